This design comes from an exercise in tuning for small area and a short achievable clock period on the open sky130 flow, not from production work. At most, simulation tests tie the RTL to the original design; equivalence was not proved. Order is by start time. A run may have started before the one above it ended, and the first run may already hold edits. The series may have gaps, and a smaller design here may also do less where the tests do not look. No functional check of the RTL was part of runs 2, 3, 5 to 9 and 16.

**design/flow/config.mk**
```make
export PLATFORM = sky130hd
export DESIGN_NAME = voice_synth
export DESIGN_NICKNAME = voice_synth
export VERILOG_FILES = /design/flow/design.v
export SDC_FILE = /design/flow/constraint.sdc
export NUM_CORES = 4
export LEC_CHECK = 0
export CAP_MARGIN = 20
export CORE_MARGIN = 2
export CORE_UTILIZATION = 40
export SLEW_MARGIN = 20
```
**design/flow/constraint.sdc**
```tcl
create_clock -name core_clock -period 90.0 [get_ports {clk}]
set_input_delay 18.0000 -clock core_clock [delete_from_list [all_inputs] [get_ports {clk}]]
set_output_delay 18.0000 -clock core_clock [all_outputs]
set_load 0.01 [all_outputs]
```
**design/flow/design.v**
```verilog
module synth_osc #(
    parameter W  = 16,    
    parameter PW = 12     
) (
    input  wire          clk,
    input  wire          rst,
    input  wire          kind,      
    input  wire [PW-1:0] period,
    input  wire          ack,
    output reg  [W-1:0]  sample,
    output reg           rdy
);
    localparam [1:0] S_COMPUTE = 2'd0, S_WAITING = 2'd1, S_READY = 2'd2;
    localparam [W-1:0] MAXS = {W{1'b1}};
    reg [1:0]    state;
    reg [PW-1:0] current;
    wire [PW-1:0] half = period >> 1;
    wire [W-1:0] sq_sample = (current > half) ? MAXS : {W{1'b0}};
    wire [W+PW-1:0] tri_num    = MAXS * current;
    wire [W+PW-1:0] tri_target = tri_num / half;
    wire [W-1:0]    tri_sample = (current > half) ? tri_target[W-1:0]
                                                  : (MAXS - (tri_target[W-1:0] - MAXS));
    wire [PW-1:0] next_current = (current + 1'b1 == period) ? {PW{1'b0}} : current + 1'b1;
    always @(posedge clk) begin
        if (rst) begin
            state   <= S_COMPUTE;
            current <= {PW{1'b0}};
            sample  <= {W{1'b0}};
            rdy     <= 1'b0;
        end else begin
            case (state)
                S_COMPUTE: begin
                    sample  <= kind ? tri_sample : sq_sample;
                    current <= next_current;
                    state   <= S_WAITING;
                end
                S_WAITING: begin
                    if (!ack) begin
                        rdy   <= 1'b1;
                        state <= S_READY;
                    end
                end
                S_READY: begin
                    if (ack) begin
                        rdy   <= 1'b0;
                        state <= S_COMPUTE;
                    end
                end
                default: state <= S_COMPUTE;
            endcase
        end
    end
endmodule
module voice_synth #(
    parameter NV = 4,     
    parameter W  = 16,    
    parameter P  = 8,     
    parameter PW = 12,    
    parameter DW = 16     
) (
    input  wire             clk,
    input  wire             rst,
    input  wire [DW-1:0]    cfg_divisor,
    input  wire [NV-1:0]    cfg_kind,
    input  wire [NV*PW-1:0] cfg_period,
    input  wire             tx_ready,
    output wire [P-1:0]     tx_data,
    output reg              tx_accept
);
    localparam A = W + $clog2(NV);
    localparam [1:0] M_COMPUTE = 2'd0, M_SENDACK = 2'd1, M_IDLE = 2'd2;
    wire [NV*W-1:0] samples;
    wire [NV-1:0]   rdys;
    reg             ack;
    genvar g;
    generate
        for (g = 0; g < NV; g = g + 1) begin : voice
            synth_osc #(.W(W), .PW(PW)) osc (
                .clk    (clk),
                .rst    (rst),
                .kind   (cfg_kind[g]),
                .period (cfg_period[g*PW +: PW]),
                .ack    (ack),
                .sample (samples[g*W +: W]),
                .rdy    (rdys[g])
            );
        end
    endgenerate
    reg [A-1:0] sum;
    integer i;
    always @(*) begin
        sum = {A{1'b0}};
        for (i = 0; i < NV; i = i + 1)
            sum = sum + samples[i*W +: W];
    end
    reg [1:0]    mstate;
    reg [DW-1:0] div;
    reg [A-1:0]  mixed;
    reg [P-1:0]  out_byte;
    wire [A-1:0] average = mixed / NV;
    wire [P-1:0] narrow  = average[W-1:W-P];
    assign tx_data = out_byte;
    always @(posedge clk) begin
        if (rst) begin
            mstate    <= M_COMPUTE;
            div       <= {DW{1'b0}};
            mixed     <= {A{1'b0}};
            out_byte  <= {P{1'b0}};
            ack       <= 1'b0;
            tx_accept <= 1'b0;
        end else begin
            div <= (div + 1'b1 == cfg_divisor) ? {DW{1'b0}} : div + 1'b1;
            case (mstate)
                M_COMPUTE: begin
                    if (&rdys) begin
                        mixed  <= sum;
                        mstate <= M_SENDACK;
                    end
                end
                M_SENDACK: begin
                    ack <= 1'b1;
                    if (tx_ready) begin
                        out_byte  <= narrow;
                        tx_accept <= 1'b1;
                        mstate    <= M_IDLE;
                    end
                end
                M_IDLE: begin
                    ack       <= 1'b0;
                    tx_accept <= 1'b0;
                    if (div == {DW{1'b0}})
                        mstate <= M_COMPUTE;
                end
                default: mstate <= M_COMPUTE;
            endcase
        end
    end
endmodule
```
**design/flow/run.sh**
```bash
#!/bin/bash
# synth_recipe.tcl (not shown) runs the flow's synth.tcl, then flattens the netlist and writes it again
# the make line also repeats each setting of config.mk as NAME=value (left out here)
make -C /OpenROAD-flow-scripts/flow DESIGN_CONFIG=/design/flow/config.mk WORK_HOME=/design/flow/orfs CLKGATE_MAP_FILE= SYNTH_SCRIPT=/design/flow/synth_recipe.tcl finish
```
==> flow_metrics.py, run 1 <==
metrics = {
    "synth": {
        "synth_adder_area_share_pct": 25.0,
        "synth_compound_area_share_pct": 30.6,
        "synth_edf_count": 0,
        "synth_xor_area_share_pct": 6.12,
        "synth-simple-area-share_pct": 26.1,
        "netlist_area_mm2": 0.0878,
        "synth_comb_area_leader": "compound AO/OA/AOI/OAI gates",
        "synth-async-reset-ratio_pct": 0,
        "netlist-cell-type-count": 161,
        "ys_warn_count": 2,
        "synth_flop_cell": "dfxtp_1",
        "yosysSeqAreaShare_pct": 3.65,
        "syn_inst": 12069,
        "synth_nets": 13743,
        "avgSynthCellArea_um2": 7.27,
        "ys_ff_latch": 160,
        "synthMuxAreaShare_pct": 4.12,
    },
    "drt": {
        "wire_per_inst_um": 19.0,
        "vias": 96279,
        "vias_per_cell": 6.04,
        "drc_errors": 0,
        "totalWireLength_mm": 303,
        "drtIter0Drc": 5995,
        "ant_nets": 0,
        "drt_pass1_iterations": 8,
    },
    "worst_hold_path": {
        "min_path_type": "register to register",
        "min_to": "out_byte[2]",
        "min_from": "out_byte[2]",
        "hold_depth": 2,
    },
    "die": {
        "num_rows": 171,
        "io_pins": 80,
        "die_h_um": 472,
        "die-area_mm2": 0.223,
        "start_util_pct": 40.3,
        "die_width_um": 472,
        "placeableCoreArea_mm2": 0.218,
    },
    "critical_path": {
        "rr_worst_depth": 375,
        "path_max_fanout": 10,
        "cp.required_ps": 90360,
        "crit_type": "primary input to register",
        "slowest_delay_ps": 580,
        "worstReg2RegStart": "voice[3].osc.current[9]",
        "r2r_end": "voice[3].osc.sample[8]",
        "path_common_cell": "o21a_1",
        "critPathLaunchType": "primary input",
        "cp_slowest_cell": "or4_4",
        "reg2reg_slack_ps": 14960,
        "cp.arrival_ps": 87530,
        "worst_setup_path_end_kind": "register",
    },
    "layout": {
        "syn_to_final_growth_pct": 19.6,
        "multi_input_area_mm2": 0.0849,
        "fin_nets": 14744,
        "final_cells": 15940,
        "layout-drive-gt1-share_pct": 19.5,
        "fillCellCount": 21553,
        "seqCellArea_mm2": 0.00320,
    },
    "place": {
        "hpwl_mm": 243,
        "finalWeightedCongestion": 0.918,
        "place_ws_ps": -3190,
        "placed_cells": 15538,
        "port_buffers": 79,
    },
    "grt": {
        "grt_pass1_wl_mm": 478,
        "grt_pass1_vias": 91623,
        "antenna_found_initial": 7,
        "grt.total_usage_pct": 25.5,
        "grt_overflow_total": 0,
        "grt_max_degree": 73,
    },
    "outcome": {
        "status": "timing/DRC/antenna clean",
    },
    "sta": {
        "final_hold_viol_count": 0,
        "tns_ps": 0,
        "grt_setup_unrepaired": "yes",
        "fmax_ghz": 0.0115,
        "slew_viol_final": 0,
        "skew_ps": 21.2,
        "slew-limit-headroom_pct": 35.3,
        "min_period_ps": 87170,
        "post-route-period-util_pct": 96.9,
        "tightest_slew_ps": 965,
        "setup_viol": 0,
        "setup_ws_ps": 2830,
    },
    "clock_network": {
        "clock_latency_ps": 520,
        "cts.clk_slew.worst_paths_ps": 80,
        "cts_hold_buf": 0,
        "cts_tree": "built",
        "clkSinkCount": 160,
        "htreeDepth": 4,
        "cts_buffer_depth": 2,
        "cts-root-buf": "clkbuf_16",
        "cts_made_buffers": 17,
    },
    "job": {
        "cap_viol_max_count": 0,
    },
}
cell type report:
class / instances / share of cell area (%)
Sequential cell: 160 / 3.05
Clock inverter: 14 / 0.134
Antenna cell: 3 / 0.00715
Multi-Input combinational cell: 10939 / 80.9
Tap cell: 2854 / 3.40
Clock buffer: 18 / 0.409
Inverter: 635 / 2.28
Timing Repair Buffer: 1317 / 9.77
cells in the mapped netlist, drive strengths merged (125+ instances only):
cell type | instances | area, um2
a21o | 272 | 2040
xnor2 | 399 | 3510
nor3 | 779 | 4040
o21ai | 590 | 2990
or2 | 139 | 870
inv | 635 | 2390
dfxtp | 160 | 3200
clkbuf | 251 | 945
o21a | 660 | 4960
and3 | 125 | 798
a31oi | 132 | 838
or3 | 140 | 891
nand3 | 294 | 1520
nand2b | 134 | 838
nand2 | 996 | 3760
ha | 1356 | 17000
a211oi | 155 | 1290
fa | 247 | 4940
o31ai | 346 | 2660
a21oi | 809 | 4140
nand4 | 196 | 1270
o211ai | 127 | 963
and2 | 137 | 862
nor2 | 1119 | 4230
mux2 | 211 | 2390
nor4 | 128 | 1070
xor2 | 211 | 1860
metal layers:
metal / track usage (%) / wire length (um) / vias to the layer above
li1: - / - / 47528
met2: 45.0 / 147000 / 2124
met4: 6.23 / 7600 / 0
met1: 33.7 / 138000 / 46225
met5: 0 / 0 / -
met3: 1.54 / 11100 / 402
worst max-delay path, delay by kind of cell:
kind | cells | cell delay [ps]
adders and majority gates | 28 | 8120
buffers and inverters | 19 | 2440
AOI/OAI and AO/OA | 221 | 40990
muxes | 6 | 1810
and+or+nand+nor | 89 | 15990
metrics by stage:
step / utilization [%] / hold slack [ps] / cell area, um2
5_1_grt: 48.2 / 490 / 105000
6_report: 48.2 / 463 / 105000
4_1_cts: 45.5 / 464 / 99100
2_1_floorplan: - / 442 / 88400
3_3_place_gp: 45.0 / 451 / 97800
3_5_place_dp: 45.0 / 454 / 97800
placed cells by master, fill, tap and decap left out, types with 93 or more instances in the layout:
cell and instances:
mux2i_1 109, and3_1 108, xnor2_1 397, o31ai_1 313, nor2b_1 104, dfxtp_1 160
fa_1 247, or3_1 130, o211ai_1 125, nand4_1 191, nor3_1 743, inv_1 621
o21a_1 653, nand2_1 961, mux2_2 197, nor4_1 93, a21oi_2 124, a21oi_1 658
a211oi_1 116, nor2_1 1005, or2_2 122, a21o_1 268, ha_1 1307, and2_1 119
nand3_1 265, buf_4 1201, o21ai_0 450, nand2b_1 128, xor2_1 209, a31oi_1 115
worst max-delay path by stage:
stage                         startpoint                       to
after floorplan            cfg_period[6]  voice[0].osc.sample[12]
after global placement     cfg_period[6]  voice[0].osc.sample[12]
after detailed placement   cfg_period[6]  voice[0].osc.sample[12]
after CTS                 cfg_period[46]   voice[3].osc.sample[8]
after global routing      cfg_period[42]   voice[3].osc.sample[8]
final                     cfg_period[42]   voice[3].osc.sample[8]
kinds of logic after synthesis:
logic type,count (synthesis)
flip-flops,160
adder cells (fa/ha/maj),1609
AND/OR/NAND/NOR,4537
AO/OA/AOI/OAI,3846
multiplexers,332
XOR/XNOR,610
buffers and inverters,975
registers in the layout (all words and copies together) (netlist names):
signal	flops
mstate	2
out_byte	8
voice.osc.sample	64
voice.osc.state	8
voice.osc.current	48
mixed	8
tx_accept	1
voice.osc.rdy	4
ack	1
div	16
what timing repair did:
action | 4_1_cts | 5_1_grt
pin swaps | 15 | 475
setup buffers | 38 | 323
gates resized for setup | 89 | 801
endpoints found under the setup margin | 63 | 64
cloned | 1 | 6
Power of run 1 is not shown: default switching activity piles up to over one toggle a cycle in this logic, so the estimate is an artifact.
==> run 2, diff against run 1 <==
==> design/flow/design.v (replaced) <==
module synth_osc (
    input  wire        clk,
    input  wire        rst,
    input  wire        kind_in,    
    input  wire [11:0] period_in,
    input  wire        use_beta,   
    input  wire [1:0]  sel,        
    input  wire        adv,        
    output wire [3:0]  digit,
    output wire        e
);
    reg [10:0] h;
    reg        kind;
    reg [10:0] beta;    
    reg [1:0]  a;
    reg [10:0] r;
    always @(posedge clk) begin
        h    <= period_in[11:1];
        kind <= kind_in;
    end
    wire z  = &beta;           
    wire hz = ~|h;             
    wire [15:0] nb = {5'b11111, ~beta};
    reg  [3:0]  nbits;
    always @(*) begin
        case (sel)
            2'd0: nbits = nb[15:12];
            2'd1: nbits = nb[11:8];
            2'd2: nbits = nb[7:4];
            default: nbits = nb[3:0];
        endcase
    end
    wire [10:0] r0 = use_beta ? beta : r;
    wire [11:0] t1 = {r0, nbits[3]};
    wire        q1 = t1 >= {1'b0, h};
    wire [10:0] r1 = q1 ? t1 - h : t1[10:0];
    wire [11:0] t2 = {r1, nbits[2]};
    wire        q2 = t2 >= {1'b0, h};
    wire [10:0] r2 = q2 ? t2 - h : t2[10:0];
    wire [11:0] t3 = {r2, nbits[1]};
    wire        q3 = t3 >= {1'b0, h};
    wire [10:0] r3 = q3 ? t3 - h : t3[10:0];
    wire [11:0] t4 = {r3, nbits[0]};
    wire        q4 = t4 >= {1'b0, h};
    wire [10:0] r4 = q4 ? t4 - h : t4[10:0];
    always @(posedge clk)
        r <= r4;
    wire a1 = (a == 2'd1);
    wire a2 = (a == 2'd2);
    wire en = kind & ~z;
    wire cm = kind ? (~a1 | z) : ((a1 & ~z) | a2);
    assign e = kind & ~(a1 & z);
    assign digit = {4{cm}} ^ ({q1, q2, q3, q4} & {4{en}});
    wire [10:0] binc = beta + 11'd1;
    wire        last = (binc + 11'd1 == h);      
    wire        wrap = hz | last | a2;
    always @(posedge clk) begin
        if (rst) begin
            a    <= 2'd0;
            beta <= 11'h7ff;
        end else if (adv) begin
            beta <= wrap ? 11'h7ff : binc;
            if (wrap)
                a <= (hz | a2) ? 2'd0 : (a == 2'd0) ? 2'd1 : (period_in[0] ? 2'd2 : 2'd0);
        end
    end
endmodule
module voice_synth #(
    parameter NV = 4,     
    parameter W  = 16,    
    parameter P  = 8,     
    parameter PW = 12,    
    parameter DW = 16     
) (
    input  wire             clk,
    input  wire             rst,
    input  wire [DW-1:0]    cfg_divisor,
    input  wire [NV-1:0]    cfg_kind,
    input  wire [NV*PW-1:0] cfg_period,
    input  wire             tx_ready,
    output wire [P-1:0]     tx_data,
    output reg              tx_accept
);
    localparam [1:0] S_COMPUTE = 2'd0, S_WAITING = 2'd1, S_READY = 2'd2;
    localparam [1:0] M_COMPUTE = 2'd0, M_SENDACK = 2'd1, M_IDLE = 2'd2;
    localparam [1:0] I_IDLE = 2'd0, I_IT2 = 2'd1, I_IT3 = 2'd2, I_IT4 = 2'd3;
    reg  [1:0]  vstate;
    reg  [1:0]  mstate;
    reg         ack;
    reg  [15:0] div;
    reg  [7:0]  out_byte;
    reg  [1:0]  it;
    reg  [17:0] acc;
    assign tx_data = out_byte;
    wire [15:0] digits;
    wire [3:0]  es;
    genvar g;
    generate
        for (g = 0; g < 4; g = g + 1) begin : voice
            synth_osc osc (
                .clk       (clk),
                .rst       (rst),
                .kind_in   (cfg_kind[g]),
                .period_in (cfg_period[g*12 +: 12]),
                .use_beta  (it == I_IDLE),
                .sel       (it),
                .adv       (it == I_IT4),
                .digit     (digits[g*4 +: 4]),
                .e         (es[g])
            );
        end
    endgenerate
    wire [5:0] dsum = digits[3:0] + digits[7:4] + digits[11:8] + digits[15:12];
    wire [2:0] ne   = es[0] + es[1] + es[2] + es[3];
    wire [17:0] step = {acc[13:0], 4'b0} + {12'b0, dsum}
                     - ((it == I_IT4) ? {15'b0, ne} : 18'd0);
    wire [2:0] nk = cfg_kind[0] + cfg_kind[1] + cfg_kind[2] + cfg_kind[3];
    wire accept = (mstate == M_SENDACK) & tx_ready;
    always @(posedge clk) begin
        if (rst) begin
            it  <= I_IT4;
            acc <= nk * 18'd4095;
        end else begin
            it <= (it == I_IDLE) ? (accept ? I_IT2 : I_IDLE) : it + 2'd1;
            if (it == I_IDLE)
                acc[5:0] <= dsum;
            else
                acc <= step;
        end
    end
    always @(posedge clk) begin
        if (rst) begin
            vstate    <= S_COMPUTE;
            mstate    <= M_COMPUTE;
            div       <= 16'd0;
            out_byte  <= 8'd0;
            ack       <= 1'b0;
            tx_accept <= 1'b0;
        end else begin
            div <= (div + 1'b1 == cfg_divisor) ? 16'd0 : div + 1'b1;
            case (vstate)
                S_COMPUTE: vstate <= S_WAITING;
                S_WAITING: if (!ack) vstate <= S_READY;
                S_READY:   if (ack)  vstate <= S_COMPUTE;
                default:   vstate <= S_COMPUTE;
            endcase
            case (mstate)
                M_COMPUTE: if (vstate == S_READY) mstate <= M_SENDACK;
                M_SENDACK: begin
                    ack <= 1'b1;
                    if (tx_ready) begin
                        out_byte  <= acc[17:10];
                        tx_accept <= 1'b1;
                        mstate    <= M_IDLE;
                    end
                end
                M_IDLE: begin
                    ack       <= 1'b0;
                    tx_accept <= 1'b0;
                    if (div == 16'd0)
                        mstate <= M_COMPUTE;
                end
                default: mstate <= M_COMPUTE;
            endcase
        end
    end
endmodule
==> run 2 against run 1 <==
Net effect: critical path depth down 345; area after synthesis down 76%; routed wire length down 81%; flip-flop and latch count up 34; count of clock-buffer cells in the layout unchanged; core utilization down 4.1 points; first-iteration DRC count down 82%; worst hold slack worse by 6.1 ps; die area down 75%; final cell count down 79%; synthesized cell count down 78%.
==> flow_metrics.py, run 2 <==
metrics = {
    "place": {
        "placed_cell_area_mm2": 0.0226,
        "port_buffers": 79,
        "placed_cells": 3353,
        "hpwl_mm": 46.7,
        "finalWeightedCongestion": 0.897,
    },
    "clock_network": {
        "cts_resized": 0,
        "cts_made_buffers": 17,
        "clock_latency_ps": 510,
        "cts-root-buf": "clkbuf_16",
        "post-cts-setup-buffer-count": 0,
        "clkSinkCount": 194,
        "cts_tree": "built",
        "cts.clk_slew.worst_paths_ps": 80,
        "cts_buffer_depth": 2,
        "htreeDepth": 4,
        "cts_hold_buf": 0,
    },
    "sta": {
        "skew_ps": 16.0,
        "tns_ps": 0,
        "grt_setup_unrepaired": "no",
        "setup_viol": 0,
        "final_hold_viol_count": 0,
        "slew_viol_final": 0,
        "post-route-period-util_pct": 23.6,
        "tightest_slew_ps": 857,
        "min_period_ps": 21280,
        "slew-limit-headroom_pct": 42.6,
        "fmax_ghz": 0.0470,
    },
    "grt": {
        "grt.total_usage_pct": 21.5,
        "grt_pass1_vias": 18562,
        "grt_overflow_total": 0,
        "grt_max_degree": 72,
        "antenna_found_initial": 0,
        "grt_pass1_wl_mm": 95.3,
    },
    "worst_hold_path": {
        "min_path_type": "register to register",
    },
    "layout": {
        "fin_nets": 3019,
        "multi_input_area_mm2": 0.0162,
        "seqCellArea_mm2": 0.00400,
        "final_common_cell": "nand2_1",
        "num_antenna_cells": 0,
        "reg_top3": "voice.osc.beta: 44 flops, voice.osc.h: 44 flops, voice.osc.r: 44 flops",
        "final_cells": 3385,
        "fillCellCount": 5206,
        "layout_common_cells": "275 x nand2_1, 231 x ha_1, 201 x nor2_1",
        "finish.utilization_pct": 44.2,
        "layout-drive-gt1-share_pct": 7.93,
        "syn_to_final_growth_pct": 9.24,
        "final_area_mm2": 0.0232,
    },
    "die": {
        "die_h_um": 234,
        "num_rows": 84,
        "start_util_pct": 40.4,
        "placeableCoreArea_mm2": 0.0526,
        "die-area_mm2": 0.0550,
        "die_width_um": 234,
        "io_pins": 80,
    },
    "drt": {
        "totalWireLength_mm": 59.0,
        "vias": 19306,
        "ant_nets": 0,
        "drt_pass1_iterations": 5,
        "wire_per_inst_um": 17.4,
        "vias_per_cell": 5.70,
        "drtIter0Drc": 1098,
        "drc_errors": 0,
    },
    "synth": {
        "synth_edf_count": 12,
        "avgSynthCellArea_um2": 7.95,
        "netlist.area_leader.share_pct": 17.1,
        "synth_nets": 3007,
        "synthTopCellsByArea": "dfxtp_1 17%, ha_1 14%, xnor2_1 7.0%",
        "synth_most_common_cell": "nand2_1",
        "netlist-cell-type-count": 87,
        "synth_flop_cell": "dfxtp_1",
        "yosysTopAreaCell": "dfxtp_1",
        "syn_inst": 2672,
        "ys_ff_latch": 194,
        "netlist_area_mm2": 0.0212,
        "yosys-top-cells-count": "275 x nand2_1, 233 x ha_1, 201 x nor2_1",
        "ys_warn_count": 2,
        "yosysSeqAreaShare_pct": 18.8,
        "synth-async-reset-ratio_pct": 0,
    },
    "critical_path": {
        "cp.arrival_ps": 21530,
        "cp.required_ps": 90250,
        "worst_setup_path_end_kind": "register",
        "critPathLaunchType": "primary input",
        "crit_type": "primary input to register",
        "path_max_fanout": 6,
    },
    "outcome": {
        "status": "timing/DRC/antenna clean",
    },
    "job": {
        "cap_viol_max_count": 0,
    },
}
## run 2: cell count changes after synthesis, moves of 316 or more
cell / change
a21oi_1: -638
ha_1: -1123
inv_1: -454
nand2_1: -714
nor2_1: -909
nor3_1: -695
o21a_1: -633
o21ai_0: -400
o31ai_1: -316
## run 2: metrics by stage
| stage | worst slack, ps | hold WS, ps |
|---|---|---|
| after global routing | 68410 | 477 |
| after global placement | 68290 | 437 |
| after floorplan | 69010 | 421 |
| final | 68720 | 456 |
| after detailed placement | 68200 | 448 |
| after CTS | 68730 | 459 |
## run 2: routing by layer
metal | vias to the layer above | track usage, % | routed length, um
met3 | 72 | 3.36 | 2560
li1 | 9617 | - | -
met2 | 455 | 35.8 | 27200
met1 | 9162 | 28.8 | 28100
met5 | - | 0 | 0
met4 | 0 | 6.01 | 1150
## run 2: layout make-up
class                   count  share of cell area, %
clock inverters            14                  0.733
repair buffers             95                   3.90
multi-input cells        2199                   69.7
well taps                 688                   3.71
clock buffers              18                   1.85
inverters                 177                   2.86
flip-flops and latches    194                   17.3
## run 2: cell families after synthesis
logic type | share of synthesized area [%]
simple gates | 19.9
compound gates | 19.8
buf+inv | 5.09
xor+xnor | 11.4
fa+ha+maj | 16.6
flops | 18.8
mux | 8.35
## run 2: final timing paths
check,start,endpoint,slack [ps],cells past startpoint
worst max-delay path,cfg_kind[1],acc[14],68720,18
worst min-delay path,out_byte[6],out_byte[6],460,2
worst max register to register,it[0],acc[17],73200,57
worst min register to register,out_byte[6],out_byte[6],460,2
## run 2: worst max-delay path, stage by stage
cell and delay, ps:
clkdlybuf4s50_1 520, fa_1 440, ha_1 230, inv_1 70, ha_1 150, inv_1 60
ha_1 420, ha_1 240, inv_1 90, fa_1 170, inv_1 80, fa_1 410
a21oi_1 170, nor2b_1 60, o21ai_0 140, nand3_1 90, o21ai_0 110, a21oi_1 60
Power of run 2 is left out for the same reason.
==> run 3, diff against run 2 <==
--- a/design/flow/design.v
+++ b/design/flow/design.v
@@ -32,17 +32,25 @@
     end
+    function [11:0] dstep(input [10:0] rin, input nbit, input [10:0] hh);
+        reg [11:0] t;
+        reg [11:0] d;
+        reg        bw;
+        integer    i;
+        begin
+            t  = {rin, nbit};
+            bw = 1'b0;
+            for (i = 0; i < 11; i = i + 1) begin
+                d[i] = t[i] ^ hh[i] ^ bw;
+                bw   = (~t[i] & hh[i]) | (~(t[i] ^ hh[i]) & bw);
+            end
+            bw = ~t[11] & bw;
+            dstep = bw ? {1'b0, t[10:0]} : {1'b1, d[10:0]};
+        end
+    endfunction
     wire [10:0] r0 = use_beta ? beta : r;
-    wire [11:0] t1 = {r0, nbits[3]};
-    wire        q1 = t1 >= {1'b0, h};
-    wire [10:0] r1 = q1 ? t1 - h : t1[10:0];
-    wire [11:0] t2 = {r1, nbits[2]};
-    wire        q2 = t2 >= {1'b0, h};
-    wire [10:0] r2 = q2 ? t2 - h : t2[10:0];
-    wire [11:0] t3 = {r2, nbits[1]};
-    wire        q3 = t3 >= {1'b0, h};
-    wire [10:0] r3 = q3 ? t3 - h : t3[10:0];
-    wire [11:0] t4 = {r3, nbits[0]};
-    wire        q4 = t4 >= {1'b0, h};
-    wire [10:0] r4 = q4 ? t4 - h : t4[10:0];
+    wire [11:0] s1 = dstep(r0,       nbits[3], h);
+    wire [11:0] s2 = dstep(s1[10:0], nbits[2], h);
+    wire [11:0] s3 = dstep(s2[10:0], nbits[1], h);
+    wire [11:0] s4 = dstep(s3[10:0], nbits[0], h);
     always @(posedge clk)
-        r <= r4;
+        r <= s4[10:0];
     wire a1 = (a == 2'd1);
@@ -52,6 +60,21 @@
     assign e = kind & ~(a1 & z);
-    assign digit = {4{cm}} ^ ({q1, q2, q3, q4} & {4{en}});
-    wire [10:0] binc = beta + 11'd1;
-    wire        last = (binc + 11'd1 == h);      
-    wire        wrap = hz | last | a2;
+    assign digit = {4{cm}} ^ ({s1[11], s2[11], s3[11], s4[11]} & {4{en}});
+    reg [10:0] binc;
+    reg [10:0] binc2;
+    reg        cy;
+    integer    k;
+    always @(*) begin
+        cy = 1'b1;
+        for (k = 0; k < 11; k = k + 1) begin
+            binc[k] = beta[k] ^ cy;
+            cy      = beta[k] & cy;
+        end
+        cy = 1'b1;
+        for (k = 0; k < 11; k = k + 1) begin
+            binc2[k] = binc[k] ^ cy;
+            cy       = binc[k] & cy;
+        end
+    end
+    wire last = (binc2 == h);
+    wire wrap = hz | last | a2;
     always @(posedge clk) begin
@@ -112,7 +135,18 @@
     endgenerate
-    wire [5:0] dsum = digits[3:0] + digits[7:4] + digits[11:8] + digits[15:12];
-    wire [2:0] ne   = es[0] + es[1] + es[2] + es[3];
-    wire [17:0] step = {acc[13:0], 4'b0} + {12'b0, dsum}
-                     - ((it == I_IT4) ? {15'b0, ne} : 18'd0);
+    wire [6:0] dsum = digits[3:0] + digits[7:4] + digits[11:8] + digits[15:12]
+                    - ((it == I_IT4) ? (es[0] + es[1] + es[2] + es[3]) : 3'd0);
+    reg [17:0] step;
+    reg        cy;
+    integer    k;
+    always @(*) begin
+        step[3:0] = dsum[3:0];
+        cy = 1'b0;
+        for (k = 4; k < 18; k = k + 1) begin
+            step[k] = acc[k-4] ^ dsum[k > 6 ? 6 : k] ^ cy;
+            cy      = (acc[k-4] & dsum[k > 6 ? 6 : k]) | ((acc[k-4] ^ dsum[k > 6 ? 6 : k]) & cy);
+        end
+    end
     wire [2:0] nk = cfg_kind[0] + cfg_kind[1] + cfg_kind[2] + cfg_kind[3];
+    wire [17:0] acc0 = {4'b0, nk[2] | (nk[1] & nk[0]), nk[1] & ~nk[0] | nk[2],
+                        {10{|cfg_kind}}, nk[1] ^ nk[0], nk[0]};
     wire accept = (mstate == M_SENDACK) & tx_ready;
@@ -121,3 +155,3 @@
             it  <= I_IT4;
-            acc <= nk * 18'd4095;
+            acc <= acc0;
         end else begin
@@ -125,5 +159,14 @@
             if (it == I_IDLE)
-                acc[5:0] <= dsum;
+                acc[5:0] <= dsum[5:0];
             else
                 acc <= step;
+        end
+    end
+    reg [15:0] dinc;
+    reg        dc;
+    always @(*) begin
+        dc = 1'b1;
+        for (k = 0; k < 16; k = k + 1) begin
+            dinc[k] = div[k] ^ dc;
+            dc      = div[k] & dc;
         end
@@ -139,3 +182,3 @@
         end else begin
-            div <= (div + 1'b1 == cfg_divisor) ? 16'd0 : div + 1'b1;
+            div <= (dinc == cfg_divisor) ? 16'd0 : dinc;
             case (vstate)
==> run 3 against run 2 <==
Net effect: first-iteration DRC count is 44% lower; fmax is 29% lower; still clean; highest routed layer unchanged; non-clock buffer count shrank 2; routed wire length down 34%.
==> flow_metrics.py, run 3 <==
metrics = {
    "drt": {
        "vias_per_cell": 5.35,
        "drtIter0Drc": 618,
        "vias": 11637,
        "drc_errors": 0,
        "totalWireLength_mm": 38.8,
        "drt_pass1_iterations": 5,
        "ant_nets": 0,
        "wire_per_inst_um": 17.8,
    },
    "synth": {
        "synth_edf_count": 8,
        "yosysSeqAreaShare_pct": 24.3,
        "synth-async-reset-ratio_pct": 0,
        "netlist-cell-type-count": 71,
        "ys_warn_count": 2,
        "ys_ff_latch": 194,
        "synthTopCellsByArea": "dfxtp_1 23%, fa_1 23%, ha_1 9.6%",
        "synth_flop_cell": "dfxtp_1",
        "yosysTopAreaCell": "dfxtp_1",
        "yosys-top-cells-count": "186 x dfxtp_1, 186 x fa_1, 148 x inv_1, 148 x nand2_1, 125 x ha_1",
        "netlist.area_leader.share_pct": 22.8,
        "netlist_area_mm2": 0.0163,
        "avgSynthCellArea_um2": 10.3,
        "synth_nets": 1972,
        "syn_inst": 1590,
    },
    "grt": {
        "grt_overflow_total": 0,
        "grt.total_usage_pct": 19.3,
        "grt_pass1_vias": 12273,
        "grt_pass1_wl_mm": 64.5,
        "antenna_found_initial": 0,
        "grt_max_degree": 53,
    },
    "die": {
        "die-area_mm2": 0.0424,
        "placeableCoreArea_mm2": 0.0400,
        "num_rows": 73,
        "io_pins": 80,
        "die_h_um": 206,
        "die_width_um": 206,
        "start_util_pct": 40.8,
    },
    "job": {
        "cap_viol_max_count": 0,
    },
    "clock_network": {
        "cts.clk_slew.worst_paths_ps": 80,
        "cts_resized": 0,
        "cts_made_buffers": 17,
        "cts_buffer_depth": 2,
        "htreeDepth": 4,
        "cts_hold_buf": 0,
        "post-cts-setup-buffer-count": 0,
        "clkSinkCount": 194,
        "cts-root-buf": "clkbuf_16",
        "clock_latency_ps": 470,
        "cts_tree": "built",
    },
    "sta": {
        "holdWs_ps": 455,
        "min_period_ps": 30150,
        "final_hold_viol_count": 0,
        "tightest_slew_ps": 1000,
        "slew_viol_final": 0,
        "post-route-period-util_pct": 33.5,
        "setup_viol": 0,
        "grt_setup_unrepaired": "no",
        "fmax_ghz": 0.0332,
        "skew_ps": 8.41,
        "slew-limit-headroom_pct": 32.7,
        "tns_ps": 0,
    },
    "place": {
        "hpwl_mm": 31.0,
        "finalWeightedCongestion": 0.879,
        "port_buffers": 79,
        "placed_cell_area_mm2": 0.0176,
    },
    "critical_path": {
        "reg2reg_slack_ps": 59850,
        "path_common_cell": "fa_1",
        "cp-endpoint": "acc[17]",
        "r2r_end": "acc[17]",
        "critPathLaunchType": "register",
        "path_max_fanout": 46,
        "slowest_delay_ps": 620,
        "crit_type": "register to register",
        "worstReg2RegStart": "it[0]",
        "cp_slowest_cell": "buf_4",
        "rr_worst_depth": 92,
        "cp.required_ps": 90390,
        "cp.arrival_ps": 30540,
        "worst_setup_path_end_kind": "register",
        "crit_start": "it[0]",
    },
    "layout": {
        "syn_to_final_growth_pct": 11.6,
        "reg_top3": "voice.osc.beta: 44 flops, voice.osc.h: 44 flops, voice.osc.r: 44 flops",
        "fin_nets": 2019,
        "layout_common_cells": "186 x fa_1, 186 x dfxtp_1, 148 x nand2_1, 148 x inv_1",
        "layout-drive-gt1-share_pct": 9.27,
        "num_antenna_cells": 0,
        "final_area_mm2": 0.0182,
    },
    "outcome": {
        "status": "timing/DRC/antenna clean",
    },
    "worst_hold_path": {
        "min_path_type": "register to register",
    },
}
run 3: changes by cell type in the layout (fill, tap and decap cells not counted), sizes merged, moves of 41 or more:
cell | before | now
a21o | 44 | 3
mux2 | 123 | 81
a21oi | 151 | 58
xor2 | 102 | 55
fa | 31 | 186
o21ai | 140 | 46
nand3 | 74 | 3
nor3 | 66 | 20
nor2 | 201 | 63
ha | 233 | 125
nand2 | 275 | 149
mux2i | 38 | 123
xnor2 | 171 | 25
run 3: routing by layer:
layer / vias up / track usage, % / wire length, um
li1: 5595 / - / -
met1: 5815 / 24.8 / 17300
met2: 174 / 33.5 / 19600
met3: 53 / 3.11 / 1170
met4: 0 / 5.15 / 668
met5: - / 0 / 0
run 3: cells by family (layout without fill, tap and decap cells):
group | after synthesis | in the layout | synth area share, %
muxes | 204 | 204 | 13.2
xor gates and xnor gates | 80 | 80 | 4.30
DFF | 194 | 194 | 24.3
buffers and inverters | 214 | 274 | 5.32
and+or+nand+nor | 351 | 351 | 10.4
AOI/OAI and AO/OA | 236 | 236 | 10.1
adders and majority gates | 311 | 311 | 32.4
run 3: cell type report:
class | count | area, um2
clock buffer | 17 | 425
timing repair buffer | 93 | 891
multi-input combinational | 1182 | 11500
clock inverter | 15 | 193
sequential | 194 | 3960
inverter | 149 | 559
tap | 525 | 657
fill | 3789 | 21800
run 3: stage by stage:
stage,setup slack (ps),std cells,util [%]
6_report,59850,2175,45.5
5_1_grt,58380,2175,45.5
4_1_cts,59700,2175,45.5
3_5_place_dp,59790,2143,43.9
3_3_place_gp,60420,2143,43.9
2_1_floorplan,61280,1590,-
run 3: worst min-delay path by stage:
stage | startpoint | depth (start not counted) | to | slack (ps)
after floorplan | ack | 1 | vstate[1] | 420
after global placement | out_byte[3] | 2 | out_byte[3] | 450
after detailed placement | out_byte[3] | 2 | out_byte[3] | 450
after CTS | out_byte[3] | 2 | out_byte[3] | 460
after global routing | out_byte[3] | 2 | out_byte[3] | 480
final | out_byte[3] | 2 | out_byte[3] | 450
run 3: worst max-delay path: cells and delay by family, from the launching register on:
family / cells / cell delay [ps]
simple gates: 5 / 1240
buf+inv: 13 / 1580
compound gates: 9 / 1770
xor+xnor: 3 / 400
fa+ha+maj: 58 / 23240
flops: 1 / 360
mux: 4 / 1390
Power of run 3 is left out for the same reason.
==> run 4, diff against run 3 <==
--- a/design/flow/design.v
+++ b/design/flow/design.v
@@ -34,14 +34,7 @@
         reg [11:0] t;
-        reg [11:0] d;
-        reg        bw;
-        integer    i;
+        reg [12:0] d;
         begin
-            t  = {rin, nbit};
-            bw = 1'b0;
-            for (i = 0; i < 11; i = i + 1) begin
-                d[i] = t[i] ^ hh[i] ^ bw;
-                bw   = (~t[i] & hh[i]) | (~(t[i] ^ hh[i]) & bw);
-            end
-            bw = ~t[11] & bw;
-            dstep = bw ? {1'b0, t[10:0]} : {1'b1, d[10:0]};
+            t = {rin, nbit};
+            d = {1'b0, t} - {2'b0, hh};
+            dstep = d[12] ? {1'b0, t[10:0]} : {1'b1, d[10:0]};
         end
@@ -62,3 +55,3 @@
     reg [10:0] binc;
-    reg [10:0] binc2;
+    reg [10:0] b2;
     reg        cy;
@@ -71,9 +64,10 @@
         end
+        b2[0] = beta[0];
         cy = 1'b1;
-        for (k = 0; k < 11; k = k + 1) begin
-            binc2[k] = binc[k] ^ cy;
-            cy       = binc[k] & cy;
-        end
-    end
-    wire last = (binc2 == h);
+        for (k = 1; k < 11; k = k + 1) begin
+            b2[k] = beta[k] ^ cy;
+            cy    = beta[k] & cy;
+        end
+    end
+    wire last = (b2 == h);
     wire wrap = hz | last | a2;
@@ -137,16 +131,27 @@
                     - ((it == I_IT4) ? (es[0] + es[1] + es[2] + es[3]) : 3'd0);
-    reg [17:0] step;
-    reg        cy;
-    integer    k;
-    always @(*) begin
-        step[3:0] = dsum[3:0];
-        cy = 1'b0;
-        for (k = 4; k < 18; k = k + 1) begin
-            step[k] = acc[k-4] ^ dsum[k > 6 ? 6 : k] ^ cy;
-            cy      = (acc[k-4] & dsum[k > 6 ? 6 : k]) | ((acc[k-4] ^ dsum[k > 6 ? 6 : k]) & cy);
-        end
-    end
-    wire [2:0] nk = cfg_kind[0] + cfg_kind[1] + cfg_kind[2] + cfg_kind[3];
-    wire [17:0] acc0 = {4'b0, nk[2] | (nk[1] & nk[0]), nk[1] & ~nk[0] | nk[2],
-                        {10{|cfg_kind}}, nk[1] ^ nk[0], nk[0]};
+    wire [2:0]  lo  = {1'b0, acc[1:0]} + {1'b0, dsum[5:4]};
+    wire        inc = ~dsum[6] & lo[2];
+    wire        dec = dsum[6] & ~|acc[1:0];
+    reg  [11:0] ones, zeros;
+    integer     k;
+    always @(*) begin
+        ones[0] = 1'b1; zeros[0] = 1'b1;
+        for (k = 1; k < 12; k = k + 1) begin
+            ones[k]  = ones[k-1] & acc[k+1];
+            zeros[k] = zeros[k-1] & ~acc[k+1];
+        end
+    end
+    wire [17:0] step = {acc[13:2] ^ ((ones & {12{inc}}) | (zeros & {12{dec}})),
+                        dsum[6] ? acc[1:0] - 2'd1 : lo[1:0],
+                        dsum[3:0]};
+    reg [17:0] acc0;
+    always @(*) begin
+        case (cfg_kind)
+            4'b0000: acc0 = 18'd0;
+            4'b0001, 4'b0010, 4'b0100, 4'b1000: acc0 = 18'd4095;
+            4'b0111, 4'b1011, 4'b1101, 4'b1110: acc0 = 18'd12285;
+            4'b1111: acc0 = 18'd16380;
+            default: acc0 = 18'd8190;
+        endcase
+    end
     wire accept = (mstate == M_SENDACK) & tx_ready;
==> run 4 against run 3 <==
Net effect: first-iteration DRC count rose by 36%; flip-flop and latch count did not move; count of clock-buffer cells in the layout did not move; die area rose by 17%; worst hold slack got worse by 5.7 ps; critical path depth fell by 91; clock skew rose by 2.3 ps; still clean; worst setup slack improved by 11000 ps.
==> flow_metrics.py, run 4 <==
metrics = {
    "sta": {
        "slew-limit-headroom_pct": 28.9,
        "post-route-period-util_pct": 21.6,
        "skew_ps": 10.8,
        "grt_setup_unrepaired": "no",
        "fmax_ghz": 0.0516,
        "tightest_slew_ps": 1060,
        "min_period_ps": 19400,
        "setup_viol": 0,
        "slew_viol_final": 0,
        "tns_ps": 0,
        "final_hold_viol_count": 0,
    },
    "clock_network": {
        "cts-root-buf": "clkbuf_16",
        "htreeDepth": 4,
        "cts.clk_slew.worst_paths_ps": 80,
        "clock_latency_ps": 490,
        "cts_tree": "built",
        "clkSinkCount": 194,
        "cts_hold_buf": 0,
        "cts_buffer_depth": 2,
        "post-cts-setup-buffer-count": 0,
        "cts_made_buffers": 17,
        "cts_resized": 0,
    },
    "place": {
        "hpwl_mm": 37.6,
        "finalWeightedCongestion": 0.858,
        "port_buffers": 79,
    },
    "layout": {
        "fin_nets": 2670,
        "final_common_cell": "ha_1",
        "syn_to_final_growth_pct": 10.2,
        "layout_common_cells": "282 x ha_1, 207 x nand2_1, 182 x dfxtp_1",
        "reg_top3": "voice.osc.beta: 44 flops, voice.osc.h: 44 flops, voice.osc.r: 44 flops",
        "layout-drive-gt1-share_pct": 9.30,
        "num_antenna_cells": 0,
    },
    "critical_path": {
        "crit_family": "buffers and inverters",
        "cp_slowest_cell": "clkdlybuf4s50_1",
        "slowest_delay_ps": 550,
        "cp.required_ps": 72000,
        "crit_type": "register to output port",
        "path_max_fanout": 3,
        "cp_num_buf_inv": 1,
        "worst_setup_path_end_kind": "output port",
        "crit_chain": "clkdlybuf4s50_1",
        "cp.arrival_ps": 1400,
        "critPathLaunchType": "register",
    },
    "synth": {
        "netlist.area_leader.share_pct": 19.0,
        "ys_ff_latch": 194,
        "synth-async-reset-ratio_pct": 0,
        "netlist_area_mm2": 0.0192,
        "syn_inst": 2236,
        "ys_warn_count": 2,
        "synth_edf_count": 12,
        "avgSynthCellArea_um2": 8.59,
        "synth_nets": 2619,
        "synth_most_common_cell": "ha_1",
        "yosysTopAreaCell": "dfxtp_1",
        "yosysSeqAreaShare_pct": 20.8,
        "synthTopCellsByArea": "dfxtp_1 19%, ha_1 19%, mux2_2 7.0%",
        "synth_flop_cell": "dfxtp_1",
        "yosys-top-cells-count": "284 x ha_1, 207 x nand2_1, 182 x dfxtp_1",
        "netlist-cell-type-count": 98,
    },
    "outcome": {
        "status": "timing/DRC/antenna clean",
    },
    "drt": {
        "totalWireLength_mm": 47.5,
        "wire_per_inst_um": 16.3,
        "drc_errors": 0,
        "vias_per_cell": 5.49,
        "drtIter0Drc": 838,
        "vias": 16012,
        "ant_nets": 0,
        "drt_pass1_iterations": 6,
    },
    "grt": {
        "grt_overflow_total": 0,
        "antenna_found_initial": 0,
        "grt_pass1_vias": 15687,
        "grt.total_usage_pct": 19.5,
        "grt_max_degree": 73,
        "grt_pass1_wl_mm": 79.0,
    },
    "die": {
        "die-area_mm2": 0.0498,
        "num_rows": 80,
        "start_util_pct": 40.4,
        "die_h_um": 223,
        "die_width_um": 223,
        "io_pins": 80,
        "placeableCoreArea_mm2": 0.0475,
    },
    "worst_hold_path": {
        "min_path_type": "register to register",
    },
    "job": {
        "cap_viol_max_count": 0,
    },
}
run 4: through the flow:
stage / hold slack [ps] / utilization (%) / setup slack [ps] / instance area [um2] / instances
5_1_grt: 473 / 44.5 / 70530 / 21200 / 2915
3_3_place_gp: 429 / 43.3 / 70140 / 20600 / 2883
6_report: 449 / 44.5 / 70600 / 21200 / 2915
3_5_place_dp: 442 / 43.3 / 70140 / 20600 / 2883
4_1_cts: 449 / 44.5 / 70560 / 21200 / 2915
2_1_floorplan: 421 / - / 70940 / 19200 / 2236
run 4: final timing paths:
path	startpoint	to	slack, ps	cells past startpoint
worst max-delay path	tx_accept	tx_accept	70600	1
worst min-delay path	ack	vstate[1]	450	1
worst max register to register	it[0]	acc[17]	74520	52
worst min register to register	ack	vstate[1]	450	1
run 4: final cells by class:
cell class	instances	area, um2
inverters	141	529
fillers	4667	26400
clock buffers	17	425
repair buffers	92	883
flip-flops and latches	194	4000
clock inverters	15	166
multi-input cells	1841	14400
well taps	615	769
run 4: kinds of logic (layout without fill, tap and decap cells):
kind of cell | count (synthesis) | in the layout | synth area share (%)
mux | 201 | 201 | 11.5
fa+ha+maj | 312 | 312 | 21.4
buf+inv | 201 | 265 | 4.30
xor+xnor | 193 | 193 | 8.80
simple gates | 621 | 621 | 15.4
compound gates | 514 | 514 | 17.7
flops | 194 | 194 | 20.8
run 4: routing by layer:
layer  up-vias  global-route usage, %  share of wire [%]  wire length [um]
li1       8144                      -                  -                 -
met1      7580                   25.5                 48             22900
met2       244                   33.4                 47             22400
met3        44                   2.98                3.1              1460
met4         0                   5.56                1.6               757
met5         -                      0                  0                 0
Power of run 4 is left out for the same reason.
==> run 5, diff against run 4 <==
--- a/design/flow/design.v
+++ b/design/flow/design.v
@@ -41,7 +41,24 @@
     endfunction
+    function [11:0] dstep_r(input [10:0] rin, input nbit, input [10:0] hh);
+        reg [11:0] t;
+        reg [11:0] d;
+        reg        bw;
+        integer    i;
+        begin
+            t  = {rin, nbit};
+            bw = 1'b0;
+            for (i = 0; i < 11; i = i + 1) begin
+                d[i] = t[i] ^ hh[i] ^ bw;
+                bw   = (~t[i] & hh[i]) | (~(t[i] ^ hh[i]) & bw);
+            end
+            bw = ~t[11] & bw;
+            dstep_r = bw ? {1'b0, t[10:0]} : {1'b1, d[10:0]};
+        end
+    endfunction
     wire [10:0] r0 = use_beta ? beta : r;
-    wire [11:0] s1 = dstep(r0,       nbits[3], h);
-    wire [11:0] s2 = dstep(s1[10:0], nbits[2], h);
-    wire [11:0] s3 = dstep(s2[10:0], nbits[1], h);
-    wire [11:0] s4 = dstep(s3[10:0], nbits[0], h);
+    localparam [3:0] RM = 4'b1100;
+    wire [11:0] s1 = RM[3] ? dstep_r(r0,       nbits[3], h) : dstep(r0,       nbits[3], h);
+    wire [11:0] s2 = RM[2] ? dstep_r(s1[10:0], nbits[2], h) : dstep(s1[10:0], nbits[2], h);
+    wire [11:0] s3 = RM[1] ? dstep_r(s2[10:0], nbits[1], h) : dstep(s2[10:0], nbits[1], h);
+    wire [11:0] s4 = RM[0] ? dstep_r(s3[10:0], nbits[0], h) : dstep(s3[10:0], nbits[0], h);
     always @(posedge clk)
==> run 5 against run 4 <==
Net effect: critical path type is now register to register; worst setup slack worse by 720 ps; register-to-register slack worse by 4600 ps; first-iteration DRC count is 7.0% lower; via count is 16% lower; still clean on timing, DRC and antenna; global-route usage is 0.55 points lower; die area is 9.3% lower; flip-flop and latch count is the same; non-clock buffer count decreased by 2; core utilization increased by 0.46 points; critical path depth up 66; final cell count fell by 13%; sequential share of layout area up 1.8 points.
==> flow_metrics.py, run 5 <==
metrics = {
    "outcome": {
        "status": "timing/DRC/antenna clean",
    },
    "clock_network": {
        "cts.clk_slew.worst_paths_ps": 80,
        "cts-root-buf": "clkbuf_16",
        "clkSinkCount": 194,
        "cts_hold_buf": 0,
        "clock_latency_ps": 490,
        "htreeDepth": 4,
        "cts_buffer_depth": 2,
        "cts_tree": "built",
        "cts_made_buffers": 17,
        "cts_resized": 0,
        "post-cts-setup-buffer-count": 0,
    },
    "critical_path": {
        "cp_slowest_cell": "buf_4",
        "critPathLaunchType": "register",
        "cp.required_ps": 90220,
        "path_common_cell": "fa_1",
        "slowest_delay_ps": 700,
        "worst_setup_path_end_kind": "register",
        "crit_type": "register to register",
        "path_max_fanout": 66,
        "reg2reg_slack_ps": 69880,
        "cp.arrival_ps": 20340,
    },
    "layout": {
        "fillCellCount": 4213,
        "final_area_mm2": 0.0193,
        "reg_top3": "voice.osc.beta: 44 flops, voice.osc.h: 44 flops, voice.osc.r: 44 flops",
        "num_antenna_cells": 0,
        "layout-drive-gt1-share_pct": 8.41,
        "final_common_cell": "ha_1",
        "syn_to_final_growth_pct": 11.2,
        "layout_common_cells": "202 x ha_1, 182 x dfxtp_1, 167 x nand2_1",
        "fin_nets": 2301,
    },
    "sta": {
        "holdWs_ps": 456,
        "tightest_slew_ps": 896,
        "setup_viol": 0,
        "fmax_ghz": 0.0497,
        "slew-limit-headroom_pct": 40.1,
        "post-route-period-util_pct": 22.4,
        "tns_ps": 0,
        "slew_viol_final": 0,
        "skew_ps": 7.83,
        "min_period_ps": 20120,
        "grt_setup_unrepaired": "no",
        "final_hold_viol_count": 0,
    },
    "place": {
        "finalWeightedCongestion": 0.855,
        "placed_cell_area_mm2": 0.0187,
        "port_buffers": 79,
        "hpwl_mm": 32.6,
    },
    "drt": {
        "drc_errors": 0,
        "wl_met2_mm": 19.0,
        "drtIter0Drc": 779,
        "wire_per_inst_um": 16.1,
        "wl_met3_mm": 1.54,
        "ant_nets": 0,
        "drt_pass1_iterations": 7,
        "top_layer": "met4",
        "totalWireLength_mm": 40.7,
        "vias_per_cell": 5.32,
        "m1WireLength_mm": 19.3,
        "vias": 13425,
    },
    "synth": {
        "netlist.area_leader.share_pct": 21.0,
        "ys_ff_latch": 194,
        "yosysTopAreaCell": "dfxtp_1",
        "synth_flop_cell": "dfxtp_1",
        "synth_most_common_cell": "ha_1",
        "avgSynthCellArea_um2": 9.29,
        "synthTopCellsByArea": "dfxtp_1 21%, ha_1 15%, fa_1 12%",
        "yosysSeqAreaShare_pct": 23.0,
        "synth_edf_count": 12,
        "synth-async-reset-ratio_pct": 0,
        "yosys-top-cells-count": "204 x ha_1, 182 x dfxtp_1, 167 x nand2_1",
        "netlist_area_mm2": 0.0174,
        "netlist-cell-type-count": 82,
        "syn_inst": 1871,
        "ys_warn_count": 2,
        "synth_nets": 2246,
    },
    "grt": {
        "antenna_found_initial": 0,
        "grt_max_degree": 67,
        "grt.total_usage_pct": 19.0,
        "grt_overflow_total": 0,
        "grt_pass1_wl_mm": 68.1,
        "grt_pass1_vias": 13440,
    },
    "die": {
        "io_pins": 80,
        "num_rows": 76,
        "placeableCoreArea_mm2": 0.0430,
        "start_util_pct": 40.4,
        "die_width_um": 212,
        "die_h_um": 212,
        "die-area_mm2": 0.0451,
    },
    "job": {
        "cap_viol_max_count": 0,
    },
    "worst_hold_path": {
        "min_path_type": "register to register",
    },
}
==> run 5: stage by stage <==
stage          instances  util [%]  setup WS (ps)
6_report            2524      45.0          69880
5_1_grt             2524      45.0          68510
4_1_cts             2524      44.9          69870
3_5_place_dp        2492      43.6          69930
3_3_place_gp        2492      43.6          69970
2_1_floorplan       1871         -          70940
==> run 5: logic make-up (layout without fill, tap and decap cells) <==
group / after synthesis / count (layout) / share of synthesized area, %
muxes: 216 / 216 / 13.1
buffers and inverters: 180 / 248 / 4.12
and+or+nand+nor: 497 / 497 / 13.8
AOI/OAI and AO/OA: 343 / 343 / 12.8
adders and majority gates: 304 / 304 / 26.2
DFF: 194 / 194 / 23.0
xor gates and xnor gates: 137 / 137 / 6.90
==> run 5: worst paths after layout <==
path          from   endpoint  depth (start not counted)
max          it[0]    acc[17]                         67
min reg2reg    ack  vstate[1]                          1
max reg2reg  it[0]    acc[17]                         67
min            ack  vstate[1]                          1
==> run 5: area by class of cell <==
cell class / count / area (um2) / area share [%]
Clock inverter: 15 / 150 / 0.777
Timing Repair Buffer: 90 / 868 / 4.49
Multi-Input combinational cell: 1497 / 12700 / 65.6
Inverter: 126 / 473 / 2.45
Tap cell: 585 / 732 / 3.79
Clock buffer: 17 / 425 / 2.20
Sequential cell: 194 / 4000 / 20.7
==> run 5: critical path, delay by kind of cell (launching register included) <==
kind | cells | cell delay (ps)
adder cells (fa/ha/maj) | 27 | 10810
AO/OA/AOI/OAI | 13 | 2580
flip-flops | 1 | 360
multiplexers | 4 | 1380
buffers and inverters | 10 | 1980
XOR/XNOR | 1 | 240
AND/OR/NAND/NOR | 12 | 2430
==> run 5: metal layers <==
layer / global-route usage (%) / vias to the layer above
li1: - / 6741
met1: 24.8 / 6348
met2: 31.5 / 269
met3: 3.43 / 67
met4: 6.34 / 0
met5: 0 / -
Power of run 5 is left out for the same reason.
==> run 6, diff against run 5 <==
--- a/design/flow/design.v
+++ b/design/flow/design.v
@@ -58,3 +58,3 @@
     wire [10:0] r0 = use_beta ? beta : r;
-    localparam [3:0] RM = 4'b1100;
+    localparam [3:0] RM = 4'b0011;
     wire [11:0] s1 = RM[3] ? dstep_r(r0,       nbits[3], h) : dstep(r0,       nbits[3], h);
==> run 6 against run 5 <==
Net effect: fmax rose by 1.4%; critical endpoint unchanged; core utilization hardly changed; worst setup slack better by 270 ps; via count grew 4.3%; largest cell class unchanged.
==> flow_metrics.py, run 6 <==
metrics = {
    "outcome": {
        "status": "timing/DRC/antenna clean",
    },
    "grt": {
        "grt_pass1_vias": 14165,
        "antenna_found_initial": 0,
        "grt_overflow_total": 0,
        "grt.total_usage_pct": 19.5,
        "grt_max_degree": 69,
        "grt_pass1_wl_mm": 73.0,
    },
    "clock_network": {
        "cts_resized": 0,
        "cts_hold_buf": 0,
        "cts_made_buffers": 17,
        "clkSinkCount": 194,
        "post-cts-setup-buffer-count": 0,
        "cts_tree": "built",
        "clock_latency_ps": 490,
        "cts_buffer_depth": 2,
        "cts.clk_slew.worst_paths_ps": 90,
        "htreeDepth": 4,
        "cts-root-buf": "clkbuf_16",
    },
    "critical_path": {
        "slowest_delay_ps": 710,
        "cp_slowest_cell": "buf_4",
        "crit_type": "register to register",
        "cp.required_ps": 90220,
        "path_common_cell": "fa_1",
        "critPathLaunchType": "register",
        "path_max_fanout": 68,
        "cp.arrival_ps": 20070,
        "worst_setup_path_end_kind": "register",
    },
    "sta": {
        "skew_ps": 13.1,
        "fmax_ghz": 0.0504,
        "slew_viol_final": 0,
        "tightest_slew_ps": 982,
        "final_hold_viol_count": 0,
        "setup_ws_ps": 70150,
        "tns_ps": 0,
        "min_period_ps": 19850,
        "setup_viol": 0,
        "slew-limit-headroom_pct": 34.6,
        "post-route-period-util_pct": 22.1,
        "grt_setup_unrepaired": "no",
        "holdWs_ps": 459,
    },
    "job": {
        "cap_viol_max_count": 0,
    },
    "layout": {
        "final_common_cell": "ha_1",
        "multi_input_area_mm2": 0.0131,
        "layout_common_cells": "202 x ha_1, 182 x dfxtp_1, 164 x nand2_1",
        "seqCellArea_mm2": 0.00400,
        "syn_to_final_growth_pct": 10.9,
        "num_antenna_cells": 0,
        "layout-drive-gt1-share_pct": 8.33,
        "fin_nets": 2354,
        "final_cells": 2584,
        "reg_top3": "voice.osc.beta: 44 flops, voice.osc.h: 44 flops, voice.osc.r: 44 flops",
        "fillCellCount": 4320,
    },
    "drt": {
        "vias_per_cell": 5.42,
        "drt_pass1_iterations": 5,
        "drtIter0Drc": 788,
        "vias": 13998,
        "ant_nets": 0,
        "wire_per_inst_um": 16.9,
        "drc_errors": 0,
        "totalWireLength_mm": 43.8,
    },
    "synth": {
        "netlist-cell-type-count": 87,
        "avgSynthCellArea_um2": 9.24,
        "yosysSeqAreaShare_pct": 22.4,
        "yosys-top-cells-count": "204 x ha_1, 182 x dfxtp_1, 164 x nand2_1",
        "yosysTopAreaCell": "dfxtp_1",
        "synth_edf_count": 12,
        "netlist_area_mm2": 0.0179,
        "synth_comb_area_leader": "adder cells",
        "ys_ff_latch": 194,
        "synth_compound_area_share_pct": 14.4,
        "synth_nets": 2310,
        "synth_adder_area_share_pct": 25.5,
        "synth-async-reset-ratio_pct": 0,
        "synth_flop_cell": "dfxtp_1",
        "ys_warn_count": 2,
        "synthMuxAreaShare_pct": 12.5,
        "netlist.area_leader.share_pct": 20.4,
        "synth_most_common_cell": "ha_1",
        "synth_xor_area_share_pct": 6.86,
        "synthTopCellsByArea": "dfxtp_1 20%, ha_1 14%, fa_1 11%",
        "synth-simple-area-share_pct": 14.1,
        "syn_inst": 1935,
    },
    "die": {
        "die_width_um": 215,
        "num_rows": 77,
        "die-area_mm2": 0.0464,
        "io_pins": 80,
        "placeableCoreArea_mm2": 0.0441,
        "start_util_pct": 40.5,
        "die_h_um": 215,
    },
    "place": {
        "placed_cells": 2552,
        "place_ws_ps": 70120,
        "hpwl_mm": 35.0,
        "finalWeightedCongestion": 0.902,
        "port_buffers": 79,
    },
    "worst_hold_path": {
        "min_path_type": "register to register",
    },
}
[run 6: cell count changes after synthesis, moves of 6 or more]
cell      before  now
o21ai_0       81  103
o31ai_1       32   19
a21o_1        17   24
mux2i_1      125  105
mux2_1         3   10
o21a_1        10   27
mux2_4         2   10
clkbuf_1      29   40
o21ai_1        1    7
nand3b_1       1   10
[run 6: final timing paths]
path / startpoint / end / slack, ps / cells after the start
setup reg to reg: it[0] / acc[17] / 70150 / 64
setup / recovery: it[0] / acc[17] / 70150 / 64
hold reg to reg: ack / vstate[1] / 460 / 1
hold / removal: ack / vstate[1] / 460 / 1
[run 6: cells by family (layout without fill, tap and decap cells)]
logic type	Yosys count	after routing
xor gates and xnor gates	140	140
and+or+nand+nor	505	505
AOI/OAI and AO/OA	399	399
DFF	194	194
adders and majority gates	304	304
muxes	207	207
buffers and inverters	186	243
[run 6: area by class of cell]
type	count	area share, %
flip-flops and latches	194	20.2
repair buffers	90	4.38
well taps	592	3.74
clock buffers	17	2.15
inverters	121	2.29
clock inverters	15	1.03
multi-input cells	1555	66.2
[run 6: worst max-delay path, delay by kind of cell, from the launching register on]
family                     cells  cell delay (ps)
buffers and inverters          8             1330
DFF                            1              370
adders and majority gates     28            10880
and+or+nand+nor                8             2310
AOI/OAI and AO/OA             13             2470
xor gates and xnor gates       2              460
muxes                          5             1710
[run 6: stage by stage]
step,cell area (um2),util (%)
6_report,19800,44.9
5_1_grt,19800,44.9
4_1_cts,19800,44.9
3_5_place_dp,19200,43.5
3_3_place_gp,19200,43.5
2_1_floorplan,17900,-
[run 6: routing by layer]
layer / up-vias / part of all wire [%] / GRT usage, %
li1: 6998 / - / -
met4: 0 / 1.5 / 5.20
met3: 42 / 3.1 / 3.30
met5: - / 0 / 0
met2: 220 / 48 / 33.2
met1: 6738 / 47 / 25.5
Power of run 6 is left out for the same reason.
==> run 7, diff against run 6 <==
--- a/design/flow/design.v
+++ b/design/flow/design.v
@@ -58,3 +58,3 @@
     wire [10:0] r0 = use_beta ? beta : r;
-    localparam [3:0] RM = 4'b0011;
+    localparam [3:0] RM = 4'b1100;
     wire [11:0] s1 = RM[3] ? dstep_r(r0,       nbits[3], h) : dstep(r0,       nbits[3], h);
--- a/design/flow/config.mk
+++ b/design/flow/config.mk
@@ -10,2 +10,3 @@
 export CORE_UTILIZATION = 40
+export CTS_BUF_LIST = sky130_fd_sc_hd__clkbuf_8
 export SLEW_MARGIN = 20
==> run 7 against run 6 <==
Net effect: fmax shrank 1.3%; routed wire length shrank 7.3%; count of clock-buffer cells in the layout is the same; non-clock buffer count is the same; final area shrank 3.5%; register-to-register slack lost 260 ps; worst hold slack gained 2.2 ps; core utilization shrank 0.43 points; final cell count shrank 2.3%; first-iteration DRC count shrank 4.9%; die area shrank 2.8%; critical path type unchanged.
==> flow_metrics.py, run 7 <==
metrics = {
    "outcome": {
        "status": "timing/DRC/antenna clean",
    },
    "layout": {
        "final_cells": 2524,
        "layout-drive-gt1-share_pct": 8.41,
        "final_common_cell": "ha_1",
        "syn_to_final_growth_pct": 10.1,
        "layout_common_cells": "202 x ha_1, 182 x dfxtp_1, 167 x nand2_1",
        "fillCellCount": 4234,
        "reg_top3": "voice.osc.beta: 44 flops, voice.osc.h: 44 flops, voice.osc.r: 44 flops",
        "fin_nets": 2301,
        "num_antenna_cells": 0,
    },
    "drt": {
        "ant_nets": 0,
        "vias_per_cell": 5.32,
        "drc_errors": 0,
        "drt_pass1_iterations": 10,
        "totalWireLength_mm": 40.6,
        "drtIter0Drc": 749,
        "wire_per_inst_um": 16.1,
        "vias": 13436,
    },
    "die": {
        "io_pins": 80,
        "start_util_pct": 40.4,
        "die-area_mm2": 0.0451,
        "num_rows": 76,
        "placeableCoreArea_mm2": 0.0430,
        "die_width_um": 212,
        "die_h_um": 212,
    },
    "clock_network": {
        "cts_made_buffers": 17,
        "cts.clk_slew.worst_paths_ps": 120,
        "cts_tree": "built",
        "cts_resized": 0,
        "htreeDepth": 4,
        "cts_hold_buf": 0,
        "cts-root-buf": "clkbuf_8",
        "cts_buffer_depth": 2,
        "post-cts-setup-buffer-count": 0,
        "clkSinkCount": 194,
        "clock_latency_ps": 570,
    },
    "place": {
        "hpwl_mm": 32.6,
        "port_buffers": 79,
        "placed_cells": 2492,
        "finalWeightedCongestion": 0.855,
    },
    "synth": {
        "synth_edf_count": 12,
        "syn_inst": 1871,
        "synthTopCellsByArea": "dfxtp_1 21%, ha_1 15%, fa_1 12%",
        "synth_flop_cell": "dfxtp_1",
        "netlist_area_mm2": 0.0174,
        "netlist-cell-type-count": 82,
        "ys_ff_latch": 194,
        "synth_most_common_cell": "ha_1",
        "yosysSeqAreaShare_pct": 23.0,
        "synth-async-reset-ratio_pct": 0,
        "netlist.area_leader.share_pct": 21.0,
        "ys_warn_count": 2,
        "yosysTopAreaCell": "dfxtp_1",
        "synth_nets": 2246,
        "yosys-top-cells-count": "204 x ha_1, 182 x dfxtp_1, 167 x nand2_1",
        "avgSynthCellArea_um2": 9.29,
    },
    "sta": {
        "slew-limit-headroom_pct": 38.5,
        "tightest_slew_ps": 921,
        "slew_viol_final": 0,
        "final_hold_viol_count": 0,
        "holdWs_ps": 462,
        "min_period_ps": 20110,
        "tns_ps": 0,
        "skew_ps": 13.4,
        "setup_viol": 0,
        "post-route-period-util_pct": 22.3,
        "fmax_ghz": 0.0497,
        "grt_setup_unrepaired": "no",
    },
    "critical_path": {
        "path_common_cell": "fa_1",
        "crit_type": "register to register",
        "slowest_delay_ps": 690,
        "worst_setup_path_end_kind": "register",
        "rr_worst_depth": 67,
        "cp_slowest_cell": "buf_4",
        "critPathLaunchType": "register",
        "cp.required_ps": 90310,
        "cp.arrival_ps": 20430,
        "path_max_fanout": 66,
    },
    "worst_hold_path": {
        "hold_depth": 1,
        "min_path_type": "register to register",
    },
    "grt": {
        "grt.total_usage_pct": 18.9,
        "antenna_found_initial": 0,
        "grt_overflow_total": 0,
        "grt_pass1_wl_mm": 67.9,
        "grt_max_degree": 67,
        "grt_pass1_vias": 13386,
    },
    "job": {
        "cap_viol_max_count": 0,
    },
}
## run 7: kinds of logic after synthesis
logic type | after synthesis | share of synthesized area [%]
and+or+nand+nor | 497 | 13.8
AOI/OAI and AO/OA | 343 | 12.8
adders and majority gates | 304 | 26.2
muxes | 216 | 13.1
DFF | 194 | 23.0
buffers and inverters | 180 | 4.12
xor gates and xnor gates | 137 | 6.90
## run 7: layer usage
metal | routed length, um | up-vias | track usage (%)
li1 | - | 6747 | -
met1 | 19400 | 6367 | 24.8
met2 | 18800 | 262 | 31.3
met3 | 1440 | 60 | 3.07
met4 | 895 | 0 | 6.90
met5 | 0 | - | 0
## run 7: through the flow
step	utilization, %	cell area (um2)	setup slack [ps]
final	44.5	19100	69890
after global routing	44.5	19100	68510
after CTS	44.5	19100	69870
after detailed placement	43.6	18700	69930
after global placement	43.6	18700	69970
after floorplan	-	17400	70940
## run 7: cell type report
cell class	instances	area (um2)	share of cell area [%]
Timing Repair Buffer	90	868	4.54
Clock inverter	15	150	0.785
Multi-Input combinational cell	1497	12700	66.2
Sequential cell	194	4000	20.9
Tap cell	585	732	3.83
Clock buffer	17	234	1.22
Inverter	126	473	2.47
## run 7: path summary, 6_finish.rpt
check | startpoint | to | slack, ps
worst max-delay path | it[0] | acc[17] | 69890
worst min-delay path | ack | vstate[1] | 460
worst max register to register | it[0] | acc[17] | 69890
worst min register to register | ack | vstate[1] | 460
## run 7: worst max-delay path, delay by kind of cell (launching register included)
family / cells / cell delay, ps
compound gates: 13 / 2580
xor+xnor: 1 / 240
fa+ha+maj: 27 / 10820
buf+inv: 10 / 1980
flops: 1 / 370
mux: 4 / 1380
simple gates: 12 / 2420
Power of run 7 is left out for the same reason.
==> run 8, diff against run 7 <==
==> design/flow/flow/run.sh (new file) <==
#!/bin/bash
# The standard layout (standard.sh, unchanged synthesis), with the
# port buffers made of sky130_fd_sc_hd__buf_1 instead of the default cell.
set -euo pipefail
bash standard.sh BUFFER_PORTS_ARGS="-buffer_cell sky130_fd_sc_hd__buf_1" finish > standard.log 2>&1
==> design/flow/standard.sh (new file) <==
#!/bin/bash
# synth_recipe.tcl (not shown) runs the flow's synth.tcl, then flattens the netlist and writes it again
# the make line also repeats each setting of config.mk as NAME=value (left out here)
make -C /OpenROAD-flow-scripts/flow DESIGN_CONFIG=/design/flow/config.mk WORK_HOME=/design/flow/orfs CLKGATE_MAP_FILE= SYNTH_SCRIPT=/design/flow/synth_recipe.tcl "${@:-finish}"
--- a/design/flow/config.mk
+++ b/design/flow/config.mk
@@ -10,3 +10,2 @@
 export CORE_UTILIZATION = 40
-export CTS_BUF_LIST = sky130_fd_sc_hd__clkbuf_8
 export SLEW_MARGIN = 20
removed: design/flow/run.sh
==> run 8 against run 7 <==
Net effect: still clean on timing, DRC and antenna; final area is 1.4% lower; routed wire length is 0.16% lower; fmax is 2.1% lower; worst setup slack worse by 440 ps; sequential share of layout area is 0.30 points higher; area after synthesis stayed put; die area stayed put; non-clock buffer count is 1 higher; first-iteration DRC count is 14% lower; flip-flop and latch count stayed put; register-to-register slack worse by 440 ps; synthesized cell count stayed put; critical path type unchanged; critical endpoint unchanged; largest cell class unchanged.
==> flow_metrics.py, run 8 <==
metrics = {
    "outcome": {
        "status": "timing/DRC/antenna clean",
    },
    "layout": {
        "reg_top3": "voice.osc.beta: 44 flops, voice.osc.h: 44 flops, voice.osc.r: 44 flops",
        "seqCellArea_mm2": 0.00400,
        "layout_common_cells": "202 x ha_1, 182 x dfxtp_1, 167 x nand2_1",
        "num_antenna_cells": 0,
        "syn_to_final_growth_pct": 8.52,
        "multi_input_area_mm2": 0.0127,
        "fin_nets": 2302,
        "final_common_cell": "ha_1",
        "fillCellCount": 4215,
        "layout-drive-gt1-share_pct": 8.45,
    },
    "synth": {
        "netlist_area_mm2": 0.0174,
        "netlist.area_leader.share_pct": 21.0,
        "yosysTopAreaCell": "dfxtp_1",
        "synth_nets": 2246,
        "syn_inst": 1871,
        "yosysSeqAreaShare_pct": 23.0,
        "synthTopCellsByArea": "dfxtp_1 21%, ha_1 15%, fa_1 12%",
        "synth_flop_cell": "dfxtp_1",
        "synth_edf_count": 12,
        "synth-async-reset-ratio_pct": 0,
        "yosys-top-cells-count": "204 x ha_1, 182 x dfxtp_1, 167 x nand2_1",
        "synth_most_common_cell": "ha_1",
        "avgSynthCellArea_um2": 9.29,
        "ys_ff_latch": 194,
        "netlist-cell-type-count": 82,
        "ys_warn_count": 2,
    },
    "sta": {
        "setup_viol": 0,
        "tns_ps": 0,
        "skew_ps": 11.1,
        "grt_setup_unrepaired": "no",
        "fmax_ghz": 0.0487,
        "slew_viol_final": 0,
        "tightest_slew_ps": 899,
        "slew-limit-headroom_pct": 40.0,
        "min_period_ps": 20550,
        "final_hold_viol_count": 0,
        "post-route-period-util_pct": 22.8,
    },
    "clock_network": {
        "cts.clk_slew.worst_paths_ps": 70,
        "post-cts-setup-buffer-count": 0,
        "cts_tree": "built",
        "cts_made_buffers": 17,
        "cts-root-buf": "clkbuf_16",
        "cts_hold_buf": 0,
        "cts_buffer_depth": 2,
        "htreeDepth": 4,
        "clock_latency_ps": 490,
        "cts_resized": 0,
        "clkSinkCount": 194,
    },
    "critical_path": {
        "worst_setup_path_end_kind": "register",
        "rr_worst_depth": 68,
        "slowest_delay_ps": 680,
        "cp_num_buf_inv": 8,
        "critPathLaunchType": "register",
        "crit_family": "adder cells",
        "crit_type": "register to register",
        "path_common_cell": "fa_1",
        "cp.arrival_ps": 20770,
        "cp_slowest_cell": "nor2_2",
        "worst-path-stages": 68,
        "path_max_fanout": 25,
        "cp.required_ps": 90220,
    },
    "die": {
        "placeableCoreArea_mm2": 0.0430,
        "die_width_um": 212,
        "io_pins": 80,
        "die-area_mm2": 0.0451,
        "start_util_pct": 40.4,
        "num_rows": 76,
        "die_h_um": 212,
    },
    "worst_hold_path": {
        "hold_depth": 2,
        "min_path_type": "register to register",
    },
    "grt": {
        "met3_usage_pct": 2.92,
        "grt_pass1_vias": 13534,
        "met2_usage_pct": 32.6,
        "grt_pass1_wl_mm": 68.0,
        "grt_overflow_total": 0,
        "grt-busiest-layer": "met2",
        "antenna_found_initial": 0,
        "grt_use_met1_pct": 24.4,
        "grt.total_usage_pct": 18.9,
        "grt_max_degree": 53,
    },
    "job": {
        "cap_viol_max_count": 0,
    },
    "place": {
        "finalWeightedCongestion": 0.861,
        "hpwl_mm": 32.6,
        "port_buffers": 79,
    },
    "drt": {
        "totalWireLength_mm": 40.5,
        "wire_per_inst_um": 16.0,
        "drc_errors": 0,
        "drt_pass1_iterations": 5,
        "vias": 13280,
        "drtIter0Drc": 646,
        "ant_nets": 0,
        "vias_per_cell": 5.26,
    },
}
==> run 8: cell counts after synthesis <==
No cell type changed its count.
==> run 8: final timing paths <==
| kind | start | to | slack, ps |
|---|---|---|---|
| worst max-delay path | it[0] | acc[17] | 69450 |
| worst min-delay path | out_byte[4] | out_byte[4] | 460 |
| worst min register to register | out_byte[4] | out_byte[4] | 460 |
| worst max register to register | it[0] | acc[17] | 69450 |
==> run 8: worst register-to-register path: cells and delay by family (launching register included) <==
kind / cells / cell delay (ps)
buffers and inverters: 8 / 690
multiplexers: 3 / 1090
flip-flops: 1 / 430
AO/OA/AOI/OAI: 15 / 3500
XOR/XNOR: 1 / 290
adder cells (fa/ha/maj): 29 / 11110
AND/OR/NAND/NOR: 12 / 3180
==> run 8: through the flow <==
step | utilization (%) | cell area [um2] | instances | hold slack (ps) | worst slack (ps)
floorplan | - | 17400 | 1871 | 421 | 70940
global placement | 42.5 | 18300 | 2493 | 438 | 69890
detailed placement | 42.5 | 18300 | 2493 | 447 | 69450
CTS | 43.9 | 18900 | 2525 | 458 | 69370
global route | 43.9 | 18900 | 2525 | 486 | 68150
finish | 43.9 | 18900 | 2525 | 457 | 69450
==> run 8: cells by family after synthesis <==
kind of cell             after synthesis  share of synthesized area [%]
flip-flops                           194                           23.0
AO/OA/AOI/OAI                        343                           12.8
AND/OR/NAND/NOR                      497                           13.8
adder cells (fa/ha/maj)              304                           26.2
multiplexers                         216                           13.1
XOR/XNOR                             137                           6.90
buffers and inverters                180                           4.12
==> run 8: cell type report <==
| type | instances | area share [%] |
|---|---|---|
| multi-input cells | 1497 | 67.2 |
| flip-flops and latches | 194 | 21.2 |
| well taps | 585 | 3.88 |
| inverters | 126 | 2.51 |
| clock buffers | 18 | 2.33 |
| repair buffers | 91 | 2.06 |
| clock inverters | 14 | 0.809 |
==> run 8: routing by layer <==
layer / part of all wire (%) / vias to the layer above
li1: - / 6752
met1: 48 / 6260
met2: 48 / 230
met3: 3.0 / 38
met4: 1.6 / 0
met5: 0 / -
Power of run 8 is left out for the same reason.
==> run 9, diff against run 8 <==
--- a/design/flow/config.mk
+++ b/design/flow/config.mk
@@ -10,2 +10,3 @@
 export CORE_UTILIZATION = 40
+export CTS_BUF_LIST = sky130_fd_sc_hd__clkbuf_8
 export SLEW_MARGIN = 20
==> run 9 against run 8 <==
Net effect: flip-flop and latch count unchanged; sequential share of layout area increased by 0.22 points; global-route usage decreased by 0.085 points; non-clock buffer count unchanged; area after synthesis unchanged; first-iteration DRC count decreased by 2.0%; still clean on timing, DRC and antenna.
==> flow_metrics.py, run 9 <==
metrics = {
    "layout": {
        "final_cells": 2525,
        "reg_top3": "voice.osc.beta: 44 flops, voice.osc.h: 44 flops, voice.osc.r: 44 flops",
        "layout_common_cells": "202 x ha_1, 182 x dfxtp_1, 167 x nand2_1",
        "fillCellCount": 4236,
        "final_common_cell": "ha_1",
        "num_antenna_cells": 0,
        "multi_input_area_mm2": 0.0127,
        "seqCellArea_mm2": 0.00400,
        "syn_to_final_growth_pct": 7.42,
        "layout-drive-gt1-share_pct": 8.45,
        "fin_nets": 2302,
    },
    "worst_hold_path": {
        "min_to": "vstate[1]",
        "min_path_type": "register to register",
        "hold_depth": 1,
        "min_from": "ack",
    },
    "die": {
        "start_util_pct": 40.4,
        "die-area_mm2": 0.0451,
        "die_h_um": 212,
        "num_rows": 76,
        "io_pins": 80,
        "placeableCoreArea_mm2": 0.0430,
        "die_width_um": 212,
    },
    "synth": {
        "syn_inst": 1871,
        "synth_nets": 2246,
        "synth_most_common_cell": "ha_1",
        "synth_flop_cell": "dfxtp_1",
        "synth-async-reset-ratio_pct": 0,
        "netlist-cell-type-count": 82,
        "yosys-top-cells-count": "204 x ha_1, 182 x dfxtp_1, 167 x nand2_1",
        "yosysTopAreaCell": "dfxtp_1",
        "netlist_area_mm2": 0.0174,
        "ys_ff_latch": 194,
        "ys_warn_count": 2,
        "yosysSeqAreaShare_pct": 23.0,
        "netlist.area_leader.share_pct": 21.0,
        "avgSynthCellArea_um2": 9.29,
        "synthTopCellsByArea": "dfxtp_1 21%, ha_1 15%, fa_1 12%",
        "synth_edf_count": 12,
    },
    "critical_path": {
        "path_max_fanout": 25,
        "slowest_delay_ps": 680,
        "cp_slowest_cell": "nor2_2",
        "crit_type": "register to register",
        "cp.arrival_ps": 20800,
        "path_common_cell": "fa_1",
        "worstReg2RegStart": "it[0]",
        "r2r_end": "acc[17]",
        "cp.required_ps": 90290,
        "rr_worst_depth": 68,
        "critPathLaunchType": "register",
        "reg2reg_slack_ps": 69490,
        "worst_setup_path_end_kind": "register",
    },
    "sta": {
        "tightest_slew_ps": 900,
        "min_period_ps": 20510,
        "setup_viol": 0,
        "slew-limit-headroom_pct": 39.9,
        "tns_ps": 0,
        "post-route-period-util_pct": 22.8,
        "skew_ps": 15.3,
        "grt_setup_unrepaired": "no",
        "final_hold_viol_count": 0,
        "slew_viol_final": 0,
        "fmax_ghz": 0.0488,
        "setup_ws_ps": 69490,
    },
    "grt": {
        "grt_pass1_vias": 13540,
        "grt_overflow_total": 0,
        "grt.total_usage_pct": 18.8,
        "grt_pass1_wl_mm": 67.9,
        "antenna_found_initial": 0,
        "grt_max_degree": 53,
    },
    "place": {
        "placed_cells": 2493,
        "port_buffers": 79,
        "place_ws_ps": 69450,
        "hpwl_mm": 32.6,
        "finalWeightedCongestion": 0.861,
    },
    "clock_network": {
        "clkSinkCount": 194,
        "post-cts-setup-buffer-count": 0,
        "cts_hold_buf": 0,
        "htreeDepth": 4,
        "cts_resized": 0,
        "cts_buffer_depth": 2,
        "clock_latency_ps": 560,
        "cts_made_buffers": 17,
        "cts_tree": "built",
        "cts.clk_slew.worst_paths_ps": 110,
        "cts-root-buf": "clkbuf_8",
    },
    "drt": {
        "wl_met3_mm": 1.34,
        "vias_per_cell": 5.25,
        "vias": 13251,
        "drt_pass1_iterations": 5,
        "drc_errors": 0,
        "top_layer": "met4",
        "wl_met2_mm": 19.4,
        "wire_per_inst_um": 16.0,
        "ant_nets": 0,
        "m1WireLength_mm": 19.0,
        "totalWireLength_mm": 40.3,
        "drtIter0Drc": 633,
    },
    "job": {
        "cap_viol_max_count": 0,
    },
    "outcome": {
        "status": "timing/DRC/antenna clean",
    },
}
## run 9: cell counts after synthesis
Identical to the previous run, type by type.
## run 9: layout make-up
cell class | instances | share of cell area [%]
Clock buffer | 18 | 1.33
Clock inverter | 14 | 0.818
Inverter | 126 | 2.53
Multi-Input combinational cell | 1497 | 67.9
Sequential cell | 194 | 21.4
Tap cell | 585 | 3.92
Timing Repair Buffer | 91 | 2.08
## run 9: metal layers
layer	global-route usage (%)	vias up
li1	-	6746
met1	24.3	6217
met2	32.5	257
met3	2.92	31
met4	5.18	0
met5	0	-
## run 9: worst max path at each step
stage,start,endpoint
6_report,it[0],acc[17]
2_1_floorplan,cfg_divisor[7],div[10]
4_1_cts,it[0],acc[17]
3_5_place_dp,it[0],acc[17]
5_1_grt,it[0],acc[17]
3_3_place_gp,it[0],acc[17]
## run 9: kinds of logic after synthesis
kind of cell	synth area share, %
simple gates	13.8
fa+ha+maj	26.2
mux	13.1
compound gates	12.8
xor+xnor	6.90
flops	23.0
buf+inv	4.12
## run 9: stage by stage
step                area, um2  util [%]  hold slack (ps)
finish                  18700      43.4              461
global route            18700      43.4              491
CTS                     18700      43.4              463
detailed placement      18300      42.5              447
global placement        18300      42.5              438
floorplan               17400         -              421
## run 9: critical path, delay by kind of cell, from the launching register on
family / cells / cell delay, ps
buf+inv: 8 / 690
mux: 3 / 1060
simple gates: 12 / 3170
compound gates: 15 / 3460
xor+xnor: 1 / 280
flops: 1 / 440
fa+ha+maj: 29 / 11090
Power of run 9 is left out for the same reason.
==> run 10, diff against run 9 <==
--- a/design/flow/design.v
+++ b/design/flow/design.v
@@ -6,3 +6,4 @@
     input  wire        use_beta,   
-    input  wire [1:0]  sel,        
+    input  wire        it2,        
+    input  wire        it3,        
     input  wire        adv,        
@@ -23,11 +24,3 @@
     wire [15:0] nb = {5'b11111, ~beta};
-    reg  [3:0]  nbits;
-    always @(*) begin
-        case (sel)
-            2'd0: nbits = nb[15:12];
-            2'd1: nbits = nb[11:8];
-            2'd2: nbits = nb[7:4];
-            default: nbits = nb[3:0];
-        endcase
-    end
+    wire [3:0]  nbits = use_beta ? nb[15:12] : it2 ? nb[11:8] : it3 ? nb[7:4] : nb[3:0];
     function [11:0] dstep(input [10:0] rin, input nbit, input [10:0] hh);
@@ -58,3 +51,3 @@
     wire [10:0] r0 = use_beta ? beta : r;
-    localparam [3:0] RM = 4'b1100;
+    localparam [3:0] RM = 4'b0111;
     wire [11:0] s1 = RM[3] ? dstep_r(r0,       nbits[3], h) : dstep(r0,       nbits[3], h);
@@ -119,3 +112,2 @@
     localparam [1:0] M_COMPUTE = 2'd0, M_SENDACK = 2'd1, M_IDLE = 2'd2;
-    localparam [1:0] I_IDLE = 2'd0, I_IT2 = 2'd1, I_IT3 = 2'd2, I_IT4 = 2'd3;
     reg  [1:0]  vstate;
@@ -125,3 +117,3 @@
     reg  [7:0]  out_byte;
-    reg  [1:0]  it;
+    reg         idle, it2, it3, it4, fin;
     reg  [17:0] acc;
@@ -138,5 +130,6 @@
                 .period_in (cfg_period[g*12 +: 12]),
-                .use_beta  (it == I_IDLE),
-                .sel       (it),
-                .adv       (it == I_IT4),
+                .use_beta  (idle),
+                .it2       (it2),
+                .it3       (it3),
+                .adv       (it4),
                 .digit     (digits[g*4 +: 4]),
@@ -146,27 +139,30 @@
     endgenerate
-    wire [6:0] dsum = digits[3:0] + digits[7:4] + digits[11:8] + digits[15:12]
-                    - ((it == I_IT4) ? (es[0] + es[1] + es[2] + es[3]) : 3'd0);
-    wire [2:0]  lo  = {1'b0, acc[1:0]} + {1'b0, dsum[5:4]};
-    wire        inc = ~dsum[6] & lo[2];
-    wire        dec = dsum[6] & ~|acc[1:0];
-    reg  [11:0] ones, zeros;
-    integer     k;
-    always @(*) begin
-        ones[0] = 1'b1; zeros[0] = 1'b1;
-        for (k = 1; k < 12; k = k + 1) begin
-            ones[k]  = ones[k-1] & acc[k+1];
-            zeros[k] = zeros[k-1] & ~acc[k+1];
-        end
-    end
-    wire [17:0] step = {acc[13:2] ^ ((ones & {12{inc}}) | (zeros & {12{dec}})),
-                        dsum[6] ? acc[1:0] - 2'd1 : lo[1:0],
-                        dsum[3:0]};
-    reg [17:0] acc0;
+    wire [4:0] early  = {2'b0, digits[3:1]} + {2'b0, digits[7:5]}
+                      + {2'b0, digits[11:9]} + {2'b0, digits[15:13]};
+    wire [6:0] dearly = {1'b0, early, 1'b0} - (it4 ? (es[0] + es[1] + es[2] + es[3]) : 3'd0);
+    reg  [6:0] dreg;      
+    reg  [3:0] dlate;     
+    wire [6:0] dsum_r = dreg + (dlate[0] + dlate[1] + dlate[2] + dlate[3]);
+    reg [17:0] step;
+    reg        cy;
+    integer    k;
+    always @(*) begin
+        step[3:0] = dsum_r[3:0];
+        cy = 1'b0;
+        for (k = 4; k < 18; k = k + 1) begin
+            step[k] = acc[k-4] ^ dsum_r[k > 6 ? 6 : k] ^ cy;
+            cy      = (acc[k-4] & dsum_r[k > 6 ? 6 : k]) | ((acc[k-4] ^ dsum_r[k > 6 ? 6 : k]) & cy);
+        end
+    end
+    reg [9:0] acc0;
+    reg [6:0] dreg0;
     always @(*) begin
         case (cfg_kind)
-            4'b0000: acc0 = 18'd0;
-            4'b0001, 4'b0010, 4'b0100, 4'b1000: acc0 = 18'd4095;
-            4'b0111, 4'b1011, 4'b1101, 4'b1110: acc0 = 18'd12285;
-            4'b1111: acc0 = 18'd16380;
-            default: acc0 = 18'd8190;
+            4'b0000: begin acc0 = 10'd0;   dreg0 = 7'd0;  end
+            4'b0001, 4'b0010, 4'b0100, 4'b1000:
+                     begin acc0 = 10'd255; dreg0 = 7'd15; end
+            4'b0111, 4'b1011, 4'b1101, 4'b1110:
+                     begin acc0 = 10'd765; dreg0 = 7'd45; end
+            4'b1111: begin acc0 = 10'd1020; dreg0 = 7'd60; end
+            default: begin acc0 = 10'd510; dreg0 = 7'd30; end
         endcase
@@ -176,9 +172,21 @@
         if (rst) begin
-            it  <= I_IT4;
-            acc <= acc0;
+            idle <= 1'b0;
+            it2  <= 1'b0;
+            it3  <= 1'b0;
+            it4  <= 1'b1;
+            fin  <= 1'b0;
+            acc   <= {8'd0, acc0};
+            dreg  <= dreg0;
+            dlate <= 4'd0;
         end else begin
-            it <= (it == I_IDLE) ? (accept ? I_IT2 : I_IDLE) : it + 2'd1;
-            if (it == I_IDLE)
-                acc[5:0] <= dsum[5:0];
-            else
+            idle <= (idle & ~accept) | it4;
+            it2  <= idle & accept;
+            it3  <= it2;
+            it4  <= it3;
+            fin  <= it4;
+            dreg  <= dearly;
+            dlate <= {digits[0], digits[4], digits[8], digits[12]};
+            if (it2)
+                acc <= {11'd0, dsum_r};
+            else if (it3 | it4 | fin)
                 acc <= step;
@@ -186,2 +194,3 @@
     end
+    wire [7:0] sum_byte = fin ? step[17:10] : acc[17:10];
     reg [15:0] dinc;
@@ -216,3 +225,3 @@
                     if (tx_ready) begin
-                        out_byte  <= acc[17:10];
+                        out_byte  <= sum_byte;
                         tx_accept <= 1'b1;
==> design/flow/run.sh (new file) <==
#!/bin/bash
# synth_recipe.tcl (not shown) runs the flow's synth.tcl, then flattens the netlist and writes it again
# the make line also repeats each setting of config.mk as NAME=value (left out here)
make -C /OpenROAD-flow-scripts/flow DESIGN_CONFIG=/design/flow/config.mk WORK_HOME=/design/flow/orfs CLKGATE_MAP_FILE= SYNTH_SCRIPT=/design/flow/synth_recipe.tcl finish
removed: design/flow/flow/run.sh
removed: design/flow/standard.sh
==> run 10 against run 9 <==
Net effect: routed wire length decreased by 3.2%; final cell count down 1.9%; critical path depth shrank 67; still clean on timing, DRC and antenna; worst hold slack improved by 1.7 ps; clock skew up 35 ps; area after synthesis decreased by 0.14%; critical path type is now register to output port; critical endpoint is now tx_accept.
==> flow_metrics.py, run 10 <==
metrics = {
    "grt": {
        "grt_pass1_wl_mm": 67.0,
        "grt_pass1_vias": 13477,
        "grt_overflow_total": 0,
        "grt.total_usage_pct": 18.3,
        "grt_max_degree": 57,
        "antenna_found_initial": 1,
    },
    "clock_network": {
        "cts_made_buffers": 42,
        "cts_buffer_depth": 3,
        "cts-root-buf": "clkbuf_8",
        "cts_resized": 0,
        "clock_latency_ps": 620,
        "post-cts-setup-buffer-count": 0,
        "cts_hold_buf": 0,
        "cts_tree": "built",
        "cts.clk_slew.worst_paths_ps": 60,
        "clkSinkCount": 208,
        "htreeDepth": 2,
    },
    "die": {
        "io_pins": 80,
        "die_width_um": 212,
        "num_rows": 76,
        "die_h_um": 212,
        "start_util_pct": 40.4,
        "placeableCoreArea_mm2": 0.0430,
        "die-area_mm2": 0.0451,
    },
    "synth": {
        "synth_flop_cell": "dfxtp_1",
        "avgSynthCellArea_um2": 9.70,
        "netlist_area_mm2": 0.0174,
        "ys_ff_latch": 208,
        "synth_nets": 2164,
        "yosysSeqAreaShare_pct": 24.6,
        "ys_warn_count": 2,
        "netlist.area_leader.share_pct": 22.8,
        "synth_most_common_cell": "dfxtp_1",
        "syn_inst": 1790,
        "yosysTopAreaCell": "dfxtp_1",
        "yosys-top-cells-count": "198 x dfxtp_1, 156 x ha_1, 152 x nand2_1",
        "synthTopCellsByArea": "dfxtp_1 23%, fa_1 17%, ha_1 11%",
        "synth_edf_count": 10,
        "synth-async-reset-ratio_pct": 0,
        "netlist-cell-type-count": 73,
    },
    "sta": {
        "tightest_slew_ps": 1020,
        "slew-limit-headroom_pct": 31.8,
        "fmax_ghz": 0.0513,
        "holdWs_ps": 463,
        "slew_viol_final": 0,
        "setup_viol": 0,
        "tns_ps": 0,
        "skew_ps": 50.3,
        "final_hold_viol_count": 0,
        "grt_setup_unrepaired": "no",
        "min_period_ps": 19510,
        "post-route-period-util_pct": 21.7,
    },
    "place": {
        "hpwl_mm": 30.4,
        "port_buffers": 79,
        "placed_cell_area_mm2": 0.0187,
        "finalWeightedCongestion": 0.816,
    },
    "drt": {
        "drc_errors": 0,
        "drt_pass1_iterations": 5,
        "vias_per_cell": 5.16,
        "drtIter0Drc": 608,
        "wire_per_inst_um": 15.8,
        "vias": 12780,
        "totalWireLength_mm": 39.0,
        "ant_nets": 0,
    },
    "critical_path": {
        "crit_family": "buffers and inverters",
        "cp.required_ps": 72000,
        "cp_num_buf_inv": 1,
        "slowest_delay_ps": 540,
        "path_max_fanout": 3,
        "worst_setup_path_end_kind": "output port",
        "worstReg2RegStart": "idle",
        "critPathLaunchType": "register",
        "cp.arrival_ps": 1510,
        "crit_type": "register to output port",
        "crit_chain": "clkdlybuf4s50_1",
        "cp_slowest_cell": "clkdlybuf4s50_1",
        "crit_start": "tx_accept",
    },
    "layout": {
        "fillCellCount": 4159,
        "syn_to_final_growth_pct": 12.6,
        "reg_top3": "voice.osc.beta: 44 flops, voice.osc.h: 44 flops, voice.osc.r: 44 flops",
        "multi_input_area_mm2": 0.0123,
        "layout-drive-gt1-share_pct": 8.73,
        "layout_common_cells": "196 x dfxtp_1, 156 x ha_1, 152 x nand2_1",
        "final_area_mm2": 0.0195,
        "fin_nets": 2236,
        "final_common_cell": "dfxtp_1",
        "seqCellArea_mm2": 0.00427,
    },
    "worst_hold_path": {
        "min_from": "ack",
        "min_path_type": "register to register",
    },
    "outcome": {
        "status": "timing/DRC/antenna clean",
    },
    "job": {
        "cap_viol_max_count": 0,
    },
}
## run 10: cell count changes after synthesis, moves of 16 or more
cell,before,now
dfxtp_1,182,198
mux2_1,3,33
ha_1,204,156
o31ai_1,32,5
fa_1,100,147
mux2_2,86,66
clkbuf_1,29,48
a211oi_1,8,24
## run 10: area by class of cell
class / count / area share [%]
clock inverter: 22 / 0.839
inverter: 138 / 2.65
sequential: 208 / 21.8
timing repair buffer: 95 / 4.63
clock buffer: 49 / 3.45
multi-input combinational: 1377 / 62.8
tap: 585 / 3.74
antenna: 2 / 0.0256
## run 10: per-stage QoR
| stage | worst slack [ps] | std cells | util [%] |
|---|---|---|---|
| 6_report | 70490 | 2476 | 45.5 |
| 5_1_grt | 70080 | 2475 | 45.5 |
| 4_1_cts | 70410 | 2474 | 45.5 |
| 3_5_place_dp | 70070 | 2403 | 43.5 |
| 3_3_place_gp | 70110 | 2403 | 43.5 |
| 2_1_floorplan | 70710 | 1790 | - |
## run 10: cells by family after synthesis
| kind of cell | count (synthesis) | synth area share [%] |
|---|---|---|
| XOR/XNOR | 115 | 5.80 |
| buffers and inverters | 205 | 4.70 |
| adder cells (fa/ha/maj) | 303 | 28.2 |
| AO/OA/AOI/OAI | 287 | 10.7 |
| flip-flops | 208 | 24.6 |
| multiplexers | 234 | 14.3 |
| AND/OR/NAND/NOR | 438 | 11.7 |
## run 10: path summary, 6_finish.rpt
check,to,slack (ps),cells after the start
setup / recovery,tx_accept,70490,1
hold / removal,vstate[1],460,1
setup reg to reg,voice[2].osc.r[1],71200,55
hold reg to reg,vstate[1],460,1
## run 10: metal layers
metal / GRT usage (%) / part of all wire [%] / wire length [um]
met5: 0 / 0 / 0
met4: 6.05 / 2.4 / 949
met3: 2.64 / 3.7 / 1430
met2: 30.7 / 47 / 18300
met1: 24.2 / 47 / 18400
Power of run 10 is left out for the same reason.
==> run 11, diff against run 10 <==
==> design/flow/flow/run.sh (new file) <==
#!/bin/bash
# The standard layout (standard.sh, unchanged synthesis), with the
# port buffers made of sky130_fd_sc_hd__buf_1 instead of the default cell.
set -euo pipefail
bash standard.sh BUFFER_PORTS_ARGS="-buffer_cell sky130_fd_sc_hd__buf_1" finish > standard.log 2>&1
==> design/flow/standard.sh (new file) <==
#!/bin/bash
# synth_recipe.tcl (not shown) runs the flow's synth.tcl, then flattens the netlist and writes it again
# the make line also repeats each setting of config.mk as NAME=value (left out here)
make -C /OpenROAD-flow-scripts/flow DESIGN_CONFIG=/design/flow/config.mk WORK_HOME=/design/flow/orfs CLKGATE_MAP_FILE= SYNTH_SCRIPT=/design/flow/synth_recipe.tcl "${@:-finish}"
--- a/design/flow/config.mk
+++ b/design/flow/config.mk
@@ -10,3 +10,3 @@
 export CORE_UTILIZATION = 40
-export CTS_BUF_LIST = sky130_fd_sc_hd__clkbuf_8
+export CTS_BUF_LIST = sky130_fd_sc_hd__clkbuf_4 sky130_fd_sc_hd__clkbuf_8
 export SLEW_MARGIN = 20
removed: design/flow/run.sh
==> run 11 against run 10 <==
Net effect: still clean; die area unchanged; flip-flop and latch count unchanged; routed wire length down 0.15%; register-to-register slack better by 290 ps; clock skew down 30 ps; worst hold slack worse by 14 ps; non-clock buffer count up 1; count of clock-buffer cells in the layout up 14; final area down 2.2%; critical path type unchanged; critical endpoint unchanged; highest routed layer unchanged.
==> flow_metrics.py, run 11 <==
metrics = {
    "grt": {
        "grt_max_degree": 71,
        "antenna_found_initial": 0,
        "grt.total_usage_pct": 18.1,
        "grt_pass1_wl_mm": 66.0,
        "grt_pass1_vias": 13097,
        "grt_overflow_total": 0,
    },
    "drt": {
        "drc_errors": 0,
        "vias_per_cell": 5.16,
        "drtIter0Drc": 598,
        "totalWireLength_mm": 39.0,
        "drt_pass1_iterations": 5,
        "ant_nets": 0,
        "vias": 12796,
        "wire_per_inst_um": 15.7,
    },
    "synth": {
        "yosysTopAreaCell": "dfxtp_1",
        "netlist-cell-type-count": 73,
        "netlist.area_leader.share_pct": 22.8,
        "ys_ff_latch": 208,
        "yosysSeqAreaShare_pct": 24.6,
        "synth_edf_count": 10,
        "syn_inst": 1790,
        "ys_warn_count": 2,
        "synth_flop_cell": "dfxtp_1",
        "synth-async-reset-ratio_pct": 0,
        "synth_most_common_cell": "dfxtp_1",
        "yosys-top-cells-count": "198 x dfxtp_1, 156 x ha_1, 152 x nand2_1",
        "avgSynthCellArea_um2": 9.70,
        "synthTopCellsByArea": "dfxtp_1 23%, fa_1 17%, ha_1 11%",
        "synth_nets": 2164,
        "netlist_area_mm2": 0.0174,
    },
    "clock_network": {
        "clkSinkCount": 208,
        "htreeDepth": 2,
        "cts_tree": "built",
        "cts-root-buf": "clkbuf_8",
        "clock_latency_ps": 600,
        "post-cts-setup-buffer-count": 0,
        "cts_hold_buf": 0,
        "cts.clk_slew.worst_paths_ps": 60,
        "cts_resized": 0,
        "cts_buffer_depth": 3,
        "cts_made_buffers": 42,
    },
    "place": {
        "port_buffers": 79,
        "hpwl_mm": 30.5,
        "place_ws_ps": 70450,
        "finalWeightedCongestion": 0.851,
    },
    "critical_path": {
        "rr_worst_depth": 55,
        "worst-path-stages": 1,
        "cp_num_buf_inv": 1,
        "reg2reg_slack_ps": 71490,
        "cp.required_ps": 72000,
        "crit_type": "register to output port",
        "cp_slowest_cell": "dfxtp_1",
        "crit_family": "flip-flops",
        "cp.arrival_ps": 1100,
        "worst_setup_path_end_kind": "output port",
        "slowest_delay_ps": 360,
        "path_max_fanout": 3,
        "crit_chain": "buf_1",
        "critPathLaunchType": "register",
    },
    "worst_hold_path": {
        "min_path_type": "register to register",
        "hold_depth": 1,
    },
    "sta": {
        "final_hold_viol_count": 0,
        "slew_viol_final": 0,
        "slew-limit-headroom_pct": 33.3,
        "skew_ps": 19.9,
        "post-route-period-util_pct": 21.2,
        "fmax_ghz": 0.0524,
        "setup_viol": 0,
        "min_period_ps": 19100,
        "tns_ps": 0,
        "tightest_slew_ps": 988,
        "setup_ws_ps": 70900,
        "grt_setup_unrepaired": "no",
    },
    "layout": {
        "layout_common_cells": "196 x dfxtp_1, 156 x ha_1, 152 x nand2_1",
        "multi_input_area_mm2": 0.0123,
        "seqCellArea_mm2": 0.00427,
        "layout-drive-gt1-share_pct": 9.66,
        "syn_to_final_growth_pct": 10.1,
        "fillCellCount": 4217,
        "reg_top3": "voice.osc.beta: 44 flops, voice.osc.h: 44 flops, voice.osc.r: 44 flops",
        "fin_nets": 2237,
        "final_common_cell": "dfxtp_1",
    },
    "outcome": {
        "status": "timing/DRC/antenna clean",
    },
    "die": {
        "die_width_um": 212,
        "placeableCoreArea_mm2": 0.0430,
        "io_pins": 80,
        "num_rows": 76,
        "start_util_pct": 40.4,
        "die_h_um": 212,
        "die-area_mm2": 0.0451,
    },
    "job": {
        "cap_viol_max_count": 0,
    },
}
run 11: final timing paths:
kind / from / to
setup / recovery: tx_accept / tx_accept
hold / removal: ack / vstate[1]
setup reg to reg: idle / voice[2].osc.r[1]
hold reg to reg: ack / vstate[1]
run 11: cell type report:
| type | count | area share [%] |
|---|---|---|
| Sequential cell | 208 | 22.3 |
| Antenna cell | 1 | 0.0131 |
| Clock inverter | 12 | 0.589 |
| Tap cell | 585 | 3.83 |
| Clock buffer | 63 | 4.08 |
| Timing Repair Buffer | 96 | 2.23 |
| Inverter | 138 | 2.71 |
| Multi-Input combinational cell | 1377 | 64.2 |
run 11: cell families after synthesis:
logic type	Yosys count	share of synthesized area [%]
flops	208	24.6
simple gates	438	11.7
xor+xnor	115	5.80
buf+inv	205	4.70
fa+ha+maj	303	28.2
mux	234	14.3
compound gates	287	10.7
run 11: metrics by stage:
step                      hold slack (ps)  area, um2  instances  util [%]
final                                 448      19100       2480      44.5
after global routing                  476      19100       2479      44.5
after CTS                             457      19100       2479      44.5
after detailed placement              460      18200       2404      42.4
after global placement                439      18200       2404      42.4
after floorplan                       421      17400       1790         -
run 11: metal layers:
metal	wire, um	global-route usage [%]
met1	18400	23.9
met2	18300	30.5
met3	1390	2.67
met4	872	5.57
met5	0	0
Power of run 11 is left out for the same reason.
==> run 12, diff against run 11 <==
--- a/design/flow/config.mk
+++ b/design/flow/config.mk
@@ -10,3 +10,5 @@
 export CORE_UTILIZATION = 40
-export CTS_BUF_LIST = sky130_fd_sc_hd__clkbuf_4 sky130_fd_sc_hd__clkbuf_8
+export CTS_BUF_LIST = sky130_fd_sc_hd__clkbuf_8
+export CTS_CLUSTER_DIAMETER = 50
+export CTS_CLUSTER_SIZE = 12
 export SLEW_MARGIN = 20
==> run 12 against run 11 <==
Net effect: worst setup slack worse by 14 ps; flip-flop and latch count unchanged; first-iteration DRC count fell by 4.8%; sequential share of layout area rose by 0.17 points; final area fell by 0.75%; area after synthesis did not move; via count down 0.39%.
==> flow_metrics.py, run 12 <==
metrics = {
    "outcome": {
        "status": "timing/DRC/antenna clean",
    },
    "synth": {
        "yosysTopAreaCell": "dfxtp_1",
        "ys_warn_count": 2,
        "yosys-top-cells-count": "198 x dfxtp_1, 156 x ha_1, 152 x nand2_1",
        "synth_most_common_cell": "dfxtp_1",
        "avgSynthCellArea_um2": 9.70,
        "synth_nets": 2164,
        "syn_inst": 1790,
        "yosysSeqAreaShare_pct": 24.6,
        "netlist-cell-type-count": 73,
        "synth-async-reset-ratio_pct": 0,
        "synth_flop_cell": "dfxtp_1",
        "ys_ff_latch": 208,
        "synth_edf_count": 10,
        "synthTopCellsByArea": "dfxtp_1 23%, fa_1 17%, ha_1 11%",
        "netlist.area_leader.share_pct": 22.8,
        "netlist_area_mm2": 0.0174,
    },
    "clock_network": {
        "cts_hold_buf": 0,
        "cts-root-buf": "clkbuf_8",
        "cts.clk_slew.worst_paths_ps": 70,
        "cts_tree": "built",
        "post-cts-setup-buffer-count": 0,
        "clock_latency_ps": 610,
        "cts_resized": 0,
        "cts_made_buffers": 34,
        "htreeDepth": 2,
        "clkSinkCount": 208,
        "cts_buffer_depth": 3,
    },
    "critical_path": {
        "worst_setup_path_end_kind": "output port",
        "crit_family": "flip-flops",
        "cp_num_buf_inv": 1,
        "slowest_delay_ps": 360,
        "cp.arrival_ps": 1120,
        "cp.required_ps": 72000,
        "crit_type": "register to output port",
        "cp_slowest_cell": "dfxtp_1",
        "path_max_fanout": 3,
        "crit_chain": "buf_1",
        "critPathLaunchType": "register",
    },
    "sta": {
        "slew_viol_final": 0,
        "fmax_ghz": 0.0523,
        "tightest_slew_ps": 961,
        "setup_viol": 0,
        "tns_ps": 0,
        "final_hold_viol_count": 0,
        "post-route-period-util_pct": 21.2,
        "skew_ps": 45.0,
        "grt_setup_unrepaired": "no",
        "min_period_ps": 19120,
        "slew-limit-headroom_pct": 35.1,
    },
    "layout": {
        "seqCellArea_mm2": 0.00427,
        "fillCellCount": 4214,
        "syn_to_final_growth_pct": 9.32,
        "layout_common_cells": "196 x dfxtp_1, 156 x ha_1, 152 x nand2_1",
        "final_area_mm2": 0.0190,
        "reg_top3": "voice.osc.beta: 44 flops, voice.osc.h: 44 flops, voice.osc.r: 44 flops",
        "multi_input_area_mm2": 0.0123,
        "num_antenna_cells": 0,
        "final_common_cell": "dfxtp_1",
        "fin_nets": 2229,
        "layout-drive-gt1-share_pct": 8.83,
    },
    "grt": {
        "antenna_found_initial": 0,
        "grt_pass1_wl_mm": 65.6,
        "grt.total_usage_pct": 17.9,
        "grt_overflow_total": 0,
        "grt_pass1_vias": 13001,
        "grt_max_degree": 71,
    },
    "place": {
        "port_buffers": 79,
        "finalWeightedCongestion": 0.851,
        "placed_cell_area_mm2": 0.0182,
        "hpwl_mm": 30.5,
    },
    "die": {
        "die_width_um": 212,
        "die-area_mm2": 0.0451,
        "placeableCoreArea_mm2": 0.0430,
        "start_util_pct": 40.4,
        "io_pins": 80,
        "die_h_um": 212,
        "num_rows": 76,
    },
    "drt": {
        "totalWireLength_mm": 38.8,
        "drt_pass1_iterations": 5,
        "vias_per_cell": 5.17,
        "wire_per_inst_um": 15.7,
        "drc_errors": 0,
        "drtIter0Drc": 569,
        "vias": 12746,
        "ant_nets": 0,
    },
    "worst_hold_path": {
        "min_path_type": "register to register",
    },
    "job": {
        "cap_viol_max_count": 0,
    },
}
==> run 12: cell types whose count changed in the layout (fill, tap and decap cells not counted) <==
cell	previous run	this run
clkinv_2	9	2
bufinv_16	2	3
inv_8	0	3
inv_1	138	142
clkbuf_4	14	0
clkinv_4	0	6
clkinvlp_4	1	4
inv_6	0	6
diode_2	1	0
clkbuf_8	49	34
==> run 12: path summary, 6_finish.rpt <==
kind / cells after the start / to / from / slack (ps)
hold / removal: 1 / vstate[1] / ack / 430
hold reg to reg: 1 / vstate[1] / ack / 430
setup reg to reg: 55 / voice[2].osc.r[1] / idle / 71540
setup / recovery: 1 / tx_accept / tx_accept / 70880
==> run 12: cell families (layout without fill, tap and decap cells) <==
kind of cell | after synthesis | after routing | share of synthesized area (%)
and+or+nand+nor | 438 | 438 | 11.7
DFF | 208 | 208 | 24.6
muxes | 234 | 234 | 14.3
adders and majority gates | 303 | 303 | 28.2
xor gates and xnor gates | 115 | 115 | 5.80
buffers and inverters | 205 | 296 | 4.70
AOI/OAI and AO/OA | 287 | 287 | 10.7
==> run 12: through the flow <==
| step | util (%) | cells | hold WS [ps] | setup WS [ps] |
|---|---|---|---|---|
| 2_1_floorplan | - | 1790 | 421 | 70710 |
| 3_3_place_gp | 42.4 | 2404 | 439 | 70450 |
| 3_5_place_dp | 42.4 | 2404 | 460 | 70450 |
| 4_1_cts | 44.1 | 2466 | 442 | 70830 |
| 5_1_grt | 44.1 | 2466 | 473 | 70480 |
| 6_report | 44.1 | 2466 | 435 | 70880 |
==> run 12: area by class of cell <==
type / count / share of cell area, %
inverter: 138 / 2.73
multi-input combinational: 1377 / 64.7
clock buffer: 34 / 2.47
sequential: 208 / 22.5
tap: 585 / 3.86
clock inverter: 28 / 1.50
timing repair buffer: 96 / 2.24
==> run 12: metal layers <==
metal	share of wire, %	vias up	routed length (um)	global-route usage (%)
met4	2.1	0	829	5.33
met2	47	184	18200	30.3
met5	0	-	0	0
met3	3.3	56	1300	2.36
met1	48	6158	18500	24.0
li1	-	6348	-	-
Power of run 12 is left out for the same reason.
==> run 13, diff against run 12 <==
--- a/design/flow/design.v
+++ b/design/flow/design.v
@@ -12,3 +12,3 @@
 );
-    reg [10:0] h;
+    reg [10:0] hn;      
     reg        kind;
@@ -18,3 +18,3 @@
     always @(posedge clk) begin
-        h    <= period_in[11:1];
+        hn   <= ~period_in[11:1];
         kind <= kind_in;
@@ -22,6 +22,6 @@
     wire z  = &beta;           
-    wire hz = ~|h;             
+    wire hz = &hn;             
     wire [15:0] nb = {5'b11111, ~beta};
     wire [3:0]  nbits = use_beta ? nb[15:12] : it2 ? nb[11:8] : it3 ? nb[7:4] : nb[3:0];
-    function [11:0] dstep(input [10:0] rin, input nbit, input [10:0] hh);
+    function [11:0] dstep(input [10:0] rin, input nbit, input [10:0] hnn);
         reg [11:0] t;
@@ -30,20 +30,20 @@
             t = {rin, nbit};
-            d = {1'b0, t} - {2'b0, hh};
-            dstep = d[12] ? {1'b0, t[10:0]} : {1'b1, d[10:0]};
+            d = {1'b0, t} + {2'b01, hnn} + 13'd1;
+            dstep = d[12] ? {1'b1, d[10:0]} : {1'b0, t[10:0]};
         end
     endfunction
-    function [11:0] dstep_r(input [10:0] rin, input nbit, input [10:0] hh);
+    function [11:0] dstep_r(input [10:0] rin, input nbit, input [10:0] hnn);
         reg [11:0] t;
         reg [11:0] d;
-        reg        bw;
+        reg        c;
         integer    i;
         begin
-            t  = {rin, nbit};
-            bw = 1'b0;
+            t = {rin, nbit};
+            c = 1'b1;
             for (i = 0; i < 11; i = i + 1) begin
-                d[i] = t[i] ^ hh[i] ^ bw;
-                bw   = (~t[i] & hh[i]) | (~(t[i] ^ hh[i]) & bw);
+                d[i] = t[i] ^ hnn[i] ^ c;
+                c    = (t[i] & hnn[i]) | ((t[i] ^ hnn[i]) & c);
             end
-            bw = ~t[11] & bw;
-            dstep_r = bw ? {1'b0, t[10:0]} : {1'b1, d[10:0]};
+            c = t[11] | c;
+            dstep_r = c ? {1'b1, d[10:0]} : {1'b0, t[10:0]};
         end
@@ -51,7 +51,6 @@
     wire [10:0] r0 = use_beta ? beta : r;
-    localparam [3:0] RM = 4'b0111;
-    wire [11:0] s1 = RM[3] ? dstep_r(r0,       nbits[3], h) : dstep(r0,       nbits[3], h);
-    wire [11:0] s2 = RM[2] ? dstep_r(s1[10:0], nbits[2], h) : dstep(s1[10:0], nbits[2], h);
-    wire [11:0] s3 = RM[1] ? dstep_r(s2[10:0], nbits[1], h) : dstep(s2[10:0], nbits[1], h);
-    wire [11:0] s4 = RM[0] ? dstep_r(s3[10:0], nbits[0], h) : dstep(s3[10:0], nbits[0], h);
+    wire [11:0] s1 = dstep  (r0,       nbits[3], hn);
+    wire [11:0] s2 = dstep_r(s1[10:0], nbits[2], hn);
+    wire [11:0] s3 = dstep_r(s2[10:0], nbits[1], hn);
+    wire [11:0] s4 = dstep_r(s3[10:0], nbits[0], hn);
     always @(posedge clk)
@@ -81,3 +80,3 @@
     end
-    wire last = (b2 == h);
+    wire last = (b2 == ~hn);
     wire wrap = hz | last | a2;
@@ -117,3 +116,4 @@
     reg  [7:0]  out_byte;
-    reg         idle, it2, it3, it4, fin;
+    reg         idle, it3, it4, fin;
+    wire        it2 = tx_accept;    
     reg  [17:0] acc;
@@ -173,3 +173,2 @@
             idle <= 1'b0;
-            it2  <= 1'b0;
             it3  <= 1'b0;
@@ -182,3 +181,2 @@
             idle <= (idle & ~accept) | it4;
-            it2  <= idle & accept;
             it3  <= it2;
--- a/design/flow/config.mk
+++ b/design/flow/config.mk
@@ -11,4 +11,4 @@
 export CTS_BUF_LIST = sky130_fd_sc_hd__clkbuf_8
-export CTS_CLUSTER_DIAMETER = 50
-export CTS_CLUSTER_SIZE = 12
+export CTS_CLUSTER_DIAMETER = 80
+export CTS_CLUSTER_SIZE = 20
 export SLEW_MARGIN = 20
==> run 13 against run 12 <==
Net effect: highest routed layer is now met5; fmax shrank 1.9%; critical path depth grew 1; critical endpoint unchanged; area after synthesis grew 0.51%; largest cell class unchanged; still clean on timing, DRC and antenna; core utilization shrank 0.66 points; first-iteration DRC count shrank 22%.
==> flow_metrics.py, run 13 <==
metrics = {
    "clock_network": {
        "cts_tree": "built",
        "clkSinkCount": 207,
        "cts_resized": 0,
        "cts_buffer_depth": 3,
        "cts-root-buf": "clkbuf_8",
        "cts.clk_slew.worst_paths_ps": 110,
        "cts_made_buffers": 21,
        "cts_hold_buf": 0,
        "htreeDepth": 1,
        "post-cts-setup-buffer-count": 0,
        "clock_latency_ps": 580,
    },
    "place": {
        "placed_cells": 2399,
        "port_buffers": 79,
        "finalWeightedCongestion": 0.848,
        "hpwl_mm": 29.8,
        "placed_cell_area_mm2": 0.0183,
    },
    "critical_path": {
        "cp.required_ps": 72000,
        "slowest_delay_ps": 400,
        "worst_setup_path_end_kind": "output port",
        "cp_slowest_cell": "buf_4",
        "crit_family": "buffers and inverters",
        "crit_type": "register to output port",
        "cp.arrival_ps": 1490,
        "critPathLaunchType": "register",
        "cp_num_buf_inv": 2,
        "crit_chain": "buf_4 -> buf_1",
        "path_max_fanout": 38,
    },
    "job": {
        "cap_viol_max_count": 0,
    },
    "synth": {
        "yosysTopAreaCell": "dfxtp_1",
        "synth_edf_count": 10,
        "netlist_area_mm2": 0.0174,
        "synth_flop_cell": "dfxtp_1",
        "netlist.area_leader.share_pct": 22.6,
        "synthTopCellsByArea": "dfxtp_1 23%, fa_1 17%, ha_1 11%",
        "syn_inst": 1788,
        "avgSynthCellArea_um2": 9.76,
        "netlist-cell-type-count": 77,
        "ys_ff_latch": 207,
        "synth-async-reset-ratio_pct": 0,
        "synth_nets": 2162,
        "ys_warn_count": 2,
        "synth_most_common_cell": "dfxtp_1",
        "yosys-top-cells-count": "197 x dfxtp_1, 164 x inv_1, 156 x ha_1",
        "yosysSeqAreaShare_pct": 24.3,
    },
    "die": {
        "io_pins": 80,
        "placeableCoreArea_mm2": 0.0431,
        "die-area_mm2": 0.0453,
        "num_rows": 76,
        "die_h_um": 213,
        "die_width_um": 213,
        "start_util_pct": 40.5,
    },
    "layout": {
        "final_cells": 2436,
        "reg_top3": "voice.osc.beta: 44 flops, voice.osc.hn: 44 flops, voice.osc.r: 44 flops",
        "multi_input_area_mm2": 0.0123,
        "fin_nets": 2211,
        "final_common_cell": "dfxtp_1",
        "seqCellArea_mm2": 0.00425,
        "final_area_mm2": 0.0187,
        "syn_to_final_growth_pct": 7.36,
        "layout_common_cells": "195 x dfxtp_1, 164 x inv_1, 156 x ha_1",
        "fillCellCount": 4194,
        "num_antenna_cells": 0,
        "layout-drive-gt1-share_pct": 8.70,
    },
    "grt": {
        "met2_usage_pct": 29.0,
        "grt_max_degree": 52,
        "grt_pass1_vias": 12711,
        "grt_overflow_total": 0,
        "grt.total_usage_pct": 17.4,
        "antenna_found_initial": 2,
        "grt-busiest-layer": "met2",
        "grt_use_met1_pct": 23.7,
        "grt_pass1_wl_mm": 64.0,
        "met3_usage_pct": 2.56,
    },
    "drt": {
        "drt_pass1_iterations": 5,
        "drc_errors": 0,
        "vias": 12585,
        "totalWireLength_mm": 38.1,
        "wire_per_inst_um": 15.6,
        "vias_per_cell": 5.17,
        "drtIter0Drc": 444,
        "ant_nets": 0,
    },
    "sta": {
        "tightest_slew_ps": 969,
        "setup_viol": 0,
        "min_period_ps": 19490,
        "final_hold_viol_count": 0,
        "slew-limit-headroom_pct": 34.5,
        "slew_viol_final": 0,
        "fmax_ghz": 0.0513,
        "tns_ps": 0,
        "post-route-period-util_pct": 21.7,
        "skew_ps": 15.8,
        "grt_setup_unrepaired": "no",
    },
    "worst_hold_path": {
        "min_path_type": "register to register",
    },
    "outcome": {
        "status": "timing/DRC/antenna clean",
    },
}
==> run 13: changes by cell type after synthesis, sizes merged, moves of 12 or more <==
cell	before	now
mux2	100	84
nand2	152	129
inv	138	165
clkbuf	48	36
o21ai	69	57
xnor2	70	47
mux2i	134	155
xor2	45	63
==> run 13: cell type report <==
| class | count | area share, % |
|---|---|---|
| Clock buffer | 21 | 1.54 |
| Clock inverter | 16 | 0.975 |
| Inverter | 165 | 3.31 |
| Multi-Input combinational cell | 1354 | 65.6 |
| Sequential cell | 207 | 22.7 |
| Tap cell | 585 | 3.91 |
| Timing Repair Buffer | 88 | 1.95 |
==> run 13: metrics by stage <==
step	hold slack (ps)	worst slack, ps	util (%)
after floorplan	421	70810	-
after global placement	434	70450	42.4
after global routing	470	69800	43.5
after detailed placement	435	70400	42.4
after CTS	453	70450	43.5
final	451	70510	43.5
==> run 13: logic make-up (layout without fill, tap and decap cells) <==
group	count (synthesis)	in the layout	synth area share (%)
adders and majority gates	303	303	28.1
buffers and inverters	227	290	5.20
xor gates and xnor gates	110	110	5.52
and+or+nand+nor	424	424	11.5
AOI/OAI and AO/OA	278	278	11.1
muxes	239	239	14.3
DFF	207	207	24.3
==> run 13: path summary, 6_finish.rpt <==
| kind | slack [ps] | startpoint | endpoint | cells past startpoint |
|---|---|---|---|---|
| setup reg to reg | 70870 | idle | voice[2].osc.r[10] | 48 |
| hold reg to reg | 450 | ack | vstate[1] | 1 |
| hold / removal | 450 | ack | vstate[1] | 1 |
| setup / recovery | 70510 | tx_accept | tx_accept | 2 |
==> run 13: routing by layer <==
layer,up-vias,wire (um)
li1,6254,-
met1,6116,18200
met2,164,17800
met3,47,1360
met4,4,629
met5,-,17
Power of run 13 is left out for the same reason.
==> run 14, diff against run 13 <==
--- a/design/flow/config.mk
+++ b/design/flow/config.mk
@@ -11,4 +11,4 @@
 export CTS_BUF_LIST = sky130_fd_sc_hd__clkbuf_8
-export CTS_CLUSTER_DIAMETER = 80
-export CTS_CLUSTER_SIZE = 20
+export CTS_CLUSTER_DIAMETER = 60
+export CTS_CLUSTER_SIZE = 16
 export SLEW_MARGIN = 20
==> run 14 against run 13 <==
Net effect: final cell count increased by 0.78%; count of clock-buffer cells in the layout is 10 higher; core utilization up 0.57 points; sequential share of layout area fell by 0.29 points.
==> flow_metrics.py, run 14 <==
metrics = {
    "critical_path": {
        "worstReg2RegStart": "idle",
        "path_max_fanout": 38,
        "cp.required_ps": 72000,
        "crit_start": "tx_accept",
        "slowest_delay_ps": 400,
        "crit_family": "buffers and inverters",
        "cp_num_buf_inv": 2,
        "reg2reg_slack_ps": 70910,
        "critPathLaunchType": "register",
        "crit_chain": "buf_4 -> buf_1",
        "cp.arrival_ps": 1550,
        "cp_slowest_cell": "buf_4",
        "worst_setup_path_end_kind": "output port",
        "crit_type": "register to output port",
    },
    "sta": {
        "slew-limit-headroom_pct": 31.4,
        "post-route-period-util_pct": 21.7,
        "setup_viol": 0,
        "skew_ps": 25.2,
        "min_period_ps": 19550,
        "tns_ps": 0,
        "slew_viol_final": 0,
        "fmax_ghz": 0.0511,
        "final_hold_viol_count": 0,
        "tightest_slew_ps": 1020,
        "grt_setup_unrepaired": "no",
    },
    "synth": {
        "yosysTopAreaCell": "dfxtp_1",
        "synth-async-reset-ratio_pct": 0,
        "synthTopCellsByArea": "dfxtp_1 23%, fa_1 17%, ha_1 11%",
        "synth_most_common_cell": "dfxtp_1",
        "netlist_area_mm2": 0.0174,
        "ys_ff_latch": 207,
        "avgSynthCellArea_um2": 9.76,
        "synth_flop_cell": "dfxtp_1",
        "ys_warn_count": 2,
        "syn_inst": 1788,
        "netlist-cell-type-count": 77,
        "synth_edf_count": 10,
        "yosysSeqAreaShare_pct": 24.3,
        "netlist.area_leader.share_pct": 22.6,
        "synth_nets": 2162,
        "yosys-top-cells-count": "197 x dfxtp_1, 164 x inv_1, 156 x ha_1",
    },
    "drt": {
        "ant_nets": 0,
        "vias_per_cell": 5.14,
        "wire_per_inst_um": 15.6,
        "drt_pass1_iterations": 5,
        "drc_errors": 0,
        "vias": 12627,
        "totalWireLength_mm": 38.2,
        "drtIter0Drc": 434,
    },
    "clock_network": {
        "clock_latency_ps": 640,
        "cts_buffer_depth": 3,
        "cts-root-buf": "clkbuf_8",
        "clkSinkCount": 207,
        "cts.clk_slew.worst_paths_ps": 90,
        "cts_hold_buf": 0,
        "post-cts-setup-buffer-count": 0,
        "cts_made_buffers": 30,
        "cts_resized": 0,
        "cts_tree": "built",
        "htreeDepth": 1,
    },
    "place": {
        "port_buffers": 79,
        "hpwl_mm": 29.8,
        "finalWeightedCongestion": 0.848,
    },
    "layout": {
        "reg_top3": "voice.osc.beta: 44 flops, voice.osc.hn: 44 flops, voice.osc.r: 44 flops",
        "layout_common_cells": "195 x dfxtp_1, 165 x inv_1, 156 x ha_1",
        "final_common_cell": "dfxtp_1",
        "finish.utilization_pct": 44.0,
        "fin_nets": 2220,
        "layout-drive-gt1-share_pct": 9.47,
        "num_antenna_cells": 0,
        "syn_to_final_growth_pct": 8.77,
    },
    "outcome": {
        "status": "timing/DRC/antenna clean",
    },
    "die": {
        "die-area_mm2": 0.0453,
        "die_h_um": 213,
        "start_util_pct": 40.5,
        "die_width_um": 213,
        "num_rows": 76,
        "io_pins": 80,
        "placeableCoreArea_mm2": 0.0431,
    },
    "worst_hold_path": {
        "min_from": "ack",
        "min_path_type": "register to register",
    },
    "grt": {
        "grt_max_degree": 52,
        "antenna_found_initial": 2,
        "grt.total_usage_pct": 17.4,
        "grt_overflow_total": 0,
        "grt_pass1_vias": 12808,
        "grt_pass1_wl_mm": 64.2,
    },
    "job": {
        "cap_viol_max_count": 0,
    },
}
-- run 14: changes by cell type in the layout (fill, tap and decap cells not counted), sizes merged --
cell	previous run	this run
clkinv	5	16
clkbuf	22	32
clkinvlp	0	1
bufinv	1	0
inv	175	173
-- run 14: cell families (layout without fill, tap and decap cells) --
family          after synthesis  count (layout)  share of synthesized area (%)
xor+xnor                    110             110                           5.52
compound gates              278             278                           11.1
flops                       207             207                           24.3
buf+inv                     227             309                           5.20
simple gates                424             424                           11.5
fa+ha+maj                   303             303                           28.1
mux                         239             239                           14.3
-- run 14: area by class of cell --
| class | count | area [um2] |
|---|---|---|
| fill | 4177 | 24100 |
| timing repair buffer | 88 | 365 |
| clock inverter | 25 | 292 |
| clock buffer | 31 | 427 |
| tap | 585 | 732 |
| multi-input combinational | 1354 | 12300 |
| sequential | 207 | 4250 |
| inverter | 165 | 619 |
-- run 14: final timing paths --
kind                         to  cells past startpoint
max reg2reg  voice[2].osc.r[10]                     48
max                   tx_accept                      2
min reg2reg           vstate[1]                      1
min                   vstate[1]                      1
-- run 14: metrics by stage --
stage	instance area, um2	worst slack (ps)	std cells	hold WS (ps)
final	19000	70450	2455	448
after global routing	19000	69820	2455	467
after CTS	19000	70360	2455	451
after detailed placement	18300	70400	2399	435
after global placement	18300	70450	2399	434
after floorplan	17400	70810	1788	421
-- run 14: per-layer routing --
| layer | GRT usage, % | routed length, um | vias to the layer above |
|---|---|---|---|
| met5 | 0 | 17 | - |
| met4 | 4.20 | 631 | 4 |
| met3 | 2.57 | 1520 | 47 |
| met2 | 29.1 | 18000 | 179 |
| met1 | 23.7 | 18100 | 6112 |
| li1 | - | - | 6285 |
Power of run 14 is left out for the same reason.
==> run 15, diff against run 14 <==
==> design/flow/design.v: back to that of run 10 <==
--- a/design/flow/config.mk
+++ b/design/flow/config.mk
@@ -11,4 +11,4 @@
 export CTS_BUF_LIST = sky130_fd_sc_hd__clkbuf_8
-export CTS_CLUSTER_DIAMETER = 60
-export CTS_CLUSTER_SIZE = 16
+export CTS_CLUSTER_DIAMETER = 80
+export CTS_CLUSTER_SIZE = 20
 export SLEW_MARGIN = 20
==> run 15 against run 14 <==
Net effect: final cell count fell by 0.61%; non-clock buffer count rose by 8; core utilization fell by 0.53 points; flip-flop and latch count rose by 1; critical path depth fell by 1; fmax rose by 2.2%; count of clock-buffer cells in the layout fell by 10; highest routed layer is now met4; worst hold slack improved by 8.0 ps; first-iteration DRC count rose by 38%; register-to-register slack improved by 620 ps; synthesized cell count rose by 0.11%.
==> flow_metrics.py, run 15 <==
metrics = {
    "outcome": {
        "status": "timing/DRC/antenna clean",
    },
    "clock_network": {
        "clock_latency_ps": 590,
        "cts_resized": 0,
        "clkSinkCount": 208,
        "post-cts-setup-buffer-count": 0,
        "cts_tree": "built",
        "cts.clk_slew.worst_paths_ps": 120,
        "cts_hold_buf": 0,
        "cts_buffer_depth": 3,
        "cts-root-buf": "clkbuf_8",
        "cts_made_buffers": 20,
        "htreeDepth": 1,
    },
    "synth": {
        "netlist_area_mm2": 0.0174,
        "netlist-cell-type-count": 73,
        "yosysTopAreaCell": "dfxtp_1",
        "ys_ff_latch": 208,
        "synth_edf_count": 10,
        "synth_flop_cell": "dfxtp_1",
        "syn_inst": 1790,
        "avgSynthCellArea_um2": 9.70,
        "ys_warn_count": 2,
        "yosysSeqAreaShare_pct": 24.6,
        "synthTopCellsByArea": "dfxtp_1 23%, fa_1 17%, ha_1 11%",
        "yosys-top-cells-count": "198 x dfxtp_1, 156 x ha_1, 152 x nand2_1",
        "netlist.area_leader.share_pct": 22.8,
        "synth_nets": 2164,
        "synth_most_common_cell": "dfxtp_1",
        "synth-async-reset-ratio_pct": 0,
    },
    "place": {
        "port_buffers": 79,
        "finalWeightedCongestion": 0.851,
        "hpwl_mm": 30.5,
    },
    "drt": {
        "drc_errors": 0,
        "ant_nets": 0,
        "wire_per_inst_um": 15.7,
        "totalWireLength_mm": 38.3,
        "drt_pass1_iterations": 5,
        "vias": 12661,
        "vias_per_cell": 5.19,
        "drtIter0Drc": 598,
    },
    "layout": {
        "syn_to_final_growth_pct": 7.78,
        "fin_nets": 2215,
        "num_antenna_cells": 0,
        "layout-drive-gt1-share_pct": 7.65,
        "layout_common_cells": "196 x dfxtp_1, 156 x ha_1, 152 x nand2_1",
        "reg_top3": "voice.osc.beta: 44 flops, voice.osc.h: 44 flops, voice.osc.r: 44 flops",
        "final_common_cell": "dfxtp_1",
        "fillCellCount": 4242,
    },
    "grt": {
        "antenna_found_initial": 0,
        "grt_pass1_wl_mm": 65.3,
        "grt_overflow_total": 0,
        "grt.total_usage_pct": 17.7,
        "grt_max_degree": 71,
        "grt_pass1_vias": 12913,
    },
    "die": {
        "die_width_um": 212,
        "num_rows": 76,
        "die_h_um": 212,
        "start_util_pct": 40.4,
        "placeableCoreArea_mm2": 0.0430,
        "io_pins": 80,
        "die-area_mm2": 0.0451,
    },
    "sta": {
        "post-route-period-util_pct": 21.3,
        "skew_ps": 27.7,
        "setup_viol": 0,
        "fmax_ghz": 0.0523,
        "min_period_ps": 19130,
        "tightest_slew_ps": 986,
        "grt_setup_unrepaired": "no",
        "tns_ps": 0,
        "slew_viol_final": 0,
        "final_hold_viol_count": 0,
        "slew-limit-headroom_pct": 33.4,
    },
    "critical_path": {
        "cp.required_ps": 72000,
        "crit_type": "register to output port",
        "reg2reg_slack_ps": 71530,
        "cp.arrival_ps": 1130,
        "slowest_delay_ps": 380,
        "worstReg2RegStart": "idle",
        "critPathLaunchType": "register",
        "cp_slowest_cell": "dfxtp_1",
        "worst_setup_path_end_kind": "output port",
        "crit_chain": "buf_1",
        "rr_worst_depth": 55,
        "r2r_end": "voice[2].osc.r[1]",
        "crit_family": "flip-flops",
        "path_max_fanout": 3,
        "cp_num_buf_inv": 1,
        "worst-path-stages": 1,
    },
    "job": {
        "cap_viol_max_count": 0,
    },
    "worst_hold_path": {
        "min_path_type": "register to register",
        "hold_depth": 1,
        "min_to": "vstate[1]",
        "min_from": "ack",
    },
}
## run 15: cell families (layout without fill, tap and decap cells)
family / count (synthesis) / in the layout / share of synthesized area, %
and+or+nand+nor: 438 / 438 / 11.7
muxes: 234 / 234 / 14.3
buffers and inverters: 205 / 270 / 4.70
xor gates and xnor gates: 115 / 115 / 5.80
AOI/OAI and AO/OA: 287 / 287 / 10.7
adders and majority gates: 303 / 303 / 28.2
DFF: 208 / 208 / 24.6
## run 15: per-stage QoR
step,hold WS (ps),worst slack [ps],instances,utilization [%],cell area (um2)
global placement,439,70450,2404,42.4,18200
finish,456,70870,2440,43.5,18700
floorplan,421,70710,1790,-,17400
global route,490,70460,2440,43.5,18700
CTS,469,70820,2440,43.5,18700
detailed placement,460,70450,2404,42.4,18200
## run 15: worst max path at each step
stage,start,end
final,tx_accept,tx_accept
after global placement,rst,acc[2]
after floorplan,rst,acc[0]
after global routing,idle,voice[2].osc.r[10]
after detailed placement,rst,acc[0]
after CTS,tx_accept,tx_accept
## run 15: layer usage
layer | vias to the layer above | share of wire (%) | global-route usage [%]
met2 | 153 | 47 | 30.4
met3 | 47 | 2.9 | 1.88
met5 | - | 0 | 0
met4 | 0 | 1.7 | 3.79
met1 | 6160 | 48 | 24.0
li1 | 6301 | - | -
## run 15: layout make-up
class                           instances  area (um2)  area share (%)
Clock buffer                           21         289            1.55
Timing Repair Buffer                   96         425            2.27
Sequential cell                       208        4270            22.8
Tap cell                              585         732            3.91
Multi-Input combinational cell       1377       12300            65.6
Inverter                              138         518            2.77
Clock inverter                         15         196            1.05
Power of run 15 is left out for the same reason.
==> run 16, diff against run 15 <==
--- a/design/flow/design.v
+++ b/design/flow/design.v
@@ -12,3 +12,3 @@
 );
-    reg [10:0] h;
+    reg [10:0] hn;      
     reg        kind;
@@ -18,3 +18,3 @@
     always @(posedge clk) begin
-        h    <= period_in[11:1];
+        hn   <= ~period_in[11:1];
         kind <= kind_in;
@@ -22,6 +22,6 @@
     wire z  = &beta;           
-    wire hz = ~|h;             
+    wire hz = &hn;             
     wire [15:0] nb = {5'b11111, ~beta};
     wire [3:0]  nbits = use_beta ? nb[15:12] : it2 ? nb[11:8] : it3 ? nb[7:4] : nb[3:0];
-    function [11:0] dstep(input [10:0] rin, input nbit, input [10:0] hh);
+    function [11:0] dstep(input [10:0] rin, input nbit, input [10:0] hnn);
         reg [11:0] t;
@@ -30,20 +30,20 @@
             t = {rin, nbit};
-            d = {1'b0, t} - {2'b0, hh};
-            dstep = d[12] ? {1'b0, t[10:0]} : {1'b1, d[10:0]};
+            d = {1'b0, t} + {2'b01, hnn} + 13'd1;
+            dstep = d[12] ? {1'b1, d[10:0]} : {1'b0, t[10:0]};
         end
     endfunction
-    function [11:0] dstep_r(input [10:0] rin, input nbit, input [10:0] hh);
+    function [11:0] dstep_r(input [10:0] rin, input nbit, input [10:0] hnn);
         reg [11:0] t;
         reg [11:0] d;
-        reg        bw;
+        reg        c;
         integer    i;
         begin
-            t  = {rin, nbit};
-            bw = 1'b0;
+            t = {rin, nbit};
+            c = 1'b1;
             for (i = 0; i < 11; i = i + 1) begin
-                d[i] = t[i] ^ hh[i] ^ bw;
-                bw   = (~t[i] & hh[i]) | (~(t[i] ^ hh[i]) & bw);
+                d[i] = t[i] ^ hnn[i] ^ c;
+                c    = (t[i] & hnn[i]) | ((t[i] ^ hnn[i]) & c);
             end
-            bw = ~t[11] & bw;
-            dstep_r = bw ? {1'b0, t[10:0]} : {1'b1, d[10:0]};
+            c = t[11] | c;
+            dstep_r = c ? {1'b1, d[10:0]} : {1'b0, t[10:0]};
         end
@@ -51,7 +51,6 @@
     wire [10:0] r0 = use_beta ? beta : r;
-    localparam [3:0] RM = 4'b0111;
-    wire [11:0] s1 = RM[3] ? dstep_r(r0,       nbits[3], h) : dstep(r0,       nbits[3], h);
-    wire [11:0] s2 = RM[2] ? dstep_r(s1[10:0], nbits[2], h) : dstep(s1[10:0], nbits[2], h);
-    wire [11:0] s3 = RM[1] ? dstep_r(s2[10:0], nbits[1], h) : dstep(s2[10:0], nbits[1], h);
-    wire [11:0] s4 = RM[0] ? dstep_r(s3[10:0], nbits[0], h) : dstep(s3[10:0], nbits[0], h);
+    wire [11:0] s1 = dstep  (r0,       nbits[3], hn);
+    wire [11:0] s2 = dstep_r(s1[10:0], nbits[2], hn);
+    wire [11:0] s3 = dstep_r(s2[10:0], nbits[1], hn);
+    wire [11:0] s4 = dstep_r(s3[10:0], nbits[0], hn);
     always @(posedge clk)
@@ -81,3 +80,3 @@
     end
-    wire last = (b2 == h);
+    wire last = (b2 == ~hn);
     wire wrap = hz | last | a2;
==> run 16 against run 15 <==
Net effect: still clean; clock skew grew 6.3 ps; core utilization rose by 0.47 points; fmax decreased by 3.0%; first-iteration DRC count decreased by 0.67%.
==> flow_metrics.py, run 16 <==
metrics = {
    "outcome": {
        "status": "timing/DRC/antenna clean",
    },
    "job": {
        "cap_viol_max_count": 0,
    },
    "clock_network": {
        "cts.clk_slew.worst_paths_ps": 120,
        "cts_buffer_depth": 3,
        "cts_hold_buf": 0,
        "clkSinkCount": 208,
        "cts_made_buffers": 22,
        "cts_resized": 0,
        "cts-root-buf": "clkbuf_8",
        "post-cts-setup-buffer-count": 0,
        "htreeDepth": 1,
        "clock_latency_ps": 590,
        "cts_tree": "built",
    },
    "synth": {
        "yosysTopAreaCell": "dfxtp_1",
        "synth_comb_area_leader": "adder cells",
        "synth_edf_count": 10,
        "avgSynthCellArea_um2": 9.72,
        "synth_xor_area_share_pct": 5.62,
        "synthMuxAreaShare_pct": 14.6,
        "netlist.area_leader.share_pct": 22.5,
        "ys_warn_count": 2,
        "synth_compound_area_share_pct": 10.6,
        "synth_flop_cell": "dfxtp_1",
        "yosysSeqAreaShare_pct": 24.2,
        "synth_most_common_cell": "dfxtp_1",
        "ys_ff_latch": 208,
        "yosys-top-cells-count": "198 x dfxtp_1, 169 x inv_1, 156 x ha_1, 156 x mux2i_1, 147 x fa_1",
        "netlist_area_mm2": 0.0176,
        "synth-async-reset-ratio_pct": 0,
        "synth-simple-area-share_pct": 12.0,
        "synthTopCellsByArea": "dfxtp_1 22%, fa_1 17%, ha_1 11%",
        "netlist-cell-type-count": 85,
        "syn_inst": 1813,
        "synth_nets": 2187,
        "synth_adder_area_share_pct": 27.8,
    },
    "die": {
        "die-area_mm2": 0.0458,
        "die_width_um": 214,
        "num_rows": 76,
        "io_pins": 80,
        "die_h_um": 214,
        "placeableCoreArea_mm2": 0.0433,
        "start_util_pct": 40.7,
    },
    "sta": {
        "skew_ps": 34.0,
        "fmax_ghz": 0.0507,
        "final_hold_viol_count": 0,
        "tightest_slew_ps": 939,
        "slew-limit-headroom_pct": 36.6,
        "grt_setup_unrepaired": "no",
        "setup_viol": 0,
        "tns_ps": 0,
        "min_period_ps": 19730,
        "setup_ws_ps": 70270,
        "slew_viol_final": 0,
        "post-route-period-util_pct": 21.9,
    },
    "critical_path": {
        "worst_setup_path_end_kind": "register",
        "path_common_cell": "fa_1",
        "cp.required_ps": 90490,
        "cp_slowest_cell": "dfxtp_2",
        "critPathLaunchType": "register",
        "path_max_fanout": 34,
        "slowest_delay_ps": 960,
        "cp.arrival_ps": 20220,
        "crit_type": "register to register",
    },
    "drt": {
        "drc_errors": 0,
        "vias": 12871,
        "ant_nets": 0,
        "totalWireLength_mm": 40.4,
        "drt_pass1_iterations": 5,
        "drtIter0Drc": 594,
        "vias_per_cell": 5.23,
        "wire_per_inst_um": 16.4,
    },
    "grt": {
        "grt_overflow_total": 0,
        "grt_max_degree": 57,
        "antenna_found_initial": 1,
        "grt_pass1_vias": 12969,
        "grt.total_usage_pct": 17.7,
        "grt_pass1_wl_mm": 67.2,
    },
    "layout": {
        "syn_to_final_growth_pct": 7.98,
        "layout_common_cells": "196 x dfxtp_1, 169 x inv_1, 156 x mux2i_1, 156 x ha_1, 147 x fa_1",
        "final_common_cell": "dfxtp_1",
        "layout-drive-gt1-share_pct": 9.16,
        "reg_top3": "voice.osc.beta: 44 flops, voice.osc.hn: 44 flops, voice.osc.r: 44 flops",
        "fin_nets": 2235,
        "num_antenna_cells": 0,
        "final_area_mm2": 0.0190,
    },
    "place": {
        "port_buffers": 79,
        "hpwl_mm": 31.3,
        "place_ws_ps": 70270,
        "finalWeightedCongestion": 0.860,
        "placed_cell_area_mm2": 0.0185,
    },
    "worst_hold_path": {
        "min_path_type": "register to register",
    },
}
==> run 16: changes by cell type after synthesis, sizes merged, moves of 8 or more <==
cell / previous run / this run
xnor2: 70 / 54
mux2: 100 / 89
inv: 138 / 169
xor2: 45 / 59
o21ai: 69 / 56
mux2i: 134 / 156
o221ai: 10 / 2
a21oi: 94 / 82
nand4: 17 / 25
nand2: 152 / 128
==> run 16: final timing paths <==
kind	from	endpoint	slack, ps	cells past startpoint
setup reg to reg	idle	voice[2].osc.r[10]	70270	51
hold reg to reg	ack	vstate[1]	470	1
setup / recovery	idle	voice[2].osc.r[10]	70270	51
hold / removal	ack	vstate[1]	470	1
==> run 16: cells by family after synthesis <==
group                    after synthesis
XOR/XNOR                             113
multiplexers                         245
AO/OA/AOI/OAI                        272
AND/OR/NAND/NOR                      435
adder cells (fa/ha/maj)              303
flip-flops                           208
buffers and inverters                237
==> run 16: worst max-delay path: cells and delay by family (launching register included) <==
family / cells / cell delay [ps]
buffers and inverters: 4 / 930
muxes: 5 / 1460
DFF: 1 / 960
and+or+nand+nor: 7 / 2130
AOI/OAI and AO/OA: 4 / 1120
adders and majority gates: 31 / 12920
==> run 16: layout make-up <==
class / count / area (um2)
fill: 4118 / 24200
multi-input combinational: 1368 / 12400
sequential: 208 / 4270
tap: 585 / 732
inverter: 169 / 634
timing repair buffer: 92 / 395
clock buffer: 23 / 317
clock inverter: 17 / 253
==> run 16: routing by layer <==
metal / wire, um / vias to the layer above / global-route usage, %
met4: 593 / 2 / 3.45
met2: 19100 / 210 / 30.0
met3: 1510 / 46 / 1.93
met1: 19200 / 6248 / 24.4
met5: 11 / - / 0
li1: - / 6365 / -
==> run 16: metrics by stage <==
step	hold slack, ps	instances	utilization [%]
floorplan	421	1813	-
global placement	454	2422	42.7
detailed placement	454	2422	42.7
CTS	476	2462	44.0
global route	511	2462	44.0
finish	475	2462	44.0
Power of run 16 is left out for the same reason.
==> run 17, diff against run 16 <==
==> design/flow/design.v: back to that of run 10 <==
--- a/design/flow/config.mk
+++ b/design/flow/config.mk
@@ -9,6 +9,6 @@
 export CORE_MARGIN = 2
-export CORE_UTILIZATION = 40
+export CORE_UTILIZATION = 60
 export CTS_BUF_LIST = sky130_fd_sc_hd__clkbuf_8
-export CTS_CLUSTER_DIAMETER = 80
-export CTS_CLUSTER_SIZE = 20
+export CTS_CLUSTER_DIAMETER = 60
+export CTS_CLUSTER_SIZE = 16
 export SLEW_MARGIN = 20
==> run 17 against run 16 <==
Net effect: worst setup slack better by 620 ps; area after synthesis down 1.5%; final area down 2.8%; critical path type is now primary input to register; register-to-register slack better by 950 ps; die area down 34%; still clean; critical path depth down 46; final cell count down 8.7%; clock skew down 11 ps; first-iteration DRC count up 15%; sequential share of layout area up 0.64 points; critical endpoint is now div[13].
==> flow_metrics.py, run 17 <==
metrics = {
    "sta": {
        "final_hold_viol_count": 0,
        "setup_viol": 0,
        "grt_setup_unrepaired": "no",
        "min_period_ps": 19110,
        "tightest_slew_ps": 1020,
        "post-route-period-util_pct": 21.2,
        "fmax_ghz": 0.0523,
        "slew-limit-headroom_pct": 30.9,
        "skew_ps": 23.5,
        "slew_viol_final": 0,
        "tns_ps": 0,
    },
    "synth": {
        "yosys-top-cells-count": "198 x dfxtp_1, 156 x ha_1, 152 x nand2_1",
        "synthTopCellsByArea": "dfxtp_1 23%, fa_1 17%, ha_1 11%",
        "synth_flop_cell": "dfxtp_1",
        "synth_edf_count": 10,
        "synth_nets": 2164,
        "netlist_area_mm2": 0.0174,
        "yosysTopAreaCell": "dfxtp_1",
        "yosysSeqAreaShare_pct": 24.6,
        "synth-async-reset-ratio_pct": 0,
        "synth_most_common_cell": "dfxtp_1",
        "ys_ff_latch": 208,
        "syn_inst": 1790,
        "ys_warn_count": 2,
        "netlist-cell-type-count": 73,
        "netlist.area_leader.share_pct": 22.8,
        "avgSynthCellArea_um2": 9.70,
    },
    "layout": {
        "layout_common_cells": "196 x dfxtp_1, 156 x ha_1, 152 x nand2_1",
        "fillCellCount": 2453,
        "final_common_cell": "dfxtp_1",
        "layout-drive-gt1-share_pct": 7.99,
        "reg_top3": "voice.osc.beta: 44 flops, voice.osc.h: 44 flops, voice.osc.r: 44 flops",
        "syn_to_final_growth_pct": 6.63,
        "num_antenna_cells": 0,
        "fin_nets": 2219,
        "final_cells": 2248,
        "finish.utilization_pct": 64.6,
    },
    "outcome": {
        "status": "timing/DRC/antenna clean",
    },
    "die": {
        "placeableCoreArea_mm2": 0.0286,
        "die-area_mm2": 0.0303,
        "die_width_um": 174,
        "die_h_um": 174,
        "start_util_pct": 60.6,
        "io_pins": 80,
        "num_rows": 62,
    },
    "grt": {
        "antenna_found_initial": 0,
        "grt_pass1_vias": 12958,
        "grt_pass1_wl_mm": 65.1,
        "grt.total_usage_pct": 25.9,
        "grt_max_degree": 57,
        "grt_overflow_total": 0,
    },
    "job": {
        "cap_viol_max_count": 0,
    },
    "drt": {
        "drt_pass1_iterations": 5,
        "wire_per_inst_um": 16.8,
        "vias_per_cell": 5.61,
        "drtIter0Drc": 686,
        "vias": 12615,
        "totalWireLength_mm": 37.9,
        "drc_errors": 0,
        "ant_nets": 0,
    },
    "critical_path": {
        "cp.required_ps": 90460,
        "path_max_fanout": 16,
        "critPathLaunchType": "primary input",
        "cp.arrival_ps": 19570,
        "crit_type": "primary input to register",
        "worst_setup_path_end_kind": "register",
    },
    "clock_network": {
        "clkSinkCount": 208,
        "post-cts-setup-buffer-count": 0,
        "cts.clk_slew.worst_paths_ps": 100,
        "htreeDepth": 1,
        "cts_buffer_depth": 3,
        "cts_tree": "built",
        "cts_made_buffers": 25,
        "cts-root-buf": "clkbuf_8",
        "cts_hold_buf": 0,
        "cts_resized": 0,
        "clock_latency_ps": 580,
    },
    "place": {
        "placed_cells": 2202,
        "hpwl_mm": 29.4,
        "finalWeightedCongestion": 0.816,
        "port_buffers": 79,
    },
    "worst_hold_path": {
        "min_path_type": "register to register",
    },
}
run 17: changes by cell type in the layout (fill, tap and decap cells not counted), sizes merged, moves of 11 or more:
cell / delta
xor2: -14
inv: -33
mux2i: -22
o21ai: +13
mux2: +11
xnor2: +16
a21oi: +12
nand2: +24
run 17: logic make-up (layout without fill, tap and decap cells):
logic type,Yosys count,after routing,synth area share (%)
XOR/XNOR,115,115,5.80
flip-flops,208,208,24.6
AND/OR/NAND/NOR,438,438,11.7
multiplexers,234,234,14.3
AO/OA/AOI/OAI,287,287,10.7
adder cells (fa/ha/maj),303,303,28.2
buffers and inverters,205,279,4.70
run 17: worst paths after layout:
| check | from | to | slack (ps) | cells after the start |
|---|---|---|---|---|
| max | cfg_divisor[14] | div[13] | 70890 | 5 |
| min | ack | vstate[1] | 470 | 1 |
| max reg2reg | idle | voice[2].osc.r[1] | 71220 | 57 |
| min reg2reg | ack | vstate[1] | 470 | 1 |
run 17: metrics by stage:
stage | area [um2] | setup slack [ps] | hold WS, ps
global route | 18500 | 70110 | 505
floorplan | 17400 | 70710 | 421
global placement | 18000 | 70320 | 446
finish | 18500 | 70890 | 473
detailed placement | 18000 | 70290 | 466
CTS | 18500 | 70830 | 480
run 17: layer usage:
layer | vias to the layer above | track usage, % | wire length [um] | part of all wire (%)
met2 | 191 | 43.3 | 17600 | 46
li1 | 6306 | - | - | -
met4 | 0 | 4.76 | 620 | 1.6
met3 | 41 | 2.67 | 1070 | 2.8
met5 | - | 0 | 0 | 0
met1 | 6077 | 37.0 | 18600 | 49
run 17: area by class of cell:
cell class	count	area (um2)	area share (%)
clock buffer	25	344	1.86
clock inverter	21	201	1.09
inverter	138	518	2.80
multi-input combinational	1377	12300	66.3
sequential	208	4270	23.1
tap	384	480	2.60
timing repair buffer	95	418	2.26
run 17: worst max-delay path, stage by stage:
cell and delay [ps]:
buf_1 80, xor2_1 130, nor4_1 450, a41oi_1 550
and2_1 360
Power of run 17 is left out for the same reason.
==> run 18, diff against run 17 <==
--- a/design/flow/config.mk
+++ b/design/flow/config.mk
@@ -9,3 +9,3 @@
 export CORE_MARGIN = 2
-export CORE_UTILIZATION = 60
+export CORE_UTILIZATION = 70
 export CTS_BUF_LIST = sky130_fd_sc_hd__clkbuf_8
@@ -13,2 +13,3 @@
 export CTS_CLUSTER_SIZE = 16
+export PLACE_DENSITY = 0.75
 export SLEW_MARGIN = 20
==> run 18 against run 17 <==
Net effect: synthesized cell count unchanged; first-iteration DRC count rose by 24%; final cell count down 2.8%; sequential share of layout area increased by 0.14 points.
==> flow_metrics.py, run 18 <==
metrics = {
    "critical_path": {
        "crit_family": "flip-flops",
        "critPathLaunchType": "register",
        "cp_num_buf_inv": 1,
        "path_max_fanout": 3,
        "crit_chain": "buf_1",
        "slowest_delay_ps": 370,
        "reg2reg_slack_ps": 71200,
        "cp.required_ps": 72000,
        "cp.arrival_ps": 1100,
        "cp_slowest_cell": "dfxtp_1",
        "r2r_end": "voice[2].osc.r[3]",
        "crit_type": "register to output port",
        "worstReg2RegStart": "idle",
        "rr_worst_depth": 55,
        "worst_setup_path_end_kind": "output port",
    },
    "drt": {
        "drt_pass1_iterations": 5,
        "ant_nets": 0,
        "wl_met3_mm": 1.62,
        "m1WireLength_mm": 17.1,
        "wl_met2_mm": 17.4,
        "top_layer": "met4",
        "totalWireLength_mm": 37.0,
        "vias_per_cell": 5.87,
        "vias": 12811,
        "drc_errors": 0,
        "wire_per_inst_um": 16.9,
        "drtIter0Drc": 854,
    },
    "grt": {
        "grt.total_usage_pct": 29.7,
        "grt_max_degree": 57,
        "grt_overflow_total": 0,
        "antenna_found_initial": 0,
        "grt_pass1_wl_mm": 63.8,
        "grt_pass1_vias": 13258,
    },
    "die": {
        "die_width_um": 161,
        "die_h_um": 161,
        "start_util_pct": 71.4,
        "placeableCoreArea_mm2": 0.0243,
        "io_pins": 80,
        "die-area_mm2": 0.0261,
        "num_rows": 57,
    },
    "clock_network": {
        "cts_resized": 0,
        "htreeDepth": 1,
        "cts.clk_slew.worst_paths_ps": 110,
        "cts-root-buf": "clkbuf_8",
        "clkSinkCount": 208,
        "clock_latency_ps": 580,
        "cts_hold_buf": 0,
        "post-cts-setup-buffer-count": 0,
        "cts_buffer_depth": 3,
        "cts_made_buffers": 23,
        "cts_tree": "built",
    },
    "synth": {
        "yosysSeqAreaShare_pct": 24.6,
        "synth_edf_count": 10,
        "ys_warn_count": 2,
        "synth-async-reset-ratio_pct": 0,
        "avgSynthCellArea_um2": 9.70,
        "synth_most_common_cell": "dfxtp_1",
        "synth_nets": 2164,
        "ys_ff_latch": 208,
        "yosys-top-cells-count": "198 x dfxtp_1, 156 x ha_1, 152 x nand2_1",
        "netlist_area_mm2": 0.0174,
        "syn_inst": 1790,
        "yosysTopAreaCell": "dfxtp_1",
        "synthTopCellsByArea": "dfxtp_1 23%, fa_1 17%, ha_1 11%",
        "netlist-cell-type-count": 73,
        "synth_flop_cell": "dfxtp_1",
        "netlist.area_leader.share_pct": 22.8,
    },
    "sta": {
        "tns_ps": 0,
        "fmax_ghz": 0.0524,
        "slew_viol_final": 0,
        "slew-limit-headroom_pct": 33.7,
        "grt_setup_unrepaired": "no",
        "tightest_slew_ps": 981,
        "skew_ps": 28.7,
        "setup_viol": 0,
        "final_hold_viol_count": 0,
        "min_period_ps": 19100,
        "post-route-period-util_pct": 21.2,
    },
    "layout": {
        "fin_nets": 2217,
        "num_antenna_cells": 0,
        "syn_to_final_growth_pct": 5.99,
        "layout-drive-gt1-share_pct": 7.74,
        "final_common_cell": "dfxtp_1",
        "reg_top3": "voice.osc.beta: 44 flops, voice.osc.h: 44 flops, voice.osc.r: 44 flops",
        "seqCellArea_mm2": 0.00427,
        "layout_common_cells": "196 x dfxtp_1, 156 x ha_1, 152 x nand2_1",
        "multi_input_area_mm2": 0.0123,
        "fillCellCount": 1827,
    },
    "worst_hold_path": {
        "hold_depth": 1,
        "min_path_type": "register to register",
        "min_from": "ack",
        "min_to": "vstate[1]",
    },
    "outcome": {
        "status": "timing/DRC/antenna clean",
    },
    "place": {
        "hpwl_mm": 29.1,
        "finalWeightedCongestion": 0.875,
        "port_buffers": 79,
    },
    "job": {
        "cap_viol_max_count": 0,
    },
}
==> run 18: layer usage <==
metal / vias to the layer above / track usage [%]
met5: - / 0
met4: 0 / 7.35
met3: 63 / 3.24
met2: 293 / 50.3
met1: 6150 / 41.2
li1: 6305 / -
==> run 18: worst max path at each step <==
stage                          from         to  slack, ps  cells after the start
global route                   idle   dlate[1]      70000                     57
detailed placement  cfg_divisor[14]    div[13]      70340                      5
floorplan                       rst     acc[0]      70710                      4
global placement    cfg_divisor[14]     div[0]      70380                      5
CTS                       tx_accept  tx_accept      70870                      1
finish                    tx_accept  tx_accept      70900                      1
==> run 18: layout make-up <==
type | count | share of cell area [%]
inverters | 138 | 2.82
clock buffers | 23 | 1.72
clock inverters | 19 | 1.05
multi-input cells | 1377 | 66.7
flip-flops and latches | 208 | 23.2
well taps | 324 | 2.20
repair buffers | 95 | 2.27
==> run 18: logic make-up after synthesis <==
logic type,synth area share (%)
buf+inv,4.70
flops,24.6
fa+ha+maj,28.2
compound gates,10.7
xor+xnor,5.80
simple gates,11.7
mux,14.3
==> run 18: through the flow <==
stage / instance area (um2) / hold WS (ps) / setup WS, ps / util [%] / std cells
6_report: 18400 / 449 / 70900 / 75.6 / 2184
5_1_grt: 18400 / 486 / 70000 / 75.6 / 2184
4_1_cts: 18400 / 452 / 70870 / 75.6 / 2184
3_5_place_dp: 17900 / 450 / 70340 / 73.5 / 2142
3_3_place_gp: 17900 / 440 / 70380 / 73.5 / 2142
2_1_floorplan: 17400 / 421 / 70710 / - / 1790
Power of run 18 is left out for the same reason.

## afterwards: timing with drivers on the ports
No port has a modelled driver above. Below, the same layouts with a new extraction and two added sets of constraints.
Step 1 assumes that a clkbuf_16 drives the clock port and a buf_2 every other input.
Step 2 times the ports against the registers' clock, not the clock port: input delays grow and output delays shrink by t, the midpoint of the rising clock arrivals with the driver on.
Slacks: ideal ports / drivers / drivers and shift; pairs: ideal ports / drivers.
run	shift t [ns]	slack for setup (ns)	worst register clock-pin slew, ns
run 1	0.577	2.833 / 2.880 / 2.303	0.09 / 0.09
run 2	0.553	68.722 / 68.750 / 68.197	0.08 / 0.08
run 3	0.519	59.848 / 59.848 / 59.848	0.08 / 0.08
run 4	0.546	70.602 / 70.545 / 70.157	0.08 / 0.08
run 5	0.540	69.880 / 69.880 / 69.880	0.08 / 0.08
run 6	0.540	70.149 / 70.149 / 70.149	0.09 / 0.09
run 7	0.619	69.886 / 69.886 / 69.886	0.12 / 0.12
run 8	0.538	69.451 / 69.451 / 69.451	0.08 / 0.08
run 9	0.602	69.494 / 69.494 / 69.494	0.11 / 0.11
run 10	0.645	70.489 / 70.437 / 70.196	0.06 / 0.06
run 11	0.637	70.898 / 70.844 / 70.421	0.07 / 0.07
run 12	0.635	70.884 / 70.835 / 70.417	0.08 / 0.08
run 13	0.625	70.508 / 70.457 / 70.363	0.11 / 0.11
run 14	0.678	70.447 / 70.399 / 70.384	0.10 / 0.10
run 15	0.631	70.867 / 70.817 / 70.447	0.12 / 0.12
run 16	0.635	70.272 / 70.272 / 70.272	0.12 / 0.12
run 17	0.620	70.889 / 70.843 / 70.298	0.11 / 0.11
run 18	0.609	70.904 / 70.856 / 70.342	0.11 / 0.11
After both steps setup and hold are still met in every run listed. For run 17, which loses most, drivers alone change the setup slack by -0.046 ns; drivers and shift together by -0.591 ns.
